From an optimization exercise on the open Yosys and OpenROAD flow, aimed at small area; shortcuts taken in it are not production practice.
At most, simulation tests tie the RTL to the original design; equivalence was not proved.
Order is by start time. A run may have started before the one above it ended, and the first run may already hold edits.
Some runs may be left out. An edit can pass the tests and still lose a function that they never use.
Only the layout flow was run in runs 3, 19 and 20; the RTL was not checked for function there.
The flow treats the clock pin as an ideal source, which a real chip does not have.

`flow/constraint.sdc`:
```
create_clock -name core_clock -period 10.0 [get_ports {clk}]
set_input_delay 2.0000 -clock core_clock [delete_from_list [all_inputs] [get_ports {clk}]]
set_output_delay 2.0000 -clock core_clock [all_outputs]
set_load 0.01 [all_outputs]
```
`flow/config.mk`:
```
export PLATFORM = sky130hd
export DESIGN_NAME = copycat_core
export DESIGN_NICKNAME = copycat_core
export VERILOG_FILES = /design/flow/design.v
export SDC_FILE = /design/flow/constraint.sdc
export NUM_CORES = 4
export LEC_CHECK = 0
export CAP_MARGIN = 20
export CORE_MARGIN = 2
export CORE_UTILIZATION = 40
export SLEW_MARGIN = 20
```
`flow/design.v`:
```
module copycat_core (
    input  wire       clk,
    input  wire       rst,         
    input  wire [2:0] in_raw,      
    output reg        out_sig,
    output reg        out_stat,
    output reg  [7:0] nvm_addr,
    output reg  [7:0] nvm_wdata,
    input  wire [7:0] nvm_rdata,
    output wire       nvm_rd,
    output wire       nvm_wr,
    input  wire       nvm_ready,
    output wire       wdt_kick
);
    localparam TICK_CNT_W     = 4;
    localparam [TICK_CNT_W-1:0] TICK_LAST = 4'd15;    
    localparam HOLD_THRESHOLD = 16'd1000;
    localparam BLINK_PERIOD   = 8'd11;
    localparam MAX_LEN        = 8'd255;
    localparam [5:0] CTL_TICK       = 6'h00;
    localparam [5:0] CTL_TRIG       = 6'h01;
    localparam [5:0] REC_ARM        = 6'h10;
    localparam [5:0] REC_WAIT_REL   = 6'h11;
    localparam [5:0] REC_WAIT_PRESS = 6'h12;
    localparam [5:0] REC_SYNC       = 6'h13;
    localparam [5:0] REC_CHECK      = 6'h14;
    localparam [5:0] REC_BIT        = 6'h15;
    localparam [5:0] REC_WRITE      = 6'h16;
    localparam [5:0] REC_FINAL      = 6'h17;
    localparam [5:0] REC_DONE       = 6'h18;
    localparam [5:0] PB_CLEAR       = 6'h20;
    localparam [5:0] PB_LEN         = 6'h21;
    localparam [5:0] PB_SYNC        = 6'h22;
    localparam [5:0] PB_LOAD        = 6'h23;
    localparam [5:0] PB_BIT         = 6'h24;
    localparam [5:0] PB_DONE        = 6'h25;
    reg [TICK_CNT_W-1:0] tick_cnt;
    reg [2:0]  prev_raw;
    reg [2:0]  deb;           
    reg        tick_flag;
    reg [5:0]  phase;
    reg [15:0] hold_counter;
    reg [7:0]  led_count;
    reg [7:0]  shreg;
    reg [2:0]  bitcnt;
    reg [7:0]  len;
    reg [7:0]  idx;
    wire d_prog = deb[0];
    wire d_act  = deb[1];
    wire d_trig = deb[2];
    assign nvm_rd   = (phase == PB_LEN) || (phase == PB_LOAD);
    assign nvm_wr   = (phase == REC_WRITE) || (phase == REC_FINAL);
    assign wdt_kick = (phase == CTL_TICK) || (phase == REC_WAIT_REL) ||
                      (phase == REC_WAIT_PRESS) || (phase == REC_BIT) ||
                      (phase == PB_BIT);
    always @(*) begin
        nvm_addr  = 8'd0;
        nvm_wdata = 8'd0;
        case (phase)
            PB_LOAD:   nvm_addr = idx;
            REC_WRITE: begin
                nvm_addr  = len + 8'd1;
                nvm_wdata = shreg;
            end
            REC_FINAL: nvm_wdata = len;
            default: ;
        endcase
    end
    wire tick = (tick_cnt == TICK_LAST);
    wire restart_tick = (phase == REC_SYNC) || (phase == PB_SYNC);
    always @(posedge clk) begin
        if (rst) begin
            tick_cnt <= 0;
            prev_raw <= 3'b111;
            deb      <= 3'b000;
        end else begin
            if (tick || restart_tick)
                tick_cnt <= 0;
            else
                tick_cnt <= tick_cnt + 1'b1;
            if (tick) begin
                deb      <= ~(in_raw | prev_raw);
                prev_raw <= in_raw;
            end
        end
    end
    reg        consume;     
    wire [7:0]  led_next  = led_count + 8'd1;
    wire [15:0] hold_next = hold_counter + 16'd1;
    always @(posedge clk) begin
        if (rst) begin
            phase        <= CTL_TICK;
            hold_counter <= 16'd0;
            led_count    <= 8'd0;
            shreg        <= 8'd0;
            bitcnt       <= 3'd0;
            len          <= 8'd0;
            idx          <= 8'd0;
            out_sig      <= 1'b0;
            out_stat     <= 1'b0;
        end else begin
            case (phase)
                CTL_TICK: begin
                    phase <= CTL_TRIG;
                    if (tick_flag) begin
                        if (led_next == BLINK_PERIOD) begin
                            out_stat  <= ~out_stat;
                            led_count <= 8'd0;
                        end else begin
                            led_count <= led_next;
                        end
                        if (d_prog) begin
                            if (hold_next == HOLD_THRESHOLD) begin
                                hold_counter <= 16'd0;
                                phase        <= REC_ARM;
                            end else begin
                                hold_counter <= hold_next;
                            end
                        end else begin
                            hold_counter <= 16'd0;
                        end
                    end
                end
                CTL_TRIG: begin
                    if (d_act || d_trig)
                        phase <= PB_CLEAR;
                    else
                        phase <= CTL_TICK;
                end
                REC_ARM: begin
                    out_sig  <= 1'b0;
                    out_stat <= 1'b1;
                    phase    <= REC_WAIT_REL;
                end
                REC_WAIT_REL: begin
                    if (!d_prog)
                        phase <= REC_WAIT_PRESS;
                end
                REC_WAIT_PRESS: begin
                    if (d_prog)
                        phase <= REC_SYNC;
                end
                REC_SYNC: begin
                    len   <= 8'd0;
                    phase <= REC_CHECK;
                end
                REC_CHECK: begin
                    if (d_prog && (len != MAX_LEN)) begin
                        shreg  <= 8'd0;
                        bitcnt <= 3'd0;
                        phase  <= REC_BIT;
                    end else begin
                        phase  <= REC_FINAL;
                    end
                end
                REC_BIT: begin
                    if (tick_flag) begin
                        out_sig  <= d_act;
                        out_stat <= d_act;
                        shreg    <= {shreg[6:0], d_act};
                        if (bitcnt == 3'd7) begin
                            bitcnt <= 3'd0;
                            phase  <= REC_WRITE;
                        end else begin
                            bitcnt <= bitcnt + 3'd1;
                        end
                    end
                end
                REC_WRITE: begin
                    if (nvm_ready) begin
                        len   <= len + 8'd1;
                        phase <= REC_CHECK;
                    end
                end
                REC_FINAL: begin
                    if (nvm_ready)
                        phase <= REC_DONE;
                end
                REC_DONE: begin
                    out_sig  <= 1'b0;
                    out_stat <= 1'b0;
                    phase    <= CTL_TRIG;
                end
                PB_CLEAR: begin
                    out_sig  <= 1'b0;
                    out_stat <= 1'b0;
                    phase    <= PB_LEN;
                end
                PB_LEN: begin
                    if (nvm_ready) begin
                        len <= nvm_rdata;
                        if (nvm_rdata == 8'd0)
                            phase <= CTL_TICK;
                        else
                            phase <= PB_SYNC;
                    end
                end
                PB_SYNC: begin
                    idx   <= 8'd1;
                    phase <= PB_LOAD;
                end
                PB_LOAD: begin
                    if (nvm_ready) begin
                        shreg  <= nvm_rdata;
                        bitcnt <= 3'd0;
                        phase  <= PB_BIT;
                    end
                end
                PB_BIT: begin
                    if (tick_flag) begin
                        out_sig  <= shreg[7];
                        out_stat <= shreg[7];
                        shreg    <= {shreg[6:0], 1'b0};
                        if (bitcnt == 3'd7) begin
                            bitcnt <= 3'd0;
                            if (idx == len) begin
                                phase <= PB_DONE;
                            end else begin
                                idx   <= idx + 8'd1;
                                phase <= PB_LOAD;
                            end
                        end else begin
                            bitcnt <= bitcnt + 3'd1;
                        end
                    end
                end
                PB_DONE: begin
                    out_sig  <= 1'b0;
                    out_stat <= 1'b0;
                    phase    <= CTL_TICK;
                end
                default: phase <= CTL_TICK;
            endcase
        end
    end
    always @(*) begin
        consume = tick_flag &&
                  ((phase == CTL_TICK) || (phase == REC_BIT) || (phase == PB_BIT));
    end
    always @(posedge clk) begin
        if (rst)
            tick_flag <= 1'b0;
        else if (tick)
            tick_flag <= 1'b1;
        else if (consume)
            tick_flag <= 1'b0;
    end
endmodule
```
`flow/run.sh`:
```
#!/bin/bash
# synth_recipe.tcl (not shown) runs the flow's synth.tcl, then flattens the netlist and writes it again
# the make line also repeats each setting of config.mk as NAME=value (left out here)
make -C /OpenROAD-flow-scripts/flow DESIGN_CONFIG=/design/flow/config.mk WORK_HOME=/design/flow/orfs CLKGATE_MAP_FILE= SYNTH_SCRIPT=/design/flow/synth_recipe.tcl finish
```
==> results.txt, run 1 <==
- Synth async-reset ratio: 0%
- Syn Area/Cell: between 7 and 8 sq um
- Cell Area, Synth: 4460 sq um
- Resized Gates After CTS: 0
- Met2 Routed Length: between 5000 and 6000 um
- Crit path to: nvm_addr[3]
- CP Max Fanout: 12
- Max Slew Vio Count: 0
- Core ar.: 10800 sq um
- Gpl congestion: approximately 0.9
- Total GRT Usage: 20.4%
- Starting DRT DRC Count: 321
- PortBufs: 34
- I/O pin count: 35
- Capture point of the worst reg-to-reg path: bitcnt[0]
- Clock skew: 0.0173 ns
- Mapped Cells: 566
- Status: finished clean
- DRC Markers: 0
- DP HPWL: 8080 um
- Top sig layer: met4
- F_max: roughly 210 MHz
- Setup Total Neg Slack: 0 ns
- Filler cell count: 1104
- Final hold viol count: 0
- Hold buffer count at CTS: 0
- DR WL met3: around 510 um
- Die H: about 110 um
- Root buf cell: clkbuf_8
- Synth top area share: a little under a third
- Clock Path Buffers: 2
- Initial antenna violation count: 0
- Post-DR wirelength/cell: 16.0 um
- Most frequent cell after synthesis: nor2_1
- GRT Residual Overflow: 0
- Critical R2R Launch: phase[2]
- Hold_ws: around 0.46 ns
- Fin util: 46.3%
- Top cell type by total area after synthesis: dfxtp_1
- Vias per Instance: 5.79
- Starting Density: 41.1%
- Synth warnings: 1
- Post-CTS Setup Bufs: 0
- First-pass GRT wire length: 19100 um
- Period utilization: 48.0%
- Share of layout cells above drive strength 1: 7.28%
- RSZ-0062 raised after global routing: false
- Worst Reg-to-Reg Cells: 7
- Largest net degree at the start of global routing: 63
- CTS tree: built
- Final #Nets: 594
- EDFF count, synth: 0
- Worst-path clk slew: approximately 0.08 ns
- Setup crit end kind: primary output
- Yosys cell types: 74
- Crit path from: phase[4]
- Vias: 4148
- Clock Latency Late Sink: 0.37 ns
- Req. time, crit path: 8.00 ns
- Synth Flop Type: dfxtp_1
- CP arrival: 2.80 ns
- CTS Sinks: 70
- Post-route antenna net violation count: 0
- Worst slew pin tran: 0.796 ns
- Die Width: ~110 um
- Row count: 38
- Vias in the first global route: 3783
- Die Footprint: 12000 sq um
- Final setup viols: 0
- Fin crit period: approximately 4.8 ns
- N_diodes: 0
- R2R Setup Slk: 7.25 ns
- Worst slew margin: 46.7%
- Post-synthesis sequential area ratio: between 30% and 40%
- Hold crit path type: flip-flop to flip-flop
- Startpoint Class: flip-flop
- Syn nets: slightly below 600
- P&R area growth vs syn: 12.5%
- Maxcap violations: 0
- Num CTS Buffers: 9
- Critical Setup Path Class: flip-flop to primary output
- Routed wire length: 11500 um
- #FFs+latches synth: 70
- Top cells by area, synth: dfxtp_1 31%, nor2_1 6.2%, xnor2_1 4.9%
- Pre-Repair DR Iteration Count: 5
- M1 WL: 5590 um
- H-tree levels: 3
- Synth cell count leaders: 74 x nor2_1, 70 x dfxtp_1, 46 x nand2_1, 30 x a21oi_1, 27 x nand3_1
==> metrics by stage <==
step | worst slack [ns] | area (sq um) | std cells
2_1_floorplan | 6.43 | 4460 | 566
3_3_place_gp | 5.69 | 4810 | 701
3_5_place_dp | 5.62 | 4810 | 701
4_1_cts | 5.21 | 5020 | 717
5_1_grt | 4.99 | 5020 | 717
6_report | 5.20 | 5020 | 717
==> layout by cell type (no fill, tap or decap), types with 5 or more instances in the layout <==
cell type / instances
nor2_1: 74
dfxtp_1: 70
nand2_1: 46
clkdlybuf4s50_1: 33
a21oi_1: 30
nand3_1: 27
nor3_1: 26
xnor2_1: 25
o21ai_0: 21
a22oi_1: 17
inv_1: 13
nand4_1: 13
xor2_1: 12
clkbuf_8: 11
a22o_1: 10
a211oi_1: 10
and2_1: 8
mux2i_1: 8
ha_1: 8
nor4_1: 6
a21boi_0: 5
o211ai_1: 5
==> cell families (layout without fill, tap and decap cells) <==
group,after synthesis,count (layout),share of synthesized area (%)
AND/OR/NAND/NOR,243,243,27.7
AO/OA/AOI/OAI,143,143,23.9
flip-flops,70,70,31.4
buffers and inverters,56,67,5.41
XOR/XNOR,37,37,7.27
multiplexers,9,9,2.05
adder cells (fa/ha/maj),8,8,2.24
==> how the worst min path moves through the flow <==
stage                     slack (ns)        start  cells after the start          end
after floorplan                 0.42  tick_cnt[0]                      1  tick_cnt[0]
after global placement          0.43  tick_cnt[0]                      1  tick_cnt[0]
after detailed placement        0.45  tick_cnt[0]                      1  tick_cnt[0]
after CTS                       0.46  tick_cnt[0]                      1  tick_cnt[0]
after global routing            0.48  prev_raw[2]                      1  prev_raw[2]
final                           0.46  tick_cnt[0]                      1  tick_cnt[0]
==> final cells by class <==
type	instances	area, sq um	area share, %
Multi-Input combinational cell	440	2820	56.2
Clock buffer	11	151	3.02
Sequential cell	70	1400	27.9
Tap cell	140	175	3.49
Inverter	13	48.8	0.973
Clock inverter	5	57.6	1.15
Timing Repair Buffer	38	365	7.28
==> critical path, stage by stage (launching register included) <==
cell,delay [ns]
dfxtp_1,0.62
and2b_1,0.42
and3b_2,0.31
nand2_1,0.24
nor2_1,0.21
a21o_1,0.10
clkdlybuf4s50_1,0.53
==> state kept, by name, indices dropped and copies added (netlist names) <==
signal	flops
bitcnt	3
deb	3
hold_counter	16
idx	8
led_count	8
len	8
out_sig	1
out_stat	1
phase	6
prev_raw	3
shreg	8
tick_cnt	4
tick_flag	1
==> routing by layer <==
metal	global-route usage [%]	up-vias
met1	27.9	1975
met3	5.93	16
met2	30.6	88
met4	7.05	0
li1	-	2069
met5	0	-
Power of run 1 is not shown: the default activity estimate is doubtful for this run.
==> run 2: changes to the inputs <==
==> flow/design.v (replaced) <==
module copycat_core (
    input  wire       clk,
    input  wire       rst,         
    input  wire [2:0] in_raw,      
    output reg        out_sig,
    output reg        out_stat,
    output wire [7:0] nvm_addr,
    output wire [7:0] nvm_wdata,
    input  wire [7:0] nvm_rdata,
    output wire       nvm_rd,
    output wire       nvm_wr,
    input  wire       nvm_ready,
    output wire       wdt_kick
);
    localparam [4:0] CTL_TICK       = 5'h00;
    localparam [4:0] CTL_TRIG       = 5'h01;
    localparam [4:0] REC_ARM        = 5'h02;
    localparam [4:0] REC_WAIT_REL   = 5'h03;
    localparam [4:0] REC_WAIT_PRESS = 5'h04;
    localparam [4:0] REC_SYNC       = 5'h05;
    localparam [4:0] REC_CHECK      = 5'h06;
    localparam [4:0] REC_WRITE      = 5'h07;
    localparam [4:0] REC_FINAL      = 5'h08;
    localparam [4:0] REC_DONE       = 5'h09;
    localparam [4:0] PB_CLEAR       = 5'h0a;
    localparam [4:0] PB_LEN         = 5'h0b;
    localparam [4:0] PB_SYNC        = 5'h0c;
    localparam [4:0] PB_LOAD        = 5'h0d;
    localparam [4:0] PB_DONE        = 5'h0e;
    localparam [4:0] REC_BIT0       = 5'h10;
    localparam [4:0] PB_BIT0        = 5'h18;
    reg [3:0] tick_cnt;
    reg [2:0] prev_raw;
    reg [2:0] deb;
    reg       tick_flag;
    reg [4:0] s;
    reg [9:0] hold;
    reg [3:0] led;
    reg [7:0] shreg;
    reg [7:0] len;
    reg [7:0] idx;
    wire d_prog = deb[0];
    wire d_act  = deb[1];
    wire d_trig = deb[2];
    wire bitst   = s[4];
    wire pb_bit  = s[4] & s[3];
    wire last_bit = s[2:0] == 3'd7;
    assign nvm_rd   = (s == PB_LEN) || (s == PB_LOAD);
    assign nvm_wr   = (s == REC_WRITE) || (s == REC_FINAL);
    assign wdt_kick = (s == CTL_TICK) || (s == REC_WAIT_REL) ||
                      (s == REC_WAIT_PRESS) || bitst;
    assign nvm_addr  = idx;
    assign nvm_wdata = (s == REC_FINAL) ? len : shreg;
    wire tick = &tick_cnt;
    wire restart_tick = (s == REC_SYNC) || (s == PB_SYNC);
    always @(posedge clk) begin
        if (rst) begin
            tick_cnt <= 4'd0;
            prev_raw <= 3'b111;
            deb      <= 3'b000;
        end else begin
            tick_cnt <= restart_tick ? 4'd0 : tick_cnt + 4'd1;
            if (tick) begin
                deb      <= ~(in_raw | prev_raw);
                prev_raw <= in_raw;
            end
        end
    end
    wire consume = tick_flag && ((s == CTL_TICK) || bitst);
    always @(posedge clk) begin
        if (rst)
            tick_flag <= 1'b0;
        else if (tick)
            tick_flag <= 1'b1;
        else if (consume)
            tick_flag <= 1'b0;
    end
    always @(posedge clk) begin
        if (rst) begin
            s        <= CTL_TICK;
            hold     <= 10'd0;
            led      <= 4'd0;
            out_sig  <= 1'b0;
            out_stat <= 1'b0;
        end else begin
            if (bitst) begin
                if (tick_flag) begin
                    out_sig  <= pb_bit ? shreg[7] : d_act;
                    out_stat <= pb_bit ? shreg[7] : d_act;
                    shreg    <= {shreg[6:0], d_act & ~pb_bit};
                    s <= s + 5'd1;
                    if (last_bit) begin
                        if (!pb_bit)
                            s <= REC_WRITE;
                        else if (idx == len)
                            s <= PB_DONE;
                        else begin
                            idx <= idx + 8'd1;
                            s   <= PB_LOAD;
                        end
                    end
                end
            end else
            case (s)
                CTL_TICK: begin
                    s <= CTL_TRIG;
                    if (tick_flag) begin
                        if (led == 4'd10) begin
                            out_stat <= ~out_stat;
                            led      <= 4'd0;
                        end else
                            led <= led + 4'd1;
                        if (d_prog) begin
                            if (hold == 10'd999) begin
                                hold <= 10'd0;
                                s    <= REC_ARM;
                            end else
                                hold <= hold + 10'd1;
                        end else
                            hold <= 10'd0;
                    end
                end
                CTL_TRIG: s <= (d_act || d_trig) ? PB_CLEAR : CTL_TICK;
                REC_ARM: begin
                    out_sig  <= 1'b0;
                    out_stat <= 1'b1;
                    idx      <= 8'd0;
                    s        <= REC_WAIT_REL;
                end
                REC_WAIT_REL:   if (!d_prog) s <= REC_WAIT_PRESS;
                REC_WAIT_PRESS: if (d_prog)  s <= REC_SYNC;
                REC_SYNC: begin
                    len <= 8'd0;
                    idx <= 8'd1;
                    s   <= REC_CHECK;
                end
                REC_CHECK: begin
                    if (d_prog && (idx != 8'd0))
                        s <= REC_BIT0;
                    else begin
                        idx <= 8'd0;
                        s   <= REC_FINAL;
                    end
                end
                REC_WRITE: if (nvm_ready) begin
                    len <= idx;
                    idx <= idx + 8'd1;
                    s   <= REC_CHECK;
                end
                REC_FINAL: if (nvm_ready) s <= REC_DONE;
                REC_DONE: begin
                    out_sig  <= 1'b0;
                    out_stat <= 1'b0;
                    s        <= CTL_TRIG;
                end
                PB_CLEAR: begin
                    out_sig  <= 1'b0;
                    out_stat <= 1'b0;
                    idx      <= 8'd0;
                    s        <= PB_LEN;
                end
                PB_LEN: if (nvm_ready) begin
                    len <= nvm_rdata;
                    s   <= (nvm_rdata == 8'd0) ? CTL_TICK : PB_SYNC;
                end
                PB_SYNC: begin
                    idx <= 8'd1;
                    s   <= PB_LOAD;
                end
                PB_LOAD: if (nvm_ready) begin
                    shreg <= nvm_rdata;
                    s     <= PB_BIT0;
                end
                PB_DONE: begin
                    out_sig  <= 1'b0;
                    out_stat <= 1'b0;
                    s        <= CTL_TICK;
                end
                default: s <= CTL_TICK;
            endcase
        end
    end
endmodule
==> run 2 against run 1 <==
  * Worst hold slack lost 0.0065 ns
  * Synthesized area shrank 26%
  * Final cell count shrank 33%
  * Critical path depth is the same
  * Final area shrank 25%
  * Still clean
  * Synthesized cell count shrank 38%
  * Core utilization grew 0.39 points
  * Critical endpoint is now nvm_wdata[6]
  * Routed wire length shrank 33%
==> results.txt, run 2 <==
- Status: finished clean (unchanged)
- Post-CTS Setup Bufs: 0 (unchanged)
- Commonest non-fill, non-tap cell in the layout: nor2_1 (unchanged)
- First-pass GRT wire length: 12400 um (was 19100 um)
- Max Slew Vio Count: 0 (unchanged)
- Storage element area: 1360 sq um (was 1400 sq um)
- Root buf cell: clkbuf_8 (unchanged)
- #FFs+latches synth: 56 (was 70)
- Req. time, crit path: 8.00 ns (about the same)
- Initial antenna violation count: 0 (unchanged)
- Share of layout cells above drive strength 1: 11.3% (was 7.28%)
- Post-route antenna net violation count: 0 (unchanged)
- Fin crit period: 4.73 ns (was 4.80 ns)
- Final hold viol count: 0 (unchanged)
- Most frequent cells in the layout: 40 x nor2_1, 34 x clkdlybuf4s50_1, 32 x dfxtp_1 (was 74 x nor2_1, 70 x dfxtp_1, 46 x nand2_1)
- Synth Flop Type: dfxtp_1 (unchanged)
- RSZ-0062 raised after global routing: false (unchanged)
- DP HPWL: 5470 um (was 8080 um)
- Pre-Repair DR Iteration Count: 4 (was 5)
- Most frequent cell after synthesis: nor2_1 (unchanged)
- Synth warnings: 1 (unchanged)
- Clock Path Buffers: 2 (unchanged)
- Core ar.: 8090 sq um (was 10800 sq um)
- Syn nets: 374 (was 588)
- EDFF count, synth: 24 (was 0)
- Clock skew: 0.00573 ns (was 0.0173 ns)
- DRC Markers: 0 (unchanged)
- Worst slew pin tran: 0.910 ns (was 0.796 ns)
- Clock Latency Late Sink: 0.32 ns (was 0.37 ns)
- Cell Area, Synth: 3290 sq um (was 4460 sq um)
- Total GRT Usage: 17.5% (was 20.4%)
- Register with the most flip-flops: hold (was hold_counter)
- Die Footprint: 8980 sq um (was 12000 sq um)
- Final #Nets: 393 (was 594)
- Hold crit path type: flip-flop to flip-flop (unchanged)
- CTS Sinks: 56 (was 70)
- Vias: 2618 (was 4148)
- Vias per Instance: 5.49 (was 5.79)
- I/O pin count: 35 (unchanged)
- Filler cell count: 811 (was 1104)
- Synth top area share: 21.9% (was 31.4%)
- Top cell type by total area after synthesis: edfxtp_1 (was dfxtp_1)
- P&R area growth vs syn: 14.7% (was 12.5%)
- Synth cell count leaders: 40 x nor2_1, 32 x dfxtp_1, 24 x edfxtp_1, 20 x a21oi_1, 18 x nand2_1 (was 74 x nor2_1, 70 x dfxtp_1, 46 x nand2_1, 30 x a21oi_1, 27 x nand3_1)
- Yosys cell types: 59 (was 74)
- Resized Gates After CTS: 0 (unchanged)
- Setup Total Neg Slack: 0 ns (unchanged)
- Period utilization: 47.3% (was 48.0%)
- Placed instance area: 3670 sq um (was 4810 sq um)
- Final setup viols: 0 (unchanged)
- Vias in the first global route: 2439 (was 3783)
- N_diodes: 0 (unchanged)
- Routed wire length: 7630 um (was 11500 um)
- Number of flip-flops in the largest register: 10 (was 16)
- Row count: 33 (was 38)
- Top cells by area, synth: edfxtp_1 22%, dfxtp_1 19%, mux2_2 5.5% (was dfxtp_1 31%, nor2_1 6.2%, xnor2_1 4.9%)
- Die H: 94.8 um (was 110 um)
- GRT Residual Overflow: 0 (unchanged)
- Post-synthesis sequential area ratio: 41.3% (was 31.4%)
- Synth async-reset ratio: 0% (unchanged)
- Starting DRT DRC Count: 196 (was 321)
- Hold buffer count at CTS: 0 (unchanged)
- Final instance area: 3780 sq um (was 5020 sq um)
- CTS tree: built (unchanged)
- CP Max Fanout: 10 (was 12)
- F_max: 211 MHz (was 208 MHz)
- Syn Area/Cell: 9.36 sq um (was 7.88 sq um)
- Critical Setup Path Class: flip-flop to primary output (unchanged)
- CP arrival: 2.73 ns (was 2.80 ns)
- Worst slew margin: 39.3% (was 46.7%)
- Die Width: 94.8 um (was 110 um)
- Mapped Cells: 352 (was 566)
- Largest net degree at the start of global routing: 38 (was 63)
- Gpl congestion: 0.841 (was 0.899)
- Starting Density: 40.7% (was 41.1%)
- Footprint of the multi-input gates: 1760 sq um (was 2820 sq um)
- Setup crit end kind: primary output (unchanged)
- Worst-path clk slew: 0.10 ns (was 0.08 ns)
- Startpoint Class: flip-flop (unchanged)
- H-tree levels: 2 (was 3)
- Post-DR wirelength/cell: 16.0 um (about the same)
- Maxcap violations: 0 (unchanged)
- Num CTS Buffers: 5 (was 9)
- PortBufs: 34 (unchanged)
[run 2: cell types whose count changed after synthesis, sizes merged, moves of 14 or more]
cell,change
a22oi,-17
clkbuf,-14
dfxtp,-38
edfxtp,+24
mux2,+15
nand2,-28
nand3,-16
nor2,-35
nor3,-14
o21ai,-16
[run 2: kinds of logic after synthesis]
family,synth area share (%)
simple gates,22.6
compound gates,14.6
fa+ha+maj,3.04
xor+xnor,7.41
flops,41.3
buf+inv,5.28
mux,5.77
[run 2: cell type report]
cell class              instances  share of cell area (%)
multi-input cells             257                    46.6
flip-flops and latches         56                    36.0
repair buffers                 37                    9.61
well taps                     105                    3.48
clock buffers                   7                    2.58
inverters                      14                    1.46
clock inverters                 1                   0.232
[run 2: final timing paths]
kind	from	to	slack, ns	cells past startpoint
max	s[0]	nvm_wdata[6]	5.27	6
min	tick_cnt[0]	tick_cnt[0]	0.45	1
max reg2reg	s[3]	idx[0]	7.38	5
min reg2reg	tick_cnt[0]	tick_cnt[0]	0.45	1
[run 2: worst max-delay path: stages, from the launching register on]
cell,delay (ns)
dfxtp_1,0.35
inv_1,0.12
ha_1,0.37
nor2b_1,0.26
and3_1,0.43
mux2_2,0.39
clkdlybuf4s50_1,0.48
[run 2: through the flow]
step / std cells / worst slack [ns] / hold WS, ns / util [%]
final: 477 / 5.27 / 0.451 / 46.7
after global routing: 477 / 5.10 / 0.471 / 46.7
after CTS: 477 / 5.27 / 0.456 / 46.7
after detailed placement: 469 / 5.63 / 0.441 / 45.4
after global placement: 469 / 5.74 / 0.434 / 45.4
after floorplan: 352 / 6.03 / 0.418 / -
[run 2: metal layers]
metal | vias to the layer above | routed length (um) | global-route usage (%)
met3 | 8 | 423 | 3.11
li1 | 1308 | - | -
met1 | 1243 | 3620 | 23.7
met4 | 0 | 108 | 5.19
met2 | 59 | 3480 | 28.5
met5 | - | 0 | 0
Power of run 2 is not shown: the default activity estimate is doubtful for this run.
==> run 3: changes to the inputs <==
--- a/flow/design.v
+++ b/flow/design.v
@@ -50,7 +50,7 @@
     assign wdt_kick = (s == CTL_TICK) || (s == REC_WAIT_REL) ||
                       (s == REC_WAIT_PRESS) || bitst;
     assign nvm_addr  = idx;
-    assign nvm_wdata = (s == REC_FINAL) ? len : shreg;
+    assign nvm_wdata = shreg;
     wire tick = &tick_cnt;
     wire restart_tick = (s == REC_SYNC) || (s == PB_SYNC);
     always @(posedge clk) begin
@@ -103,15 +103,16 @@
             end else
             case (s)
                 CTL_TICK: begin
+                    idx <= 8'd0;
                     s <= CTL_TRIG;
                     if (tick_flag) begin
-                        if (led == 4'd10) begin
+                        if (led[3] && led[1]) begin
                             out_stat <= ~out_stat;
                             led      <= 4'd0;
                         end else
                             led <= led + 4'd1;
                         if (d_prog) begin
-                            if (hold == 10'd999) begin
+                            if (&{hold[9:5], hold[2:0]}) begin
                                 hold <= 10'd0;
                                 s    <= REC_ARM;
                             end else
@@ -120,33 +121,29 @@
                             hold <= 10'd0;
                     end
                 end
-                CTL_TRIG: s <= (d_act || d_trig) ? PB_CLEAR : CTL_TICK;
+                CTL_TRIG: begin
+                    idx <= 8'd0;
+                    s <= (d_act || d_trig) ? PB_CLEAR : CTL_TICK;
+                end
                 REC_ARM: begin
                     out_sig  <= 1'b0;
                     out_stat <= 1'b1;
-                    idx      <= 8'd0;
                     s        <= REC_WAIT_REL;
                 end
                 REC_WAIT_REL:   if (!d_prog) s <= REC_WAIT_PRESS;
                 REC_WAIT_PRESS: if (d_prog)  s <= REC_SYNC;
-                REC_SYNC: begin
-                    len <= 8'd0;
-                    idx <= 8'd1;
-                    s   <= REC_CHECK;
-                end
+                REC_SYNC: s <= REC_CHECK;
                 REC_CHECK: begin
-                    if (d_prog && (idx != 8'd0))
-                        s <= REC_BIT0;
-                    else begin
-                        idx <= 8'd0;
-                        s   <= REC_FINAL;
+                    if (d_prog && !(&idx)) begin
+                        idx <= idx + 8'd1;
+                        s   <= REC_BIT0;
+                    end else begin
+                        shreg <= idx;
+                        idx   <= 8'd0;
+                        s     <= REC_FINAL;
                     end
                 end
-                REC_WRITE: if (nvm_ready) begin
-                    len <= idx;
-                    idx <= idx + 8'd1;
-                    s   <= REC_CHECK;
-                end
+                REC_WRITE: if (nvm_ready) s <= REC_CHECK;
                 REC_FINAL: if (nvm_ready) s <= REC_DONE;
                 REC_DONE: begin
                     out_sig  <= 1'b0;
@@ -156,7 +153,6 @@
                 PB_CLEAR: begin
                     out_sig  <= 1'b0;
                     out_stat <= 1'b0;
-                    idx      <= 8'd0;
                     s        <= PB_LEN;
                 end
                 PB_LEN: if (nvm_ready) begin
@@ -164,7 +160,7 @@
                     s   <= (nvm_rdata == 8'd0) ? CTL_TICK : PB_SYNC;
                 end
                 PB_SYNC: begin
-                    idx <= 8'd1;
+                    idx <= idx + 8'd1;
                     s   <= PB_LOAD;
                 end
                 PB_LOAD: if (nvm_ready) begin
--- a/flow/config.mk
+++ b/flow/config.mk
@@ -5,6 +5,7 @@
 export SDC_FILE = /design/flow/constraint.sdc
 export NUM_CORES = 4
 export LEC_CHECK = 0
+export ABC_AREA = 1
 export CAP_MARGIN = 20
 export CORE_MARGIN = 2
 export CORE_UTILIZATION = 40
==> run 3 against run 2 <==
  * Still clean on timing, DRC and antenna
  * Sequential cell count is the same
  * Fmax rose by 8.4%
  * Global-route usage up 1.1 points
  * Routed wire length is 0.88% lower
  * Non-clock buffer count down 2
  * Clock-buffer cell count shrank 2
  * Synthesized cell count increased by 16%
  * Critical path type unchanged
  * Highest routed layer unchanged
==> results.txt, run 3 <==
- Starting DRT DRC Count: 209 (was 196)
- Hold buffer count at CTS: 0 (unchanged)
- DRC Markers: 0 (unchanged)
- CTS tree: built (unchanged)
- Worst slew pin tran: 0.776 ns (was 0.910 ns)
- Status: finished clean (unchanged)
- EDFF count, synth: 24 (unchanged)
- Gpl congestion: 0.952 (was 0.841)
- Post-DR wirelength/cell: 13.9 um (was 16.0 um)
- RSZ-0062 raised after global routing: false (unchanged)
- Final hold viol count: 0 (unchanged)
- Worst slew margin: 48.2% (was 39.3%)
- Worst-path clk slew: 0.11 ns (was 0.10 ns)
- Number of flip-flops in the largest register: 10 (unchanged)
- I/O pin count: 35 (unchanged)
- Row count: 32 (was 33)
- Hold_ws: 0.457 ns (was 0.451 ns)
- Largest net degree at the start of global routing: 20 (was 38)
- Synth top area share: 22.7% (was 21.9%)
- Hold crit path type: flip-flop to flip-flop (unchanged)
- Most frequent cell after synthesis: nand2_1 (was nor2_1)
- Clock skew: 0.0142 ns (was 0.00573 ns)
- Cells after DPL: 538 (was 469)
- GRT Residual Overflow: 0 (unchanged)
- N_diodes: 0 (unchanged)
- First-pass GRT wire length: 12800 um (was 12400 um)
- PortBufs: 34 (unchanged)
- Clock Latency Late Sink: 0.32 ns (about the same)
- Setup crit end kind: primary output (unchanged)
- Vias in the first global route: 2661 (was 2439)
- Die H: 93.0 um (was 94.8 um)
- Vias per Instance: 5.13 (was 5.49)
- Most frequent cells in the layout: 93 x nand2_1, 57 x nor2_1, 45 x inv_1 (was 40 x nor2_1, 34 x clkdlybuf4s50_1, 32 x dfxtp_1)
- Clock Path Buffers: 2 (unchanged)
- Syn nets: 432 (was 374)
- Num CTS Buffers: 5 (unchanged)
- Capture point of the worst reg-to-reg path: shreg[6] (was idx[0])
- Initial antenna violation count: 0 (unchanged)
- Maxcap violations: 0 (unchanged)
- Cell Area, Synth: 3170 sq um (was 3290 sq um)
- Total GRT Usage: 18.6% (was 17.5%)
- Routed wire length: 7560 um (was 7630 um)
- Worst Reg-to-Reg Cells: 7 (was 5)
- Post-synthesis sequential area ratio: 42.9% (was 41.3%)
- Synth warnings: 1 (unchanged)
- Top cells by area, synth: edfxtp_1 23%, dfxtp_1 20%, nand2_1 11% (was edfxtp_1 22%, dfxtp_1 19%, mux2_2 5.5%)
- Die Footprint: 8660 sq um (was 8980 sq um)
- Synth async-reset ratio: 0% (unchanged)
- Final setup viols: 0 (unchanged)
- F_max: 229 MHz (was 211 MHz)
- Yosys cell types: 46 (was 59)
- DP HPWL: 5910 um (was 5470 um)
- Resized Gates After CTS: 0 (unchanged)
- Mapped Cells: 410 (was 352)
- CP arrival: 2.37 ns (was 2.73 ns)
- Setup Total Neg Slack: 0 ns (unchanged)
- Pre-Repair DR Iteration Count: 4 (unchanged)
- Root buf cell: clkbuf_8 (unchanged)
- P&R area growth vs syn: 16.4% (was 14.7%)
- Fin crit period: 4.37 ns (was 4.73 ns)
- Worst Hold End: prev_raw[1] (was tick_cnt[0])
- Max Slew Vio Count: 0 (unchanged)
- Filler cell count: 802 (was 811)
- Synth cell count leaders: 93 x nand2_1, 57 x nor2_1, 45 x inv_1, 32 x dfxtp_1, 31 x nand3_1 (was 40 x nor2_1, 32 x dfxtp_1, 24 x edfxtp_1, 20 x a21oi_1, 18 x nand2_1)
- Commonest non-fill, non-tap cell in the layout: nand2_1 (was nor2_1)
- Top cell type by total area after synthesis: edfxtp_1 (unchanged)
- Share of layout cells above drive strength 1: 7.88% (was 11.3%)
- Critical Setup Path Class: flip-flop to primary output (unchanged)
- Startpoint Class: flip-flop (unchanged)
- Critical R2R Launch: idx[0] (was s[3])
- Req. time, crit path: 8.00 ns (about the same)
- Period utilization: 43.7% (was 47.3%)
- Fin cells: 546 (was 477)
- Min-delay src: prev_raw[1] (was tick_cnt[0])
- Starting Density: 41.3% (was 40.7%)
- Synth Flop Type: dfxtp_1 (unchanged)
- Die Width: 93.0 um (was 94.8 um)
- Post-CTS Setup Bufs: 0 (unchanged)
- #FFs+latches synth: 56 (unchanged)
- R2R Setup Slk: 7.70 ns (was 7.38 ns)
- Final #Nets: 465 (was 393)
- H-tree levels: 2 (unchanged)
- Core ar.: 7690 sq um (was 8090 sq um)
- Syn Area/Cell: 7.74 sq um (was 9.36 sq um)
- CTS Sinks: 56 (unchanged)
- Register with the most flip-flops: hold (unchanged)
- Vias: 2799 (was 2618)
- CP Max Fanout: 18 (was 10)
- Post-route antenna net violation count: 0 (unchanged)
- Worst hold path depth: 2 (was 1)
run 3: changes by cell type after synthesis, moves of 8 or more:
cell      change
a22o_1        -8
clkbuf_1     -10
inv_1        +32
mux2_2       -16
nand2_1      +75
nand3_1      +18
nor2_1       +17
nor2b_1      -10
o21ai_0      +10
xnor2_1      -10
run 3: cell type report:
| cell class | count | area [sq um] | area share (%) |
|---|---|---|---|
| tap | 102 | 128 | 3.46 |
| clock inverter | 3 | 27.5 | 0.746 |
| clock buffer | 5 | 68.8 | 1.86 |
| timing repair buffer | 35 | 348 | 9.42 |
| multi-input combinational | 295 | 1560 | 42.1 |
| sequential | 56 | 1360 | 36.9 |
| inverter | 50 | 203 | 5.49 |
run 3: logic make-up (layout without fill, tap and decap cells):
family	after synthesis	in the layout	synth area share, %
AOI/OAI and AO/OA	64	64	12.5
and+or+nand+nor	214	214	30.7
xor gates and xnor gates	9	9	2.49
buffers and inverters	59	93	8.21
DFF	56	56	42.9
adders and majority gates	8	8	3.16
run 3: metrics by stage:
stage	util, %	cell area [sq um]	setup WS (ns)
floorplan	-	3170	6.63
global placement	46.7	3590	5.40
detailed placement	46.7	3590	5.27
CTS	47.9	3690	5.63
global route	48.0	3690	5.50
finish	48.0	3690	5.63
run 3: metal layers:
layer / share of wire, % / GRT usage [%] / vias to the layer above / wire length, um
li1: - / - / 1432 / -
met4: 1.5 / 4.90 / 0 / 112
met3: 5.2 / 3.06 / 8 / 392
met5: 0 / 0 / - / 0
met1: 46 / 24.0 / 1280 / 3500
met2: 47 / 32.4 / 79 / 3560
run 3: worst max path at each step:
stage | slack (ns) | cells past startpoint | endpoint | from
after detailed placement | 5.27 | 4 | idx[6] | rst
after global routing | 5.50 | 8 | wdt_kick | s[4]
after global placement | 5.40 | 4 | idx[2] | rst
after CTS | 5.63 | 4 | idx[6] | rst
after floorplan | 6.63 | 4 | idx[0] | rst
final | 5.63 | 4 | nvm_rd | s[4]
run 3: critical path: stages, from the launching register on:
cell and delay [ns]:
dfxtp_1 0.84, nor2_1 0.20, nand2_1 0.37, nand2_1 0.13
clkdlybuf4s50_1 0.50
Power of run 3 is not shown: the default activity estimate is doubtful for this run.
==> run 4: changes to the inputs <==
--- a/flow/design.v
+++ b/flow/design.v
@@ -106,17 +106,17 @@
                     idx <= 8'd0;
                     s <= CTL_TRIG;
                     if (tick_flag) begin
-                        if (led[3] && led[1]) begin
+                        if (led[2:0] == 3'b010) begin
                             out_stat <= ~out_stat;
                             led      <= 4'd0;
                         end else
-                            led <= led + 4'd1;
+                            led <= {led[2:0], ~(led[3] ^ led[2])};
                         if (d_prog) begin
-                            if (&{hold[9:5], hold[2:0]}) begin
+                            if (hold == 10'b1010110010) begin
                                 hold <= 10'd0;
                                 s    <= REC_ARM;
                             end else
-                                hold <= hold + 10'd1;
+                                hold <= {hold[8:0], ~(hold[9] ^ hold[6])};
                         end else
                             hold <= 10'd0;
                     end
--- a/flow/config.mk
+++ b/flow/config.mk
@@ -5,8 +5,10 @@
 export SDC_FILE = /design/flow/constraint.sdc
 export NUM_CORES = 4
 export LEC_CHECK = 0
-export ABC_AREA = 1
 export CAP_MARGIN = 20
 export CORE_MARGIN = 2
 export CORE_UTILIZATION = 40
+export CTS_BUF_LIST = sky130_fd_sc_hd__clkbuf_16
+export CTS_CLUSTER_DIAMETER = 300
+export CTS_CLUSTER_SIZE = 60
 export SLEW_MARGIN = 20
==> run 4 against run 3 <==
  * First-iteration DRC count decreased by 2.4%
  * Critical path depth fell by 1
  * Non-clock buffer count increased by 2
  * Sequential cell count stayed put
  * Via count down 13%
  * Critical endpoint unchanged
  * Register-to-register slack worse by 0.53 ns
  * Largest cell class unchanged
  * Fmax increased by 3.3%
  * Highest routed layer unchanged
==> results.txt, run 4 <==
- Post-CTS Setup Bufs: 0 (unchanged)
- Vias per Instance: 5.37 (was 5.13)
- Maxcap violations: 0 (unchanged)
- Synth async-reset ratio: 0% (unchanged)
- Yosys cell types: 46 (unchanged)
- Fin cells: 452 (was 546)
- Most frequent cells in the layout: 45 x nor2_1, 34 x nand2_1, 34 x clkdlybuf4s50_1 (was 93 x nand2_1, 57 x nor2_1, 45 x inv_1)
- CP Max Fanout: 24 (was 18)
- Row count: 31 (was 32)
- Num CTS Buffers: 5 (unchanged)
- Root buf cell: clkbuf_16 (was clkbuf_8)
- XOR/XNOR Fraction of Synth Area: 5.65% (was 2.49%)
- Crit-path leading delay family: flip-flops (unchanged)
- DP HPWL: 4790 um (was 5910 um)
- Setup Total Neg Slack: 0 ns (unchanged)
- RSZ-0062 raised after global routing: false (unchanged)
- Startpoint Class: flip-flop (unchanged)
- Largest net degree at the start of global routing: 35 (was 20)
- Register with the most flip-flops: hold (unchanged)
- PortBufs: 34 (unchanged)
- Most frequent cell after synthesis: nor2_1 (was nand2_1)
- Final hold viol count: 0 (unchanged)
- GRT Residual Overflow: 0 (unchanged)
- Largest family of logic cells by synthesized area: simple AND/OR/NAND/NOR gates (unchanged)
- CTS Sinks: 56 (unchanged)
- Vias in the first global route: 2210 (was 2661)
- Routed wire length: 6700 um (was 7560 um)
- Simple-Gate Fraction of Synth Area: 22.1% (was 30.7%)
- F_max: 237 MHz (was 229 MHz)
- Critical Setup Path Class: flip-flop to primary output (unchanged)
- Die Footprint: 8070 sq um (was 8660 sq um)
- Period utilization: 42.3% (was 43.7%)
- Initial antenna violation count: 0 (unchanged)
- Hold crit path type: flip-flop to flip-flop (unchanged)
- Max Slew Vio Count: 0 (unchanged)
- Post-route antenna net violation count: 0 (unchanged)
- #FFs+latches synth: 56 (unchanged)
- Core ar.: 7180 sq um (was 7690 sq um)
- Top cell type by total area after synthesis: edfxtp_1 (unchanged)
- Synth Flop Type: dfxtp_1 (unchanged)
- Top cells by area, synth: edfxtp_1 24%, dfxtp_1 22%, nor2_1 5.7% (was edfxtp_1 23%, dfxtp_1 20%, nand2_1 11%)
- Total GRT Usage: 17.0% (was 18.6%)
- Critical R2R Launch: s[2] (was idx[0])
- Worst Path Buf+Inv: 1 (unchanged)
- Setup crit end kind: primary output (unchanged)
- N_diodes: 0 (unchanged)
- Share of layout cells above drive strength 1: 4.25% (was 7.88%)
- Starting DRT DRC Count: 204 (was 209)
- Synthesized-area fraction occupied by adder cells: 2.55% (was 3.16%)
- Clock Path Buffers: 2 (unchanged)
- Capture point of the worst reg-to-reg path: shreg[0] (was shreg[6])
- Status: finished clean (unchanged)
- Synth cell count leaders: 45 x nor2_1, 34 x nand2_1, 32 x dfxtp_1, 26 x a21oi_1, 24 x edfxtp_1 (was 93 x nand2_1, 57 x nor2_1, 45 x inv_1, 32 x dfxtp_1, 31 x nand3_1)
- First-pass GRT wire length: 11100 um (was 12800 um)
- Worst hold path depth: 1 (was 2)
- Req. time, crit path: 8.00 ns (about the same)
- Cell Area, Synth: 2950 sq um (was 3170 sq um)
- Min-delay src: tick_cnt[0] (was prev_raw[1])
- Starting Density: 41.1% (was 41.3%)
- DRC Markers: 0 (unchanged)
- Hold buffer count at CTS: 0 (unchanged)
- Number of flip-flops in the largest register: 10 (unchanged)
- Resized Gates After CTS: 0 (unchanged)
- Gpl congestion: 0.892 (was 0.952)
- Worst Hold End: tick_cnt[0] (was prev_raw[1])
- Syn Area/Cell: 8.98 sq um (was 7.74 sq um)
- Vias: 2427 (was 2799)
- Clock Latency Late Sink: 0.29 ns (was 0.32 ns)
- CP max-delay cell: dfxtp_1 (unchanged)
- Final #Nets: 372 (was 465)
- CTS tree: built (unchanged)
- Die H: 89.8 um (was 93.0 um)
- EDFF count, synth: 24 (unchanged)
- Pre-Repair DR Iteration Count: 4 (unchanged)
- H-tree levels: 2 (unchanged)
- Cell Chain, Critical Path: nand2_1 > a21oi_1 > clkdlybuf4s50_1 (was nor2_1 > nand2_1 > nand2_1 > clkdlybuf4s50_1)
- Commonest non-fill, non-tap cell in the layout: nor2_1 (was nand2_1)
- Post-synthesis sequential area ratio: 46.2% (was 42.9%)
- Cells after DPL: 444 (was 538)
- Slowest Stage Delay on Critical Path: 0.87 ns (was 0.84 ns)
- P&R area growth vs syn: 19.8% (was 16.4%)
- Worst Reg-to-Reg Cells: 4 (was 7)
- Final setup viols: 0 (unchanged)
- Worst slew pin tran: 0.877 ns (was 0.776 ns)
- Post-DR wirelength/cell: 14.8 um (was 13.9 um)
- Worst-path clk slew: 0.07 ns (was 0.11 ns)
- CP arrival: 2.23 ns (was 2.37 ns)
- I/O pin count: 35 (unchanged)
- Worst slew margin: 41.5% (was 48.2%)
- Die Width: 89.8 um (was 93.0 um)
- Mapped Cells: 328 (was 410)
- Post-synthesis mux area share: 4.08% (was 0%)
- R2R Setup Slk: 7.17 ns (was 7.70 ns)
- Synth warnings: 1 (unchanged)
- Clock skew: 0.00805 ns (was 0.0142 ns)
- Fin crit period: 4.23 ns (was 4.37 ns)
- Syn nets: 348 (was 432)
- Synth top area share: 24.5% (was 22.7%)
- Post-synthesis compound-gate area fraction: 15.1% (was 12.5%)
## run 4: changes by cell type in the layout (fill, tap and decap cells not counted), moves of 5 or more
cell	delta
a21oi_1	+6
a22oi_1	+5
a311oi_1	+5
clkbuf_16	+6
clkbuf_8	-5
inv_1	-33
mux2i_1	+12
nand2_1	-59
nand3_1	-18
nor2_1	-12
nor2_2	-5
xor2_1	+12
## run 4: per-stage QoR
step | hold slack, ns | cell area (sq um) | util [%] | setup slack [ns]
after global routing | 0.488 | 3530 | 49.2 | 5.63
after detailed placement | 0.440 | 3350 | 46.6 | 6.12
after CTS | 0.450 | 3530 | 49.2 | 5.82
final | 0.456 | 3530 | 49.2 | 5.77
after floorplan | 0.418 | 2950 | - | 6.50
after global placement | 0.437 | 3350 | 46.6 | 6.15
## run 4: worst reg2reg max path, delay by kind of cell, from the launching register on
| kind | cells | cell delay, ns |
|---|---|---|
| flip-flops | 1 | 0.89 |
| AND/OR/NAND/NOR | 3 | 1.45 |
| AO/OA/AOI/OAI | 1 | 0.12 |
## run 4: kinds of logic after synthesis
kind of cell,Yosys count
and+or+nand+nor,133
AOI/OAI and AO/OA,71
DFF,56
buffers and inverters,31
xor gates and xnor gates,19
muxes,12
adders and majority gates,6
## run 4: how the worst max path moves through the flow
stage               end  cells after the start  from  slack [ns]
2_1_floorplan    len[0]                      2   rst        6.50
3_3_place_gp     nvm_wr                      4  s[2]        6.15
3_5_place_dp   shreg[3]                      5   rst        6.12
4_1_cts          nvm_rd                      3  s[3]        5.82
5_1_grt          nvm_rd                      3  s[3]        5.63
6_report         nvm_rd                      3  s[3]        5.77
## run 4: routing by layer
| layer | share of wire (%) | wire length, um | track usage (%) |
|---|---|---|---|
| met1 | 46 | 3110 | 22.9 |
| met2 | 46 | 3080 | 26.9 |
| met3 | 5.9 | 397 | 4.19 |
| met4 | 1.7 | 112 | 5.38 |
| met5 | 0 | 0 | 0 |
## run 4: layout make-up
| type | instances | area (sq um) |
|---|---|---|
| clock buffer | 6 | 150 |
| clock inverter | 2 | 33.8 |
| fill | 679 | 3650 |
| inverter | 11 | 41.3 |
| multi-input combinational | 241 | 1460 |
| sequential | 56 | 1360 |
| tap | 99 | 124 |
| timing repair buffer | 37 | 363 |
Power of run 4 is not shown: the default activity estimate is doubtful for this run.
==> run 5: changes to the inputs <==
==> flow/flow/run.sh (new file) <==
#!/bin/bash
# Standard layout, with the port buffers made of the smallest buffer cell.
set -euo pipefail
export BUFFER_PORTS_ARGS="-buffer_cell sky130_fd_sc_hd__buf_1"
bash standard.sh > standard.log 2>&1
==> flow/standard.sh (new file) <==
#!/bin/bash
# synth_recipe.tcl (not shown) runs the flow's synth.tcl, then flattens the netlist and writes it again
# the make line also repeats each setting of config.mk as NAME=value (left out here)
make -C /OpenROAD-flow-scripts/flow DESIGN_CONFIG=/design/flow/config.mk WORK_HOME=/design/flow/orfs CLKGATE_MAP_FILE= SYNTH_SCRIPT=/design/flow/synth_recipe.tcl "${@:-finish}"
--- a/flow/config.mk
+++ b/flow/config.mk
@@ -8,7 +8,4 @@
 export CAP_MARGIN = 20
 export CORE_MARGIN = 2
 export CORE_UTILIZATION = 40
-export CTS_BUF_LIST = sky130_fd_sc_hd__clkbuf_16
-export CTS_CLUSTER_DIAMETER = 300
-export CTS_CLUSTER_SIZE = 60
 export SLEW_MARGIN = 20
removed: flow/run.sh
==> run 5 against run 4 <==
  * Still clean
  * Global-route usage decreased by 0.13 points
  * Sequential share of layout area increased by 3.6 points
  * Core utilization decreased by 4.2 points
  * First-iteration DRC count is 23% lower
  * Register-to-register slack got worse by 0.02 ns
  * Synthesized area is the same
  * Sequential cell count unchanged
  * Synthesized cell count unchanged
  * Die area unchanged
  * Fmax rose by 9.6%
  * Clock-buffer cell count unchanged
==> results.txt, run 5 <==
- Maxcap violations: 0 (unchanged)
- Synth async-reset ratio: 0% (unchanged)
- CTS tree: built (unchanged)
- Period utilization: 38.5% (was 42.3%)
- Die H: 89.8 um (unchanged)
- Yosys cell types: 46 (unchanged)
- Worst-path clk slew: 0.10 ns (was 0.07 ns)
- Syn nets: 348 (unchanged)
- Synth warnings: 1 (unchanged)
- Num CTS Buffers: 5 (unchanged)
- I/O pin count: 35 (unchanged)
- Setup crit end kind: primary output (unchanged)
- Vias per Instance: 5.33 (was 5.37)
- Vias in the first global route: 2286 (was 2210)
- Cell Chain, Critical Path: nor2b_1 > a21oi_1 > nor2_1 > buf_1 (was nand2_1 > a21oi_1 > clkdlybuf4s50_1)
- Number of flip-flops in the largest register: 10 (unchanged)
- Die Width: 89.8 um (unchanged)
- Synth cell count leaders: 45 x nor2_1, 34 x nand2_1, 32 x dfxtp_1, 26 x a21oi_1, 24 x edfxtp_1 (unchanged)
- PortBufs: 34 (unchanged)
- N_diodes: 0 (unchanged)
- DP HPWL: 4860 um (was 4790 um)
- Fin crit period: 3.85 ns (was 4.23 ns)
- Post-route antenna net violation count: 0 (unchanged)
- Pre-Repair DR Iteration Count: 4 (unchanged)
- Synth top area share: 24.5% (unchanged)
- M1 WL: 3180 um (was 3110 um)
- F_max: 259 MHz (was 237 MHz)
- Commonest non-fill, non-tap cell in the layout: nor2_1 (unchanged)
- Hold crit path type: flip-flop to flip-flop (unchanged)
- Most frequent cell after synthesis: nor2_1 (unchanged)
- CP arrival: 1.85 ns (was 2.23 ns)
- Die Footprint: 8070 sq um (unchanged)
- Status: finished clean (unchanged)
- H-tree levels: 2 (unchanged)
- Filler cell count: 718 (was 679)
- First-pass GRT wire length: 11100 um (about the same)
- Syn Area/Cell: 8.98 sq um (unchanged)
- Startpoint Class: flip-flop (unchanged)
- Clock Latency Late Sink: 0.31 ns (was 0.29 ns)
- Top cells by area, synth: edfxtp_1 24%, dfxtp_1 22%, nor2_1 5.7% (unchanged)
- Critical Setup Path Class: flip-flop to primary output (unchanged)
- Worst slew pin tran: 0.887 ns (was 0.877 ns)
- Register with the most flip-flops: hold (unchanged)
- Req. time, crit path: 8.00 ns (about the same)
- Max Slew Vio Count: 0 (unchanged)
- Starting Density: 41.1% (unchanged)
- EDFF count, synth: 24 (unchanged)
- P&R area growth vs syn: 9.47% (was 19.8%)
- Mapped Cells: 328 (unchanged)
- Post-DR wirelength/cell: 15.0 um (was 14.8 um)
- Resized Gates After CTS: 0 (unchanged)
- Starting DRT DRC Count: 158 (was 204)
- Post-synthesis sequential area ratio: 46.2% (unchanged)
- CP Max Fanout: 28 (was 24)
- Gpl congestion: 0.858 (was 0.892)
- Worst Path Buf+Inv: 1 (unchanged)
- Synth Flop Type: dfxtp_1 (unchanged)
- Final setup viols: 0 (unchanged)
- Share of layout cells above drive strength 1: 4.53% (was 4.25%)
- Hold buffer count at CTS: 0 (unchanged)
- Final hold viol count: 0 (unchanged)
- Worst slew margin: 40.8% (was 41.5%)
- Setup Total Neg Slack: 0 ns (unchanged)
- Met2 Routed Length: 3050 um (was 3080 um)
- Top sig layer: met4 (unchanged)
- Total GRT Usage: 16.8% (was 17.0%)
- DRC Markers: 0 (unchanged)
- Post-CTS Setup Bufs: 0 (unchanged)
- DR WL met3: 370 um (was 397 um)
- CP max-delay cell: dfxtp_1 (unchanged)
- Largest net degree at the start of global routing: 35 (unchanged)
- Crit-path leading delay family: flip-flops (unchanged)
- CTS Sinks: 56 (unchanged)
- #FFs+latches synth: 56 (unchanged)
- Slowest Stage Delay on Critical Path: 0.91 ns (was 0.87 ns)
- GRT Residual Overflow: 0 (unchanged)
- Top cell type by total area after synthesis: edfxtp_1 (unchanged)
- Routed wire length: 6760 um (was 6700 um)
- Row count: 31 (unchanged)
- Core ar.: 7180 sq um (unchanged)
- Vias: 2411 (was 2427)
- Initial antenna violation count: 0 (unchanged)
- Root buf cell: clkbuf_8 (was clkbuf_16)
- Final #Nets: 372 (unchanged)
- Clock skew: 0.00698 ns (was 0.00805 ns)
- RSZ-0062 raised after global routing: false (unchanged)
- Most frequent cells in the layout: 45 x nor2_1, 34 x nand2_1, 34 x buf_1 (was 45 x nor2_1, 34 x nand2_1, 34 x clkdlybuf4s50_1)
- Cell Area, Synth: 2950 sq um (unchanged)
- Clock Path Buffers: 2 (unchanged)
[run 5: cell counts after synthesis]
Identical to the previous run, type by type.
[run 5: kinds of logic (layout without fill, tap and decap cells)]
group	Yosys count	in the layout	synth area share, %
mux	12	12	4.08
compound gates	71	71	15.1
xor+xnor	19	19	5.65
buf+inv	31	56	4.37
simple gates	133	133	22.1
flops	56	56	46.2
fa+ha+maj	6	6	2.55
[run 5: path summary, 6_finish.rpt]
check              startpoint          end  slack (ns)  depth (start not counted)
setup / recovery         s[2]       nvm_wr        6.15                          4
hold / removal    tick_cnt[0]  tick_cnt[0]        0.46                          1
setup reg to reg         s[2]     shreg[7]        7.15                          4
hold reg to reg   tick_cnt[0]  tick_cnt[0]        0.46                          1
[run 5: routing by layer]
| metal | vias up | track usage, % |
|---|---|---|
| li1 | 1217 | - |
| met1 | 1110 | 22.4 |
| met2 | 71 | 26.8 |
| met3 | 13 | 3.60 |
| met4 | 0 | 6.79 |
| met5 | - | 0 |
[run 5: cell type report]
class	instances	area (sq um)	area share [%]
Clock buffer	6	82.6	2.56
Clock inverter	2	10.0	0.310
Sequential cell	56	1360	42.2
Timing Repair Buffer	37	150	4.65
Tap cell	99	124	3.84
Inverter	11	41.3	1.28
Multi-Input combinational cell	241	1460	45.2
[run 5: metrics by stage]
stage | std cells | instance area (sq um) | hold WS [ns] | utilization [%] | worst slack [ns]
finish | 452 | 3230 | 0.455 | 45.0 | 6.15
global route | 452 | 3230 | 0.471 | 45.0 | 6.02
CTS | 452 | 3230 | 0.458 | 45.0 | 6.16
detailed placement | 444 | 3130 | 0.439 | 43.7 | 6.47
global placement | 444 | 3130 | 0.433 | 43.7 | 6.52
floorplan | 328 | 2950 | 0.418 | - | 6.50
Power of run 5 is not shown: the default activity estimate is doubtful for this run.
==> run 6: changes to the inputs <==
==> flow/flow/run.sh (replaced) <==
#!/bin/bash
# Own layout flow: the standard synthesis, its combinational logic re-mapped
# for area by ABC (registers untouched), then the standard layout with the
# smallest buffer cell on the ports and a clock tree of clkbuf_8 cells.
set -euo pipefail
R=orfs/results/${FLOW_PLATFORM}/copycat_core/base
LIB=${FLOW_HOME}/platforms/${FLOW_PLATFORM}/lib/sky130_fd_sc_hd__tt_025C_1v80.lib
YOSYS=${FLOW_HOME}/../tools/install/yosys/bin/yosys
[[ -x $YOSYS ]] || YOSYS=yosys

bash standard.sh synth > 1_standard_synth.log 2>&1
cp $R/1_2_yosys.v standard_netlist.v
sed -e "s#LIBFILE#${LIB}#g" -e "s#TOPNAME#${FLOW_TOP}#g" flow/resynth.ys > resynth_run.ys
$YOSYS -s resynth_run.ys > 2_resynth.log 2>&1
cp resynth_netlist.v $R/1_2_yosys.v
touch $R/1_2_yosys.v

export BUFFER_PORTS_ARGS="-buffer_cell sky130_fd_sc_hd__buf_1"
export CTS_ARGS="-sink_clustering_enable -repair_clock_nets -buf_list sky130_fd_sc_hd__clkbuf_8 -dont_use_dummy_load"
bash standard.sh > 3_standard_layout.log 2>&1
==> flow/flow/resynth.abc (new file) <==
strash
&get -n
&st
&dch -f
&nf -a -p -R 1000
&put
strash
&get -n
&st
&dch -f
&nf -a -p -R 1000
&put
strash
&get -n
&st
&dch -f
&nf -a -p -R 1000
&put
strash
&get -n
&st
&dch -f
&nf -a -p -R 1000
&put
strash
&get -n
&st
&dch -f
&nf -a -p -R 1000
&put
==> flow/flow/resynth.ys (new file) <==
# Re-map the combinational logic of the standard synthesis for area.
# The registers stay the standard synthesis's cells, with their names.
read_liberty -ignore_miss_func LIBFILE
read_verilog standard_netlist.v
hierarchy -top TOPNAME
blackbox sky130_fd_sc_hd__*df* sky130_fd_sc_hd__*dl* sky130_fd_sc_hd__conb_1
flatten
opt -purge
abc -liberty LIBFILE -dont_use sky130_fd_sc_hd__lpflow_bleeder_1 -dont_use sky130_fd_sc_hd__lpflow_clkbufkapwr_1 -dont_use sky130_fd_sc_hd__lpflow_clkbufkapwr_16 -dont_use sky130_fd_sc_hd__lpflow_clkbufkapwr_2 -dont_use sky130_fd_sc_hd__lpflow_clkbufkapwr_4 -dont_use sky130_fd_sc_hd__lpflow_clkbufkapwr_8 -dont_use sky130_fd_sc_hd__lpflow_clkinvkapwr_1 -dont_use sky130_fd_sc_hd__lpflow_clkinvkapwr_16 -dont_use sky130_fd_sc_hd__lpflow_clkinvkapwr_2 -dont_use sky130_fd_sc_hd__lpflow_clkinvkapwr_4 -dont_use sky130_fd_sc_hd__lpflow_clkinvkapwr_8 -dont_use sky130_fd_sc_hd__lpflow_decapkapwr_12 -dont_use sky130_fd_sc_hd__lpflow_decapkapwr_3 -dont_use sky130_fd_sc_hd__lpflow_decapkapwr_4 -dont_use sky130_fd_sc_hd__lpflow_decapkapwr_6 -dont_use sky130_fd_sc_hd__lpflow_decapkapwr_8 -dont_use sky130_fd_sc_hd__lpflow_inputiso0n_1 -dont_use sky130_fd_sc_hd__lpflow_inputiso0p_1 -dont_use sky130_fd_sc_hd__lpflow_inputiso1n_1 -dont_use sky130_fd_sc_hd__lpflow_inputiso1p_1 -dont_use sky130_fd_sc_hd__lpflow_inputisolatch_1 -dont_use sky130_fd_sc_hd__lpflow_isobufsrc_1 -dont_use sky130_fd_sc_hd__lpflow_isobufsrc_16 -dont_use sky130_fd_sc_hd__lpflow_isobufsrc_2 -dont_use sky130_fd_sc_hd__lpflow_isobufsrc_4 -dont_use sky130_fd_sc_hd__lpflow_isobufsrc_8 -dont_use sky130_fd_sc_hd__lpflow_isobufsrckapwr_16 -dont_use sky130_fd_sc_hd__lpflow_lsbuf_lh_hl_isowell_tap_1 -dont_use sky130_fd_sc_hd__lpflow_lsbuf_lh_hl_isowell_tap_2 -dont_use sky130_fd_sc_hd__lpflow_lsbuf_lh_hl_isowell_tap_4 -dont_use sky130_fd_sc_hd__lpflow_lsbuf_lh_isowell_4 -dont_use sky130_fd_sc_hd__lpflow_lsbuf_lh_isowell_tap_1 -dont_use sky130_fd_sc_hd__lpflow_lsbuf_lh_isowell_tap_2 -dont_use sky130_fd_sc_hd__lpflow_lsbuf_lh_isowell_tap_4 -dont_use sky130_fd_sc_hd__probe_p_8 -dont_use sky130_fd_sc_hd__probec_p_8  -script flow/resynth.abc
opt_clean -purge
rename -hide w:*.*
opt_clean -purge
stat -liberty LIBFILE
write_verilog -noattr -nohex -nodec resynth_netlist.v
==> run 6 against run 5 <==
  * Core utilization up 1.4 points
  * Critical path depth unchanged
  * Worst setup slack lost 0.48 ns
  * Global-route usage up 0.36 points
  * Sequential cell count is the same
  * Clock skew grew 0.0017 ns
  * Via count fell by 3.6%
==> results.txt, run 6 <==
- Status: finished clean (unchanged)
- R2R Setup Slk: 7.36 ns (was 7.15 ns)
- Most frequent cells in the layout: 48 x nor2_1, 34 x buf_1, 32 x dfxtp_1 (was 45 x nor2_1, 34 x nand2_1, 34 x buf_1)
- Clock Latency Late Sink: 0.30 ns (was 0.31 ns)
- I/O pin count: 35 (unchanged)
- Worst slew margin: 36.3% (was 40.8%)
- Max Slew Vio Count: 0 (unchanged)
- Num CTS Buffers: 5 (unchanged)
- Syn nets: 297 (was 348)
- CTS tree: built (unchanged)
- Die Width: 85.0 um (was 89.8 um)
- Capture point of the worst reg-to-reg path: idx[2] (was shreg[7])
- Worst hold path depth: 2 (was 1)
- CP arrival: 2.34 ns (was 1.85 ns)
- CTS Sinks: 56 (unchanged)
- Commonest non-fill, non-tap cell in the layout: nor2_1 (unchanged)
- Final hold viol count: 0 (unchanged)
- Gpl congestion: 0.872 (was 0.858)
- Share of layout cells above drive strength 1: 2.77% (was 4.53%)
- Req. time, crit path: 8.00 ns (about the same)
- Final #Nets: 341 (was 372)
- Post-DR wirelength/cell: 15.4 um (was 15.0 um)
- Maxcap violations: 0 (unchanged)
- Mapped Cells: 283 (was 328)
- H-tree levels: 2 (unchanged)
- Final setup viols: 0 (unchanged)
- Pre-Repair DR Iteration Count: 5 (was 4)
- Hold_ws: 0.471 ns (was 0.455 ns)
- Core ar.: 6350 sq um (was 7180 sq um)
- Die H: 85.0 um (was 89.8 um)
- Min-delay src: led[1] (was tick_cnt[0])
- Critical Setup Path Class: flip-flop to primary output (unchanged)
- Worst Hold End: led[1] (was tick_cnt[0])
- Routed wire length: 6200 um (was 6760 um)
- Clock skew: 0.00870 ns (was 0.00698 ns)
- Total GRT Usage: 17.2% (was 16.8%)
- Final instance area: 2940 sq um (was 3230 sq um)
- Starting Density: 41.3% (was 41.1%)
- DP HPWL: 4400 um (was 4860 um)
- Critical R2R Launch: idx[0] (was s[2])
- Hold buffer count at CTS: 0 (unchanged)
- RSZ-0062 raised after global routing: false (unchanged)
- Syn Area/Cell: 9.27 sq um (was 8.98 sq um)
- Period utilization: 43.4% (was 38.5%)
- First-pass GRT wire length: 10100 um (was 11100 um)
- Hold crit path type: flip-flop to flip-flop (unchanged)
- Vias per Instance: 5.78 (was 5.33)
- Vias in the first global route: 2078 (was 2286)
- F_max: 231 MHz (was 259 MHz)
- Number of flip-flops in the largest register: 10 (unchanged)
- Synth warnings: 1 (unchanged)
- Setup Total Neg Slack: 0 ns (unchanged)
- Fin crit period: 4.34 ns (was 3.85 ns)
- Root buf cell: clkbuf_8 (unchanged)
- Filler cell count: 605 (was 718)
- Clock Path Buffers: 2 (unchanged)
- P&R area growth vs syn: 12.2% (was 9.47%)
- Resized Gates After CTS: 0 (unchanged)
- Placed instance area: 2870 sq um (was 3130 sq um)
- Worst Reg-to-Reg Cells: 7 (was 4)
- Initial antenna violation count: 0 (unchanged)
- Worst-path clk slew: 0.09 ns (was 0.10 ns)
- Post-route antenna net violation count: 0 (unchanged)
- Row count: 29 (was 31)
- Starting DRT DRC Count: 138 (was 158)
- DRC Markers: 0 (unchanged)
- Setup crit end kind: primary output (unchanged)
- Vias: 2325 (was 2411)
- PortBufs: 34 (unchanged)
- Startpoint Class: flip-flop (unchanged)
- Register with the most flip-flops: hold (unchanged)
- Largest net degree at the start of global routing: 33 (was 35)
- Worst slew pin tran: 0.947 ns (was 0.887 ns)
- Post-CTS Setup Bufs: 0 (unchanged)
- Die Footprint: 7220 sq um (was 8070 sq um)
- Cell Area, Synth: 2620 sq um (was 2950 sq um)
- N_diodes: 0 (unchanged)
- CP Max Fanout: 18 (was 28)
- GRT Residual Overflow: 0 (unchanged)
[run 6: how the worst max path moves through the flow]
| stage | endpoint | start |
|---|---|---|
| after global routing | nvm_rd | s[3] |
| after CTS | nvm_rd | s[3] |
| final | nvm_rd | s[3] |
| after global placement | nvm_rd | s[3] |
| after floorplan | shreg[0] | nvm_ready |
| after detailed placement | nvm_rd | s[3] |
[run 6: stage by stage]
step / worst slack (ns) / utilization [%] / cells
2_1_floorplan: 6.47 / - / 283
3_3_place_gp: 6.11 / 45.2 / 397
3_5_place_dp: 6.02 / 45.2 / 397
4_1_cts: 5.69 / 46.3 / 402
5_1_grt: 5.48 / 46.3 / 402
6_report: 5.66 / 46.3 / 402
[run 6: final cells by class]
class | instances | area, sq um | area share [%]
clock buffers | 5 | 68.8 | 2.34
inverters | 7 | 26.3 | 0.893
multi-input cells | 220 | 1240 | 42.1
flip-flops and latches | 56 | 1360 | 46.3
well taps | 77 | 96.3 | 3.27
repair buffers | 37 | 150 | 5.10
[run 6: layer usage]
| layer | GRT usage [%] | vias up | part of all wire (%) |
|---|---|---|---|
| met5 | 0 | - | 0 |
| met4 | 5.92 | 0 | 2.0 |
| met3 | 3.11 | 11 | 7.7 |
| met2 | 27.1 | 106 | 45 |
| met1 | 23.8 | 1072 | 45 |
| li1 | - | 1136 | - |
[run 6: critical path, cell delays in order (launching register included)]
cell and delay (ns):
dfxtp_1 0.67, nand2_1 0.21, nor3_1 0.81, nand2b_1 0.19, buf_1 0.15
Power of run 6 is not shown: the default activity estimate is doubtful for this run.
==> run 7: changes to the inputs <==
--- a/flow/flow/run.sh
+++ b/flow/flow/run.sh
@@ -1,7 +1,7 @@
 #!/bin/bash
 # Own layout flow: the standard synthesis, its combinational logic re-mapped
 # for area by ABC (registers untouched), then the standard layout with the
-# smallest buffer cell on the ports and a clock tree of clkbuf_8 cells.
+# smallest buffer cell on the ports and the clock tree options in flow/cts_args.txt.
 set -euo pipefail
 R=orfs/results/${FLOW_PLATFORM}/copycat_core/base
 LIB=${FLOW_HOME}/platforms/${FLOW_PLATFORM}/lib/sky130_fd_sc_hd__tt_025C_1v80.lib
@@ -16,5 +16,5 @@
 touch $R/1_2_yosys.v
 
 export BUFFER_PORTS_ARGS="-buffer_cell sky130_fd_sc_hd__buf_1"
-export CTS_ARGS="-sink_clustering_enable -repair_clock_nets -buf_list sky130_fd_sc_hd__clkbuf_8 -dont_use_dummy_load"
+export CTS_ARGS="$(cat flow/cts_args.txt)"
 bash standard.sh > 3_standard_layout.log 2>&1
==> flow/flow/cts_args.txt (new file) <==
-sink_clustering_enable -repair_clock_nets -buf_list sky130_fd_sc_hd__clkbuf_8 -dont_use_dummy_load
--- a/flow/config.mk
+++ b/flow/config.mk
@@ -7,5 +7,6 @@
 export LEC_CHECK = 0
 export CAP_MARGIN = 20
 export CORE_MARGIN = 2
-export CORE_UTILIZATION = 40
+export CORE_UTILIZATION = 70
+export PLACE_DENSITY = 0.85
 export SLEW_MARGIN = 20
==> run 7 against run 6 <==
  * Highest routed layer unchanged
  * Routed wire length decreased by 1.1%
  * Sequential share of layout area is 0.70 points higher
  * Synthesized area stayed put
==> results.txt, run 7 <==
- Total GRT Usage: 30.9% (was 17.2%)
- DRC Markers: 0 (unchanged)
- Die Footprint: 4250 sq um (was 7220 sq um)
- Syn Area/Cell: 9.27 sq um (unchanged)
- Cell Area, Synth: 2620 sq um (unchanged)
- Clock Latency Late Sink: 0.31 ns (was 0.30 ns)
- Worst slew pin tran: 1.01 ns (was 0.947 ns)
- P&R area growth vs syn: 10.5% (was 12.2%)
- Num CTS Buffers: 5 (unchanged)
- Core ar.: 3630 sq um (was 6350 sq um)
- Vias in the first global route: 2056 (was 2078)
- CP Max Fanout: 18 (unchanged)
- Worst-path clk slew: 0.09 ns (about the same)
- Vias: 2396 (was 2325)
- Startpoint Class: flip-flop (unchanged)
- H-tree levels: 2 (unchanged)
- Syn nets: 297 (unchanged)
- Number of flip-flops in the largest register: 10 (unchanged)
- Mapped Cells: 283 (unchanged)
- Setup crit end kind: primary output (unchanged)
- Hold buffer count at CTS: 0 (unchanged)
- Register with the most flip-flops: hold (unchanged)
- Fin crit period: 4.41 ns (was 4.34 ns)
- DP HPWL: 4550 um (was 4400 um)
- Pre-Repair DR Iteration Count: 7 (was 5)
- Final setup viols: 0 (unchanged)
- I/O pin count: 35 (unchanged)
- N_diodes: 0 (unchanged)
- RSZ-0062 raised after global routing: false (unchanged)
- Final #Nets: 340 (was 341)
- Most frequent cells in the layout: 48 x nor2_1, 34 x buf_1, 32 x dfxtp_1 (unchanged)
- Routed wire length: 6130 um (was 6200 um)
- Clock Path Buffers: 2 (unchanged)
- Share of layout cells above drive strength 1: 2.47% (was 2.77%)
- Max Slew Vio Count: 0 (unchanged)
- Starting DRT DRC Count: 457 (was 138)
- Setup Total Neg Slack: 0 ns (unchanged)
- Clock skew: 0.0222 ns (was 0.00870 ns)
- F_max: 227 MHz (was 231 MHz)
- Vias per Instance: 6.44 (was 5.78)
- Post-route antenna net violation count: 0 (unchanged)
- Root buf cell: clkbuf_8 (unchanged)
- Die Width: 65.2 um (was 85.0 um)
- CP arrival: 2.41 ns (was 2.34 ns)
- Commonest non-fill, non-tap cell in the layout: nor2_1 (unchanged)
- Largest net degree at the start of global routing: 33 (unchanged)
- Initial antenna violation count: 0 (unchanged)
- Hold crit path type: flip-flop to flip-flop (unchanged)
- Gpl congestion: 0.872 (about the same)
- Filler cell count: 265 (was 605)
- Synth warnings: 1 (unchanged)
- Worst slew margin: 32.8% (was 36.3%)
- First-pass GRT wire length: 9960 um (was 10100 um)
- Critical Setup Path Class: flip-flop to primary output (unchanged)
- Req. time, crit path: 8.00 ns (about the same)
- PortBufs: 34 (unchanged)
- GRT Residual Overflow: 0 (unchanged)
- Status: finished clean (unchanged)
- CTS Sinks: 56 (unchanged)
- Resized Gates After CTS: 0 (unchanged)
- Post-CTS Setup Bufs: 0 (unchanged)
- Post-DR wirelength/cell: 16.5 um (was 15.4 um)
- Final hold viol count: 0 (unchanged)
- CTS tree: built (unchanged)
- Maxcap violations: 0 (unchanged)
- Die H: 65.2 um (was 85.0 um)
- Period utilization: 44.1% (was 43.4%)
- Row count: 22 (was 29)
- Starting Density: 72.2% (was 41.3%)
==> run 7: cell types whose count changed in the layout (fill, tap and decap cells not counted), sizes merged <==
cell	change
buf	-1
==> run 7: final timing paths <==
| path | from | to | slack (ns) | depth (start not counted) |
|---|---|---|---|---|
| worst max-delay path | s[3] | nvm_rd | 5.59 | 4 |
| worst min-delay path | led[1] | led[1] | 0.48 | 2 |
| worst max register to register | s[4] | s[3] | 7.20 | 7 |
| worst min register to register | led[1] | led[1] | 0.48 | 2 |
==> run 7: area by class of cell <==
type,instances,area [sq um],share of cell area [%]
well taps,48,60.1,2.07
clock buffers,5,68.8,2.37
multi-input cells,220,1240,42.8
flip-flops and latches,56,1360,47.0
repair buffers,36,143,4.92
inverters,7,26.3,0.906
==> run 7: critical path, stage by stage, from the launching register on <==
cell	delay [ns]
dfxtp_1	0.69
nand2_1	0.22
nor3_1	0.84
nand2b_1	0.19
buf_1	0.16
==> run 7: metal layers <==
metal	vias to the layer above	part of all wire, %	track usage (%)
met5	-	0	0
met4	0	3.0	12.8
met3	20	8.6	5.82
met2	139	48	50.8
met1	1097	40	40.5
li1	1140	-	-
==> run 7: metrics by stage <==
step	util, %	setup slack (ns)	hold slack, ns	cells	instance area (sq um)
2_1_floorplan	-	6.47	0.433	283	2620
3_3_place_gp	77.8	6.11	0.447	367	2830
3_5_place_dp	77.8	5.96	0.473	367	2830
4_1_cts	79.6	5.64	0.484	372	2890
5_1_grt	79.8	5.35	0.501	372	2900
6_report	79.8	5.59	0.476	372	2900
Power of run 7 is not shown: the default activity estimate is doubtful for this run.
==> run 8: changes to the inputs <==
--- a/flow/design.v
+++ b/flow/design.v
@@ -12,21 +12,21 @@
     input  wire       nvm_ready,
     output wire       wdt_kick
 );
-    localparam [4:0] CTL_TICK       = 5'h00;
-    localparam [4:0] CTL_TRIG       = 5'h01;
-    localparam [4:0] REC_ARM        = 5'h02;
-    localparam [4:0] REC_WAIT_REL   = 5'h03;
-    localparam [4:0] REC_WAIT_PRESS = 5'h04;
-    localparam [4:0] REC_SYNC       = 5'h05;
-    localparam [4:0] REC_CHECK      = 5'h06;
-    localparam [4:0] REC_WRITE      = 5'h07;
-    localparam [4:0] REC_FINAL      = 5'h08;
-    localparam [4:0] REC_DONE       = 5'h09;
-    localparam [4:0] PB_CLEAR       = 5'h0a;
-    localparam [4:0] PB_LEN         = 5'h0b;
-    localparam [4:0] PB_SYNC        = 5'h0c;
-    localparam [4:0] PB_LOAD        = 5'h0d;
-    localparam [4:0] PB_DONE        = 5'h0e;
+    localparam [4:0] CTL_TICK       = 5'h0;
+    localparam [4:0] CTL_TRIG       = 5'h1;
+    localparam [4:0] REC_ARM        = 5'hd;
+    localparam [4:0] REC_WAIT_REL   = 5'h3;
+    localparam [4:0] REC_WAIT_PRESS = 5'h4;
+    localparam [4:0] REC_SYNC       = 5'ha;
+    localparam [4:0] REC_CHECK      = 5'h8;
+    localparam [4:0] REC_WRITE      = 5'h6;
+    localparam [4:0] REC_FINAL      = 5'hb;
+    localparam [4:0] REC_DONE       = 5'h7;
+    localparam [4:0] PB_CLEAR       = 5'hc;
+    localparam [4:0] PB_LEN         = 5'h9;
+    localparam [4:0] PB_SYNC        = 5'h2;
+    localparam [4:0] PB_LOAD        = 5'hf;
+    localparam [4:0] PB_DONE        = 5'he;
     localparam [4:0] REC_BIT0       = 5'h10;
     localparam [4:0] PB_BIT0        = 5'h18;
     reg [3:0] tick_cnt;
@@ -51,6 +51,11 @@
                       (s == REC_WAIT_PRESS) || bitst;
     assign nvm_addr  = idx;
     assign nvm_wdata = shreg;
+    wire rec_more = d_prog && !(&idx);
+    wire idx_clr  = (s == CTL_TICK) || (s == CTL_TRIG) ||
+                    ((s == REC_CHECK) && !rec_more);
+    wire idx_inc  = (s == PB_SYNC) || ((s == REC_CHECK) && rec_more) ||
+                    (pb_bit && tick_flag && last_bit && (idx != len));
     wire tick = &tick_cnt;
     wire restart_tick = (s == REC_SYNC) || (s == PB_SYNC);
     always @(posedge clk) begin
@@ -94,23 +99,18 @@
                             s <= REC_WRITE;
                         else if (idx == len)
                             s <= PB_DONE;
-                        else begin
-                            idx <= idx + 8'd1;
+                        else
                             s   <= PB_LOAD;
-                        end
                     end
                 end
             end else
             case (s)
                 CTL_TICK: begin
-                    idx <= 8'd0;
                     s <= CTL_TRIG;
                     if (tick_flag) begin
-                        if (led[2:0] == 3'b010) begin
+                        if (led[3] && !led[2] && !led[1])
                             out_stat <= ~out_stat;
-                            led      <= 4'd0;
-                        end else
-                            led <= {led[2:0], ~(led[3] ^ led[2])};
+                        led <= {led[2:0], ~((~led[3] & led[1] & ~led[0]) | (led[3] & ~led[1] & ~led[0]) | (led[3] & led[1] & led[0]))};
                         if (d_prog) begin
                             if (hold == 10'b1010110010) begin
                                 hold <= 10'd0;
@@ -121,10 +121,7 @@
                             hold <= 10'd0;
                     end
                 end
-                CTL_TRIG: begin
-                    idx <= 8'd0;
-                    s <= (d_act || d_trig) ? PB_CLEAR : CTL_TICK;
-                end
+                CTL_TRIG: s <= (d_act || d_trig) ? PB_CLEAR : CTL_TICK;
                 REC_ARM: begin
                     out_sig  <= 1'b0;
                     out_stat <= 1'b1;
@@ -134,12 +131,10 @@
                 REC_WAIT_PRESS: if (d_prog)  s <= REC_SYNC;
                 REC_SYNC: s <= REC_CHECK;
                 REC_CHECK: begin
-                    if (d_prog && !(&idx)) begin
-                        idx <= idx + 8'd1;
-                        s   <= REC_BIT0;
-                    end else begin
+                    if (rec_more)
+                        s     <= REC_BIT0;
+                    else begin
                         shreg <= idx;
-                        idx   <= 8'd0;
                         s     <= REC_FINAL;
                     end
                 end
@@ -159,10 +154,7 @@
                     len <= nvm_rdata;
                     s   <= (nvm_rdata == 8'd0) ? CTL_TICK : PB_SYNC;
                 end
-                PB_SYNC: begin
-                    idx <= idx + 8'd1;
-                    s   <= PB_LOAD;
-                end
+                PB_SYNC: s <= PB_LOAD;
                 PB_LOAD: if (nvm_ready) begin
                     shreg <= nvm_rdata;
                     s     <= PB_BIT0;
@@ -176,4 +168,6 @@
             endcase
         end
     end
+    always @(posedge clk)
+        idx <= (idx + {7'd0, idx_inc}) & {8{~idx_clr}};
 endmodule
--- a/flow/config.mk
+++ b/flow/config.mk
@@ -7,6 +7,5 @@
 export LEC_CHECK = 0
 export CAP_MARGIN = 20
 export CORE_MARGIN = 2
-export CORE_UTILIZATION = 70
-export PLACE_DENSITY = 0.85
+export CORE_UTILIZATION = 40
 export SLEW_MARGIN = 20
==> run 8 against run 7 <==
  * Final cell count grew 6.2%
  * Fmax grew 11%
  * Non-clock buffer count shrank 1
  * Critical path depth is the same
  * Highest routed layer unchanged
  * Die area grew 62%
  * Clock-buffer cell count is the same
  * Core utilization shrank 33 points
==> results.txt, run 8 <==
- Status: finished clean (unchanged)
- GRT Residual Overflow: 0 (unchanged)
- I/O pin count: 35 (unchanged)
- CTS Sinks: 56 (unchanged)
- Post-route antenna net violation count: 0 (unchanged)
- Die Footprint: 6880 sq um (was 4250 sq um)
- Gpl congestion: 0.937 (was 0.872)
- Clock skew: 0.0242 ns (was 0.0222 ns)
- Num CTS Buffers: 5 (unchanged)
- Initial antenna violation count: 0 (unchanged)
- Die Width: 82.9 um (was 65.2 um)
- Routed wire length: 5710 um (was 6130 um)
- Most frequent cells in the layout: 47 x nor2_1, 42 x nand2_1, 40 x dfxtp_1 (was 48 x nor2_1, 34 x buf_1, 32 x dfxtp_1)
- First-pass GRT wire length: 9560 um (was 9960 um)
- Clock Path Buffers: 2 (unchanged)
- Most Crowded Layer GR: met2 (unchanged)
- RSZ-0062 raised after global routing: false (unchanged)
- PortBufs: 34 (unchanged)
- Fin crit period: 3.99 ns (was 4.41 ns)
- Vias in the first global route: 1912 (was 2056)
- Worst hold path depth: 2 (unchanged)
- Worst slew pin tran: 0.931 ns (was 1.01 ns)
- DRC Markers: 0 (unchanged)
- Maxcap violations: 0 (unchanged)
- F_max: 251 MHz (was 227 MHz)
- Share of layout cells above drive strength 1: 2.50% (was 2.47%)
- Root buf cell: clkbuf_8 (unchanged)
- GR Layer Usage met3: 4.08% (was 5.82%)
- CP max-delay cell: dfxtp_1 (was nor3_1)
- Commonest non-fill, non-tap cell in the layout: nor2_1 (unchanged)
- Filler cell count: 627 (was 265)
- Mapped Cells: 280 (was 283)
- Period utilization: 39.9% (was 44.1%)
- Pre-Repair DR Iteration Count: 4 (was 7)
- Cell Chain, Critical Path: clkinv_1 > nand2_1 > o21ai_0 > buf_1 (was nand2_1 > nor3_1 > nand2b_1 > buf_1)
- Startpoint Class: flip-flop (unchanged)
- Post-DR wirelength/cell: 14.5 um (was 16.5 um)
- DP HPWL: 4190 um (was 4550 um)
- Clock Latency Late Sink: 0.31 ns (about the same)
- Critical Setup Path Class: flip-flop to primary output (unchanged)
- Worst Reg-to-Reg Cells: 5 (was 7)
- Max Slew Vio Count: 0 (unchanged)
- Slowest Stage Delay on Critical Path: 0.78 ns (was 0.84 ns)
- Syn nets: 294 (was 297)
- Vias: 2188 (was 2396)
- Hold crit path type: flip-flop to flip-flop (unchanged)
- Post-CTS Setup Bufs: 0 (unchanged)
- P&R area growth vs syn: 12.3% (was 10.5%)
- Register with the most flip-flops: hold (unchanged)
- Worst-path clk slew: 0.10 ns (was 0.09 ns)
- Starting DRT DRC Count: 124 (was 457)
- Final setup viols: 0 (unchanged)
- Final #Nets: 336 (was 340)
- CP arrival: 1.99 ns (was 2.41 ns)
- Worst slew margin: 37.2% (was 32.8%)
- H-tree levels: 2 (unchanged)
- Cell Area, Synth: 2490 sq um (was 2620 sq um)
- CP Max Fanout: 22 (was 18)
- CTS tree: built (unchanged)
- Starting Density: 41.8% (was 72.2%)
- Row count: 28 (was 22)
- Number of flip-flops in the largest register: 10 (unchanged)
- N_diodes: 0 (unchanged)
- Syn Area/Cell: 8.90 sq um (was 9.27 sq um)
- Total GRT Usage: 17.0% (was 30.9%)
- Die H: 82.9 um (was 65.2 um)
- M1 GR Usage: 24.6% (was 40.5%)
- Hold_ws: 0.436 ns (was 0.476 ns)
- Hold buffer count at CTS: 0 (unchanged)
- Synth warnings: 1 (unchanged)
- Setup crit end kind: primary output (unchanged)
- Vias per Instance: 5.54 (was 6.44)
- Resized Gates After CTS: 0 (unchanged)
- Met2 Usage GRT: 25.5% (was 50.8%)
- Core ar.: 5960 sq um (was 3630 sq um)
- Largest net degree at the start of global routing: 32 (was 33)
- Req. time, crit path: 8.00 ns (about the same)
- Final hold viol count: 0 (unchanged)
- Setup Total Neg Slack: 0 ns (unchanged)
[run 8: critical path, delay by kind of cell, from the launching register on]
family	cells	cell delay, ns
flip-flops	1	0.78
buffers and inverters	2	0.54
AO/OA/AOI/OAI	1	0.17
AND/OR/NAND/NOR	1	0.18
[run 8: final cells by class]
type,instances,area [sq um],area share (%)
inverters,1,3.75,0.134
flip-flops and latches,56,1280,45.8
clock buffers,5,68.8,2.46
multi-input cells,223,1220,43.5
well taps,75,93.8,3.35
repair buffers,35,135,4.83
[run 8: final timing paths]
check	startpoint	endpoint	slack (ns)
setup / recovery	s[4]	nvm_rd	6.01
hold / removal	prev_raw[0]	prev_raw[0]	0.44
setup reg to reg	s[1]	shreg[5]	7.04
hold reg to reg	prev_raw[0]	prev_raw[0]	0.44
[run 8: per-stage QoR]
stage / instance area, sq um / cells / worst slack (ns) / utilization (%)
2_1_floorplan: 2490 / 280 / 6.72 / -
3_3_place_gp: 2720 / 390 / 6.14 / 45.7
3_5_place_dp: 2720 / 390 / 6.07 / 45.7
4_1_cts: 2790 / 395 / 6.06 / 46.8
5_1_grt: 2800 / 395 / 5.89 / 47.0
6_report: 2800 / 395 / 6.01 / 47.0
[run 8: layer usage]
metal	share of wire, %	vias up
met5	0	-
met4	1.0	0
met3	5.9	6
met2	45	69
met1	48	1006
li1	-	1107
Power of run 8 is not shown: the default activity estimate is doubtful for this run.
==> run 9: changes to the inputs <==
--- a/flow/config.mk
+++ b/flow/config.mk
@@ -5,7 +5,7 @@
 export SDC_FILE = /design/flow/constraint.sdc
 export NUM_CORES = 4
 export LEC_CHECK = 0
-export CAP_MARGIN = 20
+export CAP_MARGIN = 0
 export CORE_MARGIN = 2
 export CORE_UTILIZATION = 40
-export SLEW_MARGIN = 20
+export SLEW_MARGIN = 0
==> run 9 against run 8 <==
  * Critical path depth did not move
  * Worst setup slack got worse by 0.0011 ns
  * Worst hold slack unchanged
  * Final cell count up 0.25%
  * Routed wire length is 0.44% higher
  * Still clean on timing, DRC and antenna
  * Sequential cell count is the same
  * Sequential share of layout area increased by 0.082 points
  * Register-to-register slack worse by 0.07 ns
==> results.txt, run 9 <==
- Starting DRT DRC Count: 106 (was 124)
- RSZ-0062 raised after global routing: false (unchanged)
- Routed wire length: 5730 um (was 5710 um)
- Die H: 82.9 um (unchanged)
- Initial antenna violation count: 0 (unchanged)
- GRT Residual Overflow: 0 (unchanged)
- Filler cell count: 628 (was 627)
- Fin crit period: 3.99 ns (about the same)
- Starting Density: 41.8% (unchanged)
- Final #Nets: 337 (was 336)
- CP arrival: 1.99 ns (about the same)
- N_diodes: 0 (unchanged)
- Hold buffer count at CTS: 0 (unchanged)
- Vias per Instance: 5.48 (was 5.54)
- Total GRT Usage: 17.0% (unchanged)
- DR WL met3: 315 um (was 338 um)
- Post-CTS Setup Bufs: 0 (unchanged)
- Synth warnings: 1 (unchanged)
- H-tree levels: 2 (unchanged)
- Worst slew pin tran: 1.16 ns (was 0.931 ns)
- Hold crit path type: flip-flop to flip-flop (unchanged)
- Mapped Cells: 280 (unchanged)
- Core ar.: 5960 sq um (unchanged)
- Num CTS Buffers: 5 (unchanged)
- Worst-path clk slew: 0.10 ns (about the same)
- Setup Total Neg Slack: 0 ns (unchanged)
- Die Footprint: 6880 sq um (unchanged)
- Row count: 28 (unchanged)
- Met2 Routed Length: 2530 um (was 2570 um)
- DP HPWL: 4190 um (unchanged)
- Req. time, crit path: 8.00 ns (about the same)
- Die Width: 82.9 um (unchanged)
- P&R area growth vs syn: 12.1% (was 12.3%)
- Critical Setup Path Class: flip-flop to primary output (unchanged)
- Syn Area/Cell: 8.90 sq um (unchanged)
- Post-DR wirelength/cell: 14.5 um (about the same)
- Number of flip-flops in the largest register: 10 (unchanged)
- Period utilization: 39.9% (about the same)
- Syn nets: 294 (unchanged)
- Commonest non-fill, non-tap cell in the layout: nor2_1 (unchanged)
- F_max: 251 MHz (about the same)
- Pre-Repair DR Iteration Count: 4 (unchanged)
- Setup crit end kind: primary output (unchanged)
- CP Max Fanout: 22 (unchanged)
- Startpoint Class: flip-flop (unchanged)
- Max Slew Vio Count: 0 (unchanged)
- Most frequent cells in the layout: 47 x nor2_1, 42 x nand2_1, 40 x dfxtp_1 (unchanged)
- Share of layout cells above drive strength 1: 2.18% (was 2.50%)
- M1 WL: 2830 um (was 2740 um)
- DRC Markers: 0 (unchanged)
- Status: finished clean (unchanged)
- Clock Latency Late Sink: 0.31 ns (about the same)
- Top sig layer: met4 (unchanged)
- Cell Area, Synth: 2490 sq um (unchanged)
- Resized Gates After CTS: 0 (unchanged)
- Clock Path Buffers: 2 (unchanged)
- I/O pin count: 35 (unchanged)
- Final hold viol count: 0 (unchanged)
- Maxcap violations: 0 (unchanged)
- PortBufs: 34 (unchanged)
- Root buf cell: clkbuf_8 (unchanged)
- Vias in the first global route: 1912 (unchanged)
- Post-route antenna net violation count: 0 (unchanged)
- Register with the most flip-flops: hold (unchanged)
- Largest net degree at the start of global routing: 32 (unchanged)
- Gpl congestion: 0.937 (unchanged)
- CTS tree: built (unchanged)
- CTS Sinks: 56 (unchanged)
- Vias: 2172 (was 2188)
- Final setup viols: 0 (unchanged)
- First-pass GRT wire length: 9560 um (unchanged)
- Clock skew: 0.0231 ns (was 0.0242 ns)
- Worst slew margin: 22.3% (was 37.2%)
run 9: routing by layer:
metal | global-route usage, % | vias to the layer above
met2 | 25.5 | 62
met1 | 24.6 | 1001
met4 | 4.17 | 0
li1 | - | 1104
met3 | 4.08 | 5
met5 | 0 | -
run 9: area by class of cell:
type / count / area, sq um / share of cell area, %
Sequential cell: 56 / 1280 / 45.8
Multi-Input combinational cell: 223 / 1210 / 43.2
Timing Repair Buffer: 36 / 140 / 5.01
Tap cell: 75 / 93.8 / 3.36
Clock buffer: 5 / 68.8 / 2.46
Inverter: 1 / 3.75 / 0.134
run 9: critical path: stages, from the launching register on:
cell      delay (ns)
dfxtp_1         0.78
clkinv_1        0.37
nand2_1         0.18
o21ai_0         0.16
buf_1           0.17
run 9: worst paths after layout:
| path | start | end | slack (ns) | cells past startpoint |
|---|---|---|---|---|
| worst max-delay path | s[4] | nvm_rd | 6.01 | 4 |
| worst min-delay path | prev_raw[0] | prev_raw[0] | 0.44 | 2 |
| worst max register to register | s[1] | shreg[4] | 6.97 | 6 |
| worst min register to register | prev_raw[0] | prev_raw[0] | 0.44 | 2 |
run 9: per-stage QoR:
stage               hold slack, ns  util (%)  setup slack (ns)  std cells  area (sq um)
floorplan                    0.410         -              6.72        280          2490
global placement             0.418      45.7              6.14        390          2720
detailed placement           0.432      45.7              6.07        390          2720
CTS                          0.442      46.8              6.06        395          2790
global route                 0.480      46.9              5.89        396          2800
finish                       0.436      46.9              6.01        396          2800
Power of run 9 is not shown: the default activity estimate is doubtful for this run.
==> run 10: changes to the inputs <==
==> flow/flow/run.sh (replaced) <==
#!/bin/bash
# Own layout flow:
#  1. the standard synthesis, then its combinational logic re-mapped for
#     area by ABC (registers untouched, names kept);
#  2. the standard floorplan and placement, with the smallest buffer cell
#     on the ports;
#  3. a clock tree of CTS_K buffers driven by the clock port (flow/cts.tcl);
#  4. the standard flow from there (routing, finishing).
set -euo pipefail
R=orfs/results/${FLOW_PLATFORM}/copycat_core/base
LIB=${FLOW_HOME}/platforms/${FLOW_PLATFORM}/lib/sky130_fd_sc_hd__tt_025C_1v80.lib
YOSYS=${FLOW_HOME}/../tools/install/yosys/bin/yosys
[[ -x $YOSYS ]] || YOSYS=yosys
OPENROAD=${FLOW_HOME}/../tools/install/OpenROAD/bin/openroad
[[ -x $OPENROAD ]] || OPENROAD=openroad
source flow/cts_params.sh

bash standard.sh synth > 1_standard_synth.log 2>&1
cp $R/1_2_yosys.v standard_netlist.v
sed -e "s#LIBFILE#${LIB}#g" -e "s#TOPNAME#${FLOW_TOP}#g" flow/resynth.ys > resynth_run.ys
$YOSYS -s resynth_run.ys > 2_resynth.log 2>&1
cp resynth_netlist.v $R/1_2_yosys.v
touch $R/1_2_yosys.v

export BUFFER_PORTS_ARGS="-buffer_cell sky130_fd_sc_hd__buf_1"
bash standard.sh place > 3_standard_place.log 2>&1

PLATFORM_DIR=${FLOW_HOME}/platforms/${FLOW_PLATFORM} RESULTS_DIR=$R \
CLOCK_PORT=clk CTS_K=$CTS_K CTS_BUF=$CTS_BUF \
  $OPENROAD -no_init -exit flow/cts.tcl > 4_own_cts.log 2>&1
touch $R/4_1_cts.odb

bash standard.sh > 5_standard_finish.log 2>&1
if [[ -f orfs/logs/${FLOW_PLATFORM}/copycat_core/base/4_1_cts.log ]]; then
  echo "standard CTS ran over the own clock tree" >&2
  exit 1
fi
==> flow/flow/cts.tcl (new file) <==
# Clock tree: the clock port drives CTS_K buffers of type CTS_BUF, each of
# which drives one cluster of the registers (k-means on their placement).
set P $::env(PLATFORM_DIR)
set R $::env(RESULTS_DIR)
read_liberty $P/lib/sky130_fd_sc_hd__tt_025C_1v80.lib
read_db $R/3_place.odb
read_sdc $R/3_place.sdc
source $P/setRC.tcl
set K $::env(CTS_K)
set BUF $::env(CTS_BUF)
set clknet $::env(CLOCK_PORT)

set items {}
foreach p [all_registers -clock_pins] {
  set bb [[[sta::sta_to_db_pin $p] getInst] getBBox]
  lappend items [list [expr {([$bb xMin] + [$bb xMax]) / 2.0}] [expr {([$bb yMin] + [$bb yMax]) / 2.0}] [get_full_name $p]]
}
set items [lsort -real -index 0 $items]
set n [llength $items]
# initial centres: K strips by x; then Lloyd iterations
set centres {}
for {set k 0} {$k < $K} {incr k} {
  set g [lrange $items [expr {$k * $n / $K}] [expr {($k + 1) * $n / $K - 1}]]
  set sx 0; set sy 0
  foreach it $g { set sx [expr {$sx + [lindex $it 0]}]; set sy [expr {$sy + [lindex $it 1]}] }
  lappend centres [list [expr {$sx / [llength $g]}] [expr {$sy / [llength $g]}]]
}
for {set iter 0} {$iter < 20} {incr iter} {
  set groups {}
  for {set k 0} {$k < $K} {incr k} { lappend groups {} }
  foreach it $items {
    set best 0; set bd 1e30
    for {set k 0} {$k < $K} {incr k} {
      set c [lindex $centres $k]
      set d [expr {abs([lindex $it 0] - [lindex $c 0]) + abs([lindex $it 1] - [lindex $c 1])}]
      if {$d < $bd} { set bd $d; set best $k }
    }
    lset groups $best [concat [lindex $groups $best] [list $it]]
  }
  set centres {}
  foreach g $groups {
    set sx 0; set sy 0
    foreach it $g { set sx [expr {$sx + [lindex $it 0]}]; set sy [expr {$sy + [lindex $it 1]}] }
    lappend centres [list [expr {$sx / max(1, [llength $g])}] [expr {$sy / max(1, [llength $g])}]]
  }
}
set k 0
foreach g $groups c $centres {
  if {[llength $g] == 0} continue
  set pins {}
  foreach it $g { lappend pins [get_pins [lindex $it 2]] }
  puts "cluster $k: [llength $g] registers at [expr {[lindex $c 0] / 1000.0}] [expr {[lindex $c 1] / 1000.0}]"
  insert_buffer -buffer_cell $BUF -net $clknet -load_pins $pins \
    -location [list [expr {[lindex $c 0] / 1000.0}] [expr {[lindex $c 1] / 1000.0}]] \
    -buffer_name clkbuf_leaf_$k -net_name clknet_leaf_$k
  incr k
}
foreach net [get_nets clknet_leaf_*] { [sta::sta_to_db_net $net] setSigType CLOCK }
[sta::sta_to_db_net [get_nets $clknet]] setSigType CLOCK
detailed_placement
check_placement -verbose
set_propagated_clock [all_clocks]
estimate_parasitics -placement
report_clock_skew
set worst 0
foreach p [all_registers -clock_pins] { set s [get_property $p slew_max]; if {$s > $worst} { set worst $s } }
puts "worst register clock-pin slew (placement estimate): $worst"
report_worst_slack -max
report_worst_slack -min
write_db $R/4_1_cts.odb
write_sdc -no_timestamp $R/4_cts.sdc
==> flow/flow/cts_params.sh (new file) <==
CTS_K=3
CTS_BUF=sky130_fd_sc_hd__clkbuf_8
--- a/flow/config.mk
+++ b/flow/config.mk
@@ -7,5 +7,6 @@
 export LEC_CHECK = 0
 export CAP_MARGIN = 0
 export CORE_MARGIN = 2
-export CORE_UTILIZATION = 40
+export CORE_UTILIZATION = 70
+export PLACE_DENSITY = 0.85
 export SLEW_MARGIN = 0
removed: flow/flow/cts_args.txt
==> run 10 against run 9 <==
  * Die area shrank 41%
  * Final area down 2.5%
  * Worst hold slack better by 0.0041 ns
  * Critical endpoint unchanged
  * Highest routed layer unchanged
==> results.txt, run 10 <==
- Critical R2R Launch: s[1] (unchanged)
- Share of layout cells above drive strength 1: 1.26% (was 2.18%)
- Worst-path clk slew: 0.10 ns (about the same)
- Gpl congestion: 0.967 (was 0.937)
- F_max: 267 MHz (was 251 MHz)
- Req. time, crit path: 8.00 ns (about the same)
- Max Slew Vio Count: 0 (unchanged)
- Commonest non-fill, non-tap cell in the layout: nor2_1 (unchanged)
- Critical Setup Path Class: flip-flop to primary output (unchanged)
- Syn nets: 294 (unchanged)
- Min-delay src: prev_raw[1] (was prev_raw[0])
- Final setup viols: 0 (unchanged)
- Clock Latency Late Sink: 0.17 ns (was 0.31 ns)
- P&R area growth vs syn: 9.39% (was 12.1%)
- Status: finished clean (unchanged)
- Starting DRT DRC Count: 341 (was 106)
- Row count: 21 (was 28)
- Mapped Cells: 280 (unchanged)
- DRC Markers: 0 (unchanged)
- Initial antenna violation count: 0 (unchanged)
- I/O pin count: 35 (unchanged)
- DP HPWL: 4040 um (was 4190 um)
- Placed instance area: 2690 sq um (was 2720 sq um)
- Die H: 63.7 um (was 82.9 um)
- Post-route antenna net violation count: 0 (unchanged)
- Worst hold path depth: 2 (unchanged)
- Setup Total Neg Slack: 0 ns (unchanged)
- RSZ-0062 raised after global routing: false (unchanged)
- Largest net degree at the start of global routing: 32 (unchanged)
- Setup crit end kind: primary output (unchanged)
- Period utilization: 37.5% (was 39.9%)
- GRT Residual Overflow: 0 (unchanged)
- Final hold viol count: 0 (unchanged)
- Vias per Instance: 6.19 (was 5.48)
- Fin crit period: 3.75 ns (was 3.99 ns)
- Final #Nets: 334 (was 337)
- Register with the most flip-flops: hold (unchanged)
- Die Footprint: 4050 sq um (was 6880 sq um)
- CP arrival: 1.75 ns (was 1.99 ns)
- Clock skew: 0.0250 ns (was 0.0231 ns)
- Vias in the first global route: 2026 (was 1912)
- Total GRT Usage: 27.7% (was 17.0%)
- Filler cell count: 236 (was 628)
- PortBufs: 34 (unchanged)
- Core ar.: 3390 sq um (was 5960 sq um)
- Pre-Repair DR Iteration Count: 5 (was 4)
- Number of flip-flops in the largest register: 10 (unchanged)
- Hold crit path type: flip-flop to flip-flop (unchanged)
- Synth warnings: 1 (unchanged)
- Final instance area: 2730 sq um (was 2800 sq um)
- Starting Density: 73.5% (was 41.8%)
- N_diodes: 0 (unchanged)
- Worst Hold End: prev_raw[1] (was prev_raw[0])
- Most frequent cells in the layout: 47 x nor2_1, 42 x nand2_1, 40 x dfxtp_1 (unchanged)
- Cell Area, Synth: 2490 sq um (unchanged)
- Post-DR wirelength/cell: 14.7 um (was 14.5 um)
- Syn Area/Cell: 8.90 sq um (unchanged)
- Die Width: 63.7 um (was 82.9 um)
- Vias: 2254 (was 2172)
- Capture point of the worst reg-to-reg path: shreg[2] (was shreg[4])
- R2R Setup Slk: 6.74 ns (was 6.97 ns)
- Startpoint Class: flip-flop (unchanged)
- Routed wire length: 5340 um (was 5730 um)
- First-pass GRT wire length: 9230 um (was 9560 um)
- CP Max Fanout: 22 (unchanged)
- Worst slew margin: 22.3% (about the same)
- Worst Reg-to-Reg Cells: 5 (was 6)
- Maxcap violations: 0 (unchanged)
- Worst slew pin tran: 1.16 ns (about the same)
[run 10: worst max path at each step]
stage / start / endpoint / slack [ns] / cells past startpoint
after global placement: rst / shreg[3] / 6.22 / 5
final: s[4] / nvm_rd / 6.25 / 4
after global routing: s[4] / nvm_rd / 6.10 / 4
after floorplan: nvm_ready / shreg[0] / 6.72 / 4
after detailed placement: rst / shreg[7] / 6.12 / 5
[run 10: cell type report]
type                    count  area (sq um)  area share, %
repair buffers             35           135           4.96
flip-flops and latches     56          1280           47.0
well taps                  46          57.6           2.11
inverters                   1          3.75          0.138
multi-input cells         223          1210           44.3
clock buffers               3          41.3           1.51
[run 10: critical path: stages, from the launching register on]
cell,delay (ns)
dfxtp_1,0.77
clkinv_1,0.36
nand2_1,0.18
o21ai_0,0.12
buf_1,0.16
[run 10: per-layer routing]
layer | track usage (%) | share of wire, %
met1 | 36.4 | 42
met2 | 48.8 | 48
met3 | 2.14 | 6.8
met4 | 8.42 | 2.9
met5 | 0 | 0
[run 10: stage by stage]
stage	utilization (%)	cells	hold slack [ns]	setup slack (ns)
2_1_floorplan	-	280	0.410	6.72
3_3_place_gp	79.2	361	0.417	6.22
3_5_place_dp	79.2	361	0.425	6.12
5_1_grt	80.4	364	0.450	6.10
6_report	80.4	364	0.440	6.25
Power of run 10 is not shown: the default activity estimate is doubtful for this run.
==> run 11: changes to the inputs <==
--- a/flow/flow/cts.tcl
+++ b/flow/flow/cts.tcl
@@ -1,5 +1,6 @@
 # Clock tree: the clock port drives CTS_K buffers of type CTS_BUF, each of
-# which drives one cluster of the registers (k-means on their placement).
+# which drives one cluster of the registers (equal-size k-means on their
+# placement).
 set P $::env(PLATFORM_DIR)
 set R $::env(RESULTS_DIR)
 read_liberty $P/lib/sky130_fd_sc_hd__tt_025C_1v80.lib
@@ -25,17 +26,35 @@
   foreach it $g { set sx [expr {$sx + [lindex $it 0]}]; set sy [expr {$sy + [lindex $it 1]}] }
   lappend centres [list [expr {$sx / [llength $g]}] [expr {$sy / [llength $g]}]]
 }
+# Lloyd iterations with equal-size clusters: pairs (register, centre) are
+# taken in order of distance, each centre up to ceil(n / K) registers.
+set cap [expr {($n + $K - 1) / $K}]
 for {set iter 0} {$iter < 20} {incr iter} {
+  set pairs {}
+  set i 0
+  foreach it $items {
+    for {set k 0} {$k < $K} {incr k} {
+      set c [lindex $centres $k]
+      lappend pairs [list [expr {abs([lindex $it 0] - [lindex $c 0]) + abs([lindex $it 1] - [lindex $c 1])}] $i $k]
+    }
+    incr i
+  }
+  set pairs [lsort -real -index 0 $pairs]
+  set owner [lrepeat $n -1]
+  set fill [lrepeat $K 0]
+  foreach pr $pairs {
+    lassign $pr d i k
+    if {[lindex $owner $i] >= 0 || [lindex $fill $k] >= $cap} continue
+    lset owner $i $k
+    lset fill $k [expr {[lindex $fill $k] + 1}]
+  }
   set groups {}
   for {set k 0} {$k < $K} {incr k} { lappend groups {} }
+  set i 0
   foreach it $items {
-    set best 0; set bd 1e30
-    for {set k 0} {$k < $K} {incr k} {
-      set c [lindex $centres $k]
-      set d [expr {abs([lindex $it 0] - [lindex $c 0]) + abs([lindex $it 1] - [lindex $c 1])}]
-      if {$d < $bd} { set bd $d; set best $k }
-    }
-    lset groups $best [concat [lindex $groups $best] [list $it]]
+    set k [lindex $owner $i]
+    lset groups $k [concat [lindex $groups $k] [list $it]]
+    incr i
   }
   set centres {}
   foreach g $groups {
==> run 11 against run 10 <==
  * Still clean
  * Non-clock buffer count unchanged
  * Sequential cell count unchanged
  * Critical path depth unchanged
  * Fmax down 0.28%
  * First-iteration DRC count down 27%
  * Clock-buffer cell count unchanged
  * Clock skew down 0.011 ns
  * Final area unchanged
  * Critical path type unchanged
  * Critical endpoint unchanged
==> results.txt, run 11 <==
- Core ar.: 3390 sq um (unchanged)
- N_diodes: 0 (unchanged)
- Die Footprint: 4050 sq um (unchanged)
- Clock skew: 0.0136 ns (was 0.0250 ns)
- Gpl congestion: 0.967 (unchanged)
- Req. time, crit path: 8.00 ns (about the same)
- Post-route antenna net violation count: 0 (unchanged)
- Hold crit path type: flip-flop to flip-flop (unchanged)
- GRT Residual Overflow: 0 (unchanged)
- Starting DRT DRC Count: 248 (was 341)
- Initial antenna violation count: 0 (unchanged)
- Cell Area, Synth: 2490 sq um (unchanged)
- Final hold viol count: 0 (unchanged)
- Final setup viols: 0 (unchanged)
- Final #Nets: 334 (unchanged)
- Setup Total Neg Slack: 0 ns (unchanged)
- DRC Markers: 0 (unchanged)
- Register with the most flip-flops: hold (unchanged)
- Number of flip-flops in the largest register: 10 (unchanged)
- Setup crit end kind: primary output (unchanged)
- Post-DR wirelength/cell: 14.8 um (was 14.7 um)
- Worst slew pin tran: 1.14 ns (was 1.16 ns)
- Die Width: 63.7 um (unchanged)
- Total GRT Usage: 28.3% (was 27.7%)
- DP HPWL: 4040 um (unchanged)
- First-pass GRT wire length: 9350 um (was 9230 um)
- Worst-path clk slew: 0.11 ns (was 0.10 ns)
- Most frequent cells in the layout: 47 x nor2_1, 42 x nand2_1, 40 x dfxtp_1 (unchanged)
- Maxcap violations: 0 (unchanged)
- Syn nets: 294 (unchanged)
- Status: finished clean (unchanged)
- Cell Chain, Critical Path: clkinv_1 > nand2_1 > o21ai_0 > buf_1 (unchanged)
- P&R area growth vs syn: 9.39% (unchanged)
- Mapped Cells: 280 (unchanged)
- I/O pin count: 35 (unchanged)
- Pre-Repair DR Iteration Count: 5 (unchanged)
- F_max: 266 MHz (was 267 MHz)
- CP Max Fanout: 22 (unchanged)
- Period utilization: 37.6% (was 37.5%)
- Clock Latency Late Sink: 0.17 ns (about the same)
- Largest net degree at the start of global routing: 32 (unchanged)
- Vias in the first global route: 2024 (was 2026)
- Worst slew margin: 23.6% (was 22.3%)
- RSZ-0062 raised after global routing: false (unchanged)
- CP max-delay cell: dfxtp_1 (unchanged)
- Fin crit period: 3.76 ns (was 3.75 ns)
- Startpoint Class: flip-flop (unchanged)
- Syn Area/Cell: 8.90 sq um (unchanged)
- Critical Setup Path Class: flip-flop to primary output (unchanged)
- CP arrival: 1.76 ns (was 1.75 ns)
- Slowest Stage Delay on Critical Path: 0.77 ns (about the same)
- Starting Density: 73.5% (unchanged)
- PortBufs: 34 (unchanged)
- Share of layout cells above drive strength 1: 1.26% (unchanged)
- Synth warnings: 1 (unchanged)
- Commonest non-fill, non-tap cell in the layout: nor2_1 (unchanged)
- Die H: 63.7 um (unchanged)
- Routed wire length: 5380 um (was 5340 um)
- Vias: 2224 (was 2254)
- Row count: 21 (unchanged)
- Vias per Instance: 6.11 (was 6.19)
- Max Slew Vio Count: 0 (unchanged)
[run 11: path summary, 6_finish.rpt]
path / slack (ns) / depth (start not counted) / to / startpoint
setup / recovery: 6.24 / 4 / nvm_rd / s[4]
hold / removal: 0.44 / 2 / prev_raw[1] / prev_raw[1]
setup reg to reg: 6.76 / 5 / shreg[7] / s[1]
hold reg to reg: 0.44 / 2 / prev_raw[1] / prev_raw[1]
[run 11: final cells by class]
cell class / instances / area (sq um)
Multi-Input combinational cell: 223 / 1210
Sequential cell: 56 / 1280
Clock buffer: 3 / 41.3
Timing Repair Buffer: 35 / 135
Inverter: 1 / 3.75
Tap cell: 46 / 57.6
Fill cell: 238 / 663
[run 11: critical path: cells and delay by family, from the launching register on]
kind / cells / cell delay, ns
buffers and inverters: 2 / 0.52
and+or+nand+nor: 1 / 0.18
DFF: 1 / 0.77
AOI/OAI and AO/OA: 1 / 0.12
[run 11: per-stage QoR]
stage / instance area (sq um) / hold WS, ns / cells / utilization (%) / setup WS, ns
final: 2730 / 0.442 / 364 / 80.4 / 6.24
after global routing: 2730 / 0.450 / 364 / 80.4 / 6.07
after detailed placement: 2690 / 0.425 / 361 / 79.2 / 6.12
after global placement: 2690 / 0.417 / 361 / 79.2 / 6.22
after floorplan: 2490 / 0.410 / 280 / - / 6.72
[run 11: layer usage]
metal	GRT usage [%]	wire length, um
met1	37.6	2220
met2	49.7	2670
met3	1.79	327
met4	8.15	163
met5	0	0
Power of run 11 is not shown: the default activity estimate is doubtful for this run.
==> run 12: changes to the inputs <==
--- a/flow/design.v
+++ b/flow/design.v
@@ -56,6 +56,7 @@
                     ((s == REC_CHECK) && !rec_more);
     wire idx_inc  = (s == PB_SYNC) || ((s == REC_CHECK) && rec_more) ||
                     (pb_bit && tick_flag && last_bit && (idx != len));
+    wire hold_last = (hold == 10'b1010110010);
     wire tick = &tick_cnt;
     wire restart_tick = (s == REC_SYNC) || (s == PB_SYNC);
     always @(posedge clk) begin
@@ -83,7 +84,6 @@
     always @(posedge clk) begin
         if (rst) begin
             s        <= CTL_TICK;
-            hold     <= 10'd0;
             led      <= 4'd0;
             out_sig  <= 1'b0;
             out_stat <= 1'b0;
@@ -92,7 +92,6 @@
                 if (tick_flag) begin
                     out_sig  <= pb_bit ? shreg[7] : d_act;
                     out_stat <= pb_bit ? shreg[7] : d_act;
-                    shreg    <= {shreg[6:0], d_act & ~pb_bit};
                     s <= s + 5'd1;
                     if (last_bit) begin
                         if (!pb_bit)
@@ -111,14 +110,8 @@
                         if (led[3] && !led[2] && !led[1])
                             out_stat <= ~out_stat;
                         led <= {led[2:0], ~((~led[3] & led[1] & ~led[0]) | (led[3] & ~led[1] & ~led[0]) | (led[3] & led[1] & led[0]))};
-                        if (d_prog) begin
-                            if (hold == 10'b1010110010) begin
-                                hold <= 10'd0;
-                                s    <= REC_ARM;
-                            end else
-                                hold <= {hold[8:0], ~(hold[9] ^ hold[6])};
-                        end else
-                            hold <= 10'd0;
+                        if (d_prog && hold_last)
+                            s <= REC_ARM;
                     end
                 end
                 CTL_TRIG: s <= (d_act || d_trig) ? PB_CLEAR : CTL_TICK;
@@ -134,7 +127,6 @@
                     if (rec_more)
                         s     <= REC_BIT0;
                     else begin
-                        shreg <= idx;
                         s     <= REC_FINAL;
                     end
                 end
@@ -150,14 +142,15 @@
                     out_stat <= 1'b0;
                     s        <= PB_LEN;
                 end
-                PB_LEN: if (nvm_ready) begin
+                PB_LEN: begin
                     len <= nvm_rdata;
-                    s   <= (nvm_rdata == 8'd0) ? CTL_TICK : PB_SYNC;
+                    if (nvm_ready)
+                        s <= (nvm_rdata == 8'd0) ? CTL_TICK : PB_SYNC;
                 end
                 PB_SYNC: s <= PB_LOAD;
-                PB_LOAD: if (nvm_ready) begin
-                    shreg <= nvm_rdata;
-                    s     <= PB_BIT0;
+                PB_LOAD: begin
+                    if (nvm_ready)
+                        s <= PB_BIT0;
                 end
                 PB_DONE: begin
                     out_sig  <= 1'b0;
@@ -170,4 +163,15 @@
     end
     always @(posedge clk)
         idx <= (idx + {7'd0, idx_inc}) & {8{~idx_clr}};
+    wire hold_en = (s == CTL_TICK) && tick_flag;
+    always @(posedge clk)
+        hold <= ({10{hold_en && d_prog && !hold_last}} & {hold[8:0], ~(hold[9] ^ hold[6])}) |
+                ({10{!hold_en}} & hold);
+    wire sh_shift = bitst && tick_flag;
+    wire sh_rd    = (s == PB_LOAD);
+    wire sh_cnt   = (s == REC_CHECK) && !rec_more;
+    always @(posedge clk)
+        shreg <= ({8{sh_shift}} & {shreg[6:0], d_act & ~pb_bit}) |
+                 ({8{sh_rd}} & nvm_rdata) | ({8{sh_cnt}} & idx) |
+                 ({8{!(sh_shift || sh_rd || sh_cnt)}} & shreg);
 endmodule
==> run 12 against run 11 <==
  * Critical path depth is 2 higher
  * Synthesized cell count decreased by 2.9%
  * Register-to-register slack better by 0.46 ns
  * Worst setup slack improved by 0.0091 ns
  * Highest routed layer unchanged
  * First-iteration DRC count shrank 18%
  * Routed wire length is 0.61% lower
  * Final cell count is 1.9% lower
  * Worst hold slack got worse by 0.0047 ns
  * Synthesized area is 3.7% lower
  * Core utilization decreased by 0.65 points
  * Final area is 3.1% lower
==> results.txt, run 12 <==
- Share of layout cells above drive strength 1: 1.61% (was 1.26%)
- Period utilization: 37.5% (was 37.6%)
- Register with the most flip-flops: hold (unchanged)
- Worst Reg-to-Reg Cells: 8 (was 5)
- P&R area growth vs syn: 10.1% (was 9.39%)
- Setup crit end kind: primary output (unchanged)
- Die H: 62.6 um (was 63.7 um)
- RSZ-0062 raised after global routing: false (unchanged)
- Critical R2R Launch: s[4] (was s[1])
- Maxcap violations: 0 (unchanged)
- M1 GR Usage: 38.0% (was 37.6%)
- Pre-Repair DR Iteration Count: 6 (was 5)
- Startpoint Class: flip-flop (unchanged)
- Filler cell count: 236 (was 238)
- Most Crowded Layer GR: met2 (unchanged)
- DRC Markers: 0 (unchanged)
- Largest net degree at the start of global routing: 21 (was 32)
- Worst-path clk slew: 0.10 ns (was 0.11 ns)
- Fin crit period: 3.75 ns (was 3.76 ns)
- Starting DRT DRC Count: 203 (was 248)
- Cell Area, Synth: 2400 sq um (was 2490 sq um)
- Core ar.: 3310 sq um (was 3390 sq um)
- R2R Setup Slk: 7.22 ns (was 6.76 ns)
- First-pass GRT wire length: 9120 um (was 9350 um)
- Row count: 21 (unchanged)
- Most frequent cells in the layout: 48 x dfxtp_1, 37 x nand2_1, 34 x buf_1 (was 47 x nor2_1, 42 x nand2_1, 40 x dfxtp_1)
- Status: finished clean (unchanged)
- Critical Setup Path Class: flip-flop to primary output (unchanged)
- Gpl congestion: 0.965 (was 0.967)
- CP Max Fanout: 17 (was 22)
- Max Slew Vio Count: 0 (unchanged)
- GR Layer Usage met3: 2.52% (was 1.79%)
- Final setup viols: 0 (unchanged)
- Post-route antenna net violation count: 0 (unchanged)
- Worst slew margin: 21.4% (was 23.6%)
- Die Width: 62.6 um (was 63.7 um)
- Vias: 2178 (was 2224)
- Met2 Usage GRT: 49.7% (about the same)
- Initial antenna violation count: 0 (unchanged)
- I/O pin count: 35 (unchanged)
- Clock skew: 0.0103 ns (was 0.0136 ns)
- N_diodes: 0 (unchanged)
- Vias in the first global route: 2024 (unchanged)
- Vias per Instance: 6.10 (was 6.11)
- Starting Density: 72.5% (was 73.5%)
- Worst slew pin tran: 1.18 ns (was 1.14 ns)
- Syn Area/Cell: 8.82 sq um (was 8.90 sq um)
- Clock Latency Late Sink: 0.16 ns (was 0.17 ns)
- Mapped Cells: 272 (was 280)
- Post-DR wirelength/cell: 15.0 um (was 14.8 um)
- Hold_ws: 0.437 ns (was 0.442 ns)
- Final #Nets: 327 (was 334)
- Capture point of the worst reg-to-reg path: idx[6] (was shreg[7])
- Number of flip-flops in the largest register: 10 (unchanged)
- Die Footprint: 3910 sq um (was 4050 sq um)
- Footprint of the multi-input gates: 1170 sq um (was 1210 sq um)
- Crit path to: nvm_rd (unchanged)
- Routed wire length: 5350 um (was 5380 um)
- Cells after DPL: 354 (was 361)
- Syn nets: 286 (was 294)
- DP HPWL: 4010 um (was 4040 um)
- Fin util: 79.8% (was 80.4%)
- CP arrival: 1.75 ns (was 1.76 ns)
- Setup Total Neg Slack: 0 ns (unchanged)
- Crit path from: s[3] (was s[4])
- Synth warnings: 1 (unchanged)
- Storage element area: 1200 sq um (was 1280 sq um)
- Final hold viol count: 0 (unchanged)
- Commonest non-fill, non-tap cell in the layout: dfxtp_1 (was nor2_1)
- Fin cells: 357 (was 364)
- Req. time, crit path: 8.00 ns (about the same)
- Hold crit path type: flip-flop to flip-flop (unchanged)
- F_max: 267 MHz (was 266 MHz)
- Total GRT Usage: 27.9% (was 28.3%)
- PortBufs: 34 (unchanged)
- GRT Residual Overflow: 0 (unchanged)
- Worst hold path depth: 2 (unchanged)
-- run 12: through the flow --
stage          setup WS, ns  cell area, sq um
2_1_floorplan          6.27              2400
3_3_place_gp           6.53              2600
3_5_place_dp           6.48              2600
5_1_grt                6.16              2640
6_report               6.25              2640
-- run 12: layer usage --
| layer | wire length, um | vias to the layer above |
|---|---|---|
| met5 | 0 | - |
| met3 | 313 | 9 |
| li1 | - | 1092 |
| met4 | 42 | 0 |
| met2 | 2590 | 88 |
| met1 | 2400 | 989 |
-- run 12: worst min path at each step --
stage | startpoint | to | slack (ns)
after global routing | prev_raw[1] | prev_raw[1] | 0.48
after detailed placement | prev_raw[1] | prev_raw[1] | 0.43
after floorplan | prev_raw[0] | prev_raw[0] | 0.41
after global placement | prev_raw[1] | prev_raw[1] | 0.42
final | prev_raw[1] | prev_raw[1] | 0.44
-- run 12: worst max-delay path: stages (launching register included) --
cell and delay [ns]:
dfxtp_1 0.68, nand2_1 0.21, nor3_1 0.19, buf_4 0.21, clkinv_1 0.09, nand2_1 0.06
buf_1 0.16
-- run 12: area by class of cell --
type,count,share of cell area [%]
clock buffer,3,1.56
inverter,7,0.995
multi-input combinational,209,44.4
sequential,56,45.5
tap,46,2.18
timing repair buffer,36,5.40
Power of run 12 is not shown: the default activity estimate is doubtful for this run.
==> run 13: changes to the inputs <==
--- a/flow/design.v
+++ b/flow/design.v
@@ -84,14 +84,9 @@
     always @(posedge clk) begin
         if (rst) begin
             s        <= CTL_TICK;
-            led      <= 4'd0;
-            out_sig  <= 1'b0;
-            out_stat <= 1'b0;
         end else begin
             if (bitst) begin
                 if (tick_flag) begin
-                    out_sig  <= pb_bit ? shreg[7] : d_act;
-                    out_stat <= pb_bit ? shreg[7] : d_act;
                     s <= s + 5'd1;
                     if (last_bit) begin
                         if (!pb_bit)
@@ -107,17 +102,12 @@
                 CTL_TICK: begin
                     s <= CTL_TRIG;
                     if (tick_flag) begin
-                        if (led[3] && !led[2] && !led[1])
-                            out_stat <= ~out_stat;
-                        led <= {led[2:0], ~((~led[3] & led[1] & ~led[0]) | (led[3] & ~led[1] & ~led[0]) | (led[3] & led[1] & led[0]))};
                         if (d_prog && hold_last)
                             s <= REC_ARM;
                     end
                 end
                 CTL_TRIG: s <= (d_act || d_trig) ? PB_CLEAR : CTL_TICK;
                 REC_ARM: begin
-                    out_sig  <= 1'b0;
-                    out_stat <= 1'b1;
                     s        <= REC_WAIT_REL;
                 end
                 REC_WAIT_REL:   if (!d_prog) s <= REC_WAIT_PRESS;
@@ -133,13 +123,9 @@
                 REC_WRITE: if (nvm_ready) s <= REC_CHECK;
                 REC_FINAL: if (nvm_ready) s <= REC_DONE;
                 REC_DONE: begin
-                    out_sig  <= 1'b0;
-                    out_stat <= 1'b0;
                     s        <= CTL_TRIG;
                 end
                 PB_CLEAR: begin
-                    out_sig  <= 1'b0;
-                    out_stat <= 1'b0;
                     s        <= PB_LEN;
                 end
                 PB_LEN: begin
@@ -153,8 +139,6 @@
                         s <= PB_BIT0;
                 end
                 PB_DONE: begin
-                    out_sig  <= 1'b0;
-                    out_stat <= 1'b0;
                     s        <= CTL_TICK;
                 end
                 default: s <= CTL_TICK;
@@ -174,4 +158,18 @@
         shreg <= ({8{sh_shift}} & {shreg[6:0], d_act & ~pb_bit}) |
                  ({8{sh_rd}} & nvm_rdata) | ({8{sh_cnt}} & idx) |
                  ({8{!(sh_shift || sh_rd || sh_cnt)}} & shreg);
+    wire led_en = (s == CTL_TICK) && tick_flag;
+    wire [3:0] led_next = {led[2:0], ~((~led[3] & led[1] & ~led[0]) | (led[3] & ~led[1] & ~led[0]) | (led[3] & led[1] & led[0]))};
+    always @(posedge clk)
+        led <= {4{!rst}} & (({4{led_en}} & led_next) | ({4{!led_en}} & led));
+    wire o_bit = bitst && tick_flag;
+    wire o_val = pb_bit ? shreg[7] : d_act;
+    wire o_arm = (s == REC_ARM);
+    wire o_clr = (s == REC_DONE) || (s == PB_CLEAR) || (s == PB_DONE);
+    wire o_tog = (s == CTL_TICK) && tick_flag && led[3] && !led[2] && !led[1];
+    wire o_keep = !o_bit && !o_arm && !o_clr;
+    always @(posedge clk) begin
+        out_sig  <= !rst && ((o_bit && o_val) || (o_keep && out_sig));
+        out_stat <= !rst && ((o_bit && o_val) || o_arm || (o_keep && (out_stat ^ o_tog)));
+    end
 endmodule
--- a/flow/flow/run.sh
+++ b/flow/flow/run.sh
@@ -1,6 +1,7 @@
 #!/bin/bash
 # Own layout flow:
-#  1. the standard synthesis, then its combinational logic re-mapped for
+#  1. the standard synthesis, then its combinational logic restructured
+#     (ABC &deepsyn) and re-mapped for
 #     area by ABC (registers untouched, names kept);
 #  2. the standard floorplan and placement, with the smallest buffer cell
 #     on the ports;
==> flow/flow/resynth.abc (replaced) <==
strash
&get -n
&deepsyn -T 60
&put
&get -n
&st
&dch -f
&nf -a -p -R 1000
&put
strash
&get -n
&st
&dch -f
&nf -a -p -R 1000
&put
strash
&get -n
&st
&dch -f
&nf -a -p -R 1000
&put
==> run 13 against run 12 <==
  * Non-clock buffer count is 2 lower
  * Largest cell class unchanged
  * Highest routed layer unchanged
  * Sequential share of layout area is 1.6 points higher
  * Critical path type unchanged
  * Fmax is 3.0% higher
==> results.txt, run 13 <==
- Pre-Repair DR Iteration Count: 8 (was 6)
- Vias: 2126 (was 2178)
- GRT Residual Overflow: 0 (unchanged)
- N_diodes: 0 (unchanged)
- First-pass GRT wire length: 7950 um (was 9120 um)
- Clock skew: 0.00554 ns (was 0.0103 ns)
- Status: finished clean (unchanged)
- Total GRT Usage: 27.4% (was 27.9%)
- Maxcap violations: 0 (unchanged)
- Setup crit end kind: primary output (unchanged)
- Hold_ws: 0.463 ns (was 0.437 ns)
- Die Footprint: 3800 sq um (was 3910 sq um)
- Die Width: 61.6 um (was 62.6 um)
- Cell Area, Synth: 2330 sq um (was 2400 sq um)
- Syn Area/Cell: 9.23 sq um (was 8.82 sq um)
- Gpl congestion: 0.954 (was 0.965)
- Vias in the first global route: 1711 (was 2024)
- Final worst slack: 6.36 ns (was 6.25 ns)
- RSZ-0062 raised after global routing: false (unchanged)
- DP HPWL: 3980 um (was 4010 um)
- PortBufs: 34 (unchanged)
- Routed wire length: 5380 um (was 5350 um)
- Clock Latency Late Sink: 0.16 ns (about the same)
- Post-DR wirelength/cell: 16.2 um (was 15.0 um)
- Max Slew Vio Count: 0 (unchanged)
- Post-route antenna net violation count: 0 (unchanged)
- Critical Setup Path Class: flip-flop to primary output (unchanged)
- Mapped Cells: 252 (was 272)
- Row count: 20 (was 21)
- Starting DRT DRC Count: 339 (was 203)
- Most frequent cells in the layout: 48 x dfxtp_1, 36 x nand2_1, 34 x buf_1 (was 48 x dfxtp_1, 37 x nand2_1, 34 x buf_1)
- CP arrival: 1.64 ns (was 1.75 ns)
- Setup Total Neg Slack: 0 ns (unchanged)
- Syn nets: 266 (was 286)
- Synth warnings: 1 (unchanged)
- Share of layout cells above drive strength 1: 1.04% (was 1.61%)
- Starting Density: 75.0% (was 72.5%)
- Period utilization: 36.4% (was 37.5%)
- Vias per Instance: 6.38 (was 6.10)
- F_max: 275 MHz (was 267 MHz)
- Initial antenna violation count: 0 (unchanged)
- Final hold viol count: 0 (unchanged)
- DRC Markers: 0 (unchanged)
- Worst slew pin tran: 1.03 ns (was 1.18 ns)
- Post-place setup slack: 6.62 ns (was 6.48 ns)
- Largest net degree at the start of global routing: 20 (was 21)
- Worst hold path depth: 2 (unchanged)
- Worst slew margin: 30.9% (was 21.4%)
- CP Max Fanout: 15 (was 17)
- Startpoint Class: flip-flop (unchanged)
- Req. time, crit path: 8.00 ns (about the same)
- Fin crit period: 3.64 ns (was 3.75 ns)
- Commonest non-fill, non-tap cell in the layout: dfxtp_1 (unchanged)
- I/O pin count: 35 (unchanged)
- Final #Nets: 305 (was 327)
- Number of flip-flops in the largest register: 10 (unchanged)
- Final setup viols: 0 (unchanged)
- Worst Reg-to-Reg Cells: 6 (was 8)
- Core ar.: 3100 sq um (was 3310 sq um)
- Die H: 61.6 um (was 62.6 um)
- Fin util: 82.2% (was 79.8%)
- P&R area growth vs syn: 9.63% (was 10.1%)
- Register with the most flip-flops: hold (unchanged)
- Worst-path clk slew: 0.11 ns (was 0.10 ns)
- Hold crit path type: flip-flop to flip-flop (unchanged)
-- run 13: changes by cell type in the layout (fill, tap and decap cells not counted), sizes merged, moves of 3 or more --
cell	change
a21oi	-8
o31ai	+4
o22a	+3
a21o	-3
nor2	-4
a211oi	-3
nor3b	-3
xnor2	-4
nor4	-3
nand3	-7
o21ai	-7
-- run 13: routing by layer --
metal / global-route usage, % / share of wire, % / routed length, um / vias up
li1: - / - / - / 1034
met1: 41.5 / 44 / 2350 / 953
met2: 44.4 / 45 / 2430 / 131
met3: 1.89 / 10 / 546 / 8
met4: 3.34 / 0.98 / 53 / 0
met5: 0 / 0 / 0 / -
-- run 13: cell type report --
| type | instances | area, sq um |
|---|---|---|
| flip-flops and latches | 56 | 1200 |
| multi-input cells | 190 | 1100 |
| fillers | 200 | 553 |
| repair buffers | 34 | 128 |
| well taps | 44 | 55.1 |
| clock buffers | 3 | 41.3 |
| inverters | 6 | 22.5 |
-- run 13: worst max-delay path, stage by stage (launching register included) --
cell and delay (ns):
dfxtp_1 0.64, nand2_1 0.19, nor2_1 0.22, nand2_1 0.10, o21ai_0 0.14, buf_1 0.19
-- run 13: stage by stage --
stage / instance area, sq um / instances
2_1_floorplan: 2330 / 252
3_3_place_gp: 2510 / 330
3_5_place_dp: 2510 / 330
5_1_grt: 2550 / 333
6_report: 2550 / 333
-- run 13: worst paths after layout --
| kind | from | to | slack, ns |
|---|---|---|---|
| hold / removal | shreg[6] | shreg[7] | 0.46 |
| hold reg to reg | shreg[6] | shreg[7] | 0.46 |
| setup reg to reg | s[0] | shreg[4] | 7.54 |
| setup / recovery | s[0] | nvm_wr | 6.36 |
Power of run 13 is not shown: the default activity estimate is doubtful for this run.
==> run 14: changes to the inputs <==
--- a/flow/config.mk
+++ b/flow/config.mk
@@ -8,5 +8,6 @@
 export CAP_MARGIN = 0
 export CORE_MARGIN = 2
 export CORE_UTILIZATION = 70
+export GPL_TIMING_DRIVEN = 0
 export PLACE_DENSITY = 0.85
 export SLEW_MARGIN = 0
==> run 14 against run 13 <==
  * Core utilization is the same
  * Global-route usage grew 0.79 points
  * Clock-buffer cell count unchanged
  * Sequential share of layout area is the same
  * First-iteration DRC count shrank 38%
  * Worst setup slack got worse by 0.011 ns
  * Final cell count unchanged
  * Die area stayed put
  * Largest cell class unchanged
==> results.txt, run 14 <==
- Status: finished clean (unchanged)
- Worst-path clk slew: 0.10 ns (was 0.11 ns)
- Syn Area/Cell: 9.23 sq um (unchanged)
- Period utilization: 36.5% (was 36.4%)
- Post-route antenna net violation count: 0 (unchanged)
- Hold crit path type: flip-flop to flip-flop (unchanged)
- Final instance area: 2550 sq um (unchanged)
- Register with the most flip-flops: hold (unchanged)
- Clock skew: 0.00508 ns (was 0.00554 ns)
- Critical Setup Path Class: flip-flop to primary output (unchanged)
- Cells after DPL: 330 (unchanged)
- CP Max Fanout: 15 (unchanged)
- Core ar.: 3100 sq um (unchanged)
- Startpoint Class: flip-flop (unchanged)
- CP arrival: 1.65 ns (was 1.64 ns)
- Post-DR wirelength/cell: 16.0 um (was 16.2 um)
- Filler cell count: 224 (was 200)
- Setup Total Neg Slack: 0 ns (unchanged)
- I/O pin count: 35 (unchanged)
- Cell Area, Synth: 2330 sq um (unchanged)
- Die Width: 61.6 um (unchanged)
- Vias: 2152 (was 2126)
- First-pass GRT wire length: 8220 um (was 7950 um)
- Fin util: 82.2% (unchanged)
- P&R area growth vs syn: 9.63% (unchanged)
- Commonest non-fill, non-tap cell in the layout: dfxtp_1 (unchanged)
- Synth warnings: 1 (unchanged)
- Routed wire length: 5330 um (was 5380 um)
- Clock Latency Late Sink: 0.16 ns (about the same)
- Initial antenna violation count: 0 (unchanged)
- Row count: 20 (unchanged)
- Pre-Repair DR Iteration Count: 5 (was 8)
- Worst slew margin: 35.2% (was 30.9%)
- Final #Nets: 305 (unchanged)
- Fin cells: 333 (unchanged)
- Syn nets: 266 (unchanged)
- Die Footprint: 3800 sq um (unchanged)
- Mapped Cells: 252 (unchanged)
- Number of flip-flops in the largest register: 10 (unchanged)
- Die H: 61.6 um (unchanged)
- PortBufs: 34 (unchanged)
- N_diodes: 0 (unchanged)
- Worst slew pin tran: 0.965 ns (was 1.03 ns)
- Most frequent cells in the layout: 48 x dfxtp_1, 36 x nand2_1, 34 x buf_1 (unchanged)
- DRC Markers: 0 (unchanged)
- Setup crit end kind: primary output (unchanged)
- Total GRT Usage: 28.2% (was 27.4%)
- Max Slew Vio Count: 0 (unchanged)
- Largest net degree at the start of global routing: 20 (unchanged)
- Maxcap violations: 0 (unchanged)
- RSZ-0062 raised after global routing: false (unchanged)
- Vias in the first global route: 1814 (was 1711)
- Final setup viols: 0 (unchanged)
- F_max: 274 MHz (was 275 MHz)
- DP HPWL: 3940 um (was 3980 um)
- Gpl congestion: 0.910 (was 0.954)
- Vias per Instance: 6.46 (was 6.38)
- GRT Residual Overflow: 0 (unchanged)
- Share of layout cells above drive strength 1: 1.04% (unchanged)
- Starting Density: 75.0% (unchanged)
- Req. time, crit path: 8.00 ns (about the same)
- Placed instance area: 2510 sq um (unchanged)
- Final hold viol count: 0 (unchanged)
- Starting DRT DRC Count: 209 (was 339)
- Fin crit period: 3.65 ns (was 3.64 ns)
run 14: area by class of cell:
type / count / area [sq um] / area share, %
Clock buffer: 3 / 41.3 / 1.62
Tap cell: 44 / 55.1 / 2.16
Timing Repair Buffer: 34 / 128 / 5.00
Multi-Input combinational cell: 190 / 1100 / 43.2
Inverter: 6 / 22.5 / 0.883
Sequential cell: 56 / 1200 / 47.1
run 14: through the flow:
stage          setup slack [ns]  hold slack [ns]
2_1_floorplan              6.84            0.420
3_3_place_gp               6.61            0.429
3_5_place_dp               6.64            0.437
5_1_grt                    6.27            0.471
6_report                   6.35            0.451
run 14: worst paths after layout:
path / startpoint / endpoint / slack (ns) / depth (start not counted)
hold / removal: prev_raw[1] / deb[1] / 0.45 / 1
setup / recovery: s[0] / nvm_rd / 6.35 / 4
hold reg to reg: prev_raw[1] / deb[1] / 0.45 / 1
setup reg to reg: s[0] / shreg[5] / 7.54 / 6
run 14: metal layers:
metal / share of wire, % / global-route usage [%] / routed length (um)
met5: 0 / 0 / 0
met4: 1.9 / 7.29 / 102
met3: 9.2 / 2.10 / 492
met2: 46 / 46.0 / 2470
met1: 42 / 40.6 / 2260
run 14: critical path, cell delays in order (launching register included):
cell	delay (ns)
dfxtp_1	0.63
and2_0	0.29
nand2_1	0.12
o21ai_0	0.27
buf_1	0.18
Power of run 14 is not shown: the default activity estimate is doubtful for this run.
==> run 15: changes to the inputs <==
--- a/flow/flow/run.sh
+++ b/flow/flow/run.sh
@@ -1,8 +1,8 @@
 #!/bin/bash
 # Own layout flow:
 #  1. the standard synthesis, then its combinational logic restructured
-#     (ABC &deepsyn) and re-mapped for
-#     area by ABC (registers untouched, names kept);
+#     (ABC &deepsyn, best of 8 seeds) and re-mapped for area by ABC
+#     (registers untouched, names kept);
 #  2. the standard floorplan and placement, with the smallest buffer cell
 #     on the ports;
 #  3. a clock tree of CTS_K buffers driven by the clock port (flow/cts.tcl);
@@ -18,8 +18,30 @@
 
 bash standard.sh synth > 1_standard_synth.log 2>&1
 cp $R/1_2_yosys.v standard_netlist.v
-sed -e "s#LIBFILE#${LIB}#g" -e "s#TOPNAME#${FLOW_TOP}#g" flow/resynth.ys > resynth_run.ys
-$YOSYS -s resynth_run.ys > 2_resynth.log 2>&1
+# ABC's &deepsyn is run from 8 random seeds, 4 at a time; each result must
+# pass a SAT proof against the standard netlist; the smallest is kept.
+python3 flow/cutff.py standard_netlist.v cut_standard.v
+export LIB YOSYS
+printf '%s\n' 1 2 3 4 5 6 7 8 | xargs -P 4 -I{} bash flow/resynth_one.sh {} || true
+best=
+barea=
+for S in 1 2 3 4 5 6 7 8; do
+  a=$(grep -i "chip area" 2_resynth_${S}.log 2>/dev/null | tail -1 | awk '{print $NF}')
+  ok=no; [[ -f resynth_${S}.ok ]] && ok=yes
+  echo "seed $S area $a proven $ok" >> 2_resynth_choice.log
+  if [[ $ok == yes && -n "$a" ]]; then
+    if [[ -z "$best" ]] || awk -v x="$a" -v y="$barea" 'BEGIN{exit !(x < y)}'; then
+      best=$S; barea=$a
+    fi
+  fi
+done
+if [[ -z "$best" ]]; then
+  echo "no re-mapped netlist was proven; keeping the standard netlist" >> 2_resynth_choice.log
+  cp standard_netlist.v resynth_netlist_0.v
+  best=0
+fi
+echo "kept seed $best (area $barea)" >> 2_resynth_choice.log
+cp resynth_netlist_${best}.v resynth_netlist.v
 cp resynth_netlist.v $R/1_2_yosys.v
 touch $R/1_2_yosys.v
 
==> flow/flow/cutff.py (new file) <==
#!/usr/bin/env python3
"""Cut a gate netlist at its flip-flops: each flip-flop becomes an input port
(its outputs) and output ports (its data inputs), so that two netlists with
the same flip-flops can be compared as combinational logic.
usage: cutff.py in.v out.v"""
import re, sys
src = open(sys.argv[1]).read()
m = re.search(r'module\s+(\S+)\s*\((.*?)\);', src, re.S)
ports = [p.strip() for p in m.group(2).split(',') if p.strip()]
inst_re = re.compile(r'^\s*(sky130_fd_sc_hd__\w*(?:df|dl)\w*)\s+(\S+)\s*\((.*?)\);', re.S | re.M)
newp, decl, assigns = [], [], []
def body(mm):
    typ, name, conns = mm.group(1), mm.group(2), mm.group(3)
    key = re.sub(r'[^A-Za-z0-9_]', '_', name.lstrip('\\'))
    for pin, net in re.findall(r'\.(\w+)\(([^()]*)\)', conns):
        net = net.strip()
        if pin in ('CLK', 'GATE', 'GATE_N', 'CLK_N') or not net:
            continue
        pn = 'ff_%s_%s' % (key, pin)
        newp.append(pn)
        if pin in ('Q', 'Q_N'):
            decl.append('  input %s;' % pn); assigns.append('  assign %s = %s;' % (net, pn))
        else:
            decl.append('  output %s;' % pn); assigns.append('  assign %s = %s;' % (pn, net))
    return ''
src2 = inst_re.sub(body, src)
src2 = src2.replace(m.group(0), 'module %s(%s);' % (m.group(1), ', '.join(ports + sorted(set(newp)))), 1)
i = src2.rindex('endmodule')
src2 = src2[:i] + '\n'.join(sorted(set(decl))) + '\n' + '\n'.join(assigns) + '\n' + src2[i:]
open(sys.argv[2], 'w').write(src2)
==> flow/flow/equiv.ys (new file) <==
# Combinational equivalence of two netlists cut at the same flip-flops.
read_liberty -ignore_miss_func LIBFILE
read_verilog GOLD
rename TOPNAME gold
read_verilog GATE
rename TOPNAME gate
setattr -mod -unset top gold gate
flatten gold gate
opt_clean
miter -equiv -flatten -make_assert -ignore_gold_x gold gate miter
hierarchy -top miter
sat -verify -prove-asserts -show-ports -set-init-zero miter
--- a/flow/flow/resynth.abc
+++ b/flow/flow/resynth.abc
@@ -1,6 +1,6 @@
 strash
 &get -n
-&deepsyn -T 60
+&deepsyn -T 30 -S SEED
 &put
 &get -n
 &st
==> flow/flow/resynth.ys (replaced) <==
# Re-map the combinational logic of the standard synthesis for area.
# The registers stay the standard synthesis's cells, with their names.
read_liberty -ignore_miss_func LIBFILE
read_verilog standard_netlist.v
hierarchy -top TOPNAME
blackbox sky130_fd_sc_hd__*df* sky130_fd_sc_hd__*dl* sky130_fd_sc_hd__conb_1
flatten
opt -purge
abc -liberty LIBFILE -dont_use sky130_fd_sc_hd__lpflow_bleeder_1 -dont_use sky130_fd_sc_hd__lpflow_clkbufkapwr_1 -dont_use sky130_fd_sc_hd__lpflow_clkbufkapwr_16 -dont_use sky130_fd_sc_hd__lpflow_clkbufkapwr_2 -dont_use sky130_fd_sc_hd__lpflow_clkbufkapwr_4 -dont_use sky130_fd_sc_hd__lpflow_clkbufkapwr_8 -dont_use sky130_fd_sc_hd__lpflow_clkinvkapwr_1 -dont_use sky130_fd_sc_hd__lpflow_clkinvkapwr_16 -dont_use sky130_fd_sc_hd__lpflow_clkinvkapwr_2 -dont_use sky130_fd_sc_hd__lpflow_clkinvkapwr_4 -dont_use sky130_fd_sc_hd__lpflow_clkinvkapwr_8 -dont_use sky130_fd_sc_hd__lpflow_decapkapwr_12 -dont_use sky130_fd_sc_hd__lpflow_decapkapwr_3 -dont_use sky130_fd_sc_hd__lpflow_decapkapwr_4 -dont_use sky130_fd_sc_hd__lpflow_decapkapwr_6 -dont_use sky130_fd_sc_hd__lpflow_decapkapwr_8 -dont_use sky130_fd_sc_hd__lpflow_inputiso0n_1 -dont_use sky130_fd_sc_hd__lpflow_inputiso0p_1 -dont_use sky130_fd_sc_hd__lpflow_inputiso1n_1 -dont_use sky130_fd_sc_hd__lpflow_inputiso1p_1 -dont_use sky130_fd_sc_hd__lpflow_inputisolatch_1 -dont_use sky130_fd_sc_hd__lpflow_isobufsrc_1 -dont_use sky130_fd_sc_hd__lpflow_isobufsrc_16 -dont_use sky130_fd_sc_hd__lpflow_isobufsrc_2 -dont_use sky130_fd_sc_hd__lpflow_isobufsrc_4 -dont_use sky130_fd_sc_hd__lpflow_isobufsrc_8 -dont_use sky130_fd_sc_hd__lpflow_isobufsrckapwr_16 -dont_use sky130_fd_sc_hd__lpflow_lsbuf_lh_hl_isowell_tap_1 -dont_use sky130_fd_sc_hd__lpflow_lsbuf_lh_hl_isowell_tap_2 -dont_use sky130_fd_sc_hd__lpflow_lsbuf_lh_hl_isowell_tap_4 -dont_use sky130_fd_sc_hd__lpflow_lsbuf_lh_isowell_4 -dont_use sky130_fd_sc_hd__lpflow_lsbuf_lh_isowell_tap_1 -dont_use sky130_fd_sc_hd__lpflow_lsbuf_lh_isowell_tap_2 -dont_use sky130_fd_sc_hd__lpflow_lsbuf_lh_isowell_tap_4 -dont_use sky130_fd_sc_hd__probe_p_8 -dont_use sky130_fd_sc_hd__probec_p_8  -script resynth_SEED.abc
opt_clean -purge
rename -hide w:*.*
opt_clean -purge
stat -liberty LIBFILE
write_verilog -noattr -nohex -nodec resynth_netlist_SEED.v
==> flow/flow/resynth_one.sh (new file) <==
#!/bin/bash
# resynth_one.sh SEED: one re-mapping of standard_netlist.v (ABC seed SEED),
# then a SAT proof that its logic between the flip-flops equals the
# standard netlist's; writes resynth_netlist_SEED.v and resynth_SEED.ok.
set -uo pipefail
S=$1
sed -e "s#SEED#${S}#g" flow/resynth.abc > resynth_${S}.abc
sed -e "s#LIBFILE#${LIB}#g" -e "s#TOPNAME#${FLOW_TOP}#g" -e "s#SEED#${S}#g" flow/resynth.ys > resynth_${S}.ys
$YOSYS -s resynth_${S}.ys > 2_resynth_${S}.log 2>&1 || exit 0
python3 flow/cutff.py resynth_netlist_${S}.v cut_resynth_${S}.v || exit 0
sed -e "s#LIBFILE#${LIB}#g" -e "s#TOPNAME#${FLOW_TOP}#g" -e "s#GOLD#cut_standard.v#" -e "s#GATE#cut_resynth_${S}.v#" flow/equiv.ys > equiv_${S}.ys
$YOSYS -s equiv_${S}.ys > 2_equiv_${S}.log 2>&1 && touch resynth_${S}.ok
exit 0
--- a/flow/config.mk
+++ b/flow/config.mk
@@ -8,6 +8,5 @@
 export CAP_MARGIN = 0
 export CORE_MARGIN = 2
 export CORE_UTILIZATION = 70
-export GPL_TIMING_DRIVEN = 0
 export PLACE_DENSITY = 0.85
 export SLEW_MARGIN = 0
==> run 15 against run 14 <==
  * Still clean
  * Final cell count decreased by 1.8%
  * Register-to-register slack worse by 0.51 ns
  * First-iteration DRC count grew 21%
  * Global-route usage rose by 0.43 points
  * Worst hold slack improved by 0.011 ns
  * Synthesized area increased by 0.16%
  * Via count fell by 1.3%
  * Fmax fell by 8.3%
  * Clock skew up 0.0011 ns
  * Clock-buffer cell count is the same
==> results.txt, run 15 <==
- PortBufs: 34 (unchanged)
- Maxcap violations: 0 (unchanged)
- CP max-delay cell: dfxtp_1 (unchanged)
- GRT Residual Overflow: 0 (unchanged)
- Startpoint Class: flip-flop (unchanged)
- Pre-Repair DR Iteration Count: 5 (unchanged)
- Commonest non-fill, non-tap cell in the layout: dfxtp_1 (unchanged)
- DRC Markers: 0 (unchanged)
- Initial antenna violation count: 0 (unchanged)
- Post-DR wirelength/cell: 16.0 um (about the same)
- Setup crit end kind: primary output (unchanged)
- First-pass GRT wire length: 8320 um (was 8220 um)
- Die Footprint: 3810 sq um (was 3800 sq um)
- Setup Total Neg Slack: 0 ns (unchanged)
- Slowest Stage Delay on Critical Path: 0.63 ns (about the same)
- Post-route antenna net violation count: 0 (unchanged)
- Vias: 2125 (was 2152)
- Final hold viol count: 0 (unchanged)
- F_max: 251 MHz (was 274 MHz)
- P&R area growth vs syn: 9.94% (was 9.63%)
- Worst-path clk slew: 0.11 ns (was 0.10 ns)
- Period utilization: 39.8% (was 36.5%)
- DP HPWL: 3970 um (was 3940 um)
- Post-place setup slack: 6.28 ns (was 6.64 ns)
- Share of layout cells above drive strength 1: 1.41% (was 1.04%)
- Clock Latency Late Sink: 0.16 ns (about the same)
- CP Max Fanout: 14 (was 15)
- Cell Area, Synth: 2330 sq um (about the same)
- Syn Area/Cell: 9.51 sq um (was 9.23 sq um)
- Hold crit path type: flip-flop to flip-flop (unchanged)
- Largest net degree at the start of global routing: 20 (unchanged)
- Starting Density: 75.1% (was 75.0%)
- Syn nets: 259 (was 266)
- Number of flip-flops in the largest register: 10 (unchanged)
- Vias per Instance: 6.50 (was 6.46)
- Fin cells: 327 (was 333)
- Status: finished clean (unchanged)
- N_diodes: 0 (unchanged)
- Final #Nets: 299 (was 305)
- Final worst slack: 6.02 ns (was 6.35 ns)
- Max Slew Vio Count: 0 (unchanged)
- Fin crit period: 3.98 ns (was 3.65 ns)
- Cells after DPL: 324 (was 330)
- Most frequent cells in the layout: 48 x dfxtp_1, 34 x buf_1, 30 x nor2_1 (was 48 x dfxtp_1, 36 x nand2_1, 34 x buf_1)
- Cell Chain, Critical Path: and3_1 > nand2_1 > nor2_1 > a21o_1 > buf_1 (was and2_0 > nand2_1 > o21ai_0 > buf_1)
- RSZ-0062 raised after global routing: false (unchanged)
- Mapped Cells: 245 (was 252)
- Clock skew: 0.00617 ns (was 0.00508 ns)
- Worst slew pin tran: 0.809 ns (was 0.965 ns)
- Starting DRT DRC Count: 252 (was 209)
- Gpl congestion: 0.907 (was 0.910)
- Row count: 20 (unchanged)
- Die H: 61.7 um (was 61.6 um)
- Core ar.: 3100 sq um (unchanged)
- Synth warnings: 1 (unchanged)
- Register with the most flip-flops: hold (unchanged)
- Critical Setup Path Class: flip-flop to primary output (unchanged)
- Worst slew margin: 46.0% (was 35.2%)
- Vias in the first global route: 1880 (was 1814)
- Die Width: 61.7 um (was 61.6 um)
- CP arrival: 1.98 ns (was 1.65 ns)
- Final setup viols: 0 (unchanged)
- Total GRT Usage: 28.6% (was 28.2%)
- Req. time, crit path: 8.00 ns (about the same)
- Routed wire length: 5240 um (was 5330 um)
- I/O pin count: 35 (unchanged)
-- run 15: changes by cell type in the layout (fill, tap and decap cells not counted), moves of 3 or more --
| cell | delta |
|---|---|
| o21ai_0 | -7 |
| and3_1 | +5 |
| nand2_1 | -9 |
| xnor2_1 | -3 |
| nor4_1 | +4 |
| o32ai_1 | +3 |
| clkinv_1 | -4 |
| a221oi_1 | -3 |
| o22ai_1 | -3 |
| xor2_1 | +4 |
| nand3b_1 | +3 |
| a22oi_1 | -3 |
-- run 15: stage by stage --
stage | instance area, sq um | utilization, % | hold WS, ns
floorplan | 2330 | - | 0.420
global placement | 2520 | 81.2 | 0.433
detailed placement | 2520 | 81.2 | 0.446
global route | 2560 | 82.5 | 0.481
finish | 2560 | 82.5 | 0.463
-- run 15: area by class of cell --
class	instances	area, sq um
Tap cell	44	55.1
Inverter	2	7.51
Timing Repair Buffer	35	135
Clock buffer	3	41.3
Multi-Input combinational cell	187	1120
Sequential cell	56	1200
Fill cell	215	542
-- run 15: final timing paths --
path | cells after the start | from | end | slack [ns]
min | 1 | prev_raw[1] | deb[1] | 0.46
min reg2reg | 1 | prev_raw[1] | deb[1] | 0.46
max reg2reg | 10 | s[4] | idx[7] | 7.03
max | 5 | s[2] | nvm_rd | 6.02
-- run 15: worst max-delay path: cells and delay by family (launching register included) --
kind / cells / cell delay, ns
AO/OA/AOI/OAI: 1 / 0.15
AND/OR/NAND/NOR: 3 / 0.90
buffers and inverters: 1 / 0.15
flip-flops: 1 / 0.63
-- run 15: routing by layer --
metal  wire length (um)  track usage (%)  vias up
met5                  0                0        -
met4                104             6.08        0
met3                382             3.31       18
met2               2610             52.0      111
met1               2150             36.7      981
li1                   -                -     1015
Power of run 15 is not shown: the default activity estimate is doubtful for this run.
==> run 16: changes to the inputs <==
--- a/flow/flow/resynth.abc
+++ b/flow/flow/resynth.abc
@@ -1,6 +1,6 @@
 strash
 &get -n
-&deepsyn -T 30 -S SEED
+&deepsyn -T 45 -S SEED
 &put
 &get -n
 &st
==> run 16 against run 15 <==
  * Synthesized cell count rose by 0.41%
  * Worst hold slack worse by 0.0014 ns
  * Still clean on timing, DRC and antenna
  * Final area decreased by 0.49%
  * Critical path depth is 1 lower
  * Via count is 1.4% higher
  * Largest cell class unchanged
==> results.txt, run 16 <==
- Status: finished clean (unchanged)
- Capture point of the worst reg-to-reg path: idx[7] (unchanged)
- CP Max Fanout: 15 (was 14)
- Commonest non-fill, non-tap cell in the layout: dfxtp_1 (unchanged)
- Die Width: 61.6 um (was 61.7 um)
- Register with the most flip-flops: hold (unchanged)
- Worst slew margin: 22.5% (was 46.0%)
- I/O pin count: 35 (unchanged)
- Most frequent cells in the layout: 48 x dfxtp_1, 34 x nand2_1, 34 x buf_1 (was 48 x dfxtp_1, 34 x buf_1, 30 x nor2_1)
- Gpl congestion: 0.939 (was 0.907)
- Pre-Repair DR Iteration Count: 9 (was 5)
- Vias in the first global route: 1866 (was 1880)
- Fin crit period: 3.75 ns (was 3.98 ns)
- Startpoint Class: flip-flop (unchanged)
- CP arrival: 1.75 ns (was 1.98 ns)
- Initial antenna violation count: 0 (unchanged)
- Cell Area, Synth: 2320 sq um (was 2330 sq um)
- DRC Markers: 0 (unchanged)
- Clock Latency Late Sink: 0.16 ns (about the same)
- Filler cell count: 217 (was 215)
- Cells after DPL: 324 (unchanged)
- Worst-path clk slew: 0.11 ns (about the same)
- CP max-delay cell: dfxtp_1 (unchanged)
- Vias: 2155 (was 2125)
- Post-DR wirelength/cell: 17.1 um (was 16.0 um)
- Max Slew Vio Count: 0 (unchanged)
- Req. time, crit path: 8.00 ns (about the same)
- Number of flip-flops in the largest register: 10 (unchanged)
- Largest net degree at the start of global routing: 20 (unchanged)
- Die Footprint: 3800 sq um (was 3810 sq um)
- Setup crit end kind: primary output (unchanged)
- Vias per Instance: 6.59 (was 6.50)
- Share of layout cells above drive strength 1: 1.06% (was 1.41%)
- Cell Chain, Critical Path: nor2b_1 > nand2_1 > o21ai_0 > buf_1 (was and3_1 > nand2_1 > nor2_1 > a21o_1 > buf_1)
- Min-delay src: prev_raw[2] (was prev_raw[1])
- Row count: 20 (unchanged)
- Period utilization: 37.5% (was 39.8%)
- PortBufs: 34 (unchanged)
- Worst hold path depth: 1 (unchanged)
- Syn Area/Cell: 9.45 sq um (was 9.51 sq um)
- Mapped Cells: 246 (was 245)
- Maxcap violations: 0 (unchanged)
- Clock skew: 0.00500 ns (was 0.00617 ns)
- Slowest Stage Delay on Critical Path: 0.62 ns (was 0.63 ns)
- Fin cells: 327 (unchanged)
- DP HPWL: 4050 um (was 3970 um)
- N_diodes: 0 (unchanged)
- Final hold viol count: 0 (unchanged)
- Total GRT Usage: 30.7% (was 28.6%)
- Post-route antenna net violation count: 0 (unchanged)
- Die H: 61.6 um (was 61.7 um)
- Synth warnings: 1 (unchanged)
- Syn nets: 260 (was 259)
- Worst Hold End: deb[2] (was deb[1])
- Hold crit path type: flip-flop to flip-flop (unchanged)
- GRT Residual Overflow: 0 (unchanged)
- Worst Reg-to-Reg Cells: 9 (was 10)
- Starting DRT DRC Count: 269 (was 252)
- Core ar.: 3100 sq um (unchanged)
- First-pass GRT wire length: 8800 um (was 8320 um)
- P&R area growth vs syn: 9.63% (was 9.94%)
- Setup Total Neg Slack: 0 ns (unchanged)
- Final #Nets: 299 (unchanged)
- Final setup viols: 0 (unchanged)
- Routed wire length: 5600 um (was 5240 um)
- R2R Setup Slk: 7.03 ns (about the same)
- Starting Density: 74.9% (was 75.1%)
- Critical R2R Launch: s[4] (unchanged)
- F_max: 267 MHz (was 251 MHz)
- RSZ-0062 raised after global routing: false (unchanged)
- Critical Setup Path Class: flip-flop to primary output (unchanged)
- Worst slew pin tran: 1.15 ns (was 0.809 ns)
## run 16: area by class of cell
type                    count  area, sq um  share of cell area (%)
flip-flops and latches     56         1200                    47.1
multi-input cells         189         1120                    43.9
repair buffers             34          128                    5.01
well taps                  44         55.1                    2.16
clock buffers               3         41.3                    1.62
inverters                   1         3.75                   0.147
## run 16: through the flow
step                util [%]  worst slack, ns  cell area, sq um  hold slack [ns]
floorplan                  -             6.76              2320            0.423
global placement        80.8             6.55              2510            0.435
detailed placement      80.8             6.49              2510            0.439
global route            82.1             6.09              2550            0.475
finish                  82.1             6.25              2550            0.461
## run 16: worst max-delay path, delay by kind of cell, from the launching register on
kind                   cells  cell delay [ns]
DFF                        1             0.62
and+or+nand+nor            2             0.57
AOI/OAI and AO/OA          1             0.22
buffers and inverters      1             0.17
## run 16: metal layers
layer	wire length (um)	part of all wire [%]	vias up	global-route usage [%]
met5	0	0	-	0
met4	84	1.5	0	6.38
met3	518	9.3	12	3.99
met2	2610	47	126	49.5
met1	2380	43	1013	44.5
li1	-	-	1004	-
## run 16: worst max-delay path by stage
stage               startpoint     end  slack, ns  cells past startpoint
global placement          s[3]  nvm_rd       6.55                      4
finish                    s[3]  nvm_rd       6.25                      4
global route              s[3]  nvm_rd       6.09                      4
floorplan                 s[3]  nvm_rd       6.76                      3
detailed placement        s[3]  nvm_rd       6.49                      4
Power of run 16 is not shown: the default activity estimate is doubtful for this run.
==> run 17: changes to the inputs <==
--- a/flow/design.v
+++ b/flow/design.v
@@ -13,11 +13,11 @@
     output wire       wdt_kick
 );
     localparam [4:0] CTL_TICK       = 5'h0;
-    localparam [4:0] CTL_TRIG       = 5'h1;
+    localparam [4:0] CTL_TRIG       = 5'ha;
     localparam [4:0] REC_ARM        = 5'hd;
     localparam [4:0] REC_WAIT_REL   = 5'h3;
     localparam [4:0] REC_WAIT_PRESS = 5'h4;
-    localparam [4:0] REC_SYNC       = 5'ha;
+    localparam [4:0] REC_SYNC       = 5'h1;
     localparam [4:0] REC_CHECK      = 5'h8;
     localparam [4:0] REC_WRITE      = 5'h6;
     localparam [4:0] REC_FINAL      = 5'hb;
@@ -153,7 +153,7 @@
                 ({10{!hold_en}} & hold);
     wire sh_shift = bitst && tick_flag;
     wire sh_rd    = (s == PB_LOAD);
-    wire sh_cnt   = (s == REC_CHECK) && !rec_more;
+    wire sh_cnt   = (s == REC_CHECK);
     always @(posedge clk)
         shreg <= ({8{sh_shift}} & {shreg[6:0], d_act & ~pb_bit}) |
                  ({8{sh_rd}} & nvm_rdata) | ({8{sh_cnt}} & idx) |
==> run 17 against run 16 <==
  * Routed wire length down 4.8%
  * Critical path depth is 1 higher
  * Die area down 0.50%
  * Non-clock buffer count grew 1
  * Critical path type unchanged
  * Final cell count down 0.92%
  * Still clean on timing, DRC and antenna
  * Largest cell class unchanged
  * Fmax increased by 2.4%
  * Register-to-register slack better by 0.06 ns
  * Synthesized cell count fell by 1.6%
  * Synthesized area shrank 0.54%
  * Final area fell by 0.20%
  * Core utilization decreased by 0.16 points
  * Sequential share of layout area rose by 0.093 points
  * Highest routed layer unchanged
==> results.txt, run 17 <==
- Status: finished clean (unchanged)
- Req. time, crit path: 8.00 ns (about the same)
- Filler cell count: 218 (was 217)
- Starting Density: 74.5% (was 74.9%)
- Vias in the first global route: 1687 (was 1866)
- Initial antenna violation count: 0 (unchanged)
- Period utilization: 36.6% (was 37.5%)
- N_diodes: 0 (unchanged)
- Core ar.: 3100 sq um (unchanged)
- Synth warnings: 1 (unchanged)
- Die H: 61.5 um (was 61.6 um)
- Min-delay src: prev_raw[0] (was prev_raw[2])
- Worst slew pin tran: 0.930 ns (was 1.15 ns)
- Clock Latency Late Sink: 0.16 ns (about the same)
- Worst Hold End: deb[0] (was deb[2])
- I/O pin count: 35 (unchanged)
- Final worst slack: 6.34 ns (was 6.25 ns)
- Starting DRT DRC Count: 233 (was 269)
- CP arrival: 1.66 ns (was 1.75 ns)
- Post-place setup slack: 6.59 ns (was 6.49 ns)
- Cell Area, Synth: 2310 sq um (was 2320 sq um)
- R2R Setup Slk: 7.09 ns (was 7.03 ns)
- DP HPWL: 3950 um (was 4050 um)
- P&R area growth vs syn: 10.0% (was 9.63%)
- Critical R2R Launch: s[4] (unchanged)
- Worst slew margin: 37.5% (was 22.5%)
- Capture point of the worst reg-to-reg path: idx[7] (unchanged)
- Die Footprint: 3780 sq um (was 3800 sq um)
- Worst hold path depth: 1 (unchanged)
- Syn Area/Cell: 9.55 sq um (was 9.45 sq um)
- PortBufs: 34 (unchanged)
- DRC Markers: 0 (unchanged)
- Vias per Instance: 6.45 (was 6.59)
- Largest net degree at the start of global routing: 20 (unchanged)
- F_max: 273 MHz (was 267 MHz)
- CP Max Fanout: 12 (was 15)
- Max Slew Vio Count: 0 (unchanged)
- Critical Setup Path Class: flip-flop to primary output (unchanged)
- Gpl congestion: 0.910 (was 0.939)
- Syn nets: 256 (was 260)
- Setup crit end kind: primary output (unchanged)
- Number of flip-flops in the largest register: 10 (unchanged)
- Final setup viols: 0 (unchanged)
- First-pass GRT wire length: 8080 um (was 8800 um)
- Clock skew: 0.00824 ns (was 0.00500 ns)
- Maxcap violations: 0 (unchanged)
- Startpoint Class: flip-flop (unchanged)
- Register with the most flip-flops: hold (unchanged)
- Final hold viol count: 0 (unchanged)
- GRT Residual Overflow: 0 (unchanged)
- Die Width: 61.5 um (was 61.6 um)
- Share of layout cells above drive strength 1: 1.43% (was 1.06%)
- Commonest non-fill, non-tap cell in the layout: dfxtp_1 (unchanged)
- Worst Reg-to-Reg Cells: 9 (unchanged)
- Post-DR wirelength/cell: 16.4 um (was 17.1 um)
- RSZ-0062 raised after global routing: false (unchanged)
- Fin util: 82.0% (was 82.1%)
- Vias: 2089 (was 2155)
- Mapped Cells: 242 (was 246)
- Post-route antenna net violation count: 0 (unchanged)
- Hold crit path type: flip-flop to flip-flop (unchanged)
- Setup Total Neg Slack: 0 ns (unchanged)
- Worst-path clk slew: 0.11 ns (about the same)
- Fin crit period: 3.66 ns (was 3.75 ns)
- Total GRT Usage: 27.9% (was 30.7%)
- Routed wire length: 5330 um (was 5600 um)
- Pre-Repair DR Iteration Count: 6 (was 9)
- Final #Nets: 296 (was 299)
- Row count: 20 (unchanged)
- Most frequent cells in the layout: 48 x dfxtp_1, 34 x buf_1, 32 x nand2_1 (was 48 x dfxtp_1, 34 x nand2_1, 34 x buf_1)
==> run 17: worst max-delay path, stage by stage (launching register included) <==
cell     delay, ns
dfxtp_1       0.59
nand2_1       0.17
or2_0         0.29
nor2_1        0.22
nor3_1        0.08
buf_1         0.15
==> run 17: metal layers <==
layer / vias up / GRT usage (%) / part of all wire, %
li1: 1004 / - / -
met1: 982 / 43.0 / 45
met2: 95 / 45.0 / 45
met3: 8 / 2.73 / 8.5
met4: 0 / 1.52 / 0.96
met5: - / 0 / 0
==> run 17: how the worst max path moves through the flow <==
stage	from	to	slack, ns	cells past startpoint
global placement	s[3]	nvm_wr	6.62	5
detailed placement	s[3]	nvm_wr	6.59	5
finish	s[3]	nvm_wr	6.34	5
floorplan	rst	len[0]	6.68	1
global route	s[3]	nvm_wr	6.25	5
==> run 17: area by class of cell <==
type	count	area [sq um]	area share, %
Sequential cell	56	1200	47.2
Multi-Input combinational cell	184	1100	43.4
Timing Repair Buffer	35	135	5.31
Tap cell	44	55.1	2.16
Clock buffer	3	41.3	1.62
Inverter	2	7.51	0.295
==> run 17: through the flow <==
step	instances	hold slack, ns	instance area [sq um]
after detailed placement	321	0.437	2500
after global routing	324	0.466	2540
after global placement	321	0.431	2500
final	324	0.453	2540
after floorplan	242	0.422	2310
Power of run 17 is not shown: the default activity estimate is doubtful for this run.
==> run 18: changes to the inputs <==
--- a/flow/design.v
+++ b/flow/design.v
@@ -13,11 +13,11 @@
     output wire       wdt_kick
 );
     localparam [4:0] CTL_TICK       = 5'h0;
-    localparam [4:0] CTL_TRIG       = 5'ha;
+    localparam [4:0] CTL_TRIG       = 5'h1;
     localparam [4:0] REC_ARM        = 5'hd;
     localparam [4:0] REC_WAIT_REL   = 5'h3;
     localparam [4:0] REC_WAIT_PRESS = 5'h4;
-    localparam [4:0] REC_SYNC       = 5'h1;
+    localparam [4:0] REC_SYNC       = 5'ha;
     localparam [4:0] REC_CHECK      = 5'h8;
     localparam [4:0] REC_WRITE      = 5'h6;
     localparam [4:0] REC_FINAL      = 5'hb;
@@ -52,8 +52,9 @@
     assign nvm_addr  = idx;
     assign nvm_wdata = shreg;
     wire rec_more = d_prog && !(&idx);
-    wire idx_clr  = (s == CTL_TICK) || (s == CTL_TRIG) ||
-                    ((s == REC_CHECK) && !rec_more);
+    wire idx_keep = bitst || ((s == REC_CHECK) && rec_more) || (s == REC_WRITE) ||
+                    (s == PB_SYNC) || (s == PB_LOAD);
+    wire idx_clr  = !idx_keep;
     wire idx_inc  = (s == PB_SYNC) || ((s == REC_CHECK) && rec_more) ||
                     (pb_bit && tick_flag && last_bit && (idx != len));
     wire hold_last = (hold == 10'b1010110010);
@@ -153,9 +154,9 @@
                 ({10{!hold_en}} & hold);
     wire sh_shift = bitst && tick_flag;
     wire sh_rd    = (s == PB_LOAD);
-    wire sh_cnt   = (s == REC_CHECK);
+    wire sh_cnt   = (s == REC_CHECK) && !rec_more;
     always @(posedge clk)
-        shreg <= ({8{sh_shift}} & {shreg[6:0], d_act & ~pb_bit}) |
+        shreg <= ({8{sh_shift}} & {shreg[6:0], d_act}) |
                  ({8{sh_rd}} & nvm_rdata) | ({8{sh_cnt}} & idx) |
                  ({8{!(sh_shift || sh_rd || sh_cnt)}} & shreg);
     wire led_en = (s == CTL_TICK) && tick_flag;
==> run 18 against run 17 <==
  * Worst setup slack got worse by 0.14 ns
  * Largest cell class unchanged
  * Fmax is 3.6% lower
  * Still clean on timing, DRC and antenna
  * Final area shrank 0.25%
  * Core utilization shrank 0.20 points
  * Synthesized area about the same
==> results.txt, run 18 <==
- Status: finished clean (unchanged)
- Die Footprint: 3780 sq um (about the same)
- Starting DRT DRC Count: 192 (was 233)
- R2R Setup Slk: 7.23 ns (was 7.09 ns)
- Capture point of the worst reg-to-reg path: shreg[5] (was idx[7])
- Req. time, crit path: 8.00 ns (about the same)
- Max Slew Vio Count: 0 (unchanged)
- Total GRT Usage: 26.6% (was 27.9%)
- Filler cell count: 213 (was 218)
- F_max: 263 MHz (was 273 MHz)
- Clock skew: 0.00948 ns (was 0.00824 ns)
- Row count: 20 (unchanged)
- Post-DR wirelength/cell: 15.5 um (was 16.4 um)
- Critical Setup Path Class: flip-flop to primary output (unchanged)
- GRT Residual Overflow: 0 (unchanged)
- Cell Area, Synth: 2310 sq um (about the same)
- Startpoint Class: flip-flop (unchanged)
- P&R area growth vs syn: 9.68% (was 10.0%)
- RSZ-0062 raised after global routing: false (unchanged)
- CP arrival: 1.80 ns (was 1.66 ns)
- Core ar.: 3100 sq um (unchanged)
- Worst-path clk slew: 0.10 ns (was 0.11 ns)
- Number of flip-flops in the largest register: 10 (unchanged)
- Worst slew margin: 27.8% (was 37.5%)
- Vias: 2049 (was 2089)
- Die H: 61.5 um (about the same)
- DRC Markers: 0 (unchanged)
- Gpl congestion: 0.911 (was 0.910)
- Fin crit period: 3.80 ns (was 3.66 ns)
- Setup crit end kind: primary output (unchanged)
- Vias per Instance: 6.32 (was 6.45)
- Largest net degree at the start of global routing: 20 (unchanged)
- I/O pin count: 35 (unchanged)
- Pre-Repair DR Iteration Count: 5 (was 6)
- Syn Area/Cell: 9.52 sq um (was 9.55 sq um)
- Crit path to: wdt_kick (was nvm_wr)
- Final hold viol count: 0 (unchanged)
- Share of layout cells above drive strength 1: 1.07% (was 1.43%)
- PortBufs: 34 (unchanged)
- First-pass GRT wire length: 7710 um (was 8080 um)
- Die Width: 61.5 um (about the same)
- Initial antenna violation count: 0 (unchanged)
- Routed wire length: 5010 um (was 5330 um)
- N_diodes: 0 (unchanged)
- Critical R2R Launch: s[0] (was s[4])
- Final setup viols: 0 (unchanged)
- Most frequent cells in the layout: 48 x dfxtp_1, 34 x buf_1, 28 x nand2_1 (was 48 x dfxtp_1, 34 x buf_1, 32 x nand2_1)
- Post-route antenna net violation count: 0 (unchanged)
- Worst Reg-to-Reg Cells: 8 (was 9)
- Mapped Cells: 243 (was 242)
- Commonest non-fill, non-tap cell in the layout: dfxtp_1 (unchanged)
- Starting Density: 74.6% (was 74.5%)
- Synth warnings: 1 (unchanged)
- Syn nets: 257 (was 256)
- Clock Latency Late Sink: 0.17 ns (was 0.16 ns)
- Maxcap violations: 0 (unchanged)
- CP Max Fanout: 16 (was 12)
- Final #Nets: 296 (unchanged)
- Setup Total Neg Slack: 0 ns (unchanged)
- Hold crit path type: flip-flop to flip-flop (unchanged)
- Worst slew pin tran: 1.08 ns (was 0.930 ns)
- Register with the most flip-flops: hold (unchanged)
- DP HPWL: 3680 um (was 3950 um)
- Vias in the first global route: 1680 (was 1687)
- Period utilization: 38.0% (was 36.6%)
- Crit path from: s[0] (was s[3])
-- run 18: final cells by class --
| type | instances | area (sq um) | share of cell area [%] |
|---|---|---|---|
| flip-flops and latches | 56 | 1200 | 47.3 |
| multi-input cells | 182 | 1090 | 43.1 |
| repair buffers | 34 | 128 | 5.03 |
| well taps | 44 | 55.1 | 2.17 |
| clock buffers | 3 | 41.3 | 1.63 |
| inverters | 5 | 18.8 | 0.740 |
-- run 18: critical path, stage by stage (launching register included) --
cell	delay, ns
dfxtp_1	0.64
clkinv_1	0.19
a21boi_0	0.32
nand2_1	0.10
nor2_1	0.13
or3_1	0.11
buf_1	0.15
-- run 18: stage by stage --
step | instances | hold WS [ns] | instance area (sq um) | setup slack, ns | util [%]
floorplan | 243 | 0.423 | 2310 | 6.71 | -
global placement | 321 | 0.428 | 2500 | 6.50 | 80.4
detailed placement | 321 | 0.437 | 2500 | 6.44 | 80.4
global route | 324 | 0.462 | 2540 | 6.03 | 81.8
finish | 324 | 0.448 | 2540 | 6.20 | 81.8
-- run 18: worst min path at each step --
stage                           start  endpoint  cells past startpoint
final                     prev_raw[1]    deb[1]                      1
after floorplan           prev_raw[1]    deb[1]                      1
after global routing      prev_raw[1]    deb[1]                      1
after global placement    prev_raw[1]    deb[1]                      1
after detailed placement  prev_raw[1]    deb[1]                      1
-- run 18: routing by layer --
metal / routed length (um) / part of all wire [%] / GRT usage (%)
met3: 316 / 6.3 / 2.10
met4: 31 / 0.62 / 2.74
met2: 2410 / 48 / 45.6
met5: 0 / 0 / 0
met1: 2250 / 45 / 38.3
Power of run 18 is not shown: the default activity estimate is doubtful for this run.
==> run 19: changes to the inputs <==
--- a/flow/design.v
+++ b/flow/design.v
@@ -154,7 +154,7 @@
                 ({10{!hold_en}} & hold);
     wire sh_shift = bitst && tick_flag;
     wire sh_rd    = (s == PB_LOAD);
-    wire sh_cnt   = (s == REC_CHECK) && !rec_more;
+    wire sh_cnt   = (s == REC_CHECK);    
     always @(posedge clk)
         shreg <= ({8{sh_shift}} & {shreg[6:0], d_act}) |
                  ({8{sh_rd}} & nvm_rdata) | ({8{sh_cnt}} & idx) |
==> run 19 against run 18 <==
  * Die area grew 0.15%
  * Synthesized cell count grew 0.82%
  * Sequential cell count is the same
  * Clock-buffer cell count is the same
  * Register-to-register slack lost 0.20 ns
  * Final area grew 0.44%
  * Fmax grew 0.24%
  * Largest cell class unchanged
  * Via count grew 2.4%
  * First-iteration DRC count grew 16%
  * Critical path depth shrank 1
  * Worst hold slack gained 0.00097 ns
  * Still clean
==> results.txt, run 19 <==
- CP arrival: 1.79 ns (was 1.80 ns)
- Cell Chain, Critical Path: nor2_1 > or3_1 > nor2_1 > nor3_1 > buf_1 (was clkinv_1 > a21boi_0 > nand2_1 > nor2_1 > or3_1 > buf_1)
- Startpoint Class: flip-flop (unchanged)
- I/O pin count: 35 (unchanged)
- Vias: 2099 (was 2049)
- Maxcap violations: 0 (unchanged)
- Worst-path clk slew: 0.11 ns (was 0.10 ns)
- Clock skew: 0.0117 ns (was 0.00948 ns)
- Final instance area: 2550 sq um (was 2540 sq um)
- Largest net degree at the start of global routing: 20 (unchanged)
- Row count: 20 (unchanged)
- Setup Total Neg Slack: 0 ns (unchanged)
- Fin util: 82.1% (was 81.8%)
- Syn nets: 259 (was 257)
- Commonest non-fill, non-tap cell in the layout: dfxtp_1 (unchanged)
- Post-route antenna net violation count: 0 (unchanged)
- Share of layout cells above drive strength 1: 1.41% (was 1.07%)
- Number of flip-flops in the largest register: 10 (unchanged)
- Critical Setup Path Class: flip-flop to primary output (unchanged)
- Worst slew margin: 24.3% (was 27.8%)
- DRC Markers: 0 (unchanged)
- Core ar.: 3100 sq um (unchanged)
- Cell Area, Synth: 2320 sq um (was 2310 sq um)
- Die Footprint: 3790 sq um (was 3780 sq um)
- Setup crit end kind: primary output (unchanged)
- Hold_ws: 0.449 ns (was 0.448 ns)
- Final #Nets: 299 (was 296)
- Mapped Cells: 245 (was 243)
- N_diodes: 0 (unchanged)
- Clock Latency Late Sink: 0.16 ns (was 0.17 ns)
- Post-DR wirelength/cell: 16.2 um (was 15.5 um)
- PortBufs: 34 (unchanged)
- GRT Residual Overflow: 0 (unchanged)
- Status: finished clean (unchanged)
- Syn Area/Cell: 9.46 sq um (was 9.52 sq um)
- Final setup viols: 0 (unchanged)
- Synth warnings: 1 (unchanged)
- Slowest Stage Delay on Critical Path: 0.64 ns (about the same)
- F_max: 264 MHz (was 263 MHz)
- Max Slew Vio Count: 0 (unchanged)
- Fin crit period: 3.79 ns (was 3.80 ns)
- Starting DRT DRC Count: 223 (was 192)
- RSZ-0062 raised after global routing: false (unchanged)
- Hold crit path type: flip-flop to flip-flop (unchanged)
- Most frequent cell on the critical path: nor2_1
- Vias in the first global route: 1815 (was 1680)
- Gpl congestion: 0.972 (was 0.911)
- First-pass GRT wire length: 8240 um (was 7710 um)
- Vias per Instance: 6.42 (was 6.32)
- Total GRT Usage: 28.4% (was 26.6%)
- DP HPWL: 3890 um (was 3680 um)
- Starting Density: 74.7% (was 74.6%)
- Period utilization: 37.9% (was 38.0%)
- CP Max Fanout: 14 (was 16)
- Die H: 61.5 um (about the same)
- Req. time, crit path: 8.00 ns (about the same)
- Pre-Repair DR Iteration Count: 7 (was 5)
- Worst slew pin tran: 1.13 ns (was 1.08 ns)
- Routed wire length: 5290 um (was 5010 um)
- Placed instance area: 2510 sq um (was 2500 sq um)
- Most frequent cells in the layout: 48 x dfxtp_1, 34 x buf_1, 32 x nand2_1 (was 48 x dfxtp_1, 34 x buf_1, 28 x nand2_1)
- Register with the most flip-flops: hold (unchanged)
- P&R area growth vs syn: 9.99% (was 9.68%)
- CP max-delay cell: dfxtp_1 (unchanged)
- Final hold viol count: 0 (unchanged)
- Initial antenna violation count: 0 (unchanged)
- Die Width: 61.5 um (about the same)
- Filler cell count: 213 (unchanged)
==> run 19: cell count changes in the layout (fill, tap and decap cells not counted), moves of 3 or more <==
cell and change:
a211oi_1 +3, a31oi_1 -4, nand2b_1 -3, nand2_1 +4, o22ai_1 -3
==> run 19: metal layers <==
layer,vias to the layer above,routed length [um],global-route usage (%)
li1,1007,-,-
met3,12,363,3.99
met4,0,91,5.17
met1,979,2270,37.5
met2,101,2570,49.9
met5,-,0,0
==> run 19: final timing paths <==
check | startpoint | to | slack (ns) | depth (start not counted)
max | s[0] | nvm_wr | 6.21 | 5
min | prev_raw[0] | deb[0] | 0.45 | 1
max reg2reg | s[0] | s[1] | 7.03 | 7
min reg2reg | prev_raw[0] | deb[0] | 0.45 | 1
==> run 19: worst max-delay path: cells and delay by family, from the launching register on <==
kind | cells | cell delay [ns]
buffers and inverters | 1 | 0.14
AND/OR/NAND/NOR | 4 | 0.83
flip-flops | 1 | 0.64
==> run 19: through the flow <==
stage	setup WS, ns	std cells
2_1_floorplan	6.65	245
3_3_place_gp	6.49	324
3_5_place_dp	6.48	324
5_1_grt	6.09	327
6_report	6.21	327
==> run 19: area by class of cell <==
cell class	count	area (sq um)	area share, %
multi-input combinational	186	1100	43.3
sequential	56	1200	47.1
timing repair buffer	35	135	5.30
inverter	3	11.3	0.442
tap	44	55.1	2.16
clock buffer	3	41.3	1.62
Power of run 19 is not shown: the default activity estimate is doubtful for this run.
==> run 20: changes to the inputs <==
--- a/flow/design.v
+++ b/flow/design.v
@@ -52,9 +52,9 @@
     assign nvm_addr  = idx;
     assign nvm_wdata = shreg;
     wire rec_more = d_prog && !(&idx);
-    wire idx_keep = bitst || ((s == REC_CHECK) && rec_more) || (s == REC_WRITE) ||
-                    (s == PB_SYNC) || (s == PB_LOAD);
-    wire idx_clr  = !idx_keep;
+    wire busy_step = bitst || (s == REC_CHECK) || (s == REC_WRITE) || (s == REC_FINAL) ||
+                     (s == PB_SYNC) || (s == PB_LOAD);
+    wire idx_clr  = !busy_step || ((s == REC_CHECK) && !rec_more);
     wire idx_inc  = (s == PB_SYNC) || ((s == REC_CHECK) && rec_more) ||
                     (pb_bit && tick_flag && last_bit && (idx != len));
     wire hold_last = (hold == 10'b1010110010);
@@ -154,7 +154,7 @@
                 ({10{!hold_en}} & hold);
     wire sh_shift = bitst && tick_flag;
     wire sh_rd    = (s == PB_LOAD);
-    wire sh_cnt   = (s == REC_CHECK);    
+    wire sh_cnt   = (s == REC_CHECK) && !rec_more;
     always @(posedge clk)
         shreg <= ({8{sh_shift}} & {shreg[6:0], d_act}) |
                  ({8{sh_rd}} & nvm_rdata) | ({8{sh_cnt}} & idx) |
@@ -170,7 +170,7 @@
     wire o_tog = (s == CTL_TICK) && tick_flag && led[3] && !led[2] && !led[1];
     wire o_keep = !o_bit && !o_arm && !o_clr;
     always @(posedge clk) begin
-        out_sig  <= !rst && ((o_bit && o_val) || (o_keep && out_sig));
+        out_sig  <= !rst && ((o_bit && o_val) || (!o_bit && busy_step && out_sig));
         out_stat <= !rst && ((o_bit && o_val) || o_arm || (o_keep && (out_stat ^ o_tog)));
     end
 endmodule
==> run 20 against run 19 <==
  * Still clean on timing, DRC and antenna
  * Critical path depth decreased by 1
  * Synthesized cell count rose by 0.82%
  * Routed wire length is 6.0% higher
  * Die area increased by 0.75%
  * Critical endpoint is now nvm_rd
==> results.txt, run 20 <==
- DRC Markers: 0 (unchanged)
- Synth warnings: 1 (unchanged)
- Critical R2R Launch: s[1] (was s[0])
- Maxcap violations: 0 (unchanged)
- Clock skew: 0.0111 ns (was 0.0117 ns)
- Die H: 61.8 um (was 61.5 um)
- Fin crit period: 3.80 ns (was 3.79 ns)
- Vias: 2087 (was 2099)
- Worst slew pin tran: 0.820 ns (was 1.13 ns)
- Row count: 20 (unchanged)
- Cell Area, Synth: 2340 sq um (was 2320 sq um)
- Die Footprint: 3810 sq um (was 3790 sq um)
- Number of flip-flops in the largest register: 10 (unchanged)
- N_diodes: 0 (unchanged)
- Total GRT Usage: 29.4% (was 28.4%)
- Pre-Repair DR Iteration Count: 5 (was 7)
- Hold crit path type: flip-flop to flip-flop (unchanged)
- Req. time, crit path: 8.00 ns (about the same)
- Final setup viols: 0 (unchanged)
- Crit path from: s[2] (was s[0])
- CP max-delay cell: nor2_1 (was dfxtp_1)
- Vias in the first global route: 1811 (was 1815)
- Syn Area/Cell: 9.46 sq um (about the same)
- Starting DRT DRC Count: 215 (was 223)
- Final worst slack: 6.20 ns (was 6.21 ns)
- RSZ-0062 raised after global routing: false (unchanged)
- Clock Latency Late Sink: 0.17 ns (was 0.16 ns)
- DP HPWL: 4270 um (was 3890 um)
- PortBufs: 34 (unchanged)
- Cells after DPL: 326 (was 324)
- Worst slew margin: 44.9% (was 24.3%)
- Initial antenna violation count: 0 (unchanged)
- P&R area growth vs syn: 9.91% (was 9.99%)
- Syn nets: 261 (was 259)
- Starting Density: 75.3% (was 74.7%)
- Largest net degree at the start of global routing: 20 (unchanged)
- CP Max Fanout: 11 (was 14)
- Min-delay src: prev_raw[2] (was prev_raw[0])
- Worst-path clk slew: 0.11 ns (about the same)
- Fin cells: 329 (was 327)
- Crit-path leading delay family: simple AND/OR/NAND/NOR gates (unchanged)
- First-pass GRT wire length: 8400 um (was 8240 um)
- Gpl congestion: 0.994 (was 0.972)
- Fin util: 82.7% (was 82.1%)
- Post-place setup slack: 6.45 ns (was 6.48 ns)
- Cell Chain, Critical Path: nand3_1 > nor2_1 > a31o_1 > buf_1 (was nor2_1 > or3_1 > nor2_1 > nor3_1 > buf_1)
- Final hold viol count: 0 (unchanged)
- Routed wire length: 5610 um (was 5290 um)
- Slowest Stage Delay on Critical Path: 0.56 ns (was 0.64 ns)
- Mapped Cells: 247 (was 245)
- Commonest non-fill, non-tap cell in the layout: dfxtp_1 (unchanged)
- Core ar.: 3100 sq um (unchanged)
- Worst Path Buf+Inv: 1 (unchanged)
- Final #Nets: 301 (was 299)
- Share of layout cells above drive strength 1: 1.40% (was 1.41%)
- Register with the most flip-flops: hold (unchanged)
- Vias per Instance: 6.34 (was 6.42)
- Setup crit end kind: primary output (unchanged)
- Status: finished clean (unchanged)
- Post-route antenna net violation count: 0 (unchanged)
- Critical Setup Path Class: flip-flop to primary output (unchanged)
- CP arrival: 1.80 ns (was 1.79 ns)
- GRT Residual Overflow: 0 (unchanged)
- Most frequent cells in the layout: 48 x dfxtp_1, 34 x buf_1, 32 x nand2_1 (unchanged)
- Setup Total Neg Slack: 0 ns (unchanged)
- Max Slew Vio Count: 0 (unchanged)
- Die Width: 61.8 um (was 61.5 um)
- Post-DR wirelength/cell: 17.1 um (was 16.2 um)
- F_max: 263 MHz (was 264 MHz)
- Startpoint Class: flip-flop (unchanged)
- Period utilization: 38.0% (was 37.9%)
- I/O pin count: 35 (unchanged)
run 20: worst paths after layout:
check	endpoint	slack (ns)	cells after the start
worst max-delay path	nvm_rd	6.20	4
worst min-delay path	deb[2]	0.46	1
worst max register to register	s[3]	7.42	7
worst min register to register	deb[2]	0.46	1
run 20: worst register-to-register path, stage by stage (launching register included):
cell and delay (ns):
dfxtp_1 0.43, or2_0 0.32, or4b_1 0.79, nor2_1 0.47
a21oi_1 0.19, o21ai_0 0.12, a22oi_1 0.09, nor2_1 0.10
run 20: through the flow:
step	area (sq um)	hold slack, ns
global placement	2530	0.431
global route	2570	0.482
floorplan	2340	0.420
finish	2570	0.457
detailed placement	2530	0.438
run 20: final cells by class:
type | count | area (sq um)
tap | 44 | 55.1
timing repair buffer | 35 | 135
inverter | 3 | 11.3
sequential | 56 | 1200
clock buffer | 3 | 41.3
fill | 207 | 536
multi-input combinational | 188 | 1120
run 20: per-layer routing:
layer	GRT usage [%]	wire length, um
met5	0	0
met4	4.56	55
met3	1.86	336
met2	54.4	2900
met1	38.6	2320
Power of run 20 is not shown: the default activity estimate is doubtful for this run.
==> run 21: changes to the inputs <==
--- a/flow/design.v
+++ b/flow/design.v
@@ -52,13 +52,15 @@
     assign nvm_addr  = idx;
     assign nvm_wdata = shreg;
     wire rec_more = d_prog && !(&idx);
-    wire busy_step = bitst || (s == REC_CHECK) || (s == REC_WRITE) || (s == REC_FINAL) ||
-                     (s == PB_SYNC) || (s == PB_LOAD);
-    wire idx_clr  = !busy_step || ((s == REC_CHECK) && !rec_more);
+    wire idx_keep = bitst || ((s == REC_CHECK) && rec_more) || (s == REC_WRITE) ||
+                    (s == PB_SYNC) || (s == PB_LOAD);
+    wire idx_clr  = !idx_keep;
     wire idx_inc  = (s == PB_SYNC) || ((s == REC_CHECK) && rec_more) ||
                     (pb_bit && tick_flag && last_bit && (idx != len));
     wire hold_last = (hold == 10'b1010110010);
-    wire tick = &tick_cnt;
+    wire tick_low0 = (tick_cnt[2:0] == 3'd0);
+    wire tick = tick_cnt[3] && tick_low0;
+    wire [3:0] tick_next = {tick_cnt[2:0], tick_cnt[3] ^ tick_cnt[2] ^ tick_low0};
     wire restart_tick = (s == REC_SYNC) || (s == PB_SYNC);
     always @(posedge clk) begin
         if (rst) begin
@@ -66,7 +68,7 @@
             prev_raw <= 3'b111;
             deb      <= 3'b000;
         end else begin
-            tick_cnt <= restart_tick ? 4'd0 : tick_cnt + 4'd1;
+            tick_cnt <= restart_tick ? 4'd0 : tick_next;
             if (tick) begin
                 deb      <= ~(in_raw | prev_raw);
                 prev_raw <= in_raw;
@@ -102,10 +104,8 @@
             case (s)
                 CTL_TICK: begin
                     s <= CTL_TRIG;
-                    if (tick_flag) begin
-                        if (d_prog && hold_last)
-                            s <= REC_ARM;
-                    end
+                    if (tick_flag && d_prog && hold_last)
+                        s <= REC_ARM;
                 end
                 CTL_TRIG: s <= (d_act || d_trig) ? PB_CLEAR : CTL_TICK;
                 REC_ARM: begin
@@ -170,7 +170,7 @@
     wire o_tog = (s == CTL_TICK) && tick_flag && led[3] && !led[2] && !led[1];
     wire o_keep = !o_bit && !o_arm && !o_clr;
     always @(posedge clk) begin
-        out_sig  <= !rst && ((o_bit && o_val) || (!o_bit && busy_step && out_sig));
+        out_sig  <= !rst && ((o_bit && o_val) || (o_keep && out_sig));
         out_stat <= !rst && ((o_bit && o_val) || o_arm || (o_keep && (out_stat ^ o_tog)));
     end
 endmodule
--- a/flow/flow/run.sh
+++ b/flow/flow/run.sh
@@ -1,7 +1,7 @@
 #!/bin/bash
 # Own layout flow:
 #  1. the standard synthesis, then its combinational logic restructured
-#     (ABC &deepsyn, best of 8 seeds) and re-mapped for area by ABC
+#     (ABC &deepsyn, best of 16 seeds) and re-mapped for area by ABC
 #     (registers untouched, names kept);
 #  2. the standard floorplan and placement, with the smallest buffer cell
 #     on the ports;
@@ -18,14 +18,14 @@
 
 bash standard.sh synth > 1_standard_synth.log 2>&1
 cp $R/1_2_yosys.v standard_netlist.v
-# ABC's &deepsyn is run from 8 random seeds, 4 at a time; each result must
+# ABC's &deepsyn is run from 16 random seeds, 4 at a time; each result must
 # pass a SAT proof against the standard netlist; the smallest is kept.
 python3 flow/cutff.py standard_netlist.v cut_standard.v
 export LIB YOSYS
-printf '%s\n' 1 2 3 4 5 6 7 8 | xargs -P 4 -I{} bash flow/resynth_one.sh {} || true
+printf "%s\n" $(seq 1 16) | xargs -P 4 -I{} bash flow/resynth_one.sh {} || true
 best=
 barea=
-for S in 1 2 3 4 5 6 7 8; do
+for S in $(seq 1 16); do
   a=$(grep -i "chip area" 2_resynth_${S}.log 2>/dev/null | tail -1 | awk '{print $NF}')
   ok=no; [[ -f resynth_${S}.ok ]] && ok=yes
   echo "seed $S area $a proven $ok" >> 2_resynth_choice.log
==> run 21 against run 20 <==
  * Still clean on timing, DRC and antenna
  * Sequential cell count unchanged
  * Core utilization decreased by 0.65 points
  * Die area decreased by 0.79%
  * Clock skew decreased by 0.0048 ns
  * Routed wire length decreased by 7.8%
  * Final area decreased by 0.78%
  * Global-route usage decreased by 0.64 points
  * Worst setup slack got worse by 0.44 ns
  * Worst hold slack got worse by 0.0050 ns
  * Via count decreased by 0.48%
  * Register-to-register slack got worse by 0.68 ns
  * Sequential share of layout area increased by 0.37 points
  * Critical endpoint is now nvm_wr
  * Largest cell class unchanged
==> results.txt, run 21 <==
- Worst Reg-to-Reg Cells: 7 (unchanged)
- I/O pin count: 35 (unchanged)
- Commonest non-fill, non-tap cell in the layout: dfxtp_1 (unchanged)
- Final setup viols: 0 (unchanged)
- CP Max Fanout: 15 (was 11)
- Starting Density: 74.6% (was 75.3%)
- Starting DRT DRC Count: 248 (was 215)
- Die Footprint: 3780 sq um (was 3810 sq um)
- Post-DR wirelength/cell: 15.7 um (was 17.1 um)
- RSZ-0062 raised after global routing: false (unchanged)
- Final #Nets: 301 (unchanged)
- First-pass GRT wire length: 8360 um (was 8400 um)
- Setup crit end kind: primary output (unchanged)
- N_diodes: 0 (unchanged)
- Initial antenna violation count: 0 (unchanged)
- GRT Residual Overflow: 0 (unchanged)
- Cell Area, Synth: 2320 sq um (was 2340 sq um)
- Period utilization: 42.4% (was 38.0%)
- Total GRT Usage: 28.8% (was 29.4%)
- Die H: 61.5 um (was 61.8 um)
- Mapped Cells: 247 (unchanged)
- Critical R2R Launch: s[3] (was s[1])
- Row count: 20 (unchanged)
- Footprint of the multi-input gates: 1100 sq um (was 1120 sq um)
- Storage element area: 1200 sq um (unchanged)
- Status: finished clean (unchanged)
- Worst-path clk slew: 0.10 ns (was 0.11 ns)
- Maxcap violations: 0 (unchanged)
- Pre-Repair DR Iteration Count: 9 (was 5)
- Final hold viol count: 0 (unchanged)
- DP HPWL: 3870 um (was 4270 um)
- R2R Setup Slk: 6.74 ns (was 7.42 ns)
- Setup Total Neg Slack: 0 ns (unchanged)
- Syn nets: 261 (unchanged)
- DRC Markers: 0 (unchanged)
- PortBufs: 34 (unchanged)
- Capture point of the worst reg-to-reg path: shreg[2] (was s[3])
- Post-route antenna net violation count: 0 (unchanged)
- Fin crit period: 4.24 ns (was 3.80 ns)
- Max Slew Vio Count: 0 (unchanged)
- Vias per Instance: 6.31 (was 6.34)
- Clock Latency Late Sink: 0.16 ns (was 0.17 ns)
- Worst slew margin: 28.3% (was 44.9%)
- Syn Area/Cell: 9.38 sq um (was 9.46 sq um)
- Vias in the first global route: 1807 (was 1811)
- Critical Setup Path Class: flip-flop to primary output (unchanged)
- Most frequent cells in the layout: 48 x dfxtp_1, 35 x nand2_1, 34 x buf_1 (was 48 x dfxtp_1, 34 x buf_1, 32 x nand2_1)
- Die Width: 61.5 um (was 61.8 um)
- F_max: 236 MHz (was 263 MHz)
- Share of layout cells above drive strength 1: 1.40% (unchanged)
- Synth warnings: 1 (unchanged)
- Gpl congestion: 0.961 (was 0.994)
- Register with the most flip-flops: hold (unchanged)
- CP arrival: 2.24 ns (was 1.80 ns)
- Routed wire length: 5170 um (was 5610 um)
- Hold crit path type: flip-flop to flip-flop (unchanged)
- P&R area growth vs syn: 9.99% (was 9.91%)
- Vias: 2077 (was 2087)
- Startpoint Class: flip-flop (unchanged)
- Clock skew: 0.00629 ns (was 0.0111 ns)
- Crit path to: nvm_wr (was nvm_rd)
- Crit path from: s[3] (was s[2])
- Core ar.: 3100 sq um (unchanged)
- Largest net degree at the start of global routing: 20 (unchanged)
- Req. time, crit path: 8.00 ns (about the same)
- Number of flip-flops in the largest register: 10 (unchanged)
- Filler cell count: 205 (was 207)
- Worst slew pin tran: 1.07 ns (was 0.820 ns)
-- run 21: area by class of cell --
type / instances / area share (%)
well taps: 44 / 2.16
multi-input cells: 187 / 43.2
inverters: 4 / 0.589
repair buffers: 35 / 5.30
flip-flops and latches: 56 / 47.2
clock buffers: 3 / 1.62
-- run 21: how the worst min path moves through the flow --
stage	startpoint	end	slack [ns]	cells after the start
after global placement	prev_raw[0]	deb[0]	0.43	1
final	prev_raw[2]	deb[2]	0.45	1
after floorplan	prev_raw[2]	deb[2]	0.42	1
after detailed placement	prev_raw[1]	deb[1]	0.44	1
after global routing	prev_raw[2]	deb[2]	0.48	1
-- run 21: critical path, cell delays in order, from the launching register on --
cell	delay, ns
dfxtp_1	0.62
nand2_1	0.23
nor3_1	0.86
nor3_1	0.19
buf_1	0.18
-- run 21: metal layers --
layer	routed length [um]	track usage, %	part of all wire, %	vias up
met4	71	4.56	1.4	0
met2	2500	48.6	48	95
met3	320	1.68	6.2	9
met5	0	0	0	-
li1	-	-	-	1010
met1	2280	41.7	44	963
-- run 21: per-stage QoR --
stage          instances  hold slack [ns]  setup WS [ns]  utilization (%)  cell area, sq um
2_1_floorplan        247            0.422           6.40                -              2320
3_3_place_gp         326            0.428           6.10             80.8              2510
3_5_place_dp         326            0.437           6.05             80.8              2510
5_1_grt              329            0.476           5.55             82.1              2550
6_report             329            0.452           5.76             82.1              2550
Power of run 21 is not shown: the default activity estimate is doubtful for this run.
==> run 22: changes to the inputs <==
--- a/flow/design.v
+++ b/flow/design.v
@@ -21,9 +21,9 @@
     localparam [4:0] REC_CHECK      = 5'h8;
     localparam [4:0] REC_WRITE      = 5'h6;
     localparam [4:0] REC_FINAL      = 5'hb;
-    localparam [4:0] REC_DONE       = 5'h7;
+    localparam [4:0] REC_DONE       = 5'h9;
     localparam [4:0] PB_CLEAR       = 5'hc;
-    localparam [4:0] PB_LEN         = 5'h9;
+    localparam [4:0] PB_LEN         = 5'h7;
     localparam [4:0] PB_SYNC        = 5'h2;
     localparam [4:0] PB_LOAD        = 5'hf;
     localparam [4:0] PB_DONE        = 5'he;
@@ -58,9 +58,7 @@
     wire idx_inc  = (s == PB_SYNC) || ((s == REC_CHECK) && rec_more) ||
                     (pb_bit && tick_flag && last_bit && (idx != len));
     wire hold_last = (hold == 10'b1010110010);
-    wire tick_low0 = (tick_cnt[2:0] == 3'd0);
-    wire tick = tick_cnt[3] && tick_low0;
-    wire [3:0] tick_next = {tick_cnt[2:0], tick_cnt[3] ^ tick_cnt[2] ^ tick_low0};
+    wire tick = &tick_cnt;
     wire restart_tick = (s == REC_SYNC) || (s == PB_SYNC);
     always @(posedge clk) begin
         if (rst) begin
@@ -68,7 +66,7 @@
             prev_raw <= 3'b111;
             deb      <= 3'b000;
         end else begin
-            tick_cnt <= restart_tick ? 4'd0 : tick_next;
+            tick_cnt <= restart_tick ? 4'd0 : tick_cnt + 4'd1;
             if (tick) begin
                 deb      <= ~(in_raw | prev_raw);
                 prev_raw <= in_raw;
@@ -76,14 +74,8 @@
         end
     end
     wire consume = tick_flag && ((s == CTL_TICK) || bitst);
-    always @(posedge clk) begin
-        if (rst)
-            tick_flag <= 1'b0;
-        else if (tick)
-            tick_flag <= 1'b1;
-        else if (consume)
-            tick_flag <= 1'b0;
-    end
+    always @(posedge clk)
+        tick_flag <= !rst && (tick || (tick_flag && !consume));
     always @(posedge clk) begin
         if (rst) begin
             s        <= CTL_TICK;
--- a/flow/flow/run.sh
+++ b/flow/flow/run.sh
@@ -1,7 +1,7 @@
 #!/bin/bash
 # Own layout flow:
 #  1. the standard synthesis, then its combinational logic restructured
-#     (ABC &deepsyn, best of 16 seeds) and re-mapped for area by ABC
+#     (ABC &deepsyn, best of 8 seeds) and re-mapped for area by ABC
 #     (registers untouched, names kept);
 #  2. the standard floorplan and placement, with the smallest buffer cell
 #     on the ports;
@@ -18,14 +18,14 @@
 
 bash standard.sh synth > 1_standard_synth.log 2>&1
 cp $R/1_2_yosys.v standard_netlist.v
-# ABC's &deepsyn is run from 16 random seeds, 4 at a time; each result must
+# ABC's &deepsyn is run from 8 random seeds, 4 at a time; each result must
 # pass a SAT proof against the standard netlist; the smallest is kept.
 python3 flow/cutff.py standard_netlist.v cut_standard.v
 export LIB YOSYS
-printf "%s\n" $(seq 1 16) | xargs -P 4 -I{} bash flow/resynth_one.sh {} || true
+printf '%s\n' 1 2 3 4 5 6 7 8 | xargs -P 4 -I{} bash flow/resynth_one.sh {} || true
 best=
 barea=
-for S in $(seq 1 16); do
+for S in 1 2 3 4 5 6 7 8; do
   a=$(grep -i "chip area" 2_resynth_${S}.log 2>/dev/null | tail -1 | awk '{print $NF}')
   ok=no; [[ -f resynth_${S}.ok ]] && ok=yes
   echo "seed $S area $a proven $ok" >> 2_resynth_choice.log
==> run 22 against run 21 <==
  * Critical path depth is the same
  * Via count decreased by 1.3%
  * Final area shrank 0.93%
  * Worst setup slack improved by 0.53 ns
  * Routed wire length down 2.1%
  * Clock skew increased by 0.0013 ns
  * Synthesized area shrank 0.70%
  * Clock-buffer cell count stayed put
==> results.txt, run 22 <==
- Hold_ws: 0.453 ns (was 0.452 ns)
- Crit path from: s[3] (unchanged)
- Final setup viols: 0 (unchanged)
- Capture point of the worst reg-to-reg path: shreg[2] (unchanged)
- Max Slew Vio Count: 0 (unchanged)
- Fin cells: 323 (was 329)
- Cells after DPL: 320 (was 326)
- R2R Setup Slk: 7.24 ns (was 6.74 ns)
- Status: finished clean (unchanged)
- Setup Total Neg Slack: 0 ns (unchanged)
- Die H: 61.3 um (was 61.5 um)
- Crit path to: nvm_wr (unchanged)
- Share of layout cells above drive strength 1: 1.08% (was 1.40%)
- RSZ-0062 raised after global routing: false (unchanged)
- Die Footprint: 3760 sq um (was 3780 sq um)
- Core ar.: 3080 sq um (was 3100 sq um)
- Final #Nets: 295 (was 301)
- Starting Density: 74.7% (was 74.6%)
- Post-DR wirelength/cell: 15.7 um (about the same)
- Maxcap violations: 0 (unchanged)
- Worst Reg-to-Reg Cells: 8 (was 7)
- PortBufs: 34 (unchanged)
- Cell Area, Synth: 2300 sq um (was 2320 sq um)
- Initial antenna violation count: 0 (unchanged)
- CP Max Fanout: 12 (was 15)
- Hold crit path type: flip-flop to flip-flop (unchanged)
- Starting DRT DRC Count: 237 (was 248)
- Worst slew margin: 42.5% (was 28.3%)
- Clock skew: 0.00763 ns (was 0.00629 ns)
- Clock Latency Late Sink: 0.16 ns (about the same)
- Syn nets: 256 (was 261)
- Filler cell count: 224 (was 205)
- Worst-path clk slew: 0.11 ns (was 0.10 ns)
- Final hold viol count: 0 (unchanged)
- Most frequent cells in the layout: 48 x dfxtp_1, 34 x buf_1, 28 x nor2_1, 28 x nand2_1 (was 48 x dfxtp_1, 35 x nand2_1, 34 x buf_1)
- Commonest non-fill, non-tap cell in the layout: dfxtp_1 (unchanged)
- CP arrival: 1.71 ns (was 2.24 ns)
- DP HPWL: 3820 um (was 3870 um)
- Post-place setup slack: 6.47 ns (was 6.05 ns)
- Vias in the first global route: 1836 (was 1807)
- DRC Markers: 0 (unchanged)
- N_diodes: 0 (unchanged)
- Req. time, crit path: 8.00 ns (about the same)
- Row count: 20 (unchanged)
- Pre-Repair DR Iteration Count: 7 (was 9)
- Number of flip-flops in the largest register: 10 (unchanged)
- Fin crit period: 3.71 ns (was 4.24 ns)
- Vias per Instance: 6.34 (was 6.31)
- F_max: 269 MHz (was 236 MHz)
- Critical R2R Launch: idx[3] (was s[3])
- Mapped Cells: 242 (was 247)
- Syn Area/Cell: 9.50 sq um (was 9.38 sq um)
- GRT Residual Overflow: 0 (unchanged)
- P&R area growth vs syn: 9.74% (was 9.99%)
- Worst slew pin tran: 0.855 ns (was 1.07 ns)
- Synth warnings: 1 (unchanged)
- Largest net degree at the start of global routing: 20 (unchanged)
- Final worst slack: 6.29 ns (was 5.76 ns)
- I/O pin count: 35 (unchanged)
- Routed wire length: 5070 um (was 5170 um)
- Register with the most flip-flops: hold (unchanged)
- Critical Setup Path Class: flip-flop to primary output (unchanged)
- Startpoint Class: flip-flop (unchanged)
- Period utilization: 37.1% (was 42.4%)
- First-pass GRT wire length: 8360 um (about the same)
- Gpl congestion: 0.897 (was 0.961)
- Post-route antenna net violation count: 0 (unchanged)
- Die Width: 61.3 um (was 61.5 um)
- Vias: 2049 (was 2077)
- Setup crit end kind: primary output (unchanged)
- Total GRT Usage: 28.9% (was 28.8%)
==> run 22: critical path, cell delays in order, from the launching register on <==
cell	delay [ns]
dfxtp_1	0.55
or2_0	0.34
nand3_1	0.14
nor3_1	0.32
buf_1	0.19
==> run 22: how the worst min path moves through the flow <==
stage / startpoint / endpoint / depth (start not counted)
floorplan: deb[2] / deb[2] / 2
global placement: prev_raw[1] / deb[1] / 1
detailed placement: prev_raw[1] / deb[1] / 1
global route: prev_raw[1] / deb[1] / 1
finish: prev_raw[1] / deb[1] / 1
==> run 22: layer usage <==
metal	routed length (um)	GRT usage, %	up-vias
li1	-	-	995
met1	2230	40.8	957
met2	2470	48.5	88
met3	295	3.57	9
met4	68	5.28	0
met5	0	0	-
==> run 22: final cells by class <==
class	instances	area, sq um	share of cell area [%]
well taps	44	55.1	2.18
inverters	4	15.0	0.595
flip-flops and latches	56	1200	47.6
repair buffers	34	128	5.06
clock buffers	3	41.3	1.64
multi-input cells	182	1080	42.9
==> run 22: metrics by stage <==
step                      instance area [sq um]  util, %
after floorplan                            2300        -
after global placement                     2480     80.7
after detailed placement                   2480     80.7
after global routing                       2520     82.0
final                                      2520     82.0
Power of run 22 is not shown: the default activity estimate is doubtful for this run.

## separate check: timing with driven ports
In the flow no input, the clock included, has a driving cell. The finished layouts below were timed again as built, in two steps.
Step 1 assumes that a clkbuf_16 drives the clock port and a buf_2 every other input.
Step 2, shift: input delay + t, output delay - t, t = (earliest + latest rising clock arrival at the registers) / 2. This alone moves slack from input paths to output paths.
a / b / c = ideal ports / drivers / drivers and shift; a / b = the first two.
| run | t (ns) | setup slack, ns | worst setup path at the end |
|---|---|---|---|
| run 1 | 0.398 | 5.197 / 5.161 / 5.559 | register to output |
| run 2 | 0.349 | 5.266 / 5.231 / 5.580 | register to output |
| run 3 | 0.342 | 5.633 / 5.605 / 5.661 | input to register |
| run 4 | 0.321 | 5.774 / 5.741 / 6.062 | register to output |
| run 5 | 0.331 | 6.146 / 6.118 / 6.449 | register to output |
| run 6 | 0.328 | 5.665 / 5.637 / 5.965 | register to output |
| run 7 | 0.324 | 5.593 / 5.566 / 5.890 | register to output |
| run 8 | 0.329 | 6.015 / 5.988 / 6.317 | register to output |
| run 9 | 0.327 | 6.014 / 5.987 / 6.314 | register to output |
| run 10 | 0.208 | 6.251 / 6.204 / 6.115 | input to register |
| run 11 | 0.206 | 6.240 / 6.194 / 6.133 | input to register |
| run 12 | 0.203 | 6.249 / 6.204 / 6.407 | register to output |
| run 13 | 0.209 | 6.359 / 6.311 / 6.520 | register to output |
| run 14 | 0.205 | 6.348 / 6.302 / 6.507 | register to output |
| run 15 | 0.202 | 6.019 / 5.977 / 6.179 | register to output |
| run 16 | 0.204 | 6.254 / 6.210 / 6.414 | register to output |
| run 17 | 0.206 | 6.341 / 6.295 / 6.501 | register to output |
| run 18 | 0.206 | 6.202 / 6.159 / 6.365 | register to output |
| run 19 | 0.204 | 6.211 / 6.167 / 6.371 | register to output |
| run 20 | 0.208 | 6.198 / 6.152 / 6.360 | register to output |
| run 21 | 0.206 | 5.756 / 5.708 / 5.914 | register to output |
| run 22 | 0.209 | 6.289 / 6.241 / 6.450 | register to output |
After both steps setup and hold are still met in every run listed. For run 10, which loses most, drivers alone change the setup slack by -0.047 ns; drivers and shift together by -0.136 ns.
